Context: an optimization exercise on an open-source flow, tuned for small area, a short achievable clock period and few clock cycles per item. The choices shown serve that exercise and are no tape-out recipe.
Function was checked by simulation only, so behaviour that the tests miss may differ from the original.
Runs are listed by start time; runs that overlapped did not see each other's results, and the first one shown may already differ from the original design.
The series may have gaps, and a smaller design here may also do less where the tests do not look.
Power and IR drop assume default switching activity.

File: design/flow/config.mk
export PLATFORM = sky130hd
export DESIGN_NAME = auxf_framer
export DESIGN_NICKNAME = auxf_framer
export VERILOG_FILES = /design/flow/design.v
export SDC_FILE = /design/flow/constraint.sdc
export NUM_CORES = 4
export LEC_CHECK = 0
export CAP_MARGIN = 20
export CORE_MARGIN = 2
export CORE_UTILIZATION = 30
export SLEW_MARGIN = 20
File: design/flow/constraint.sdc
create_clock -name core_clock -period 12.0 [get_ports {clk}]
set_input_delay 2.4000 -clock core_clock [delete_from_list [all_inputs] [get_ports {clk}]]
set_output_delay 2.4000 -clock core_clock [all_outputs]
set_load 0.01 [all_outputs]
File: design/flow/design.v
module auxf_framer (
    input  wire        clk,
    input  wire        rst,
    input  wire        op_valid,
    output wire        op_ready,
    input  wire [31:0] op_word,
    input  wire [31:0] op_now,
    input  wire        op_rx_pending,
    output reg         res_valid,
    output reg  [15:0] res_data,
    output wire        tx_valid,
    output wire [7:0]  tx_data,
    output wire        tx_last,
    input  wire        tx_ready,
    output wire        irq
);
    localparam [1:0] F_HUNT = 2'd0, F_RECV = 2'd1, F_PARSING = 2'd2;
    localparam [2:0] S_IDLE = 3'd0, S_CSUM = 3'd1, S_PFIN = 3'd2,
                     S_EFIN = 3'd3, S_SEND = 3'd4;
    localparam [3:0] OP_NOP = 4'h0, OP_RXB = 4'h1, OP_TICK = 4'h2,
                     OP_PARSE = 4'h3, OP_ENC = 4'h4, OP_TXSEND = 4'h5,
                     OP_RD = 4'h6, OP_WR = 4'h7, OP_CMDCLR = 4'h8,
                     OP_TXCLR = 4'h9, OP_RXCLR = 4'hA, OP_SRST = 4'hF;
    localparam EV_FRAME_OK = 0, EV_CSUM_ERR = 1, EV_OVERFLOW = 2,
               EV_RX_TIMEOUT = 3, EV_NOISE_FLUSH = 4, EV_NOISE_OVF = 5,
               EV_PING_RX = 6, EV_CHANGED = 7, EV_IGNORED = 8,
               EV_PONG_DROP = 9, EV_TX_DONE = 10, EV_OP_ERR = 11;
    localparam integer NF = 14;       
    localparam integer F_HSTAT = 11;  
    function integer fbyte(input integer f);
        case (f)
            0: fbyte = 12;  1: fbyte = 9;   2: fbyte = 9;   3: fbyte = 9;
            4: fbyte = 2;   5: fbyte = 4;   6: fbyte = 6;   7: fbyte = 7;
            8: fbyte = 7;   9: fbyte = 12;  10: fbyte = 12; 11: fbyte = 12;
            12: fbyte = 14; default: fbyte = 14;
        endcase
    endfunction
    function integer flo(input integer f);
        case (f)
            0: flo = 5;  1: flo = 5;  2: flo = 2;  3: flo = 3;
            4: flo = 0;  5: flo = 5;  6: flo = 5;  7: flo = 6;
            8: flo = 7;  9: flo = 2;  10: flo = 1; 11: flo = 0;
            12: flo = 4; default: flo = 3;
        endcase
    endfunction
    function integer fw(input integer f);
        case (f)
            1, 4, 5, 6: fw = 3;
            default:    fw = 1;
        endcase
    endfunction
    function [7:0] fmask(input integer f);
        fmask = (((8'd1 << fw(f)) - 8'd1) << flo(f));
    endfunction
    reg [1:0]   fstate;
    reg [271:0] rxbuf;           
    reg [5:0]   rx_count;
    reg [31:0]  rx_start;
    reg [31:0]  rx_done;
    reg         retained;
    reg [5:0]   noise_last;
    reg [271:0] txbuf;
    reg [5:0]   tx_count;
    reg [11:0]  status;
    reg [11:0]  irq_en;
    reg [15:0]  last_tx_csum;
    reg [3:0]   parse_result;
    reg [15:0]  ac_tt;
    reg [15:0]  ac_amb;
    reg [15:0]  ac_out;
    reg [8*NF-1:0] ac_raw;       
    reg         small_valid;
    reg         big_valid;
    reg [103:0] last_small;      
    reg [15:0]  cmd_tt;
    reg [NF-1:0]   cmd_vld;
    reg [8*NF-1:0] cmd_val;
    reg [2:0]  state;
    reg        cs_tx;            
    reg [5:0]  cs_n;             
    reg [3:0]  cs_k;             
    reg [19:0] cs_acc;
    reg [5:0]  send_idx;
    assign op_ready = (state == S_IDLE);
    assign irq      = |(status & irq_en);
    assign tx_valid = (state == S_SEND);
    assign tx_data  = txbuf[8*send_idx +: 8];
    assign tx_last  = (state == S_SEND) && (send_idx == tx_count - 6'd1);
    wire [3:0]  opc   = op_word[31:28];
    wire [3:0]  sub   = op_word[27:24];
    wire [7:0]  addr  = op_word[23:16];
    wire [15:0] data  = op_word[15:0];
    reg legal;
    always @* begin
        case (opc)
            OP_NOP, OP_TICK, OP_PARSE, OP_TXSEND, OP_CMDCLR, OP_TXCLR,
            OP_RXCLR, OP_SRST: legal = (op_word[27:0] == 28'd0);
            OP_RXB:            legal = (op_word[27:8] == 20'd0);
            OP_ENC:            legal = (sub <= 4'd3) && (op_word[23:0] == 24'd0);
            OP_RD:             legal = (sub == 4'd0) && (data == 16'd0);
            OP_WR:             legal = (sub == 4'd0);
            default:           legal = 1'b0;
        endcase
    end
    function rd_ok(input [7:0] a);
        rd_ok = (a <= 8'h0B) ||
                (a >= 8'h10 && a <= 8'h20) ||
                (a == 8'h30) ||
                (a >= 8'h33 && a <= 8'h3D) || (a == 8'h3F) || (a == 8'h40) ||
                (a >= 8'h60 && a <= 8'h6C) ||
                (a >= 8'h80 && a <= 8'hA1) ||
                (a >= 8'hC0 && a <= 8'hE1);
    endfunction
    function wr_ok(input [7:0] a);
        wr_ok = (a == 8'h00) || (a == 8'h01) || (a == 8'h30) ||
                (a >= 8'h33 && a <= 8'h3D) || (a == 8'h3F) || (a == 8'h40);
    endfunction
    wire hdr_avail = (rx_count >= 6'd8) && ((fstate != F_HUNT) || retained);
    wire [15:0] lstate = {9'd0, (tx_count != 6'd0), big_valid, small_valid,
                          retained, hdr_avail, fstate};
    reg [15:0] rd_val;
    reg [7:0]  rd_idx;
    always @* begin
        rd_val = 16'd0;
        rd_idx = 8'd0;
        case (addr)
            8'h00: rd_val = {4'd0, status};
            8'h01: rd_val = {4'd0, irq_en};
            8'h02: rd_val = lstate;
            8'h03: rd_val = {10'd0, rx_count};
            8'h04: rd_val = {10'd0, noise_last};
            8'h05: rd_val = {10'd0, tx_count};
            8'h06: rd_val = last_tx_csum;
            8'h07: rd_val = {12'd0, parse_result};
            8'h08: rd_val = rx_start[15:0];
            8'h09: rd_val = rx_start[31:16];
            8'h0A: rd_val = rx_done[15:0];
            8'h0B: rd_val = rx_done[31:16];
            8'h10: rd_val = ac_tt;
            8'h11: rd_val = ac_amb;
            8'h12: rd_val = ac_out;
            8'h30: rd_val = cmd_tt;
            default: begin
                if (addr >= 8'h13 && addr <= 8'h20) begin
                    rd_idx = addr - 8'h13;
                    rd_val = {8'd0, ac_raw[8*rd_idx +: 8]};
                end else if (addr >= 8'h33 && addr <= 8'h40) begin
                    rd_idx = addr - 8'h33;
                    rd_val = {cmd_vld[rd_idx[3:0]], 7'd0, cmd_val[8*rd_idx +: 8]};
                end else if (addr >= 8'h60 && addr <= 8'h6C) begin
                    rd_idx = addr - 8'h60;
                    rd_val = {8'd0, last_small[8*rd_idx +: 8]};
                end else if (addr >= 8'h80 && addr <= 8'hA1) begin
                    rd_idx = addr - 8'h80;
                    rd_val = {8'd0, rxbuf[8*rd_idx +: 8]};
                end else if (addr >= 8'hC0 && addr <= 8'hE1) begin
                    rd_idx = addr - 8'hC0;
                    rd_val = {8'd0, txbuf[8*rd_idx +: 8]};
                end
            end
        endcase
    end
    reg [119:0] setc_body;       
    reg [14:0]  setc_t;
    reg [14:0]  setc_i;
    reg         setc_h;
    integer     e;
    always @* begin
        setc_body = {last_small, 8'h01, 8'h01};
        for (e = 0; e < NF; e = e + 1) begin
            if (e != F_HSTAT && cmd_vld[e])
                setc_body[8*fbyte(e) +: 8] =
                    (setc_body[8*fbyte(e) +: 8] & ~fmask(e)) |
                    ((cmd_val[8*e +: 8] << flo(e)) & fmask(e));
        end
        setc_t = cmd_tt[14:0];
        if (setc_t < 15'd160) setc_t = 15'd160;
        if (setc_t > 15'd320) setc_t = 15'd320;
        setc_i = setc_t / 15'd10;
        setc_h = (setc_t % 15'd10) >= 15'd5;
        if (cmd_tt[15]) begin
            setc_body[8*2 + 3 +: 5] = setc_i[4:0] - 5'd8;
            setc_body[8*5 + 7]      = setc_h;
        end
    end
    wire [271:0] cs_buf = cs_tx ? txbuf : rxbuf;
    wire [5:0]   cs_b0  = {1'b0, cs_k, 1'b0};
    wire [5:0]   cs_b1  = {1'b0, cs_k, 1'b1};
    wire [7:0]   cs_hi  = cs_buf[8*cs_b0 +: 8];
    wire [7:0]   cs_lo  = (cs_b1 < cs_n) ? cs_buf[8*cs_b1 +: 8] : 8'h00;
    wire [19:0]  cs_sum = cs_acc + {4'd0, cs_hi, cs_lo};
    wire [16:0]  cs_fold = {13'd0, cs_acc[19:16]} + {1'b0, cs_acc[15:0]};
    wire [15:0]  cs_c   = ~cs_fold[15:0];
    wire [7:0] rx_type = rxbuf[8*2 +: 8];
    wire [7:0] rx_len  = rxbuf[8*6 +: 8];
    wire [7:0] rx_echo = rxbuf[8*9 +: 8];
    wire [191:0] rx_body = rxbuf[8*8 +: 192];   
    wire [7:0] body2  = rx_body[8*2 +: 8];
    wire [7:0] body3  = rx_body[8*3 +: 8];
    wire [7:0] body5  = rx_body[8*5 +: 8];
    wire [7:0] body23 = rx_body[8*23 +: 8];
    wire [15:0] new_tt = ({11'd0, body2[7:3]} + 16'd8) * 16'd10 +
                         (body5[7] ? 16'd5 : 16'd0);
    reg  [8*NF-1:0] new_raw;
    integer g;
    always @* begin
        for (g = 0; g < NF; g = g + 1)
            new_raw[8*g +: 8] = (rx_body[8*fbyte(g) +: 8] & fmask(g)) >> flo(g);
    end
    wire [15:0] new_amb = ({8'd0, body3} - 16'd32) * 16'd10 + {8'd0, body23};
    wire [15:0] new_out = ({8'd0, body5} - 16'd32) * 16'd10;
    localparam [271:0] PONG_FRAME = {
        128'd0,
        8'h1E, 8'h58, 8'h00, 8'h00, 8'h00, 8'h00, 8'h00, 8'h00, 8'h27, 8'h1C,
        8'h00, 8'h08, 8'h00, 8'h01, 8'h80, 8'h01, 8'h00, 8'hBB};
    localparam [271:0] REQS_FRAME = {
        176'd0,
        8'h2B, 8'h7E, 8'h01, 8'h11,
        8'h00, 8'h02, 8'h00, 8'h00, 8'h80, 8'h06, 8'h00, 8'hBB};
    localparam [271:0] REQB_FRAME = {
        176'd0,
        8'h1B, 8'h7E, 8'h01, 8'h21,
        8'h00, 8'h02, 8'h00, 8'h00, 8'h80, 8'h06, 8'h00, 8'hBB};
    localparam [271:0] TX_EMPTY = {
        240'd0, 8'h80, 8'h00, 8'h00, 8'hBB};
    reg [271:0] w_buf;
    reg [5:0]   w_cnt;
    reg [1:0]   w_fs;
    reg         w_ret;
    reg [11:0]  w_set;
    reg [3:0]   w_code;
    reg         w_changed;
    reg         w_timed;
    integer     f;
    task reset_all;
        begin
            state        <= S_IDLE;
            res_valid    <= 1'b0;
            res_data     <= 16'd0;
            fstate       <= F_HUNT;
            rxbuf        <= 272'd0;
            rx_count     <= 6'd0;
            rx_start     <= 32'd0;
            rx_done      <= 32'd0;
            retained     <= 1'b0;
            noise_last   <= 6'd0;
            txbuf        <= TX_EMPTY;
            tx_count     <= 6'd0;
            status       <= 12'd0;
            irq_en       <= 12'd0;
            last_tx_csum <= 16'd0;
            parse_result <= 4'd0;
            ac_tt        <= 16'd0;
            ac_amb       <= 16'd0;
            ac_out       <= 16'd0;
            ac_raw       <= {8*NF{1'b0}};
            small_valid  <= 1'b0;
            big_valid    <= 1'b0;
            last_small   <= 104'd0;
            cmd_tt       <= 16'd0;
            cmd_vld      <= {NF{1'b0}};
            cmd_val      <= {8*NF{1'b0}};
            cs_tx        <= 1'b0;
            cs_n         <= 6'd0;
            cs_k         <= 4'd0;
            cs_acc       <= 20'd0;
            send_idx     <= 6'd0;
        end
    endtask
    task finish(input [15:0] r);
        begin
            res_valid <= 1'b1;
            res_data  <= r;
        end
    endtask
    always @(posedge clk) begin
        if (rst) begin
            reset_all;
        end else begin
            res_valid <= 1'b0;
            case (state)
            S_IDLE: if (op_valid) begin
                if (!legal) begin
                    status[EV_OP_ERR] <= 1'b1;
                    finish(16'hFFFF);
                end else begin
                    case (opc)
                    OP_NOP: finish(16'h0000);
                    OP_RXB: begin
                        if (fstate == F_PARSING) begin
                            finish(16'h0000);
                        end else begin
                            w_buf   = rxbuf;
                            w_cnt   = rx_count;
                            w_fs    = fstate;
                            w_ret   = retained;
                            w_set   = 12'd0;
                            w_timed = (fstate == F_RECV) &&
                                      ((op_now - rx_start) > 32'd150);
                            if (w_timed) begin
                                w_set[EV_RX_TIMEOUT] = 1'b1;
                                w_buf = 272'd0;
                                w_cnt = 6'd0;
                                w_ret = 1'b0;
                                w_fs  = F_HUNT;
                            end
                            if (w_fs == F_HUNT) begin
                                if (w_ret) begin
                                    w_buf = 272'd0;
                                    w_cnt = 6'd0;
                                    w_ret = 1'b0;
                                end
                                if (data[7:0] == 8'hBB) begin
                                    if (w_cnt != 6'd0) begin
                                        noise_last <= w_cnt;
                                        w_set[EV_NOISE_FLUSH] = 1'b1;
                                    end
                                    w_buf = 272'd0;
                                    w_buf[7:0] = 8'hBB;
                                    w_cnt = 6'd1;
                                    rx_start <= op_now;
                                    w_fs = F_RECV;
                                end else begin
                                    w_buf[8*w_cnt +: 8] = data[7:0];
                                    w_cnt = w_cnt + 6'd1;
                                    if (w_cnt == 6'd34) begin
                                        noise_last <= 6'd34;
                                        w_set[EV_NOISE_OVF] = 1'b1;
                                        w_buf = 272'd0;
                                        w_cnt = 6'd0;
                                    end
                                end
                            end else begin
                                w_buf[8*w_cnt +: 8] = data[7:0];
                                w_cnt = w_cnt + 6'd1;
                                if (w_cnt >= 6'd8 &&
                                    {3'd0, w_cnt} == {1'b0, w_buf[8*6 +: 8]} + 9'd10) begin
                                    w_fs = F_PARSING;
                                    rx_done <= op_now;
                                end else if (w_cnt == 6'd34) begin
                                    w_set[EV_OVERFLOW] = 1'b1;
                                    w_buf = 272'd0;
                                    w_cnt = 6'd0;
                                    w_fs  = F_HUNT;
                                end
                            end
                            rxbuf    <= w_buf;
                            rx_count <= w_cnt;
                            fstate   <= w_fs;
                            retained <= w_ret;
                            status   <= status | w_set;
                            finish(16'h0001);
                        end
                    end
                    OP_TICK: begin
                        if (fstate == F_RECV && (op_now - rx_start) > 32'd150) begin
                            status[EV_RX_TIMEOUT] <= 1'b1;
                            rxbuf    <= 272'd0;
                            rx_count <= 6'd0;
                            retained <= 1'b0;
                            fstate   <= F_HUNT;
                        end
                        finish(16'h0000);
                    end
                    OP_PARSE: begin
                        if (fstate != F_PARSING) begin
                            status[EV_OP_ERR] <= 1'b1;
                            finish(16'hFFFF);
                        end else begin
                            cs_tx  <= 1'b0;
                            cs_n   <= 6'd8 + rx_len[5:0];
                            cs_k   <= 4'd0;
                            cs_acc <= 20'd0;
                            state  <= S_CSUM;
                        end
                    end
                    OP_ENC: begin
                        if (tx_count != 6'd0) begin
                            status[EV_OP_ERR] <= 1'b1;
                            finish(16'hFFFF);
                        end else begin
                            case (sub[1:0])
                            2'd0: begin
                                txbuf    <= PONG_FRAME;
                                tx_count <= 6'd18;
                                finish(16'h0001);
                            end
                            2'd1: begin
                                txbuf    <= REQS_FRAME;
                                tx_count <= 6'd12;
                                finish(16'h0001);
                            end
                            2'd2: begin
                                txbuf    <= REQB_FRAME;
                                tx_count <= 6'd12;
                                finish(16'h0001);
                            end
                            default: begin
                                if (!small_valid) begin
                                    status[EV_OP_ERR] <= 1'b1;
                                    finish(16'hFFFF);
                                end else begin
                                    txbuf <= {88'd0, setc_body,
                                              8'h00, 8'd15, 8'h00, 8'h00,
                                              8'h80, 8'h06, 8'h00, 8'hBB};
                                    cs_tx  <= 1'b1;
                                    cs_n   <= 6'd23;
                                    cs_k   <= 4'd0;
                                    cs_acc <= 20'd0;
                                    state  <= S_CSUM;
                                end
                            end
                            endcase
                        end
                    end
                    OP_TXSEND: begin
                        if (tx_count == 6'd0 || fstate != F_HUNT || op_rx_pending) begin
                            finish(16'h0000);
                        end else begin
                            send_idx <= 6'd0;
                            state    <= S_SEND;
                        end
                    end
                    OP_RD: begin
                        if (!rd_ok(addr)) begin
                            status[EV_OP_ERR] <= 1'b1;
                            finish(16'hFFFF);
                        end else begin
                            finish(rd_val);
                        end
                    end
                    OP_WR: begin
                        if (!wr_ok(addr)) begin
                            status[EV_OP_ERR] <= 1'b1;
                            finish(16'hFFFF);
                        end else begin
                            case (addr)
                            8'h00: status <= status & ~data[11:0];
                            8'h01: irq_en <= data[11:0];
                            8'h30: cmd_tt <= data;
                            default: begin
                                for (f = 0; f < NF; f = f + 1) begin
                                    if (addr == 8'h33 + f[7:0]) begin
                                        cmd_vld[f] <= data[15];
                                        cmd_val[8*f +: 8] <= data[7:0] & fmask(f);
                                    end
                                end
                            end
                            endcase
                            finish(16'h0000);
                        end
                    end
                    OP_CMDCLR: begin
                        cmd_tt  <= 16'd0;
                        cmd_vld <= {NF{1'b0}};
                        cmd_val <= {8*NF{1'b0}};
                        finish(16'h0000);
                    end
                    OP_TXCLR: begin
                        txbuf    <= TX_EMPTY;
                        tx_count <= 6'd0;
                        finish(16'h0000);
                    end
                    OP_RXCLR: begin
                        rxbuf    <= 272'd0;
                        rx_count <= 6'd0;
                        retained <= 1'b0;
                        fstate   <= F_HUNT;
                        finish(16'h0000);
                    end
                    default: begin  
                        reset_all;
                        finish(16'h0000);
                    end
                    endcase
                end
            end
            S_CSUM: begin
                cs_acc <= cs_sum;
                cs_k   <= cs_k + 4'd1;
                if (cs_b1 + 6'd1 >= cs_n)
                    state <= cs_tx ? S_EFIN : S_PFIN;
            end
            S_EFIN: begin
                txbuf[8*23 +: 8] <= cs_c[7:0];
                txbuf[8*24 +: 8] <= cs_c[15:8];
                tx_count <= 6'd25;
                state    <= S_IDLE;
                finish(16'h0001);
            end
            S_PFIN: begin
                state <= S_IDLE;
                if (rxbuf[8*(8+rx_len[5:0]) +: 8] != cs_c[7:0] ||
                    rxbuf[8*(9+rx_len[5:0]) +: 8] != cs_c[15:8]) begin
                    status[EV_CSUM_ERR] <= 1'b1;
                    parse_result <= 4'd1;
                    rxbuf    <= 272'd0;
                    rx_count <= 6'd0;
                    retained <= 1'b0;
                    fstate   <= F_HUNT;
                    finish(16'h0001);
                end else begin
                    w_set = 12'd0;
                    w_set[EV_FRAME_OK] = 1'b1;
                    w_code = 4'd9;
                    case (rx_type)
                    8'h01: begin
                        w_code = 4'd2;
                        w_set[EV_PING_RX] = 1'b1;
                        if (tx_count == 6'd0) begin
                            txbuf    <= PONG_FRAME;
                            tx_count <= 6'd18;
                        end else begin
                            w_set[EV_PONG_DROP] = 1'b1;
                        end
                    end
                    8'h06: w_code = 4'd3;
                    8'h07: begin
                        if (rx_len < 8'd2) begin
                            w_code = 4'd8;
                        end else if (rx_echo == 8'h11) begin
                            if (rx_len < 8'd15) begin
                                w_code = 4'd8;
                            end else begin
                                w_code = 4'd4;
                                w_changed = !small_valid || (new_tt != ac_tt);
                                for (f = 0; f < NF; f = f + 1)
                                    if (new_raw[8*f +: 8] != ac_raw[8*f +: 8])
                                        w_changed = 1'b1;
                                ac_tt       <= new_tt;
                                ac_raw      <= new_raw;
                                last_small  <= rxbuf[8*10 +: 104];
                                small_valid <= 1'b1;
                                if (w_changed) w_set[EV_CHANGED] = 1'b1;
                            end
                        end else if (rx_echo == 8'h21 || rx_echo == 8'h2C) begin
                            if (rx_len < 8'd24) begin
                                w_code = 4'd8;
                            end else begin
                                w_code = 4'd5;
                                w_changed = !big_valid || (new_amb != ac_amb) ||
                                            (new_out != ac_out);
                                ac_amb    <= new_amb;
                                ac_out    <= new_out;
                                big_valid <= 1'b1;
                                if (w_changed) w_set[EV_CHANGED] = 1'b1;
                            end
                        end else if (rx_echo == 8'h01) begin
                            w_code = 4'd6;
                        end else begin
                            w_code = 4'd7;
                        end
                    end
                    default: w_code = 4'd9;
                    endcase
                    if (w_code == 4'd3 || w_code >= 4'd6)
                        w_set[EV_IGNORED] = 1'b1;
                    status       <= status | w_set;
                    parse_result <= w_code;
                    retained     <= 1'b1;
                    fstate       <= F_HUNT;
                    finish({12'd0, w_code});
                end
            end
            S_SEND: if (tx_ready) begin
                if (send_idx == tx_count - 6'd1) begin
                    last_tx_csum <= {txbuf[8*send_idx +: 8],
                                     txbuf[8*(send_idx - 6'd1) +: 8]};
                    status[EV_TX_DONE] <= 1'b1;
                    txbuf    <= TX_EMPTY;
                    tx_count <= 6'd0;
                    state    <= S_IDLE;
                    finish(16'h0001);
                end else begin
                    send_idx <= send_idx + 6'd1;
                end
            end
            default: state <= S_IDLE;
            endcase
        end
    end
endmodule
File: design/flow/run.sh
#!/bin/bash
# synth_recipe.tcl (not shown) runs the flow's synth.tcl, then flattens the netlist and writes it again
# the make line also repeats each setting of config.mk as NAME=value (left out here)
make -C /OpenROAD-flow-scripts/flow DESIGN_CONFIG=/design/flow/config.mk WORK_HOME=/design/flow/orfs CLKGATE_MAP_FILE= SYNTH_SCRIPT=/design/flow/synth_recipe.tcl finish
==> results of run 1 <==
==> how the worst max path moves through the flow <==
stage,startpoint,endpoint,slack (ps),cells after the start
finish,op_now[0],rxbuf[123],870,33
global route,op_now[0],rxbuf[122],340,34
CTS,op_now[0],rxbuf[121],1230,33
detailed placement,op_now[0],rxbuf[122],460,33
global placement,op_now[0],rxbuf[126],520,34
floorplan,op_now[0],rxbuf[128],1580,36
==> critical path: cells and delay by family <==
family,cells,cell delay [ps]
adder cells (fa/ha/maj),4,1110
buffers and inverters,5,970
AND/OR/NAND/NOR,9,1750
XOR/XNOR,1,210
AO/OA/AOI/OAI,14,5310
==> placed cells by master, fill, tap and decap left out, types with 54 or more instances in the layout <==
cell type          n
a211oi_1         103
a22o_1           147
a21o_1            80
o211ai_1         139
nor2_1           643
nand3_1          324
a21oi_1          661
dfxtp_1          774
xor2_1            70
mux2_2            93
a22oi_1          203
mux4_2           360
inv_1            137
clkdlybuf4s50_1   84
o31ai_1           54
clkbuf_16         98
a31oi_1           76
mux2i_1          291
a221oi_1          64
o21ai_0          382
nor3_1           137
buf_4            211
nor4_1            55
xnor2_1          109
nand2_1          620
ha_1             142
==> cells by family after synthesis <==
group,Yosys count
compound gates,2381
xor+xnor,180
fa+ha+maj,150
buf+inv,832
flops,782
mux,747
simple gates,2150
==> flip-flops by register name (all words and copies together) (netlist names), 20 cells and up <==
name / count
rx_done: 32
txbuf: 127
rxbuf: 272
last_small: 104
rx_start: 32
cmd_val: 22
cs_acc: 20
==> metal layers <==
| layer | GRT usage | vias to the layer above | routed length, um |
|---|---|---|---|
| li1 | - | 27010 | - |
| met1 | 0.3876 | 32150 | 122400 |
| met2 | 0.4460 | 5206 | 135800 |
| met3 | 0.1106 | 1199 | 44740 |
| met4 | 0.2375 | 24 | 31320 |
| met5 | 0 | - | 178 |
==> layout make-up <==
class | instances | area, um^2 | share of cell area
Tap cell | 2656 | 3323 | 0.04937
Clock buffer | 131 | 2736 | 0.04065
Multi-Input combinational cell | 5608 | 41660 | 0.6189
Inverter | 145 | 544.3 | 0.008086
Timing Repair Buffer | 318 | 2719 | 0.04039
Clock inverter | 47 | 606.8 | 0.009015
Antenna cell | 19 | 47.55 | 0.0007064
Sequential cell | 782 | 15680 | 0.2329
==> where the power goes <==
group          internal, mW  total, mW  switching (mW)
registers              2.60       2.60         0.00268
clock network          1.82       3.20            1.38
logic                 0.120      0.442           0.322
total                  4.54       6.25            1.70
==> results_dict.tcl, run 1 <==
set metrics [dict create \
    num_rows 164 \
    areaGrowthSynthToFinish_pct 11.63 \
    drtAntennaViolNets 0 \
    worstMarginPinSlew_ps 1374 \
    finalCritPeriodShare 0.9273 \
    cp_max_fo 14 \
    cts_inserted_buffers 98 \
    reg2reg_from "rx_start[0]" \
    cts_resized 0 \
    status "timing/DRC/antenna clean" \
    chipWidth_um 452.3 \
    dp_slack_ps 460.6 \
    final-instance-count-excl-fill 9706 \
    min_from "res_data[7]" \
    worstSetupEndpointType "flop" \
    fin_hold_ws_ps 453.0 \
    die_y_um 452.3 \
    finalHoldViolCount 0 \
    synth_fa_ha_area_frac 0.03200 \
    final_core_util 0.3371 \
    critPathKind "in -> reg" \
    yosys-top-cells-count "dfxtp_1 (782), a21oi_1 (664), nor2_1 (651)" \
    start_kind "input port" \
    synth_most_common_cell "dfxtp_1" \
    synth_fp_nets 7441 \
    cp_slowest_stage_delay_ps 920 \
    worst_r2r_path_depth 31 \
    synthMuxAreaShare 0.2006 \
    ys.flop_type "dfxtp_1" \
    drc 0 \
    r2r-end "rxbuf[123]" \
    clock-sinks 782 \
    finalWorstSetupSlack_ps 872.5 \
    synth-edff-count 0 \
    total_power_mw 6.246 \
    hpwl_um 239700 \
    grt_setup_unrepaired "no" \
    grt_overflow 0 \
    syn_area_per_cell_um2 8.349 \
    synth_top_area_cell "dfxtp_1" \
    synth_area_um2 60300 \
    drv_cap 0 \
    drt_first_pass_iters 7 \
    grtUsageTotal 0.3141 \
    routed_wl_um 334500 \
    routedWlPerCell_um 34.46 \
    clkTransAtPathRegs_ps 60 \
    setup_viol 0 \
    ys_async_sr_fraction 0 \
    tns_ps 0 \
    start_util 0.3020 \
    reg2reg_slack_ps 2510 \
    root_buffer "clkbuf_16" \
    synth_comb_area_leader "compound AO/OA/AOI/OAI gates" \
    cts_setup_buffers 0 \
    synth-simple-area-share 0.1642 \
    vdd_drop_max_mv 0.1059 \
    nNetsFinal 7172 \
    synth-compound-area-share 0.2635 \
    place_inst 9506 \
    crit_slowest_cell "a211oi_4" \
    pin_count 98 \
    power_density_nw_per_um2 92.79 \
    io_buffer_count 97 \
    syn_inst 7222 \
    p_leak_nw 22.34 \
    place_area_um2 63820 \
    final_max_slew_viol_count 0 \
    grt_max_degree 200 \
    core_um2 199700 \
    cp.required_ps 12630 \
    design_area_um2 67310 \
    cts_tree "built" \
    antenna_found_initial 29 \
    grt_pass1_wl_um 465800 \
    clockBufferDepth 3 \
    hold_buffers 0 \
    synth_cell_types 101 \
    htreeDepth 3 \
    dieArea_um2 204600 \
    ys_ff_latch 782 \
    grt_pass1_vias 59240 \
    vias 65590 \
    drt_iter0_drc 10660 \
    hp-class "reg -> reg" \
    yosysTopAreaCellShare 0.2596 \
    min_to "res_data[7]" \
    place_congestion 1.065 \
    drive_gt1_frac 0.1371 \
    yosys_warnings 1 \
    insertion_delay_ps 820 \
    slew_headroom 0.08082 \
    fill_cells 20570 \
    fin_worst_skew_ps 45.58 \
    synth.area.top_cells "dfxtp_1 (26%), mux4_2 (13%), a21oi_1 (5.5%)" \
    path_common_cell "ha_1" \
    synth_xor_xnor_area_share 0.02614 \
    fin_crit_ps 11130 \
    timing.fmax_mhz 89.87 \
    cp.arrival_ps 11750 \
    hold_path_depth 2 \
    yosysSeqAreaShare 0.2596 \
    viasPerCell 6.758 \
]
Testbench counts, summed over its fixed seeds: cycles 95,355, ops 64,137.
==> run 2, diff against run 1 <==
==> design/flow/design.v (replaced) <==
module auxf_framer (
    input  wire        clk,
    input  wire        rst,
    input  wire        op_valid,
    output wire        op_ready,
    input  wire [31:0] op_word,
    input  wire [31:0] op_now,
    input  wire        op_rx_pending,
    output reg         res_valid,
    output reg  [15:0] res_data,
    output reg         tx_valid,
    output reg  [7:0]  tx_data,
    output reg         tx_last,
    input  wire        tx_ready,
    output wire        irq
);
    localparam [1:0] F_HUNT = 2'd0, F_RECV = 2'd1, F_PARSING = 2'd2;
    localparam EV_FRAME_OK = 0, EV_CSUM_ERR = 1, EV_OVERFLOW = 2,
               EV_RX_TIMEOUT = 3, EV_NOISE_FLUSH = 4, EV_NOISE_OVF = 5,
               EV_PING_RX = 6, EV_CHANGED = 7, EV_IGNORED = 8,
               EV_PONG_DROP = 9, EV_TX_DONE = 10, EV_OP_ERR = 11;
    reg        q_v;
    reg [31:0] q_w;
    reg [31:0] q_now;
    reg        q_pend;
    reg        q_legal;
    reg        q_stall;          
    reg        busy;             
    wire [3:0] i_opc = op_word[31:28];
    reg i_legal;
    always @* begin
        case (i_opc)
            4'h0, 4'h2, 4'h3, 4'h5, 4'h8, 4'h9, 4'hA, 4'hF:
                   i_legal = (op_word[27:0] == 28'd0);
            4'h1:  i_legal = (op_word[27:8] == 20'd0);
            4'h4:  i_legal = (op_word[27:26] == 2'd0) && (op_word[23:0] == 24'd0);
            4'h6:  i_legal = (op_word[27:24] == 4'd0) && (op_word[15:0] == 16'd0);
            4'h7:  i_legal = (op_word[27:24] == 4'd0);
            default: i_legal = 1'b0;
        endcase
    end
    assign op_ready = !busy && !(q_v && q_stall);
    always @(posedge clk) begin
        q_w     <= op_word;
        q_now   <= op_now;
        q_pend  <= op_rx_pending;
        q_legal <= i_legal;
        q_stall <= (i_opc == 4'h5) ||
                   (op_word[31:16] == 16'h60D7) || (op_word[31:16] == 16'h60D8);
        q_v     <= op_valid && op_ready && !rst;
    end
    wire [3:0]  opc  = q_w[31:28];
    wire [1:0]  sub  = q_w[25:24];
    wire [7:0]  addr = q_w[23:16];
    wire [15:0] data = q_w[15:0];
    wire [7:0]  b    = q_w[7:0];
    reg [1:0]   fstate;
    reg [271:0] rxbuf;
    reg [5:0]   rx_count;
    reg [31:0]  rx_start;
    reg         rx_start_v;
    reg [31:0]  rx_done;
    reg         rx_done_v;
    reg         retained;
    reg [5:0]   noise_last;
    reg [19:0]  rx_acc;
    reg         lo_ok;
    reg         csum_ok;
    reg         k_pong, k_reqs, k_reqb, k_setc;
    reg [103:0] snap;
    reg [11:0]  status;
    reg [11:0]  irq_en;
    reg [15:0]  last_tx_csum;
    reg [3:0]   parse_result;
    reg         small_valid;
    reg         big_valid;
    reg [103:0] ls;            
    reg [12:0]  amb;
    reg [7:0]   b5r;             
    reg [15:0]  cmd_tt;
    reg [13:0]  cmd_vld;
    reg         cv_power;
    reg [2:0]   cv_mode;
    reg         cv_sleep, cv_ifeel;
    reg [2:0]   cv_vl, cv_hl, cv_fan;
    reg         cv_turbo, cv_mute, cv_clean, cv_health, cv_display, cv_mildew;
    reg         dry;
    reg         dry_hi;
    reg [4:0]   nidx;
    reg [19:0]  tx_acc;
    assign irq = |(status & irq_en);
    wire k_any = k_pong | k_reqs | k_reqb | k_setc;
    wire [16:0] rx_fold = {13'd0, rx_acc[19:16]} + {1'b0, rx_acc[15:0]};
    wire [15:0] rx_c    = ~rx_fold[15:0];
    wire [16:0] tx_fold = {13'd0, tx_acc[19:16]} + {1'b0, tx_acc[15:0]};
    wire [15:0] tx_c    = ~tx_fold[15:0];
    reg [5:0] ti;
    reg [7:0] tbyte;
    always @* begin
        tbyte = 8'h00;
        case (ti)
            6'd0:  tbyte = 8'hBB;
            6'd2:  tbyte = k_pong ? 8'h01 : (k_reqs | k_reqb | k_setc) ? 8'h06 : 8'h00;
            6'd3:  tbyte = 8'h80;
            6'd4:  tbyte = k_pong ? 8'h01 : 8'h00;
            6'd6:  tbyte = k_pong ? 8'h08 : (k_reqs | k_reqb) ? 8'h02 : k_setc ? 8'h0F : 8'h00;
            6'd8:  tbyte = k_pong ? 8'h1C : k_reqs ? 8'h11 : k_reqb ? 8'h21 : k_setc ? 8'h01 : 8'h00;
            6'd9:  tbyte = k_pong ? 8'h27 : (k_reqs | k_reqb | k_setc) ? 8'h01 : 8'h00;
            6'd10: tbyte = (k_reqs | k_reqb) ? 8'h7E : k_setc ? snap[0 +: 8] : 8'h00;
            6'd11: tbyte = k_reqs ? 8'h2B : k_reqb ? 8'h1B : k_setc ? snap[8 +: 8] : 8'h00;
            6'd12: tbyte = k_setc ? snap[16 +: 8] : 8'h00;
            6'd13: tbyte = k_setc ? snap[24 +: 8] : 8'h00;
            6'd14: tbyte = k_setc ? snap[32 +: 8] : 8'h00;
            6'd15: tbyte = k_setc ? snap[40 +: 8] : 8'h00;
            6'd16: tbyte = k_pong ? 8'h58 : k_setc ? snap[48 +: 8] : 8'h00;
            6'd17: tbyte = k_pong ? 8'h1E : k_setc ? snap[56 +: 8] : 8'h00;
            6'd18: tbyte = k_setc ? snap[64 +: 8] : 8'h00;
            6'd19: tbyte = k_setc ? snap[72 +: 8] : 8'h00;
            6'd20: tbyte = k_setc ? snap[80 +: 8] : 8'h00;
            6'd21: tbyte = k_setc ? snap[88 +: 8] : 8'h00;
            6'd22: tbyte = k_setc ? snap[96 +: 8] : 8'h00;
            6'd23: tbyte = k_setc ? tx_c[7:0] : 8'h00;
            6'd24: tbyte = k_setc ? tx_c[15:8] : 8'h00;
            default: tbyte = 8'h00;
        endcase
    end
    wire [4:0] t_last = k_setc ? 5'd24 : k_pong ? 5'd17 : 5'd11;
    wire [4:0] t_csp  = k_setc ? 5'd23 : k_pong ? 5'd16 : 5'd10;
    wire [5:0] tx_count = k_setc ? 6'd25 : k_pong ? 6'd18 : (k_reqs | k_reqb) ? 6'd12 : 6'd0;
    wire [7:0] rxsel = rxbuf[8*addr[5:0] +: 8];
    wire [7:0] rx_rd = (addr[5:0] < rx_count) ? rxsel : 8'h00;
    wire [7:0]  lsb2 = ls[7:0];
    wire [5:0]  tt_v = {1'b0, lsb2[7:3]} + 6'd8;
    wire [15:0] ac_tt = small_valid ?
                        ({7'd0, tt_v, 3'd0} + {9'd0, tt_v, 1'd0} +
                         {13'd0, ls[31], 1'b0, ls[31]}) : 16'd0;
    wire [15:0] ac_amb = big_valid ? {{3{amb[12]}}, amb} : 16'd0;
    wire [15:0] ac_out = big_valid ?
                         ({5'd0, b5r, 3'd0} + {7'd0, b5r, 1'd0} - 16'd320) : 16'd0;
    reg [7:0] rawf;
    always @* begin
        rawf = 8'd0;
        if (small_valid) begin
            case (addr[4:0])
                5'h13: rawf = {7'd0, ls[85]};
                5'h14: rawf = {5'd0, ls[63:61]};
                5'h15: rawf = {7'd0, ls[58]};
                5'h16: rawf = {7'd0, ls[59]};
                5'h17: rawf = {5'd0, ls[2:0]};
                5'h18: rawf = {5'd0, ls[23:21]};
                5'h19: rawf = {5'd0, ls[39:37]};
                5'h1A: rawf = {7'd0, ls[46]};
                5'h1B: rawf = {7'd0, ls[47]};
                5'h1C: rawf = {7'd0, ls[82]};
                5'h1D: rawf = {7'd0, ls[81]};
                5'h1E: rawf = {7'd0, ls[80]};
                5'h1F: rawf = {7'd0, ls[100]};
                5'h00: rawf = {7'd0, ls[99]};    
                default: rawf = 8'd0;
            endcase
        end
    end
    reg [15:0] cmdf;
    always @* begin
        case (addr)
            8'h33: cmdf = {cmd_vld[0],  7'd0, 2'd0, cv_power, 5'd0};
            8'h34: cmdf = {cmd_vld[1],  7'd0, cv_mode, 5'd0};
            8'h35: cmdf = {cmd_vld[2],  7'd0, 5'd0, cv_sleep, 2'd0};
            8'h36: cmdf = {cmd_vld[3],  7'd0, 4'd0, cv_ifeel, 3'd0};
            8'h37: cmdf = {cmd_vld[4],  7'd0, 5'd0, cv_vl};
            8'h38: cmdf = {cmd_vld[5],  7'd0, cv_hl, 5'd0};
            8'h39: cmdf = {cmd_vld[6],  7'd0, cv_fan, 5'd0};
            8'h3A: cmdf = {cmd_vld[7],  7'd0, 1'b0, cv_turbo, 6'd0};
            8'h3B: cmdf = {cmd_vld[8],  7'd0, cv_mute, 7'd0};
            8'h3C: cmdf = {cmd_vld[9],  7'd0, 5'd0, cv_clean, 2'd0};
            8'h3D: cmdf = {cmd_vld[10], 7'd0, 6'd0, cv_health, 1'd0};
            8'h3F: cmdf = {cmd_vld[12], 7'd0, 3'd0, cv_display, 4'd0};
            8'h40: cmdf = {cmd_vld[13], 7'd0, 4'd0, cv_mildew, 3'd0};
            default: cmdf = 16'd0;
        endcase
    end
    wire hdr_avail = (rx_count >= 6'd8) && ((fstate != F_HUNT) || retained);
    wire [15:0] lstate = {9'd0, k_any, big_valid, small_valid,
                          retained, hdr_avail, fstate};
    reg        rd_ok;
    reg [15:0] rd_val;
    always @* begin
        rd_ok  = 1'b1;
        rd_val = 16'd0;
        case (addr)
            8'h00: rd_val = {4'd0, status};
            8'h01: rd_val = {4'd0, irq_en};
            8'h02: rd_val = lstate;
            8'h03: rd_val = {10'd0, rx_count};
            8'h04: rd_val = {10'd0, noise_last};
            8'h05: rd_val = {10'd0, tx_count};
            8'h06: rd_val = last_tx_csum;
            8'h07: rd_val = {12'd0, parse_result};
            8'h08: rd_val = rx_start_v ? rx_start[15:0]  : 16'd0;
            8'h09: rd_val = rx_start_v ? rx_start[31:16] : 16'd0;
            8'h0A: rd_val = rx_done_v  ? rx_done[15:0]   : 16'd0;
            8'h0B: rd_val = rx_done_v  ? rx_done[31:16]  : 16'd0;
            8'h10: rd_val = ac_tt;
            8'h11: rd_val = ac_amb;
            8'h12: rd_val = ac_out;
            8'h30: rd_val = cmd_tt;
            default: begin
                if (addr >= 8'h13 && addr <= 8'h20)
                    rd_val = {8'd0, rawf};
                else if ((addr >= 8'h33 && addr <= 8'h3D) || addr == 8'h3F || addr == 8'h40)
                    rd_val = cmdf;
                else if (addr >= 8'h60 && addr <= 8'h6C)
                    rd_val = small_valid ? {8'd0, ls[8*addr[3:0] +: 8]} : 16'd0;
                else if (addr >= 8'h80 && addr <= 8'hA1)
                    rd_val = {8'd0, rx_rd};
                else if (addr >= 8'hC0 && addr <= 8'hE1)
                    rd_val = {8'd0, tbyte};
                else
                    rd_ok = 1'b0;
            end
        endcase
    end
    wire wr_ok = (addr == 8'h00) || (addr == 8'h01) || (addr == 8'h30) ||
                 (addr >= 8'h33 && addr <= 8'h3D) || (addr == 8'h3F) || (addr == 8'h40);
    reg [14:0] st_t;
    reg [16:0] st_m;
    reg [6:0]  st_p;             
    reg [103:0] sb;
    integer    j;
    always @* begin
        sb = ls;
        if (cmd_vld[0])  sb[85]   = 1'b0;
        if (cmd_vld[1])  sb[63:61]  = 3'd0;
        if (cmd_vld[2])  sb[58]    = 1'b0;
        if (cmd_vld[3])  sb[59]    = 1'b0;
        if (cmd_vld[4])  sb[2:0]  = cv_vl;
        if (cmd_vld[5])  sb[23:21]  = 3'd0;
        if (cmd_vld[6])  sb[39:37]  = 3'd0;
        if (cmd_vld[7])  sb[46]    = 1'b0;
        if (cmd_vld[8])  sb[47]    = 1'b0;
        if (cmd_vld[9])  sb[82]   = 1'b0;
        if (cmd_vld[10]) sb[81]   = 1'b0;
        if (cmd_vld[12]) sb[100]   = 1'b0;
        if (cmd_vld[13]) sb[99]   = 1'b0;
        st_t = cmd_tt[14:0];
        if (st_t < 15'd160) st_t = 15'd160;
        if (st_t > 15'd320) st_t = 15'd320;
        st_m = {8'd0, st_t[8:0]} * 17'd205;
        st_p = st_m[16:10];
        if (cmd_tt[15]) begin
            sb[7:3] = st_p[5:1] - 5'd8;
            sb[31]   = st_p[0];
        end
    end
    wire [7:0] rx_type = rxbuf[16 +: 8];
    wire [7:0] rx_len  = rxbuf[48 +: 8];
    wire [7:0] rx_echo = rxbuf[72 +: 8];
    wire [15:0] new_amb = ({8'd0, rxbuf[88 +: 8]} - 16'd32) * 16'd10 + {8'd0, rxbuf[248 +: 8]};
    reg s_diff;
    always @* begin
        s_diff = ((rxbuf[80 +: 8] ^ ls[0 +: 8])  & 8'hFF) != 8'd0 ||
                 ((rxbuf[96 +: 8] ^ ls[16 +: 8])  & 8'hE0) != 8'd0 ||
                 ((rxbuf[104 +: 8] ^ ls[24 +: 8])  & 8'h80) != 8'd0 ||
                 ((rxbuf[112 +: 8] ^ ls[32 +: 8])  & 8'hE0) != 8'd0 ||
                 ((rxbuf[120 +: 8] ^ ls[40 +: 8])  & 8'hC0) != 8'd0 ||
                 ((rxbuf[136 +: 8] ^ ls[56 +: 8])  & 8'hEC) != 8'd0 ||
                 ((rxbuf[160 +: 8] ^ ls[80 +: 8]) & 8'h27) != 8'd0 ||
                 ((rxbuf[176 +: 8] ^ ls[96 +: 8]) & 8'h18) != 8'd0;
    end
    wire        timed  = (fstate == F_RECV) && ((q_now - rx_start) > 32'd150);
    wire [8:0]  l8     = {1'b0, rx_len} + 9'd8;    
    reg [11:0] w_set;
    reg [3:0]  w_code;
    reg [1:0]  w_fs;
    reg [5:0]  w_cnt;
    reg        w_ret;
    reg [5:0]  widx;
    reg        w_we;
    reg        w_chg;
    integer    k;
    always @* begin
        ti = {1'b0, nidx};
        if (!busy) ti = addr[5:0];
    end
    task reset_all;
        begin
            fstate       <= F_HUNT;
            rx_count     <= 6'd0;
            rx_start_v   <= 1'b0;
            rx_done_v    <= 1'b0;
            retained     <= 1'b0;
            noise_last   <= 6'd0;
            k_pong       <= 1'b0;
            k_reqs       <= 1'b0;
            k_reqb       <= 1'b0;
            k_setc       <= 1'b0;
            status       <= 12'd0;
            irq_en       <= 12'd0;
            last_tx_csum <= 16'd0;
            parse_result <= 4'd0;
            small_valid  <= 1'b0;
            big_valid    <= 1'b0;
            cmd_tt       <= 16'd0;
            cmd_vld      <= 14'd0;
            cv_power     <= 1'b0;
            cv_mode      <= 3'd0;
            cv_sleep     <= 1'b0;
            cv_ifeel     <= 1'b0;
            cv_vl        <= 3'd0;
            cv_hl        <= 3'd0;
            cv_fan       <= 3'd0;
            cv_turbo     <= 1'b0;
            cv_mute      <= 1'b0;
            cv_clean     <= 1'b0;
            cv_health    <= 1'b0;
            cv_display   <= 1'b0;
            cv_mildew    <= 1'b0;
            busy         <= 1'b0;
            dry          <= 1'b0;
            tx_valid     <= 1'b0;
        end
    endtask
    always @(posedge clk) begin
        res_valid <= 1'b0;
        if (rst) begin
            reset_all;
        end else if (busy) begin
            if (dry || tx_ready) begin
                if (!dry && tx_last) begin
                    last_tx_csum       <= tx_c;
                    status[EV_TX_DONE] <= 1'b1;
                    k_pong   <= 1'b0;
                    k_reqs   <= 1'b0;
                    k_reqb   <= 1'b0;
                    k_setc   <= 1'b0;
                    tx_valid <= 1'b0;
                    busy     <= 1'b0;
                    res_valid <= 1'b1;
                    res_data  <= 16'h0001;
                end else if (dry && nidx == 5'd23) begin
                    busy      <= 1'b0;
                    dry       <= 1'b0;
                    res_valid <= 1'b1;
                    res_data  <= {8'd0, dry_hi ? tx_c[15:8] : tx_c[7:0]};
                end else begin
                    tx_data <= tbyte;
                    tx_last <= (nidx == t_last);
                    if (nidx < t_csp)
                        tx_acc <= tx_acc + (nidx[0] ? {12'd0, tbyte} : {4'd0, tbyte, 8'd0});
                    nidx <= nidx + 5'd1;
                end
            end
        end else if (q_v) begin
            res_valid <= 1'b1;
            res_data  <= 16'h0000;
            if (!q_legal) begin
                status[EV_OP_ERR] <= 1'b1;
                res_data <= 16'hFFFF;
            end else begin
                case (opc)
                4'h1: begin  
                    if (fstate != F_PARSING) begin
                        res_data <= 16'h0001;
                        w_set = 12'd0;
                        w_fs  = fstate;
                        w_cnt = rx_count;
                        w_ret = retained;
                        if (timed) begin
                            w_set[EV_RX_TIMEOUT] = 1'b1;
                            w_cnt = 6'd0;
                            w_ret = 1'b0;
                            w_fs  = F_HUNT;
                        end
                        widx = w_cnt;
                        if (w_fs == F_HUNT) begin
                            if (w_ret) begin
                                w_cnt = 6'd0;
                                w_ret = 1'b0;
                            end
                            if (b == 8'hBB) begin
                                if (w_cnt != 6'd0) begin
                                    noise_last <= w_cnt;
                                    w_set[EV_NOISE_FLUSH] = 1'b1;
                                end
                                widx  = 6'd0;
                                w_cnt = 6'd1;
                                rx_start   <= q_now;
                                rx_start_v <= 1'b1;
                                rx_acc     <= 20'hBB00;
                                w_fs = F_RECV;
                            end else begin
                                widx  = w_cnt;
                                w_cnt = w_cnt + 6'd1;
                                if (w_cnt == 6'd34) begin
                                    noise_last <= 6'd34;
                                    w_set[EV_NOISE_OVF] = 1'b1;
                                    w_cnt = 6'd0;
                                end
                            end
                        end else begin
                            widx  = w_cnt;
                            w_cnt = w_cnt + 6'd1;
                            if (widx < 6'd8 || {3'd0, widx} < l8)
                                rx_acc <= rx_acc + (widx[0] ? {12'd0, b} : {4'd0, b, 8'd0});
                            if ({3'd0, widx} == l8)
                                lo_ok <= (b == rx_c[7:0]);
                            if (widx >= 6'd8 && {3'd0, widx} == l8 + 9'd1) begin
                                csum_ok   <= lo_ok && (b == rx_c[15:8]);
                                w_fs      = F_PARSING;
                                rx_done   <= q_now;
                                rx_done_v <= 1'b1;
                            end else if (w_cnt == 6'd34) begin
                                w_set[EV_OVERFLOW] = 1'b1;
                                w_cnt = 6'd0;
                                w_fs  = F_HUNT;
                            end
                        end
                        rxbuf[8*widx +: 8] <= b;
                        rx_count  <= w_cnt;
                        fstate    <= w_fs;
                        retained  <= w_ret;
                        status    <= status | w_set;
                    end
                end
                4'h2: begin  
                    if (timed) begin
                        status[EV_RX_TIMEOUT] <= 1'b1;
                        rx_count <= 6'd0;
                        retained <= 1'b0;
                        fstate   <= F_HUNT;
                    end
                end
                4'h3: begin  
                    if (fstate != F_PARSING) begin
                        status[EV_OP_ERR] <= 1'b1;
                        res_data <= 16'hFFFF;
                    end else if (!csum_ok) begin
                        status[EV_CSUM_ERR] <= 1'b1;
                        parse_result <= 4'd1;
                        rx_count <= 6'd0;
                        retained <= 1'b0;
                        fstate   <= F_HUNT;
                        res_data <= 16'h0001;
                    end else begin
                        w_set = 12'd0;
                        w_set[EV_FRAME_OK] = 1'b1;
                        w_code = 4'd9;
                        case (rx_type)
                        8'h01: begin
                            w_code = 4'd2;
                            w_set[EV_PING_RX] = 1'b1;
                            if (!k_any) k_pong <= 1'b1;
                            else        w_set[EV_PONG_DROP] = 1'b1;
                        end
                        8'h06: w_code = 4'd3;
                        8'h07: begin
                            if (rx_len < 8'd2) begin
                                w_code = 4'd8;
                            end else if (rx_echo == 8'h11) begin
                                if (rx_len < 8'd15) begin
                                    w_code = 4'd8;
                                end else begin
                                    w_code = 4'd4;
                                    for (k = 0; k < 13; k = k + 1)
                                        ls[8*k +: 8] <= rxbuf[8*(10 + k) +: 8];
                                    small_valid <= 1'b1;
                                    if (!small_valid || s_diff) w_set[EV_CHANGED] = 1'b1;
                                end
                            end else if (rx_echo == 8'h21 || rx_echo == 8'h2C) begin
                                if (rx_len < 8'd24) begin
                                    w_code = 4'd8;
                                end else begin
                                    w_code = 4'd5;
                                    amb       <= new_amb[12:0];
                                    b5r       <= rxbuf[104 +: 8];
                                    big_valid <= 1'b1;
                                    if (!big_valid || new_amb[12:0] != amb || rxbuf[104 +: 8] != b5r)
                                        w_set[EV_CHANGED] = 1'b1;
                                end
                            end else if (rx_echo == 8'h01) begin
                                w_code = 4'd6;
                            end else begin
                                w_code = 4'd7;
                            end
                        end
                        default: w_code = 4'd9;
                        endcase
                        if (w_code == 4'd3 || w_code >= 4'd6)
                            w_set[EV_IGNORED] = 1'b1;
                        status       <= status | w_set;
                        parse_result <= w_code;
                        retained     <= 1'b1;
                        fstate       <= F_HUNT;
                        res_data     <= {12'd0, w_code};
                    end
                end
                4'h4: begin  
                    if (k_any || (sub == 2'd3 && !small_valid)) begin
                        status[EV_OP_ERR] <= 1'b1;
                        res_data <= 16'hFFFF;
                    end else begin
                        res_data <= 16'h0001;
                        case (sub)
                        2'd0: k_pong <= 1'b1;
                        2'd1: k_reqs <= 1'b1;
                        2'd2: k_reqb <= 1'b1;
                        default: begin
                            k_setc <= 1'b1;
                            for (k = 0; k < 13; k = k + 1)
                                snap[8*k +: 8] <= sb[8*k +: 8];
                        end
                        endcase
                    end
                end
                4'h5: begin  
                    if (k_any && fstate == F_HUNT && !q_pend) begin
                        res_valid <= 1'b0;
                        busy      <= 1'b1;
                        tx_valid  <= 1'b1;
                        tx_data   <= 8'hBB;
                        tx_last   <= 1'b0;
                        tx_acc    <= 20'hBB00;
                        nidx      <= 5'd1;
                    end
                end
                4'h6: begin  
                    if (!rd_ok) begin
                        status[EV_OP_ERR] <= 1'b1;
                        res_data <= 16'hFFFF;
                    end else if (k_setc && (addr == 8'hD7 || addr == 8'hD8)) begin
                        res_valid <= 1'b0;
                        busy      <= 1'b1;
                        dry       <= 1'b1;
                        dry_hi    <= ~addr[0];
                        tx_acc    <= 20'hBB00;
                        nidx      <= 5'd1;
                    end else begin
                        res_data <= rd_val;
                    end
                end
                4'h7: begin  
                    if (!wr_ok) begin
                        status[EV_OP_ERR] <= 1'b1;
                        res_data <= 16'hFFFF;
                    end else begin
                        case (addr)
                        8'h00: status <= status & ~data[11:0];
                        8'h01: irq_en <= data[11:0];
                        8'h30: cmd_tt <= data;
                        8'h33: begin cmd_vld[0]  <= data[15]; cv_power   <= data[5];   end
                        8'h34: begin cmd_vld[1]  <= data[15]; cv_mode    <= data[7:5]; end
                        8'h35: begin cmd_vld[2]  <= data[15]; cv_sleep   <= data[2];   end
                        8'h36: begin cmd_vld[3]  <= data[15]; cv_ifeel   <= data[3];   end
                        8'h37: begin cmd_vld[4]  <= data[15]; cv_vl      <= data[2:0]; end
                        8'h38: begin cmd_vld[5]  <= data[15]; cv_hl      <= data[7:5]; end
                        8'h39: begin cmd_vld[6]  <= data[15]; cv_fan     <= data[7:5]; end
                        8'h3A: begin cmd_vld[7]  <= data[15]; cv_turbo   <= data[6];   end
                        8'h3B: begin cmd_vld[8]  <= data[15]; cv_mute    <= data[7];   end
                        8'h3C: begin cmd_vld[9]  <= data[15]; cv_clean   <= data[2];   end
                        8'h3D: begin cmd_vld[10] <= data[15]; cv_health  <= data[1];   end
                        8'h3F: begin cmd_vld[12] <= data[15]; cv_display <= data[4];   end
                        default: begin cmd_vld[13] <= data[15]; cv_mildew <= data[3]; end
                        endcase
                    end
                end
                4'h8: begin  
                    cmd_tt     <= 16'd0;
                    cmd_vld    <= 14'd0;
                    cv_power   <= 1'b0;
                    cv_mode    <= 3'd0;
                    cv_sleep   <= 1'b0;
                    cv_ifeel   <= 1'b0;
                    cv_vl      <= 3'd0;
                    cv_hl      <= 3'd0;
                    cv_fan     <= 3'd0;
                    cv_turbo   <= 1'b0;
                    cv_mute    <= 1'b0;
                    cv_clean   <= 1'b0;
                    cv_health  <= 1'b0;
                    cv_display <= 1'b0;
                    cv_mildew  <= 1'b0;
                end
                4'h9: begin  
                    k_pong <= 1'b0;
                    k_reqs <= 1'b0;
                    k_reqb <= 1'b0;
                    k_setc <= 1'b0;
                end
                4'hA: begin  
                    rx_count <= 6'd0;
                    retained <= 1'b0;
                    fstate   <= F_HUNT;
                end
                4'hF: begin  
                    reset_all;
                end
                default: ;  
                endcase
            end
        end
    end
endmodule
==> results_dict.tcl, run 2 <==
set metrics [dict create \
    p_leak_nw 17.26 \
    start_kind "flop" \
    grtUsageTotal 0.2018 \
    pin_count 98 \
    final-instance-count-excl-fill 6226 \
    ys_ff_latch 825 \
    finalCritPeriodShare 0.6719 \
    htreeDepth 3 \
    grt_pass1_wl_um 237400 \
    setup_viol 0 \
    timing.fmax_mhz 124.0 \
    drv_cap 0 \
    worstMarginPinSlew_ps 1163 \
    start_util 0.3021 \
    final_cell_mix "edfxtp_1 (638), mux2_2 (275), nor2_1 (249)" \
    die_y_um 398.1 \
    seq_power_share 0.499 \
    final_core_util 0.3429 \
    grt_pass1_vias 33950 \
    antenna_found_initial 11 \
    ys_async_sr_fraction 0 \
    hp-class "reg -> reg" \
    dieArea_um2 158500 \
    yosysSeqAreaShare 0.4916 \
    finalWorstSetupSlack_ps 3938 \
    synth_fp_nets 4336 \
    final_common_cell "edfxtp_1" \
    drc 0 \
    crit_slowest_cell "a2111oi_0" \
    swShare 0.2392 \
    root_buffer "clkbuf_16" \
    place_congestion 0.9982 \
    io_buffer_count 97 \
    seq_area_um2 22920 \
    syn_inst 4058 \
    worstSetupEndpointType "flop" \
    synth_cell_types 89 \
    status "timing/DRC/antenna clean" \
    largest_register_ffs 272 \
    cts_resized 0 \
    drt_first_pass_iters 13 \
    place_inst 6062 \
    routed_wl_um 164200 \
    cts_inserted_buffers 88 \
    tns_ps 0 \
    chipWidth_um 398.1 \
    critPathKind "reg -> reg" \
    finalHoldViolCount 0 \
    comb_power_share 0.058 \
    insertion_delay_ps 720 \
    cp.arrival_ps 8590 \
    clock_power_share 0.443 \
    power_density_nw_per_um2 116.4 \
    vdd_drop_max_mv 0.1053 \
    cp.required_ps 12520 \
    clock-sinks 825 \
    grt_setup_unrepaired "no" \
    cts_setup_buffers 0 \
    drt_iter0_drc 4608 \
    core_um2 154200 \
    place_area_um2 50040 \
    multi_input_area_um2 22330 \
    total_power_mw 6.154 \
    grt_max_degree 147 \
    synth-edff-count 638 \
    synth_area_um2 46590 \
    synth_top_area_cell "edfxtp_1" \
    cp_slowest_stage_delay_ps 560 \
    areaGrowthSynthToFinish_pct 13.49 \
    p_sw_mw 1.472 \
    final_max_slew_viol_count 0 \
    synth_most_common_cell "edfxtp_1" \
    syn_area_per_cell_um2 11.48 \
    slew_headroom 0.2248 \
    fin_crit_ps 8062 \
    p_int_mw 4.682 \
    hpwl_um 122000 \
    design_area_um2 52880 \
    clkTransAtPathRegs_ps 60 \
    fin_hold_ws_ps 438.7 \
    top_regs "rxbuf x272, ls x104, snap x104" \
    cts_tree "built" \
    viasPerCell 5.710 \
    yosys_warnings 1 \
    yosys-top-cells-count "edfxtp_1 (638), mux2_2 (275), nor2_1 (254)" \
    drive_gt1_frac 0.1584 \
    routedWlPerCell_um 26.37 \
    nNetsFinal 4387 \
    path_common_cell "o21ai_0" \
    vias 35550 \
    hold_buffers 0 \
    drtAntennaViolNets 0 \
    num_rows 144 \
    synth.area.top_cells "edfxtp_1 (41%), dfxtp_1 (8.0%), mux2_2 (6.6%)" \
    largest-register "rxbuf" \
    fill_cells 15210 \
    yosysTopAreaCellShare 0.4112 \
    fin_worst_skew_ps 47.93 \
    grt_overflow 0 \
    cp_max_fo 30 \
    dp_slack_ps 4128 \
    ys.flop_type "edfxtp_1" \
    clockBufferDepth 3 \
]
==> run 2: routing by layer <==
layer | GRT usage | part of all wire
met2 | 0.3175 | 0.45
met5 | 0 | 0.00030
met4 | 0.08504 | 0.043
met3 | 0.03477 | 0.088
met1 | 0.2735 | 0.42
==> run 2: logic make-up (layout without fill, tap and decap cells) <==
kind of cell,count (synthesis),in the layout,share of synthesized area
AO/OA/AOI/OAI,897,897,0.1307
XOR/XNOR,166,166,0.03121
adder cells (fa/ha/maj),209,209,0.05983
buffers and inverters,397,519,0.03223
flip-flops,825,825,0.4916
multiplexers,455,455,0.1333
other,0,2,0
AND/OR/NAND/NOR,1109,1109,0.1212
==> run 2: cell type report <==
class / instances / share of cell area
flip-flops and latches: 825 / 0.4335
multi-input cells: 2836 / 0.4223
diodes: 2 / 0.00009465
repair buffers: 174 / 0.02932
clock buffers: 104 / 0.04396
clock inverters: 57 / 0.009299
inverters: 184 / 0.01320
well taps: 2044 / 0.04836
==> run 2: path summary, 6_finish.rpt <==
| kind | start | end | slack, ps | cells past startpoint |
|---|---|---|---|---|
| worst max-delay path | rx_start[0] | rx_acc[18] | 3940 | 30 |
| worst min-delay path | ls[73] | snap[73] | 440 | 0 |
| worst max register to register | rx_start[0] | rx_acc[18] | 3940 | 30 |
| worst min register to register | ls[73] | snap[73] | 440 | 0 |
==> run 2: critical path: cells and delay by family (launching register included) <==
family                   cells  cell delay, ps
AND/OR/NAND/NOR              7            2250
adder cells (fa/ha/maj)      4            1180
flip-flops                   1             400
AO/OA/AOI/OAI               16            3400
buffers and inverters        3             620
==> run 2: power groups by stage <==
stage | registers, mW | clock network (mW) | logic [mW]
floorplan | 3.12 | 0 | 0.209
global placement | 3.13 | 0 | 0.348
detailed placement | 3.13 | 0 | 0.346
CTS | 3.07 | 2.76 | 0.348
global route | 3.07 | 2.87 | 0.373
finish | 3.07 | 2.73 | 0.357
Testbench counts for the RTL of run 2, summed over its fixed seeds: cycles 76,231, ops 64,137.
==> run 3, diff against run 2 <==
==> design/flow/design.v (replaced) <==
module auxf_framer (
    input  wire        clk,
    input  wire        rst,
    input  wire        op_valid,
    output wire        op_ready,
    input  wire [31:0] op_word,
    input  wire [31:0] op_now,
    input  wire        op_rx_pending,
    output reg         res_valid,
    output reg  [15:0] res_data,
    output reg         tx_valid,
    output reg  [7:0]  tx_data,
    output reg         tx_last,
    input  wire        tx_ready,
    output wire        irq
);
    localparam [1:0] F_HUNT = 2'd0, F_RECV = 2'd1, F_PARSING = 2'd2;
    localparam EV_FRAME_OK = 0, EV_CSUM_ERR = 1, EV_OVERFLOW = 2,
               EV_RX_TIMEOUT = 3, EV_NOISE_FLUSH = 4, EV_NOISE_OVF = 5,
               EV_PING_RX = 6, EV_CHANGED = 7, EV_IGNORED = 8,
               EV_PONG_DROP = 9, EV_TX_DONE = 10, EV_OP_ERR = 11;
    reg        q_v;
    reg [31:0] q_w;
    reg [31:0] q_now;
    reg        q_pend;
    reg        q_legal;
    reg        q_stall;          
    reg        q_rdok;           
    reg        q_wrok;           
    reg        busy;             
    wire [3:0] i_opc = op_word[31:28];
    reg i_legal;
    always @* begin
        case (i_opc)
            4'h0, 4'h2, 4'h3, 4'h5, 4'h8, 4'h9, 4'hA, 4'hF:
                   i_legal = (op_word[27:0] == 28'd0);
            4'h1:  i_legal = (op_word[27:8] == 20'd0);
            4'h4:  i_legal = (op_word[27:26] == 2'd0) && (op_word[23:0] == 24'd0);
            4'h6:  i_legal = (op_word[27:24] == 4'd0) && (op_word[15:0] == 16'd0);
            4'h7:  i_legal = (op_word[27:24] == 4'd0);
            default: i_legal = 1'b0;
        endcase
    end
    assign op_ready = !busy && !(q_v && q_stall);
    wire [7:0] i_addr = op_word[23:16];
    wire i_rdok = (i_addr <= 8'h0B) ||
                  (i_addr >= 8'h10 && i_addr <= 8'h20) ||
                  (i_addr == 8'h30) ||
                  (i_addr >= 8'h33 && i_addr <= 8'h3D) || (i_addr == 8'h3F) || (i_addr == 8'h40) ||
                  (i_addr >= 8'h60 && i_addr <= 8'h6C) ||
                  (i_addr >= 8'h80 && i_addr <= 8'hA1) ||
                  (i_addr >= 8'hC0 && i_addr <= 8'hE1);
    wire i_wrok = (i_addr == 8'h00) || (i_addr == 8'h01) || (i_addr == 8'h30) ||
                  (i_addr >= 8'h33 && i_addr <= 8'h3D) || (i_addr == 8'h3F) || (i_addr == 8'h40);
    always @(posedge clk) begin
        q_w     <= op_word;
        q_now   <= op_now;
        q_pend  <= op_rx_pending;
        q_legal <= i_legal;
        q_stall <= (i_opc == 4'h5) ||
                   (op_word[31:16] == 16'h60D7) || (op_word[31:16] == 16'h60D8);
        q_v     <= op_valid && op_ready && !rst;
        q_rdok  <= i_rdok;
        q_wrok  <= i_wrok;
    end
    wire [3:0]  opc  = q_w[31:28];
    wire [1:0]  sub  = q_w[25:24];
    wire [7:0]  addr = q_w[23:16];
    wire [15:0] data = q_w[15:0];
    wire [7:0]  b    = q_w[7:0];
    reg [1:0]   fstate;
    reg [271:0] rxbuf;           
    reg [5:0]   rx_count;
    reg [31:0]  rx_start;
    reg         rx_start_v;
    reg [31:0]  rx_done;
    reg         rx_done_v;
    reg         retained;
    reg [5:0]   noise_last;
    reg [19:0]  rx_acc;
    reg         lo_ok;
    reg         csum_ok;
    reg         k_pong, k_reqs, k_reqb, k_setc;
    reg [103:0] snap;            
    reg [11:0]  status;
    reg [11:0]  irq_en;
    reg [15:0]  last_tx_csum;
    reg [3:0]   parse_result;
    reg         small_valid;
    reg         big_valid;
    reg [103:0] ls;              
    reg [12:0]  amb;
    reg [7:0]   b5r;             
    reg [15:0]  cmd_tt;
    reg [13:0]  cmd_vld;         
    reg         cv_power;
    reg [2:0]   cv_mode;
    reg         cv_sleep, cv_ifeel;
    reg [2:0]   cv_vl, cv_hl, cv_fan;
    reg         cv_turbo, cv_mute, cv_clean, cv_health, cv_display, cv_mildew;
    reg         dry;
    reg         dry_hi;
    reg [4:0]   nidx;
    reg [18:0]  tx_acc;          
    reg         t_add;           
    reg         t_par;           
    assign irq = |(status & irq_en);
    wire k_any = k_pong | k_reqs | k_reqb | k_setc;
    wire [16:0] rx_fold = {13'd0, rx_acc[19:16]} + {1'b0, rx_acc[15:0]};
    wire [15:0] rx_c    = ~rx_fold[15:0];
    wire [16:0] tx_fold = {14'd0, tx_acc[18:16]} + {1'b0, tx_acc[15:0]};
    wire [15:0] tx_c    = ~tx_fold[15:0];
    wire [5:0] ti = busy ? {1'b0, nidx} : addr[5:0];
    reg  [7:0] tbyte;
    always @* begin
        case (ti)
            6'd0:  tbyte = 8'hBB;
            6'd2:  tbyte = k_pong ? 8'h01 : (k_reqs | k_reqb | k_setc) ? 8'h06 : 8'h00;
            6'd3:  tbyte = 8'h80;
            6'd4:  tbyte = k_pong ? 8'h01 : 8'h00;
            6'd6:  tbyte = k_pong ? 8'h08 : (k_reqs | k_reqb) ? 8'h02 : k_setc ? 8'h0F : 8'h00;
            6'd8:  tbyte = k_pong ? 8'h1C : k_reqs ? 8'h11 : k_reqb ? 8'h21 : k_setc ? 8'h01 : 8'h00;
            6'd9:  tbyte = k_pong ? 8'h27 : (k_reqs | k_reqb | k_setc) ? 8'h01 : 8'h00;
            6'd10: tbyte = (k_reqs | k_reqb) ? 8'h7E : k_setc ? snap[0 +: 8] : 8'h00;
            6'd11: tbyte = k_reqs ? 8'h2B : k_reqb ? 8'h1B : k_setc ? snap[8 +: 8] : 8'h00;
            6'd12: tbyte = k_setc ? snap[16 +: 8] : 8'h00;
            6'd13: tbyte = k_setc ? snap[24 +: 8] : 8'h00;
            6'd14: tbyte = k_setc ? snap[32 +: 8] : 8'h00;
            6'd15: tbyte = k_setc ? snap[40 +: 8] : 8'h00;
            6'd16: tbyte = k_pong ? 8'h58 : k_setc ? snap[48 +: 8] : 8'h00;
            6'd17: tbyte = k_pong ? 8'h1E : k_setc ? snap[56 +: 8] : 8'h00;
            6'd18: tbyte = k_setc ? snap[64 +: 8] : 8'h00;
            6'd19: tbyte = k_setc ? snap[72 +: 8] : 8'h00;
            6'd20: tbyte = k_setc ? snap[80 +: 8] : 8'h00;
            6'd21: tbyte = k_setc ? snap[88 +: 8] : 8'h00;
            6'd22: tbyte = k_setc ? snap[96 +: 8] : 8'h00;
            6'd23: tbyte = k_setc ? tx_c[7:0] : 8'h00;
            6'd24: tbyte = k_setc ? tx_c[15:8] : 8'h00;
            default: tbyte = 8'h00;
        endcase
    end
    wire [4:0] t_last   = k_setc ? 5'd24 : k_pong ? 5'd17 : 5'd11;
    wire [5:0] tx_count = k_setc ? 6'd25 : k_pong ? 6'd18 : (k_reqs | k_reqb) ? 6'd12 : 6'd0;
    reg [7:0] rxsel;
    always @* begin
        case (addr[5:0])
            6'd0:  rxsel = rxbuf[0 +: 8];     6'd1:  rxsel = rxbuf[8 +: 8];
            6'd2:  rxsel = rxbuf[16 +: 8];    6'd3:  rxsel = rxbuf[24 +: 8];
            6'd4:  rxsel = rxbuf[32 +: 8];    6'd5:  rxsel = rxbuf[40 +: 8];
            6'd6:  rxsel = rxbuf[48 +: 8];    6'd7:  rxsel = rxbuf[56 +: 8];
            6'd8:  rxsel = rxbuf[64 +: 8];    6'd9:  rxsel = rxbuf[72 +: 8];
            6'd10: rxsel = rxbuf[80 +: 8];    6'd11: rxsel = rxbuf[88 +: 8];
            6'd12: rxsel = rxbuf[96 +: 8];    6'd13: rxsel = rxbuf[104 +: 8];
            6'd14: rxsel = rxbuf[112 +: 8];   6'd15: rxsel = rxbuf[120 +: 8];
            6'd16: rxsel = rxbuf[128 +: 8];   6'd17: rxsel = rxbuf[136 +: 8];
            6'd18: rxsel = rxbuf[144 +: 8];   6'd19: rxsel = rxbuf[152 +: 8];
            6'd20: rxsel = rxbuf[160 +: 8];   6'd21: rxsel = rxbuf[168 +: 8];
            6'd22: rxsel = rxbuf[176 +: 8];   6'd23: rxsel = rxbuf[184 +: 8];
            6'd24: rxsel = rxbuf[192 +: 8];   6'd25: rxsel = rxbuf[200 +: 8];
            6'd26: rxsel = rxbuf[208 +: 8];   6'd27: rxsel = rxbuf[216 +: 8];
            6'd28: rxsel = rxbuf[224 +: 8];   6'd29: rxsel = rxbuf[232 +: 8];
            6'd30: rxsel = rxbuf[240 +: 8];   6'd31: rxsel = rxbuf[248 +: 8];
            6'd32: rxsel = rxbuf[256 +: 8];   6'd33: rxsel = rxbuf[264 +: 8];
            default: rxsel = 8'h00;
        endcase
    end
    wire [7:0] rx_rd = (addr[5:0] < rx_count) ? rxsel : 8'h00;
    reg [7:0] lssel;
    always @* begin
        case (addr[3:0])
            4'd0:  lssel = ls[0 +: 8];    4'd1:  lssel = ls[8 +: 8];
            4'd2:  lssel = ls[16 +: 8];   4'd3:  lssel = ls[24 +: 8];
            4'd4:  lssel = ls[32 +: 8];   4'd5:  lssel = ls[40 +: 8];
            4'd6:  lssel = ls[48 +: 8];   4'd7:  lssel = ls[56 +: 8];
            4'd8:  lssel = ls[64 +: 8];   4'd9:  lssel = ls[72 +: 8];
            4'd10: lssel = ls[80 +: 8];   4'd11: lssel = ls[88 +: 8];
            4'd12: lssel = ls[96 +: 8];
            default: lssel = 8'h00;
        endcase
    end
    wire [5:0]  tt_v   = {1'b0, ls[7:3]} + 6'd8;
    wire [15:0] ac_tt  = {7'd0, tt_v, 3'd0} + {9'd0, tt_v, 1'd0} +
                         {13'd0, ls[31], 1'b0, ls[31]};
    wire [15:0] ac_out = {5'd0, b5r, 3'd0} + {7'd0, b5r, 1'd0} - 16'd320;
    reg [7:0] rawf;
    always @* begin
        case (addr[4:0])
            5'h13: rawf = {7'd0, ls[85]};
            5'h14: rawf = {5'd0, ls[63:61]};
            5'h15: rawf = {7'd0, ls[58]};
            5'h16: rawf = {7'd0, ls[59]};
            5'h17: rawf = {5'd0, ls[2:0]};
            5'h18: rawf = {5'd0, ls[23:21]};
            5'h19: rawf = {5'd0, ls[39:37]};
            5'h1A: rawf = {7'd0, ls[46]};
            5'h1B: rawf = {7'd0, ls[47]};
            5'h1C: rawf = {7'd0, ls[82]};
            5'h1D: rawf = {7'd0, ls[81]};
            5'h1E: rawf = {7'd0, ls[80]};
            5'h1F: rawf = {7'd0, ls[100]};
            5'h00: rawf = {7'd0, ls[99]};      
            default: rawf = 8'd0;
        endcase
    end
    reg [15:0] cmdf;
    always @* begin
        case (addr[4:0])
            5'h13: cmdf = {cmd_vld[0],  7'd0, 2'd0, cv_power, 5'd0};
            5'h14: cmdf = {cmd_vld[1],  7'd0, cv_mode, 5'd0};
            5'h15: cmdf = {cmd_vld[2],  7'd0, 5'd0, cv_sleep, 2'd0};
            5'h16: cmdf = {cmd_vld[3],  7'd0, 4'd0, cv_ifeel, 3'd0};
            5'h17: cmdf = {cmd_vld[4],  7'd0, 5'd0, cv_vl};
            5'h18: cmdf = {cmd_vld[5],  7'd0, cv_hl, 5'd0};
            5'h19: cmdf = {cmd_vld[6],  7'd0, cv_fan, 5'd0};
            5'h1A: cmdf = {cmd_vld[7],  7'd0, 1'b0, cv_turbo, 6'd0};
            5'h1B: cmdf = {cmd_vld[8],  7'd0, cv_mute, 7'd0};
            5'h1C: cmdf = {cmd_vld[9],  7'd0, 5'd0, cv_clean, 2'd0};
            5'h1D: cmdf = {cmd_vld[10], 7'd0, 6'd0, cv_health, 1'd0};
            5'h1F: cmdf = {cmd_vld[12], 7'd0, 3'd0, cv_display, 4'd0};
            5'h00: cmdf = {cmd_vld[13], 7'd0, 4'd0, cv_mildew, 3'd0};    
            default: cmdf = 16'd0;
        endcase
    end
    wire hdr_avail = (rx_count >= 6'd8) && ((fstate != F_HUNT) || retained);
    wire [15:0] lstate = {9'd0, k_any, big_valid, small_valid,
                          retained, hdr_avail, fstate};
    reg [15:0] rd_val;
    always @* begin
        rd_val = 16'd0;
        case (addr)
            8'h00: rd_val = {4'd0, status};
            8'h01: rd_val = {4'd0, irq_en};
            8'h02: rd_val = lstate;
            8'h03: rd_val = {10'd0, rx_count};
            8'h04: rd_val = {10'd0, noise_last};
            8'h05: rd_val = {10'd0, tx_count};
            8'h06: rd_val = last_tx_csum;
            8'h07: rd_val = {12'd0, parse_result};
            8'h08: rd_val = rx_start_v ? rx_start[15:0]  : 16'd0;
            8'h09: rd_val = rx_start_v ? rx_start[31:16] : 16'd0;
            8'h0A: rd_val = rx_done_v  ? rx_done[15:0]   : 16'd0;
            8'h0B: rd_val = rx_done_v  ? rx_done[31:16]  : 16'd0;
            8'h10: rd_val = small_valid ? ac_tt : 16'd0;
            8'h11: rd_val = big_valid ? {{3{amb[12]}}, amb} : 16'd0;
            8'h12: rd_val = big_valid ? ac_out : 16'd0;
            8'h30: rd_val = cmd_tt;
            default: begin
                if (addr >= 8'h13 && addr <= 8'h20)
                    rd_val = small_valid ? {8'd0, rawf} : 16'd0;
                else if ((addr >= 8'h33 && addr <= 8'h3D) || addr == 8'h3F || addr == 8'h40)
                    rd_val = cmdf;
                else if (addr >= 8'h60 && addr <= 8'h6C)
                    rd_val = small_valid ? {8'd0, lssel} : 16'd0;
                else if (addr >= 8'h80 && addr <= 8'hA1)
                    rd_val = {8'd0, rx_rd};
                else
                    rd_val = {8'd0, tbyte};
            end
        endcase
    end
    wire rd_ok = q_rdok;
    wire wr_ok = q_wrok;
    wire       st_lo = cmd_tt[14:0] < 15'd160;
    wire       st_hi = cmd_tt[14:0] > 15'd320;
    wire [7:0] st_u  = cmd_tt[7:0] - 8'd160;
    wire [4:0] st_s  = {1'b0, st_u[7:4]} + {1'b0, st_u[3:0]};
    wire [2:0] st_d  = {2'd0, st_s >= 5'd5} + {2'd0, st_s >= 5'd10} + {2'd0, st_s >= 5'd15} +
                       {2'd0, st_s >= 5'd20} + {2'd0, st_s >= 5'd25};
    wire [5:0] st_p  = {1'b0, st_u[7:4], 1'b0} + {2'd0, st_u[7:4]} + {3'd0, st_d};
    wire [5:0] st_e  = st_lo ? {5'd8, 1'b0} : st_hi ? {5'd24, 1'b0} :
                       {5'd8 + {1'b0, st_p[4:1]} + {st_p[5], 4'd0}, st_p[0]};
    reg [103:0] sb;
    always @* begin
        sb = ls;
        if (cmd_vld[0])  sb[85]    = 1'b0;
        if (cmd_vld[1])  sb[63:61] = 3'd0;
        if (cmd_vld[2])  sb[58]    = 1'b0;
        if (cmd_vld[3])  sb[59]    = 1'b0;
        if (cmd_vld[4])  sb[2:0]   = cv_vl;
        if (cmd_vld[5])  sb[23:21] = 3'd0;
        if (cmd_vld[6])  sb[39:37] = 3'd0;
        if (cmd_vld[7])  sb[46]    = 1'b0;
        if (cmd_vld[8])  sb[47]    = 1'b0;
        if (cmd_vld[9])  sb[82]    = 1'b0;
        if (cmd_vld[10]) sb[81]    = 1'b0;
        if (cmd_vld[12]) sb[100]   = 1'b0;
        if (cmd_vld[13]) sb[99]    = 1'b0;
        if (cmd_tt[15]) begin
            sb[7:3] = st_e[5:1];
            sb[31]  = st_e[0];
        end
    end
    wire [7:0] rx_type = rxbuf[16 +: 8];
    wire [7:0] rx_len  = rxbuf[48 +: 8];
    wire [7:0] rx_echo = rxbuf[72 +: 8];
    wire [15:0] new_amb = ({8'd0, rxbuf[88 +: 8]} - 16'd32) * 16'd10 + {8'd0, rxbuf[248 +: 8]};
    wire s_diff = ((rxbuf[80 +: 8]  ^ ls[0 +: 8])  & 8'hFF) != 8'd0 ||
                  ((rxbuf[96 +: 8]  ^ ls[16 +: 8]) & 8'hE0) != 8'd0 ||
                  ((rxbuf[104 +: 8] ^ ls[24 +: 8]) & 8'h80) != 8'd0 ||
                  ((rxbuf[112 +: 8] ^ ls[32 +: 8]) & 8'hE0) != 8'd0 ||
                  ((rxbuf[120 +: 8] ^ ls[40 +: 8]) & 8'hC0) != 8'd0 ||
                  ((rxbuf[136 +: 8] ^ ls[56 +: 8]) & 8'hEC) != 8'd0 ||
                  ((rxbuf[160 +: 8] ^ ls[80 +: 8]) & 8'h27) != 8'd0 ||
                  ((rxbuf[176 +: 8] ^ ls[96 +: 8]) & 8'h18) != 8'd0;
    wire b_diff = new_amb[12:0] != amb || rxbuf[104 +: 8] != b5r;
    wire ok       = q_v && q_legal;
    wire o_rxb    = ok && opc == 4'h1;
    wire o_tick   = ok && opc == 4'h2;
    wire o_parse  = ok && opc == 4'h3;
    wire o_enc    = ok && opc == 4'h4;
    wire o_send   = ok && opc == 4'h5;
    wire o_rd     = ok && opc == 4'h6;
    wire o_wr     = ok && opc == 4'h7;
    wire o_cmdclr = ok && opc == 4'h8;
    wire o_txclr  = ok && opc == 4'h9;
    wire o_rxclr  = ok && opc == 4'hA;
    wire o_srst   = ok && opc == 4'hF;
    wire parsing  = fstate == F_PARSING;
    wire [23:0] t_nh  = q_now[31:8];
    wire [23:0] t_sh  = rx_start[31:8];
    wire [23:0] t_ns  = ~t_sh;
    wire        t_eq0 = t_nh == t_sh;
    wire [23:0] t_z1  = (t_nh ^ t_ns) ^ {(t_nh[22:0] | t_ns[22:0]), 1'b0};
    wire        t_eq1 = t_z1 == 24'd0;
    wire [8:0]  t_lo  = {1'b0, q_now[7:0]} - {1'b0, rx_start[7:0]};
    wire        t_in  = (t_lo[8] ? t_eq1 : t_eq0) && t_lo[7:0] <= 8'd150;
    wire timed    = (fstate == F_RECV) && !t_in;
    wire d_rxb    = o_rxb && !parsing;
    wire d_tick   = o_tick && timed;
    wire e_parse  = o_parse && !parsing;
    wire d_parse  = o_parse && parsing;
    wire p_bad    = d_parse && !csum_ok;
    wire p_good   = d_parse && csum_ok;
    wire e_enc    = o_enc && (k_any || (sub == 2'd3 && !small_valid));
    wire d_enc    = o_enc && !e_enc;
    wire d_send   = o_send && k_any && fstate == F_HUNT && !q_pend;
    wire e_rd     = o_rd && !rd_ok;
    wire d_dry    = o_rd && rd_ok && k_setc && (addr == 8'hD7 || addr == 8'hD8);
    wire e_wr     = o_wr && !wr_ok;
    wire d_wr     = o_wr && wr_ok;
    wire op_err   = (q_v && !q_legal) || e_parse || e_enc || e_rd || e_wr;
    wire srst     = rst || o_srst;
    wire rl_lt2   = rx_len < 8'd2;
    wire rl_lt15  = rx_len < 8'd15;
    wire rl_lt24  = rx_len < 8'd24;
    wire t_ping   = rx_type == 8'h01;
    wire t_cmd    = rx_type == 8'h06;
    wire t_stat   = rx_type == 8'h07;
    wire ec_small = rx_echo == 8'h11;
    wire ec_big   = rx_echo == 8'h21 || rx_echo == 8'h2C;
    wire ec_set   = rx_echo == 8'h01;
    wire c_small  = t_stat && !rl_lt2 && ec_small && !rl_lt15;
    wire c_big    = t_stat && !rl_lt2 && ec_big && !rl_lt24;
    reg  [3:0] p_code;
    always @* begin
        if (t_ping)                       p_code = 4'd2;
        else if (t_cmd)                   p_code = 4'd3;
        else if (!t_stat)                 p_code = 4'd9;
        else if (rl_lt2)                  p_code = 4'd8;
        else if (ec_small)                p_code = rl_lt15 ? 4'd8 : 4'd4;
        else if (ec_big)                  p_code = rl_lt24 ? 4'd8 : 4'd5;
        else if (ec_set)                  p_code = 4'd6;
        else                              p_code = 4'd7;
    end
    reg [3:0] pr_code;
    reg       pr_small, pr_big, pr_ping, pr_ign, pr_chg;
    always @(posedge clk) begin
        pr_code  <= p_code;
        pr_small <= c_small;
        pr_big   <= c_big;
        pr_ping  <= t_ping;
        pr_ign   <= t_cmd || p_code >= 4'd6;
        pr_chg   <= (c_small && (!small_valid || s_diff)) ||
                    (c_big && (!big_valid || b_diff));
    end
    wire       hunt     = fstate == F_HUNT;
    wire       recv     = fstate == F_RECV;
    wire [5:0] cnt_e    = (hunt && retained) ? 6'd0 : rx_count;
    wire       is_bb    = b == 8'hBB;
    wire       h_start  = hunt && is_bb;
    wire [5:0] widx_n   = h_start ? 6'd0 : cnt_e;
    wire [5:0] cnt1     = cnt_e + 6'd1;
    wire       at34     = cnt1 == 6'd34;
    wire [8:0] l8       = {1'b0, rx_len} + 9'd8;    
    wire       r_sum    = recv && (rx_count < 6'd8 || {3'd0, rx_count} < l8);
    wire       r_lo     = recv && {3'd0, rx_count} == l8;
    wire       r_done   = recv && {3'd0, rx_count} == l8 + 9'd1;
    wire       n_flush  = h_start && cnt_e != 6'd0;
    wire       n_ovf    = hunt && !is_bb && at34;
    wire       r_ovf    = recv && !r_done && at34;
    reg [1:0] rx_fs_n;
    reg [5:0] rx_cnt_n;
    always @* begin
        if (h_start)            begin rx_fs_n = F_RECV;    rx_cnt_n = 6'd1; end
        else if (hunt)          begin rx_fs_n = F_HUNT;    rx_cnt_n = at34 ? 6'd0 : cnt1; end
        else if (r_done)        begin rx_fs_n = F_PARSING; rx_cnt_n = cnt1; end
        else if (at34)          begin rx_fs_n = F_HUNT;    rx_cnt_n = 6'd0; end
        else                    begin rx_fs_n = F_RECV;    rx_cnt_n = cnt1; end
    end
    wire [1:0] rx_fs  = timed ? (is_bb ? F_RECV : F_HUNT) : rx_fs_n;
    wire [5:0] rx_cnt = timed ? 6'd1 : rx_cnt_n;
    wire [11:0] ev;
    assign ev[EV_FRAME_OK]    = p_good;
    assign ev[EV_CSUM_ERR]    = p_bad;
    assign ev[EV_OVERFLOW]    = d_rxb && r_ovf && !timed;
    assign ev[EV_RX_TIMEOUT]  = (d_rxb || o_tick) && timed;
    assign ev[EV_NOISE_FLUSH] = d_rxb && n_flush;
    assign ev[EV_NOISE_OVF]   = d_rxb && n_ovf;
    assign ev[EV_PING_RX]     = p_good && pr_ping;
    assign ev[EV_CHANGED]     = p_good && pr_chg;
    assign ev[EV_IGNORED]     = p_good && pr_ign;
    assign ev[EV_PONG_DROP]   = p_good && pr_ping && k_any;
    assign ev[EV_TX_DONE]     = 1'b0;
    assign ev[EV_OP_ERR]      = op_err;
    wire s_fin  = busy && !dry && tx_ready && tx_last;         
    wire s_dfin = busy && dry && nidx == 5'd23;                
    wire s_step = busy && (dry || tx_ready) && !s_fin && !s_dfin;
    integer k;
    always @(posedge clk) begin
        for (k = 0; k < 34; k = k + 1)
            if (d_rxb && (k == 0 ? (timed || widx_n == 6'd0) : (!timed && widx_n == k)))
                rxbuf[8*k +: 8] <= b;
    end
    always @(posedge clk) begin
        if (srst) begin
            fstate   <= F_HUNT;
            rx_count <= 6'd0;
            retained <= 1'b0;
        end else if (d_rxb) begin
            fstate   <= rx_fs;
            rx_count <= rx_cnt;
            retained <= 1'b0;
        end else if (d_tick || p_bad || o_rxclr) begin
            fstate   <= F_HUNT;
            rx_count <= 6'd0;
            retained <= 1'b0;
        end else if (p_good) begin
            fstate   <= F_HUNT;
            retained <= 1'b1;
        end
    end
    always @(posedge clk) begin
        if (srst)
            noise_last <= 6'd0;
        else if (d_rxb && n_flush)
            noise_last <= cnt_e;
        else if (d_rxb && n_ovf)
            noise_last <= 6'd34;
    end
    always @(posedge clk) begin
        if (srst)
            rx_start_v <= 1'b0;
        else if (d_rxb && is_bb && (hunt || timed))
            rx_start_v <= 1'b1;
        if (d_rxb && is_bb && (hunt || timed))
            rx_start <= q_now;
        if (srst)
            rx_done_v <= 1'b0;
        else if (d_rxb && r_done && !timed)
            rx_done_v <= 1'b1;
        if (d_rxb && r_done && !timed)
            rx_done <= q_now;
    end
    always @(posedge clk) begin
        if (d_rxb && (h_start || timed || r_sum))
            rx_acc <= (recv && !timed) ?
                      rx_acc + (rx_count[0] ? {12'd0, b} : {4'd0, b, 8'd0}) : 20'hBB00;
        if (d_rxb && r_lo && !timed)
            lo_ok <= b == rx_c[7:0];
        if (d_rxb && r_done && !timed)
            csum_ok <= lo_ok && b == rx_c[15:8];
    end
    always @(posedge clk) begin
        if (srst)
            status <= 12'd0;
        else
            status <= (status & ~((d_wr && addr == 8'h00) ? data[11:0] : 12'd0)) |
                      ev | {s_fin, 10'd0};
        if (srst)
            irq_en <= 12'd0;
        else if (d_wr && addr == 8'h01)
            irq_en <= data[11:0];
        if (srst)
            parse_result <= 4'd0;
        else if (p_bad)
            parse_result <= 4'd1;
        else if (p_good)
            parse_result <= pr_code;
    end
    always @(posedge clk) begin
        if (srst)
            small_valid <= 1'b0;
        else if (p_good && pr_small)
            small_valid <= 1'b1;
        if (p_good && pr_small)
            ls <= rxbuf[80 +: 104];
        if (srst)
            big_valid <= 1'b0;
        else if (p_good && pr_big)
            big_valid <= 1'b1;
        if (p_good && pr_big) begin
            amb <= new_amb[12:0];
            b5r <= rxbuf[104 +: 8];
        end
    end
    always @(posedge clk) begin
        if (srst || o_cmdclr) begin
            cmd_tt     <= 16'd0;
            cmd_vld    <= 14'd0;
            cv_power   <= 1'b0;
            cv_mode    <= 3'd0;
            cv_sleep   <= 1'b0;
            cv_ifeel   <= 1'b0;
            cv_vl      <= 3'd0;
            cv_hl      <= 3'd0;
            cv_fan     <= 3'd0;
            cv_turbo   <= 1'b0;
            cv_mute    <= 1'b0;
            cv_clean   <= 1'b0;
            cv_health  <= 1'b0;
            cv_display <= 1'b0;
            cv_mildew  <= 1'b0;
        end else if (d_wr) begin
            case (addr)
            8'h30: cmd_tt <= data;
            8'h33: begin cmd_vld[0]  <= data[15]; cv_power   <= data[5];   end
            8'h34: begin cmd_vld[1]  <= data[15]; cv_mode    <= data[7:5]; end
            8'h35: begin cmd_vld[2]  <= data[15]; cv_sleep   <= data[2];   end
            8'h36: begin cmd_vld[3]  <= data[15]; cv_ifeel   <= data[3];   end
            8'h37: begin cmd_vld[4]  <= data[15]; cv_vl      <= data[2:0]; end
            8'h38: begin cmd_vld[5]  <= data[15]; cv_hl      <= data[7:5]; end
            8'h39: begin cmd_vld[6]  <= data[15]; cv_fan     <= data[7:5]; end
            8'h3A: begin cmd_vld[7]  <= data[15]; cv_turbo   <= data[6];   end
            8'h3B: begin cmd_vld[8]  <= data[15]; cv_mute    <= data[7];   end
            8'h3C: begin cmd_vld[9]  <= data[15]; cv_clean   <= data[2];   end
            8'h3D: begin cmd_vld[10] <= data[15]; cv_health  <= data[1];   end
            8'h3F: begin cmd_vld[12] <= data[15]; cv_display <= data[4];   end
            8'h40: begin cmd_vld[13] <= data[15]; cv_mildew  <= data[3];   end
            default: ;
            endcase
        end
    end
    always @(posedge clk) begin
        if (srst || o_txclr || s_fin) begin
            k_pong <= 1'b0;
            k_reqs <= 1'b0;
            k_reqb <= 1'b0;
            k_setc <= 1'b0;
        end else begin
            if ((d_enc && sub == 2'd0) || (p_good && pr_ping && !k_any)) k_pong <= 1'b1;
            if (d_enc && sub == 2'd1) k_reqs <= 1'b1;
            if (d_enc && sub == 2'd2) k_reqb <= 1'b1;
            if (d_enc && sub == 2'd3) k_setc <= 1'b1;
        end
        if (d_enc && sub == 2'd3)
            snap <= sb;
        if (srst)
            last_tx_csum <= 16'd0;
        else if (s_fin)
            last_tx_csum <= k_setc ? tx_c : k_pong ? 16'h1E58 : k_reqs ? 16'h2B7E : 16'h1B7E;
    end
    always @(posedge clk) begin
        if (srst) begin
            busy     <= 1'b0;
            dry      <= 1'b0;
            tx_valid <= 1'b0;
        end else if (d_send) begin
            busy     <= 1'b1;
            tx_valid <= 1'b1;
        end else if (d_dry) begin
            busy     <= 1'b1;
            dry      <= 1'b1;
        end else if (s_fin) begin
            busy     <= 1'b0;
            tx_valid <= 1'b0;
        end else if (s_dfin) begin
            busy     <= 1'b0;
            dry      <= 1'b0;
        end
        if (d_dry)
            dry_hi <= ~addr[0];
        if (d_send || d_dry)
            tx_acc <= 19'h0D181 + {3'd0, snap[96 +: 8], 8'd0};
        else if (t_add)
            tx_acc <= tx_acc + (t_par ? {11'd0, tx_data} : {3'd0, tx_data, 8'd0});
        t_add <= s_step && nidx >= 5'd10 && nidx <= 5'd21;
        t_par <= nidx[0];
        if (d_send || d_dry)
            nidx <= 5'd1;
        else if (s_step)
            nidx <= nidx + 5'd1;
        if (d_send) begin
            tx_data <= 8'hBB;
            tx_last <= 1'b0;
        end else if (s_step) begin
            tx_data <= tbyte;      
            tx_last <= nidx == t_last;
        end
    end
    always @(posedge clk) begin
        res_valid <= !rst && ((q_v && !d_send && !d_dry) || s_fin || s_dfin);
        if (busy)
            res_data <= dry ? {8'd0, dry_hi ? tx_c[15:8] : tx_c[7:0]} : 16'h0001;
        else if (op_err)
            res_data <= 16'hFFFF;
        else if (d_rxb || d_enc || p_bad)
            res_data <= 16'h0001;
        else if (p_good)
            res_data <= {12'd0, pr_code};
        else if (o_rd)
            res_data <= rd_val;
        else
            res_data <= 16'h0000;
    end
endmodule
==> results_dict.tcl, run 3 <==
set metrics [dict create \
    tns_ps 0 \
    synth_top_area_cell "edfxtp_1" \
    cp.required_ps 9600 \
    synth_most_common_cell "edfxtp_1" \
    crit_slowest_cell "dfxtp_2" \
    p_leak_nw 16.41 \
    ys_async_sr_fraction 0 \
    cts_resized 0 \
    nNetsFinal 4000 \
    insertion_delay_ps 720 \
    clkTransAtPathRegs_ps 70 \
    cp_max_fo 27 \
    routedWlPerCell_um 29.33 \
    clock-sinks 837 \
    ys.flop_type "edfxtp_1" \
    final_common_cell "edfxtp_1" \
    cp_slowest_stage_delay_ps 690 \
    grt_max_degree 83 \
    ys_ff_latch 837 \
    cts_setup_buffers 0 \
    cts_tree "built" \
    slew_headroom 0.2261 \
    final_max_slew_viol_count 0 \
    routed_wl_um 165300 \
    worstSetupEndpointType "primary output" \
    chipWidth_um 374.7 \
    multi_input_area_um2 17370 \
    areaGrowthSynthToFinish_pct 15.74 \
    hold_buffers 0 \
    drv_cap 0 \
    final_core_util 0.3484 \
    setup_viol 0 \
    grt_pass1_wl_um 231200 \
    core_um2 137000 \
    yosys_warnings 1 \
    power_density_nw_per_um2 134.3 \
    start_kind "flop" \
    vias 33370 \
    dieArea_um2 140400 \
    fin_crit_ps 4895 \
    synth-edff-count 607 \
    yosys-top-cells-count "edfxtp_1 (607), nand2_1 (264), nor2_1 (246)" \
    timing.fmax_mhz 204.3 \
    drc 0 \
    die_y_um 374.7 \
    num_rows 136 \
    synth_area_um2 41230 \
    io_buffer_count 97 \
    worstMarginPinSlew_ps 1152 \
    place_congestion 1.007 \
    yosysTopAreaCellShare 0.4421 \
    synth_cell_types 97 \
    largest-register "rxbuf" \
    hp-class "reg -> reg" \
    yosysSeqAreaShare 0.5538 \
    drive_gt1_frac 0.09036 \
    cp_cell_sequence "buf_4, a21oi_1, clkdlybuf4s50_1" \
    status "timing/DRC/antenna clean" \
    fill_cells 13450 \
    htreeDepth 3 \
    synth_fp_nets 3903 \
    finalCritPeriodShare 0.4079 \
    syn_inst 3668 \
    top_regs "rxbuf x272, ls x104, snap x104" \
    finalHoldViolCount 0 \
    drtAntennaViolNets 0 \
    clockBufferDepth 3 \
    grtUsageTotal 0.2270 \
    syn_area_per_cell_um2 11.24 \
    seq_area_um2 22850 \
    grt_overflow 0 \
    reg2reg_slack_ps 7120 \
    drt_first_pass_iters 8 \
    root_buffer "clkbuf_16" \
    antenna_found_initial 6 \
    vdd_drop_max_mv 0.1193 \
    fin_worst_skew_ps 38.76 \
    hpwl_um 122800 \
    pin_count 98 \
    cp.arrival_ps 2490 \
    cts_inserted_buffers 90 \
    synth.area.top_cells "edfxtp_1 (44%), dfxtp_1 (11%), ha_1 (4.6%)" \
    grt_pass1_vias 30630 \
    largest_register_ffs 272 \
    critPathKind "reg -> out" \
    grt_setup_unrepaired "no" \
    final_cell_mix "edfxtp_1 (607), nand2_1 (264), nor2_1 (244)" \
    viasPerCell 5.921 \
    drt_iter0_drc 5454 \
    start_util 0.3010 \
]
## run 3: changes by cell type after synthesis, moves of 33 or more
cell,before,now
mux2_2,275,9
xor2_1,53,87
mux4_2,104,1
a22oi_1,79,175
inv_1,175,123
dfxtp_1,187,230
ha_1,186,153
nand3_1,131,87
a21oi_1,233,192
## run 3: area by class of cell
cell class	instances	share of cell area
multi-input combinational	2515	0.3640
timing repair buffer	197	0.03608
tap	1794	0.04704
antenna	2	0.0001049
sequential	837	0.4788
clock buffer	109	0.05108
clock inverter	58	0.01311
inverter	124	0.009806
## run 3: cell families after synthesis
group	synth area share
and+or+nand+nor	0.1477
buffers and inverters	0.02974
AOI/OAI and AO/OA	0.1625
xor gates and xnor gates	0.03942
muxes	0.01417
adders and majority gates	0.05274
DFF	0.5538
## run 3: worst paths after layout
path / to / from / cells past startpoint
setup reg to reg: snap[7] / cmd_tt[5] / 19
hold reg to reg: cmd_tt[14] / q_w[14] / 2
setup / recovery: op_ready / busy / 3
hold / removal: cmd_tt[14] / q_w[14] / 2
## run 3: per-stage QoR
stage / cell area (um^2) / std cells / setup WS [ps] / hold WS, ps / power [mW]
floorplan: 41230 / 3668 / 6829 / 397.2 / 3.379
global placement: 44630 / 5467 / 6846 / 427.5 / 3.543
detailed placement: 44630 / 5467 / 6821 / 435.3 / 3.544
CTS: 47690 / 5634 / 7114 / 443.3 / 6.423
global route: 47710 / 5634 / 6784 / 456.7 / 6.560
finish: 47720 / 5636 / 7105 / 441.6 / 6.408
## run 3: power by group
group,internal [mW],switching (mW)
Combinational,0.129,0.221
Clock,1.64,1.27
Sequential,3.10,0.0405
Total,4.87,1.53
## run 3: worst max-delay path: cells and delay by family (launching register included)
kind	cells	cell delay (ps)
buf+inv	2	940
flops	1	690
compound gates	1	140
## run 3: layer usage
metal / GRT usage / share of wire / routed length (um) / up-vias
met1: 0.3199 / 0.42 / 68960 / 16420
li1: - / - / - / 14290
met2: 0.3282 / 0.42 / 68780 / 2226
met5: 0 / 0.00028 / 46 / -
met3: 0.05439 / 0.11 / 18770 / 430
met4: 0.1013 / 0.053 / 8729 / 8
Testbench counts for the RTL of run 3, summed over its fixed seeds: cycles 76,231, ops 64,137.
==> run 4, diff against run 3 <==
==> design/flow/flow/run.sh (new file) <==
#!/bin/bash
set -o pipefail
cp standard.sh standard_sh.txt
cp config.mk config_orig.mk
echo "export SETUP_SLACK_MARGIN = 8" >> config.mk
bash standard.sh > standard.log 2>&1
==> design/flow/standard.sh (new file) <==
#!/bin/bash
# synth_recipe.tcl (not shown) runs the flow's synth.tcl, then flattens the netlist and writes it again
# the make line also repeats each setting of config.mk as NAME=value (left out here)
make -C /OpenROAD-flow-scripts/flow DESIGN_CONFIG=/design/flow/config.mk WORK_HOME=/design/flow/orfs CLKGATE_MAP_FILE= SYNTH_SCRIPT=/design/flow/synth_recipe.tcl "${@:-finish}"
--- a/design/flow/config.mk
+++ b/design/flow/config.mk
@@ -11 +11,2 @@
 export SLEW_MARGIN = 20
+export SETUP_SLACK_MARGIN = 8
removed: design/flow/run.sh
==> results_dict.tcl, run 4 <==
set metrics [dict create \
    swShare 0.2401 \
    ys.flop_type "edfxtp_1" \
    slew_headroom 0.2200 \
    largest_register_ffs 272 \
    synth_most_common_cell "edfxtp_1" \
    clkTransAtPathRegs_ps 60 \
    comb_power_share 0.055 \
    ys_ff_latch 837 \
    synth_fp_nets 3903 \
    yosysTopAreaCellShare 0.4421 \
    num_rows 136 \
    synth.area.top_cells "edfxtp_1 (44%), dfxtp_1 (11%), ha_1 (4.6%)" \
    hp-class "reg -> reg" \
    dp_slack_ps 6828 \
    yosys_warnings 1 \
    fin_worst_skew_ps 54.11 \
    top_regs "rxbuf x272, ls x104, snap x104" \
    grt_setup_unrepaired "yes" \
    drive_gt1_frac 0.1246 \
    yosysSeqAreaShare 0.5538 \
    final_cell_mix "edfxtp_1 (607), nand2_1 (263), nor2_1 (231)" \
    vias 33590 \
    p_sw_mw 1.553 \
    synth-edff-count 607 \
    total_power_mw 6.470 \
    yosys-top-cells-count "edfxtp_1 (607), nand2_1 (264), nor2_1 (246)" \
    drc 0 \
    finalWorstSetupSlack_ps 7729 \
    grt_overflow 0 \
    fill_cells 13330 \
    worstMarginPinSlew_ps 1159 \
    synth_top_area_cell "edfxtp_1" \
    htreeDepth 3 \
    root_buffer "clkbuf_16" \
    seq_power_share 0.485 \
    final_max_slew_viol_count 0 \
    dieArea_um2 140400 \
    areaGrowthSynthToFinish_pct 18.35 \
    critPathKind "reg -> out" \
    place_congestion 1.029 \
    setup_viol 0 \
    pin_count 98 \
    finalHoldViolCount 0 \
    nNetsFinal 4041 \
    drtAntennaViolNets 0 \
    routedWlPerCell_um 29.56 \
    final_common_cell "edfxtp_1" \
    power_density_nw_per_um2 132.6 \
    clockBufferDepth 3 \
    io_buffer_count 97 \
    start_kind "flop" \
    worstSetupEndpointType "primary output" \
    core_um2 137000 \
    clock-sinks 837 \
    synth_area_um2 41230 \
    hold_buffers 0 \
    place_area_um2 44730 \
    routed_wl_um 167800 \
    p_int_mw 4.917 \
    grtUsageTotal 0.2316 \
    p_leak_nw 16.97 \
    fin_crit_ps 4271 \
    drv_cap 0 \
    cp_max_fo 2 \
    grt_max_degree 83 \
    finalCritPeriodShare 0.3559 \
    tns_ps 0 \
    grt_pass1_vias 31470 \
    antenna_found_initial 8 \
    cts_inserted_buffers 91 \
    drt_iter0_drc 4951 \
    design_area_um2 48800 \
    cp.required_ps 9600 \
    vdd_drop_max_mv 0.1071 \
    largest-register "rxbuf" \
    synth_cell_types 97 \
    insertion_delay_ps 720 \
    viasPerCell 5.915 \
    die_y_um 374.7 \
    syn_inst 3668 \
    grt_pass1_wl_um 236300 \
    syn_area_per_cell_um2 11.24 \
    hpwl_um 124000 \
    drt_first_pass_iters 8 \
    chipWidth_um 374.7 \
    timing.fmax_mhz 234.1 \
    cts_tree "built" \
    start_util 0.3010 \
    status "timing/DRC/antenna clean" \
    clock_power_share 0.460 \
    ys_async_sr_fraction 0 \
    cp.arrival_ps 1870 \
]
run 4: cell counts after synthesis:
Identical to the previous run, type by type.
run 4: stage by stage:
stage               hold slack, ps  utilization  instances
global route                 445.1       0.3562       5677
CTS                          434.9       0.3544       5668
detailed placement           427.3       0.3266       5464
finish                       425.1       0.3562       5679
global placement             428.8       0.3264       5464
floorplan                    397.2            -       3668
run 4: logic make-up (layout without fill, tap and decap cells):
| logic type | Yosys count | in the layout | synth area share |
|---|---|---|---|
| adder cells (fa/ha/maj) | 166 | 166 | 0.05274 |
| XOR/XNOR | 184 | 184 | 0.03942 |
| AND/OR/NAND/NOR | 1158 | 1159 | 0.1477 |
| AO/OA/AOI/OAI | 951 | 951 | 0.1625 |
| multiplexers | 56 | 56 | 0.01417 |
| other | 0 | 2 | 0 |
| flip-flops | 837 | 837 | 0.5538 |
| buffers and inverters | 316 | 530 | 0.02974 |
run 4: path summary, 6_finish.rpt:
kind | startpoint | endpoint | slack, ps | depth (start not counted)
worst min-delay path | ls[25] | snap[25] | 430 | 0
worst max register to register | cmd_tt[5] | snap[7] | 7750 | 19
worst min register to register | ls[25] | snap[25] | 430 | 0
worst max-delay path | irq_en[3] | irq | 7730 | 4
run 4: per-layer routing:
layer	vias to the layer above	wire length, um	track usage
met1	16680	70130	0.3247
li1	14380	-	-
met4	8	8333	0.1002
met2	2137	71230	0.3422
met3	389	18100	0.05054
met5	-	49	0
run 4: worst max-delay path, stage by stage (launching register included):
cell and delay (ps):
dfxtp_4 340, a22o_1 230, a221oi_2 230, nand3_2 190, buf_6 170
run 4: power by group through the flow:
stage / Combinational (mW) / Sequential (mW) / Clock [mW]
CTS: 0.343 / 3.14 / 3.00
global route: 0.373 / 3.14 / 3.11
floorplan: 0.191 / 3.19 / 0
detailed placement: 0.342 / 3.20 / 0
finish: 0.354 / 3.14 / 2.98
global placement: 0.340 / 3.20 / 0
run 4: final cells by class:
type	instances	area, um^2	share of cell area
Clock buffer	114	2519	0.05162
Sequential cell	837	22890	0.4690
Antenna cell	2	5.005	0.0001026
Timing Repair Buffer	236	2150	0.04405
Inverter	124	473.0	0.009693
Tap cell	1794	2245	0.04600
Multi-Input combinational cell	2516	17890	0.3667
Clock inverter	56	623.1	0.01277
run 4: timing repair:
action,4_1_cts,5_1_grt
gates cloned,1,0
gates resized for setup,114,42
endpoints found under the setup margin,356,214
setup buffers,33,9
pin swaps,26,5
==> run 5, diff against run 4 <==
--- a/design/flow/design.v
+++ b/design/flow/design.v
@@ -14,3 +14,3 @@
     input  wire        tx_ready,
-    output wire        irq
+    output reg         irq
 );
@@ -94,2 +94,3 @@
     reg [15:0]  cmd_tt;
+    reg [5:0]   st_er;           
     reg [13:0]  cmd_vld;         
@@ -106,3 +107,2 @@
     reg         t_par;           
-    assign irq = |(status & irq_en);
     wire k_any = k_pong | k_reqs | k_reqb | k_setc;
@@ -262,5 +262,5 @@
     wire wr_ok = q_wrok;
-    wire       st_lo = cmd_tt[14:0] < 15'd160;
-    wire       st_hi = cmd_tt[14:0] > 15'd320;
-    wire [7:0] st_u  = cmd_tt[7:0] - 8'd160;
+    wire       st_lo = data[14:0] < 15'd160;
+    wire       st_hi = data[14:0] > 15'd320;
+    wire [7:0] st_u  = data[7:0] - 8'd160;
     wire [4:0] st_s  = {1'b0, st_u[7:4]} + {1'b0, st_u[3:0]};
@@ -288,4 +288,4 @@
         if (cmd_tt[15]) begin
-            sb[7:3] = st_e[5:1];
-            sb[31]  = st_e[0];
+            sb[7:3] = st_er[5:1];
+            sb[31]  = st_er[0];
         end
@@ -472,12 +472,10 @@
     end
+    wire [11:0] status_d = srst ? 12'd0 :
+                           (status & ~((d_wr && addr == 8'h00) ? data[11:0] : 12'd0)) |
+                           ev | {s_fin, 10'd0};
+    wire [11:0] irq_en_d = srst ? 12'd0 : (d_wr && addr == 8'h01) ? data[11:0] : irq_en;
     always @(posedge clk) begin
-        if (srst)
-            status <= 12'd0;
-        else
-            status <= (status & ~((d_wr && addr == 8'h00) ? data[11:0] : 12'd0)) |
-                      ev | {s_fin, 10'd0};
-        if (srst)
-            irq_en <= 12'd0;
-        else if (d_wr && addr == 8'h01)
-            irq_en <= data[11:0];
+        status <= status_d;
+        irq_en <= irq_en_d;
+        irq    <= |(status_d & irq_en_d);
         if (srst)
@@ -508,2 +506,3 @@
             cmd_tt     <= 16'd0;
+            st_er      <= {5'd8, 1'b0};
             cmd_vld    <= 14'd0;
@@ -524,3 +523,3 @@
             case (addr)
-            8'h30: cmd_tt <= data;
+            8'h30: begin cmd_tt <= data; st_er <= st_e; end
             8'h33: begin cmd_vld[0]  <= data[15]; cv_power   <= data[5];   end
==> results_dict.tcl, run 5 <==
set metrics [dict create \
    status "timing/DRC/antenna clean" \
    setup_viol 0 \
    start_util 0.3023 \
    synth-edff-count 607 \
    pin_count 98 \
    cts_tree "built" \
    crit_slowest_cell "fa_1" \
    cp.arrival_ps 4820 \
    power_density_nw_per_um2 133.9 \
    ys_ff_latch 844 \
    timing.fmax_mhz 232.6 \
    syn_area_per_cell_um2 11.41 \
    routed_wl_um 161600 \
    vdd_drop_max_mv 0.09761 \
    critPathKind "reg -> reg" \
    clockBufferDepth 3 \
    reg2reg_from "q_w[5]" \
    largest_register_ffs 272 \
    antenna_found_initial 9 \
    yosysTopAreaCellShare 0.4513 \
    synth_most_common_cell "edfxtp_1" \
    final_cell_mix "edfxtp_1 (607), nor2_1 (260), nand2_1 (236)" \
    finalCritPeriodShare 0.3582 \
    hpwl_um 118300 \
    grtUsageTotal 0.2281 \
    num_rows 134 \
    finalHoldViolCount 0 \
    chipWidth_um 370.9 \
    grt_overflow 0 \
    yosys-top-cells-count "edfxtp_1 (607), nor2_1 (284), nand2_1 (239)" \
    fin_crit_ps 4299 \
    insertion_delay_ps 690 \
    fin_worst_skew_ps 49.97 \
    io_buffer_count 97 \
    yosys_warnings 1 \
    yosysSeqAreaShare 0.5688 \
    drt_iter0_drc 4758 \
    root_buffer "clkbuf_16" \
    grt_max_degree 84 \
    drive_gt1_frac 0.1226 \
    fin_hold_ws_ps 453.3 \
    slew_headroom 0.2564 \
    final_common_cell "edfxtp_1" \
    worstMarginPinSlew_ps 1115 \
    ys_async_sr_fraction 0 \
    p_leak_nw 16.66 \
    hold_buffers 0 \
    synth_top_area_cell "edfxtp_1" \
    hp-class "reg -> reg" \
    drv_cap 0 \
    drt_first_pass_iters 6 \
    dp_slack_ps 6673 \
    final_core_util 0.3606 \
    cts_inserted_buffers 92 \
    final_max_slew_viol_count 0 \
    die_y_um 370.9 \
    htreeDepth 3 \
    place_congestion 1.009 \
    final-instance-count-excl-fill 5580 \
    finalWorstSetupSlack_ps 7701 \
    clock-sinks 844 \
    start_kind "flop" \
    fill_cells 12990 \
    ys.flop_type "edfxtp_1" \
    drtAntennaViolNets 0 \
    grt_pass1_vias 30140 \
    top_regs "rxbuf x272, ls x104, snap x104" \
    syn_inst 3541 \
    place_inst 5348 \
    nNetsFinal 3968 \
    r2r-end "st_er[5]" \
    core_um2 133600 \
    routedWlPerCell_um 28.97 \
    cp_cell_sequence "buf_16, clkinvlp_4, ha_4, inv_4, ha_4, a21oi_4, xor2_4, a21oi_2, fa_1, fa_1, ha_2, fa_2, a21oi_2, nor2_1, nor2_1, xnor2_1, xor2_1, xnor2_1, o211ai_1, a21oi_1" \
    reg2reg_slack_ps 7700 \
    largest-register "rxbuf" \
    clkTransAtPathRegs_ps 60 \
    dieArea_um2 137600 \
    synth_area_um2 40390 \
    synth_fp_nets 3777 \
    cp.required_ps 12520 \
    hold_path_depth 0 \
    synth_cell_types 90 \
    worst_r2r_path_depth 20 \
    synth.area.top_cells "edfxtp_1 (45%), dfxtp_1 (12%), ha_1 (4.8%)" \
    min_to "ls[95]" \
    areaGrowthSynthToFinish_pct 19.30 \
    drc 0 \
    cp_max_fo 4 \
    grt_setup_unrepaired "yes" \
    vias 32290 \
    grt_pass1_wl_um 226500 \
    viasPerCell 5.786 \
    min_from "rxbuf[175]" \
    tns_ps 0 \
    cp_slowest_stage_delay_ps 560 \
    worstSetupEndpointType "flop" \
]
## run 5: cell count changes after synthesis, moves of 21 or more
| cell | previous run | this run |
|---|---|---|
| nand2_1 | 264 | 239 |
| nor3_1 | 93 | 124 |
| nand3_1 | 87 | 112 |
| and3_1 | 55 | 30 |
| clkbuf_1 | 159 | 138 |
| xnor2_1 | 96 | 127 |
| a22oi_1 | 175 | 200 |
| o21ai_0 | 138 | 83 |
| nor2_1 | 246 | 284 |
## run 5: per-stage QoR
step                      cell area (um^2)  power (mW)
after floorplan                      40490       3.442
after global placement               43910       3.602
after detailed placement             43920       3.603
after CTS                            47870       6.455
after global routing                 48180       6.618
final                                48180       6.452
## run 5: cell families (layout without fill, tap and decap cells)
logic type,count (synthesis),in the layout,synth area share
simple gates,1113,1113,0.1373
other cells,0,2,0
fa+ha+maj,167,167,0.05415
xor+xnor,197,197,0.04272
mux,69,69,0.01744
compound gates,871,871,0.1527
flops,844,844,0.5688
buf+inv,280,549,0.02695
## run 5: power breakdown
group          internal, mW  leakage (nW)  switching [mW]
clock                  1.61          1.47            1.25
sequential             3.13          7.39          0.0289
combinational         0.179          7.81           0.255
total                  4.92          16.7            1.53
## run 5: final cells by class
type,instances,area (um^2),area share
flip-flops and latches,844,23000,0.4774
multi-input cells,2417,16980,0.3524
repair buffers,261,2529,0.05248
clock buffers,117,2501,0.05191
well taps,1768,2212,0.04591
clock inverters,55,511.7,0.01062
inverters,116,441.7,0.009166
diodes,2,5.005,0.0001039
## run 5: critical path: cells and delay by family, from the launching register on
kind                     cells  cell delay [ps]
flip-flops                   1              360
adder cells (fa/ha/maj)      6             2090
XOR/XNOR                     4              680
AND/OR/NAND/NOR              2              150
AO/OA/AOI/OAI                5              640
buffers and inverters        3              250
## run 5: worst max-delay path by stage
stage            from  endpoint  slack (ps)  depth (start not counted)
2_1_floorplan  q_w[5]  st_er[5]        7610                         19
3_3_place_gp   q_w[5]  st_er[5]        6710                         19
3_5_place_dp   q_w[5]  st_er[5]        6670                         19
4_1_cts        q_w[5]  st_er[5]        7710                         20
5_1_grt        q_w[5]  st_er[5]        7480                         20
6_report       q_w[5]  st_er[5]        7700                         20
## run 5: metal layers
layer / share of wire / global-route usage / routed length, um / vias to the layer above
met5: 0.00030 / 0 / 49 / -
met4: 0.046 / 0.09545 / 7491 / 8
met3: 0.10 / 0.04650 / 16590 / 374
met2: 0.43 / 0.3382 / 69400 / 2035
met1: 0.42 / 0.3220 / 68100 / 15960
li1: - / - / - / 13910
## run 5: repair_timing
item                                    4_1_cts  5_1_grt
endpoints found under the setup margin      330      337
resized for setup                           124       31
pin swaps                                    29       13
setup buffers                                38       18
cloned                                        2        0
Testbench counts for the RTL of run 5, summed over its fixed seeds: cycles 76,231, ops 64,137.
==> run 6, diff against run 5 <==
--- a/design/flow/design.v
+++ b/design/flow/design.v
@@ -28,2 +28,3 @@
     reg        q_rdok;           
+    reg [5:0]  q_g;              
     reg        q_wrok;           
@@ -59,3 +60,3 @@
         q_legal <= i_legal;
-        q_stall <= (i_opc == 4'h5) ||
+        q_stall <= (i_opc == 4'h5 && !op_rx_pending) ||
                    (op_word[31:16] == 16'h60D7) || (op_word[31:16] == 16'h60D8);
@@ -63,2 +64,5 @@
         q_rdok  <= i_rdok;
+        q_g     <= {i_addr[7:6] == 2'd3, i_addr[7:6] == 2'd2, i_addr[7:4] == 4'h6,
+                    i_addr == 8'h40 || i_addr[7:4] == 4'h3,
+                    i_addr == 8'h20 || i_addr[7:4] == 4'h1, i_addr[7:4] == 4'h0};
         q_wrok  <= i_wrok;
@@ -226,36 +230,36 @@
                           retained, hdr_avail, fstate};
-    reg [15:0] rd_val;
+    reg [15:0] rd_lo;
     always @* begin
-        rd_val = 16'd0;
-        case (addr)
-            8'h00: rd_val = {4'd0, status};
-            8'h01: rd_val = {4'd0, irq_en};
-            8'h02: rd_val = lstate;
-            8'h03: rd_val = {10'd0, rx_count};
-            8'h04: rd_val = {10'd0, noise_last};
-            8'h05: rd_val = {10'd0, tx_count};
-            8'h06: rd_val = last_tx_csum;
-            8'h07: rd_val = {12'd0, parse_result};
-            8'h08: rd_val = rx_start_v ? rx_start[15:0]  : 16'd0;
-            8'h09: rd_val = rx_start_v ? rx_start[31:16] : 16'd0;
-            8'h0A: rd_val = rx_done_v  ? rx_done[15:0]   : 16'd0;
-            8'h0B: rd_val = rx_done_v  ? rx_done[31:16]  : 16'd0;
-            8'h10: rd_val = small_valid ? ac_tt : 16'd0;
-            8'h11: rd_val = big_valid ? {{3{amb[12]}}, amb} : 16'd0;
-            8'h12: rd_val = big_valid ? ac_out : 16'd0;
-            8'h30: rd_val = cmd_tt;
-            default: begin
-                if (addr >= 8'h13 && addr <= 8'h20)
-                    rd_val = small_valid ? {8'd0, rawf} : 16'd0;
-                else if ((addr >= 8'h33 && addr <= 8'h3D) || addr == 8'h3F || addr == 8'h40)
-                    rd_val = cmdf;
-                else if (addr >= 8'h60 && addr <= 8'h6C)
-                    rd_val = small_valid ? {8'd0, lssel} : 16'd0;
-                else if (addr >= 8'h80 && addr <= 8'hA1)
-                    rd_val = {8'd0, rx_rd};
-                else
-                    rd_val = {8'd0, tbyte};
-            end
+        case (addr[3:0])
+            4'h0: rd_lo = {4'd0, status};
+            4'h1: rd_lo = {4'd0, irq_en};
+            4'h2: rd_lo = lstate;
+            4'h3: rd_lo = {10'd0, rx_count};
+            4'h4: rd_lo = {10'd0, noise_last};
+            4'h5: rd_lo = {10'd0, tx_count};
+            4'h6: rd_lo = last_tx_csum;
+            4'h7: rd_lo = {12'd0, parse_result};
+            4'h8: rd_lo = rx_start_v ? rx_start[15:0]  : 16'd0;
+            4'h9: rd_lo = rx_start_v ? rx_start[31:16] : 16'd0;
+            4'hA: rd_lo = rx_done_v  ? rx_done[15:0]   : 16'd0;
+            default: rd_lo = rx_done_v ? rx_done[31:16] : 16'd0;
+        endcase
+    end
+    reg [15:0] rd_ac;
+    always @* begin
+        case (addr[4:0])
+            5'h10: rd_ac = ac_tt;
+            5'h11: rd_ac = {{3{amb[12]}}, amb};
+            5'h12: rd_ac = ac_out;
+            default: rd_ac = {8'd0, rawf};
         endcase
     end
+    wire [15:0] rd_val =
+        ({16{q_g[0]}} & rd_lo) |
+        ({16{q_g[1] && (addr[4:0] == 5'h10 ? small_valid : addr[4:0] == 5'h11 || addr[4:0] == 5'h12 ?
+                        big_valid : small_valid)}} & rd_ac) |
+        ({16{q_g[2]}} & (addr[4:0] == 5'h10 ? cmd_tt : cmdf)) |
+        ({16{q_g[3] && small_valid}} & {8'd0, lssel}) |
+        ({16{q_g[4]}} & {8'd0, rx_rd}) |
+        ({16{q_g[5]}} & {8'd0, tbyte});
     wire rd_ok = q_rdok;
@@ -264,9 +268,38 @@
     wire       st_hi = data[14:0] > 15'd320;
-    wire [7:0] st_u  = data[7:0] - 8'd160;
-    wire [4:0] st_s  = {1'b0, st_u[7:4]} + {1'b0, st_u[3:0]};
-    wire [2:0] st_d  = {2'd0, st_s >= 5'd5} + {2'd0, st_s >= 5'd10} + {2'd0, st_s >= 5'd15} +
-                       {2'd0, st_s >= 5'd20} + {2'd0, st_s >= 5'd25};
-    wire [5:0] st_p  = {1'b0, st_u[7:4], 1'b0} + {2'd0, st_u[7:4]} + {3'd0, st_d};
-    wire [5:0] st_e  = st_lo ? {5'd8, 1'b0} : st_hi ? {5'd24, 1'b0} :
-                       {5'd8 + {1'b0, st_p[4:1]} + {st_p[5], 4'd0}, st_p[0]};
+    wire [8:0] st_x  = data[8:0];
+    wire [5:0] st_r;
+    assign st_r[0] = (st_x >= 9'd165 && st_x <= 9'd169) ||
+                      (st_x >= 9'd175 && st_x <= 9'd179) ||
+                      (st_x >= 9'd185 && st_x <= 9'd189) ||
+                      (st_x >= 9'd195 && st_x <= 9'd199) ||
+                      (st_x >= 9'd205 && st_x <= 9'd209) ||
+                      (st_x >= 9'd215 && st_x <= 9'd219) ||
+                      (st_x >= 9'd225 && st_x <= 9'd229) ||
+                      (st_x >= 9'd235 && st_x <= 9'd239) ||
+                      (st_x >= 9'd245 && st_x <= 9'd249) ||
+                      (st_x >= 9'd255 && st_x <= 9'd259) ||
+                      (st_x >= 9'd265 && st_x <= 9'd269) ||
+                      (st_x >= 9'd275 && st_x <= 9'd279) ||
+                      (st_x >= 9'd285 && st_x <= 9'd289) ||
+                      (st_x >= 9'd295 && st_x <= 9'd299) ||
+                      (st_x >= 9'd305 && st_x <= 9'd309) ||
+                      (st_x >= 9'd315 && st_x <= 9'd319);
+    assign st_r[1] = (st_x >= 9'd170 && st_x <= 9'd179) ||
+                      (st_x >= 9'd190 && st_x <= 9'd199) ||
+                      (st_x >= 9'd210 && st_x <= 9'd219) ||
+                      (st_x >= 9'd230 && st_x <= 9'd239) ||
+                      (st_x >= 9'd250 && st_x <= 9'd259) ||
+                      (st_x >= 9'd270 && st_x <= 9'd279) ||
+                      (st_x >= 9'd290 && st_x <= 9'd299) ||
+                      (st_x >= 9'd310 && st_x <= 9'd319);
+    assign st_r[2] = (st_x >= 9'd180 && st_x <= 9'd199) ||
+                      (st_x >= 9'd220 && st_x <= 9'd239) ||
+                      (st_x >= 9'd260 && st_x <= 9'd279) ||
+                      (st_x >= 9'd300 && st_x <= 9'd319);
+    assign st_r[3] = (st_x >= 9'd200 && st_x <= 9'd239) ||
+                      (st_x >= 9'd280 && st_x <= 9'd319);
+    assign st_r[4] = st_x <= 9'd239 ||
+                      st_x >= 9'd320;
+    assign st_r[5] = st_x >= 9'd240;
+    wire [5:0] st_e  = st_lo ? {5'd8, 1'b0} : st_hi ? {5'd24, 1'b0} : st_r;
     reg [103:0] sb;
@@ -420,3 +453,3 @@
         for (k = 0; k < 34; k = k + 1)
-            if (d_rxb && (k == 0 ? (timed || widx_n == 6'd0) : (!timed && widx_n == k)))
+            if (d_rxb && (k == 0 ? (timed || widx_n == 6'd0) : widx_n == k))
                 rxbuf[8*k +: 8] <= b;
==> design/flow/flow/run.sh (replaced) <==
#!/bin/bash
set -o pipefail
cp standard.sh standard_sh.txt
cp config.mk config_orig.mk
echo "export SETUP_SLACK_MARGIN = 9" >> config.mk
bash standard.sh > standard.log 2>&1
--- a/design/flow/config.mk
+++ b/design/flow/config.mk
@@ -11,2 +11,2 @@
 export SLEW_MARGIN = 20
-export SETUP_SLACK_MARGIN = 8
+export SETUP_SLACK_MARGIN = 9
==> results_dict.tcl, run 6 <==
set metrics [dict create \
    ys_async_sr_fraction 0 \
    yosys-top-cells-count "edfxtp_1 (607), nand2_1 (314), nor2_1 (252)" \
    worstSetupEndpointType "primary output" \
    root_buffer "clkbuf_16" \
    fin_worst_skew_ps 34.55 \
    synth_xor_xnor_area_share 0.04067 \
    min_to "rx_done[0]" \
    fill_cells 12890 \
    grt_setup_unrepaired "yes" \
    largest_register_ffs 272 \
    reg2reg_slack_ps 8700 \
    final_cell_mix "edfxtp_1 (607), nand2_1 (296), buf_4 (257)" \
    final-instance-count-excl-fill 5877 \
    ys_ff_latch 850 \
    syn_inst 3650 \
    clkTransAtPathRegs_ps 60 \
    slew_headroom 0.3666 \
    chipWidth_um 373.9 \
    cts_inserted_buffers 90 \
    antenna_found_initial 9 \
    yosysTopAreaCellShare 0.4442 \
    drt_iter0_drc 6117 \
    clockBufferDepth 3 \
    hold_path_depth 0 \
    viasPerCell 6.020 \
    cts_tree "built" \
    largest-register "rxbuf" \
    vias 35380 \
    synth.area.top_cells "edfxtp_1 (44%), dfxtp_1 (12%), ha_1 (4.1%)" \
    drc 0 \
    synth_cell_types 100 \
    grt_overflow 0 \
    nNetsFinal 4229 \
    grt_max_degree 91 \
    dieArea_um2 139800 \
    final_common_cell "edfxtp_1" \
    synth_fp_nets 3864 \
    clock-sinks 850 \
    cp.arrival_ps 1300 \
    finalCritPeriodShare 0.3081 \
    routed_wl_um 178200 \
    drt_first_pass_iters 8 \
    yosys_warnings 1 \
    start_kind "flop" \
    min_from "q_now[0]" \
    setup_viol 0 \
    drive_gt1_frac 0.2574 \
    yosysSeqAreaShare 0.5627 \
    ys.flop_type "edfxtp_1" \
    synth-edff-count 607 \
    place_inst 5436 \
    worst_r2r_path_depth 14 \
    cp_max_fo 2 \
    start_util 0.3026 \
    critPathKind "reg -> out" \
    finalHoldViolCount 0 \
    grt_pass1_vias 32540 \
    hp-class "reg -> reg" \
    top_regs "rxbuf x272, ls x104, snap x104" \
    synth_fa_ha_area_frac 0.04634 \
    fin_crit_ps 3698 \
    num_rows 135 \
    pin_count 98 \
    synth_most_common_cell "edfxtp_1" \
    timing.fmax_mhz 270.5 \
    r2r-end "pr_chg" \
    drtAntennaViolNets 0 \
    grtUsageTotal 0.2448 \
    areaGrowthSynthToFinish_pct 29.08 \
    io_buffer_count 97 \
    finalWorstSetupSlack_ps 8302 \
    drv_cap 0 \
    power_density_nw_per_um2 123.1 \
    status "timing/DRC/antenna clean" \
    cp.required_ps 9600 \
    synthMuxAreaShare 0.01335 \
    routedWlPerCell_um 30.32 \
    synth_area_um2 41040 \
    reg2reg_from "rxbuf[91]" \
    insertion_delay_ps 700 \
    final_max_slew_viol_count 0 \
    total_power_mw 6.519 \
    core_um2 135600 \
    worstMarginPinSlew_ps 950.0 \
    synth-simple-area-share 0.1426 \
    vdd_drop_max_mv 0.08983 \
    syn_area_per_cell_um2 11.24 \
    hpwl_um 122700 \
    synth_top_area_cell "edfxtp_1" \
    htreeDepth 3 \
    grt_pass1_wl_um 248000 \
    hold_buffers 0 \
    synth_comb_area_leader "compound AO/OA/AOI/OAI gates" \
    synth-compound-area-share 0.1660 \
    tns_ps 0 \
    die_y_um 373.9 \
    dp_slack_ps 7149 \
    place_congestion 1.000 \
    p_leak_nw 18.40 \
]
[run 6: cell count changes after synthesis, sizes merged, moves of 28 or more]
cell and change:
a21oi +32, xor2 +28, nand2 +75, nor2 -33, nor3 -45, buf +35
mux2i -28, a22o -31, xnor2 -37
[run 6: what timing repair did]
item | CTS | global route
pin swaps | 114 | 119
gates resized for setup | 608 | 194
endpoints found under the hold margin | 0 | 0
gates cloned | 20 | 3
endpoints found under the setup margin | 787 | 484
setup buffers | 152 | 93
[run 6: area by class of cell]
cell class	instances	area [um^2]	share of cell area
Sequential cell	850	23240	0.4388
Multi-Input combinational cell	2516	19540	0.3688
Timing Repair Buffer	436	4491	0.08477
Clock buffer	117	2531	0.04778
Tap cell	1781	2228	0.04207
Inverter	121	499.2	0.009424
Clock inverter	51	432.9	0.008173
Antenna cell	5	12.51	0.0002362
[run 6: metal layers]
| layer | vias up | wire [um] | track usage |
|---|---|---|---|
| met2 | 2639 | 74000 | 0.3571 |
| met3 | 560 | 22880 | 0.06445 |
| li1 | 14820 | - | - |
| met4 | 4 | 10050 | 0.1059 |
| met5 | - | 31 | 0 |
| met1 | 17350 | 71260 | 0.3398 |
[run 6: metrics by stage]
step                      utilization  hold slack, ps  cell area (um^2)
after global placement         0.3298           435.2             44730
final                          0.3905           431.8             52970
after detailed placement       0.3299           440.4             44750
after global routing           0.3905           455.4             52960
after CTS                      0.3782           444.7             51300
after floorplan                     -           370.7             41740
[run 6: kinds of logic after synthesis]
kind of cell | count (synthesis)
simple gates | 1155
compound gates | 964
xor+xnor | 189
flops | 850
fa+ha+maj | 147
buf+inv | 293
mux | 52
[run 6: how the worst max path moves through the flow]
| stage | from | slack, ps | cells past startpoint | to |
|---|---|---|---|---|
| after floorplan | op_word[21] | 8120 | 9 | q_legal |
| after global placement | op_word[16] | 7100 | 9 | q_legal |
| after detailed placement | rst | 7150 | 7 | irq |
| after CTS | q_v | 8280 | 2 | op_ready |
| after global routing | q_stall | 8260 | 2 | op_ready |
| final | q_stall | 8300 | 2 | op_ready |
[run 6: worst max-delay path: stages (launching register included)]
cell	delay [ps]
dfxtp_4	360
a21oi_4	150
buf_6	120
[run 6: power by group]
part	internal (mW)	leakage, nW	switching (mW)
clock	1.61	1.46	1.25
combinational	0.199	9.49	0.283
sequential	3.15	7.45	0.0402
Testbench counts for the RTL of run 6, summed over its fixed seeds: cycles 76,067, ops 64,137.
==> run 7, diff against run 6 <==
==> design/flow/flow/run.sh (replaced) <==
#!/bin/bash
set -o pipefail
cp standard.sh standard_sh.txt
cp config.mk config_orig.mk
echo "export SETUP_SLACK_MARGIN = 8" >> config.mk
bash standard.sh > standard.log 2>&1
--- a/design/flow/config.mk
+++ b/design/flow/config.mk
@@ -11,2 +11,2 @@
 export SLEW_MARGIN = 20
-export SETUP_SLACK_MARGIN = 9
+export SETUP_SLACK_MARGIN = 8
==> results_dict.tcl, run 7 <==
set metrics [dict create \
    antenna_found_initial 12 \
    fin_worst_skew_ps 45.61 \
    synth_top_area_cell "edfxtp_1" \
    grtUsageTotal 0.2315 \
    insertion_delay_ps 690 \
    num_rows 135 \
    ys_ff_latch 850 \
    reg2reg_from "q_w[18]" \
    drv_cap 0 \
    chipWidth_um 373.9 \
    critPathKind "reg -> reg" \
    top_regs "rxbuf x272, ls x104, snap x104" \
    io_buffer_count 97 \
    reg2reg_slack_ps 8040 \
    grt.busiest_layer "met2" \
    tns_ps 0 \
    grt_max_degree 81 \
    timing.fmax_mhz 252.5 \
    cts_inserted_buffers 93 \
    routed_wl_um 167700 \
    largest-register "rxbuf" \
    final-instance-count-excl-fill 5632 \
    status "timing/DRC/antenna clean" \
    place_inst 5446 \
    drc 0 \
    synth_area_um2 41040 \
    hpwl_um 124900 \
    hold_buffers 0 \
    clock-sinks 850 \
    viasPerCell 5.942 \
    synth.area.top_cells "edfxtp_1 (44%), dfxtp_1 (12%), ha_1 (4.1%)" \
    start_kind "flop" \
    drt_first_pass_iters 8 \
    nNetsFinal 3983 \
    grt_overflow 0 \
    grtUsageMet1 0.3265 \
    cts_tree "built" \
    largest_register_ffs 272 \
    p_leak_nw 16.50 \
    power_density_nw_per_um2 135.7 \
    grt_pass1_wl_um 235300 \
    finalHoldViolCount 0 \
    crit_end "res_data[5]" \
    ys.flop_type "edfxtp_1" \
    startpoint "q_w[18]" \
    cp_max_fo 30 \
    setup_viol 0 \
    drtAntennaViolNets 0 \
    grt_setup_unrepaired "yes" \
    routedWlPerCell_um 29.78 \
    pin_count 98 \
    min_from "rxbuf[149]" \
    fin_crit_ps 3960 \
    finalCritPeriodShare 0.3300 \
    syn_inst 3650 \
    drt_iter0_drc 5534 \
    worstSetupEndpointType "flop" \
    cp.required_ps 12600 \
    htreeDepth 3 \
    final_max_slew_viol_count 0 \
    r2r-end "res_data[5]" \
    die_y_um 373.9 \
    yosys_warnings 1 \
    root_buffer "clkbuf_16" \
    synth_most_common_cell "edfxtp_1" \
    hp-class "reg -> reg" \
    fin_hold_ws_ps 447.7 \
    yosysSeqAreaShare 0.5627 \
    worstMarginPinSlew_ps 1159 \
    areaGrowthSynthToFinish_pct 16.41 \
    final_common_cell "edfxtp_1" \
    syn_area_per_cell_um2 11.24 \
    synth_fp_nets 3864 \
    core_um2 135600 \
    place_congestion 1.012 \
    cp.arrival_ps 4560 \
    gr-usage-met3 0.05875 \
    start_util 0.3026 \
    vias 33470 \
    use_met2 0.3406 \
    synth_cell_types 100 \
    ys_async_sr_fraction 0 \
    slew_headroom 0.2199 \
    drive_gt1_frac 0.1032 \
    vdd_drop_max_mv 0.09318 \
    grt_pass1_vias 31190 \
    clockBufferDepth 3 \
    yosys-top-cells-count "edfxtp_1 (607), nand2_1 (314), nor2_1 (252)" \
    final_cell_mix "edfxtp_1 (607), nand2_1 (313), nor2_1 (235)" \
    worst_r2r_path_depth 9 \
    dieArea_um2 139800 \
    yosysTopAreaCellShare 0.4442 \
    clkTransAtPathRegs_ps 60 \
    synth-edff-count 607 \
]
[run 7: per-layer routing]
metal / up-vias / routed length, um
met5: - / 129
met4: 14 / 7454
met3: 426 / 19520
met2: 2295 / 70580
met1: 16480 / 70040
li1: 14250 / -
[run 7: cell families after synthesis]
kind of cell,after synthesis,synth area share
AO/OA/AOI/OAI,964,0.1660
adder cells (fa/ha/maj),147,0.04634
multiplexers,52,0.01335
XOR/XNOR,189,0.04067
AND/OR/NAND/NOR,1155,0.1426
buffers and inverters,293,0.02839
flip-flops,850,0.5627
[run 7: per-stage QoR]
step	total power, mW	util	area (um^2)	setup slack [ps]
floorplan	3.428	-	41040	8096
finish	6.481	0.3522	47770	8040
global route	6.634	0.3521	47760	7845
global placement	3.595	0.3272	44380	7038
detailed placement	3.598	0.3274	44410	7033
CTS	6.485	0.3507	47570	8005
[run 7: what timing repair did]
action / in CTS / in global routing
hold endpoints to repair: 0 / 0
setup endpoints to repair: 193 / 76
pin swaps: 0 / 0
gates resized for setup: 55 / 34
setup buffers: 1 / 7
[run 7: where the power goes]
group / internal [mW] / switching (mW) / leakage (nW) / total (mW)
registers: 3.15 / 0.0398 / 7.43 / 3.19
clock network: 1.68 / 1.25 / 1.51 / 2.93
logic: 0.130 / 0.231 / 7.56 / 0.361
[run 7: how the worst min path moves through the flow]
stage | end | depth (start not counted)
after floorplan | t_par | 0
after detailed placement | ls[69] | 0
after global placement | cv_turbo | 2
after global routing | ls[69] | 0
final | ls[69] | 0
after CTS | ls[69] | 0
[run 7: area by class of cell]
class	count	area [um^2]
antenna	4	10.01
sequential	850	23120
multi-input combinational	2507	17110
timing repair buffer	196	1749
clock buffer	118	2546
fill	13270	87870
tap	1781	2228
clock inverter	55	535.5
inverter	121	464.2
[run 7: critical path: stages (launching register included)]
cell and delay (ps):
dfxtp_2 570, buf_4 500, or4b_2 780, nor2_1 790, a22oi_1 300, and4_1 270
nand4_1 100, o41ai_2 180, a41o_1 270, o211ai_1 80
==> run 8, diff against run 7 <==
==> design/flow/flow/run.sh (replaced) <==
#!/bin/bash
set -o pipefail
cp standard.sh standard_sh.txt
cp config.mk config_orig.mk
echo "export SETUP_SLACK_MARGIN = 8.5" >> config.mk
bash standard.sh > standard.log 2>&1
--- a/design/flow/config.mk
+++ b/design/flow/config.mk
@@ -7,6 +7,6 @@
 export LEC_CHECK = 0
-export CAP_MARGIN = 20
+export CAP_MARGIN = 0
 export CORE_MARGIN = 2
 export CORE_UTILIZATION = 30
-export SLEW_MARGIN = 20
-export SETUP_SLACK_MARGIN = 8
+export SLEW_MARGIN = 0
+export SETUP_SLACK_MARGIN = 8.5
==> results_dict.tcl, run 8 <==
set metrics [dict create \
    status "timing/DRC/antenna clean" \
    final-instance-count-excl-fill 5671 \
    synth-edff-count 607 \
    drt_first_pass_iters 8 \
    synth_most_common_cell "edfxtp_1" \
    fin_crit_ps 3728 \
    ys.flop_type "edfxtp_1" \
    startpoint "q_stall" \
    final_core_util 0.3611 \
    viasPerCell 5.979 \
    final_common_cell "edfxtp_1" \
    vias 33910 \
    worst_r2r_path_depth 11 \
    grtUsageTotal 0.2342 \
    place_congestion 1.045 \
    fin_worst_skew_ps 60.35 \
    yosysSeqAreaShare 0.5627 \
    synth_cell_types 100 \
    place_inst 5437 \
    hp-class "reg -> reg" \
    cp.arrival_ps 1330 \
    antenna_found_initial 17 \
    ys_ff_latch 850 \
    areaGrowthSynthToFinish_pct 19.34 \
    slew_headroom 0.1806 \
    synth_fp_nets 3864 \
    cts_tree "built" \
    syn_area_per_cell_um2 11.24 \
    drc 0 \
    chipWidth_um 373.9 \
    critPathKind "reg -> out" \
    final_max_slew_viol_count 0 \
    nNetsFinal 4025 \
    tns_ps 0 \
    setup_viol 0 \
    cp.required_ps 9600 \
    grt_setup_unrepaired "yes" \
    p_leak_nw 16.81 \
    cts_inserted_buffers 90 \
    routed_wl_um 170100 \
    total_power_mw 6.468 \
    vdd_drop_max_mv 0.1347 \
    drive_gt1_frac 0.1515 \
    io_buffer_count 97 \
    pin_count 98 \
    drv_cap 0 \
    min_from "cmd_tt[8]" \
    synth_area_um2 41040 \
    worstMarginPinSlew_ps 1229 \
    r2r-end "res_data[3]" \
    root_buffer "clkbuf_16" \
    yosys-top-cells-count "edfxtp_1 (607), nand2_1 (314), nor2_1 (252)" \
    synth_top_area_cell "edfxtp_1" \
    final_cell_mix "edfxtp_1 (607), nand2_1 (308), nor2_1 (216)" \
    ys_async_sr_fraction 0 \
    largest-register "rxbuf" \
    htreeDepth 3 \
    grt_max_degree 89 \
    core_um2 135600 \
    grt_pass1_wl_um 237800 \
    dieArea_um2 139800 \
    fin_hold_ws_ps 451.6 \
    cp_max_fo 2 \
    largest_register_ffs 272 \
    reg2reg_slack_ps 8480 \
    num_rows 135 \
    fill_cells 13170 \
    timing.fmax_mhz 268.2 \
    grt_overflow 0 \
    clock-sinks 850 \
    drtAntennaViolNets 0 \
    syn_inst 3650 \
    grt_pass1_vias 31210 \
    min_to "cmd_tt[8]" \
    hold_path_depth 2 \
    hpwl_um 124800 \
    hold_buffers 0 \
    synth.area.top_cells "edfxtp_1 (44%), dfxtp_1 (12%), ha_1 (4.1%)" \
    start_kind "flop" \
    routedWlPerCell_um 30.00 \
    clkTransAtPathRegs_ps 60 \
    yosysTopAreaCellShare 0.4442 \
    die_y_um 373.9 \
    yosys_warnings 1 \
    power_density_nw_per_um2 132.1 \
    finalHoldViolCount 0 \
    finalCritPeriodShare 0.3107 \
    worstSetupEndpointType "primary output" \
    drt_iter0_drc 5584 \
    reg2reg_from "q_w[21]" \
    top_regs "rxbuf x272, ls x104, snap x104" \
    start_util 0.3026 \
    clockBufferDepth 3 \
    insertion_delay_ps 750 \
]
run 8: cell types whose count changed in the layout (fill, tap and decap cells not counted), moves of 10 or more:
cell | before | now
buf_6 | 1 | 32
buf_2 | 1 | 11
a21oi_1 | 211 | 201
dlygate4sd2_1 | 19 | 3
dfxtp_4 | 0 | 18
clkdlybuf4s50_1 | 71 | 54
buf_4 | 93 | 119
nor2_1 | 235 | 216
nor2_4 | 0 | 22
dfxtp_1 | 219 | 204
run 8: per-layer routing:
metal / routed length (um) / track usage / vias to the layer above
met5: 107 / 0 / -
met1: 70080 / 0.3305 / 16720
met4: 7577 / 0.09029 / 16
met3: 20650 / 0.05912 / 429
li1: - / - / 14340
met2: 71730 / 0.3423 / 2405
run 8: worst max path at each step:
stage          endpoint  cells after the start  slack [ps]
2_1_floorplan   q_legal                      9        8100
3_3_place_gp    q_legal                     10        7150
3_5_place_dp    q_legal                     10        7180
4_1_cts        op_ready                      2        8190
5_1_grt        op_ready                      2        8220
6_report       op_ready                      2        8270
run 8: area by class of cell:
cell class / instances / area, um^2 / area share
clock buffers: 105 / 2359 / 0.04816
clock inverters: 63 / 670.6 / 0.01369
well taps: 1781 / 2228 / 0.04550
diodes: 3 / 7.507 / 0.0001533
multi-input cells: 2511 / 17870 / 0.3650
flip-flops and latches: 850 / 23190 / 0.4734
repair buffers: 237 / 2168 / 0.04428
inverters: 121 / 479.2 / 0.009785
run 8: kinds of logic (layout without fill, tap and decap cells):
family	after synthesis	after routing	share of synthesized area
mux	52	52	0.01335
flops	850	850	0.5627
other cells	0	3	0
xor+xnor	189	189	0.04067
fa+ha+maj	147	147	0.04634
compound gates	964	966	0.1660
buf+inv	293	526	0.02839
simple gates	1155	1157	0.1426
run 8: repair_timing:
action / in CTS / in global routing
setup buffers: 33 / 24
pin swaps: 13 / 33
resized for setup: 297 / 144
setup endpoints to repair: 394 / 491
cloned: 1 / 5
run 8: worst max-delay path, stage by stage (launching register included):
cell     delay, ps
dfxtp_2        340
a21oi_4        160
buf_6          120
run 8: where the power goes:
part / internal, mW / switching, mW / total [mW]
clock: 1.62 / 1.28 / 2.90
combinational: 0.141 / 0.235 / 0.376
sequential: 3.15 / 0.0401 / 3.19
total: 4.91 / 1.56 / 6.47
run 8: stage by stage:
step | setup slack (ps) | cell area (um^2)
floorplan | 8102 | 41080
global placement | 7148 | 44350
detailed placement | 7179 | 44350
CTS | 8194 | 48090
global route | 8224 | 48970
finish | 8272 | 48970
==> run 9, diff against run 8 <==
--- a/design/flow/config.mk
+++ b/design/flow/config.mk
@@ -7,6 +7,6 @@
 export LEC_CHECK = 0
-export CAP_MARGIN = 0
+export CAP_MARGIN = 20
 export CORE_MARGIN = 2
 export CORE_UTILIZATION = 30
-export SLEW_MARGIN = 0
+export SLEW_MARGIN = 20
 export SETUP_SLACK_MARGIN = 8.5
==> results_dict.tcl, run 9 <==
set metrics [dict create \
    status "timing/DRC/antenna clean" \
    grt_pass1_wl_um 237200 \
    crit_buf_inv 1 \
    crit_slowest_cell "dfxtp_2" \
    viasPerCell 5.994 \
    nNetsFinal 4019 \
    timing.fmax_mhz 268.9 \
    grt_overflow 0 \
    grtUsageTotal 0.2338 \
    start_kind "flop" \
    grt_max_degree 89 \
    synth-compound-area-share 0.1660 \
    largest_register_ffs 272 \
    drt_first_pass_iters 8 \
    antenna_found_initial 11 \
    htreeDepth 3 \
    io_buffer_count 97 \
    drive_gt1_frac 0.1522 \
    synth_comb_area_leader "compound AO/OA/AOI/OAI gates" \
    synth_area_um2 41040 \
    ys_ff_latch 850 \
    synth_xor_xnor_area_share 0.04067 \
    largest-register "rxbuf" \
    synth_top_area_cell "edfxtp_1" \
    worstMarginPinSlew_ps 1253 \
    start_util 0.3026 \
    areaGrowthSynthToFinish_pct 19.43 \
    cts_inserted_buffers 91 \
    power_density_nw_per_um2 133.8 \
    synth.area.top_cells "edfxtp_1 (44%), dfxtp_1 (12%), ha_1 (4.1%)" \
    dp_slack_ps 7139 \
    chipWidth_um 373.9 \
    fin_hold_ws_ps 451.1 \
    cp_cell_sequence "a21oi_4, buf_6" \
    slew_headroom 0.1615 \
    synth_cell_types 100 \
    grt_pass1_vias 31250 \
    dieArea_um2 139800 \
    pin_count 98 \
    clkTransAtPathRegs_ps 60 \
    yosys-top-cells-count "edfxtp_1 (607), nand2_1 (314), nor2_1 (252)" \
    final_max_slew_viol_count 0 \
    vias 33980 \
    synthMuxAreaShare 0.01335 \
    final_core_util 0.3613 \
    routed_wl_um 170000 \
    finalWorstSetupSlack_ps 8282 \
    final_cell_mix "edfxtp_1 (607), nand2_1 (308), nor2_1 (223)" \
    cp_slowest_stage_delay_ps 340 \
    ys.flop_type "edfxtp_1" \
    fin_crit_ps 3718 \
    drc 0 \
    critPathKind "reg -> out" \
    finalCritPeriodShare 0.3099 \
    synth_most_common_cell "edfxtp_1" \
    syn_area_per_cell_um2 11.24 \
    tns_ps 0 \
    synth-edff-count 607 \
    setup_viol 0 \
    drtAntennaViolNets 0 \
    num_rows 135 \
    synth_fp_nets 3864 \
    cp.required_ps 9600 \
    yosys_warnings 1 \
    final_common_cell "edfxtp_1" \
    syn_inst 3650 \
    synth-simple-area-share 0.1426 \
    worstSetupEndpointType "primary output" \
    p_leak_nw 16.85 \
    cp_max_fo 2 \
    clockBufferDepth 3 \
    ys_async_sr_fraction 0 \
    top_regs "rxbuf x272, ls x104, snap x104" \
    insertion_delay_ps 720 \
    yosysTopAreaCellShare 0.4442 \
    hp-class "reg -> reg" \
    cp.arrival_ps 1320 \
    hpwl_um 124800 \
    place_congestion 1.045 \
    clock-sinks 850 \
    die_y_um 373.9 \
    fin_worst_skew_ps 38.90 \
    crit_family "flip-flops" \
    routedWlPerCell_um 29.98 \
    drt_iter0_drc 5222 \
    root_buffer "clkbuf_16" \
    drv_cap 0 \
    synth_fa_ha_area_frac 0.04634 \
    core_um2 135600 \
    cts_tree "built" \
    vdd_drop_max_mv 0.1029 \
    finalHoldViolCount 0 \
    grt_setup_unrepaired "yes" \
    yosysSeqAreaShare 0.5627 \
    total_power_mw 6.558 \
]
[run 9: kinds of logic (layout without fill, tap and decap cells)]
kind of cell	Yosys count	in the layout
mux	52	52
other cells	0	5
buf+inv	293	525
compound gates	964	964
fa+ha+maj	147	147
xor+xnor	189	189
flops	850	850
simple gates	1155	1156
[run 9: what timing repair did]
action,in CTS,in global routing
hold buffers,0,0
setup endpoints to repair,387,350
endpoints found under the hold margin,0,0
resized for setup,301,130
pin swaps,15,34
setup buffers,28,25
gates cloned,2,1
[run 9: worst paths after layout]
check / endpoint / slack [ps] / start / depth (start not counted)
setup / recovery: op_ready / 8280 / q_stall / 2
setup reg to reg: res_data[1] / 8440 / q_w[20] / 9
hold reg to reg: ls[74] / 450 / rxbuf[154] / 0
hold / removal: ls[74] / 450 / rxbuf[154] / 0
[run 9: metal layers]
layer	vias up	routed length [um]	share of wire	global-route usage
met5	-	68	0.00040	0
met4	10	7705	0.045	0.08777
met3	437	20580	0.12	0.06169
met2	2361	72050	0.42	0.3468
met1	16830	69570	0.41	0.3249
li1	14340	-	-	-
[run 9: per-stage QoR]
stage,instances,area (um^2)
after floorplan,3650,41080
after global placement,5437,44350
after detailed placement,5437,44350
after CTS,5638,48240
after global routing,5665,49000
final,5669,49010
[run 9: area by class of cell]
cell class / count / area (um^2)
fill: 13240 / 86630
sequential: 850 / 23190
multi-input combinational: 2508 / 17790
clock buffer: 119 / 2599
tap: 1781 / 2228
timing repair buffer: 233 / 2151
clock inverter: 52 / 568.0
inverter: 121 / 479.2
antenna: 5 / 12.51
[run 9: power by group]
group | switching, mW | internal, mW | total, mW
logic | 0.236 | 0.144 | 0.380
clock network | 1.29 | 1.70 | 2.99
registers | 0.0409 | 3.15 | 3.19
total | 1.57 | 4.99 | 6.56
==> run 10, diff against run 9 <==
--- a/design/flow/config.mk
+++ b/design/flow/config.mk
@@ -10,2 +10,4 @@
 export CORE_UTILIZATION = 30
+export CTS_CLUSTER_DIAMETER = 120
+export CTS_CLUSTER_SIZE = 22
 export SLEW_MARGIN = 20
==> results_dict.tcl, run 10 <==
set metrics [dict create \
    largest_register_ffs 272 \
    viasPerCell 5.996 \
    syn_inst 3650 \
    reg2reg_from "q_w[0]" \
    routedWlPerCell_um 30.27 \
    chipWidth_um 373.9 \
    design_area_um2 47450 \
    status "timing/DRC/antenna clean" \
    yosys-top-cells-count "edfxtp_1 (607), nand2_1 (314), nor2_1 (252)" \
    top_regs "rxbuf x272, ls x104, snap x104" \
    cp.required_ps 9600 \
    largest-register "rxbuf" \
    worstSetupEndpointType "primary output" \
    min_to "snap[27]" \
    dieArea_um2 139800 \
    fin_crit_ps 3720 \
    ys.flop_type "edfxtp_1" \
    timing.fmax_mhz 268.9 \
    io_buffer_count 97 \
    insertion_delay_ps 710 \
    syn_area_per_cell_um2 11.24 \
    grtUsageTotal 0.2314 \
    power_density_nw_per_um2 113.0 \
    min_from "ls[27]" \
    synth_fp_nets 3864 \
    ys_async_sr_fraction 0 \
    cts_tree "built" \
    finalHoldViolCount 0 \
    synth_area_um2 41040 \
    synth-edff-count 607 \
    num_rows 135 \
    grt_setup_unrepaired "yes" \
    r2r-end "rxbuf[7]" \
    yosysTopAreaCellShare 0.4442 \
    nNetsFinal 3980 \
    clkTransAtPathRegs_ps 100 \
    ys_ff_latch 850 \
    yosysSeqAreaShare 0.5627 \
    critPathKind "reg -> out" \
    grt_pass1_vias 30870 \
    startpoint "q_stall" \
    cp.arrival_ps 1320 \
    hp-class "reg -> reg" \
    htreeDepth 2 \
    synth_top_area_cell "edfxtp_1" \
    vdd_drop_max_mv 0.1029 \
    synth_cell_types 100 \
    cp_max_fo 2 \
    areaGrowthSynthToFinish_pct 15.62 \
    cts_inserted_buffers 46 \
    fin_worst_skew_ps 71.80 \
    final_common_cell "edfxtp_1" \
    hpwl_um 124800 \
    setup_viol 0 \
    hold_path_depth 0 \
    start_kind "flop" \
    drtAntennaViolNets 0 \
    place_congestion 1.045 \
    core_um2 135600 \
    final_max_slew_viol_count 0 \
    synth_most_common_cell "edfxtp_1" \
    grt_pass1_wl_um 235200 \
    reg2reg_slack_ps 8430 \
    routed_wl_um 169000 \
    hold_buffers 0 \
    p_leak_nw 16.03 \
    vias 33470 \
    start_util 0.3026 \
    clock-sinks 850 \
    tns_ps 0 \
    antenna_found_initial 16 \
    grt_max_degree 89 \
    die_y_um 373.9 \
    pin_count 98 \
    root_buffer "clkbuf_16" \
    place_area_um2 44350 \
    worstMarginPinSlew_ps 1205 \
    synth.area.top_cells "edfxtp_1 (44%), dfxtp_1 (12%), ha_1 (4.1%)" \
    final_cell_mix "edfxtp_1 (607), nand2_1 (307), nor2_1 (219)" \
    slew_headroom 0.1939 \
    drc 0 \
    drt_first_pass_iters 8 \
    finalCritPeriodShare 0.3100 \
    drt_iter0_drc 5603 \
    grt_overflow 0 \
    yosys_warnings 1 \
    final_core_util 0.3498 \
    clockBufferDepth 3 \
    drive_gt1_frac 0.1320 \
    worst_r2r_path_depth 9 \
    total_power_mw 5.361 \
    drv_cap 0 \
]
-- run 10: cell counts after synthesis --
No cell type changed its count.
-- run 10: critical path, stage by stage, from the launching register on --
cell and delay, ps:
dfxtp_2 350, a21oi_4 150, buf_6 120
-- run 10: layout make-up --
class                   instances  area, um^2
diodes                          5       12.51
clock inverters                 6       118.9
clock buffers                  72        1269
multi-input cells            2510       17930
inverters                     121       479.2
well taps                    1781        2228
repair buffers                237        2222
flip-flops and latches        850       23180
fillers                     13410       88190
-- run 10: report_power, final --
part / internal, mW / switching, mW
Combinational: 0.144 / 0.236
Sequential: 3.14 / 0.0414
Clock: 0.769 / 1.03
-- run 10: routing by layer --
layer | vias up | share of wire | track usage | wire length [um]
met5 | - | 0.0013 | 0 | 217
met4 | 12 | 0.042 | 0.08785 | 7052
met3 | 370 | 0.12 | 0.05590 | 19710
met2 | 2237 | 0.43 | 0.3429 | 72200
met1 | 16650 | 0.41 | 0.3247 | 69780
li1 | 14210 | - | - | -
-- run 10: per-stage QoR --
step	cells	hold slack [ps]	setup slack, ps
after CTS	5545	448.6	8226
after detailed placement	5437	435.2	7139
after floorplan	3650	370.7	8102
after global placement	5437	432.7	7148
after global routing	5578	458.4	8237
final	5582	453.3	8280
-- run 10: worst max path at each step --
stage	endpoint	cells after the start
final	op_ready	2
after global routing	op_ready	2
after CTS	op_ready	2
after detailed placement	q_legal	10
after global placement	q_legal	10
after floorplan	q_legal	9
-- run 10: cells by family after synthesis --
logic type / count (synthesis) / share of synthesized area
mux: 52 / 0.01335
xor+xnor: 189 / 0.04067
fa+ha+maj: 147 / 0.04634
buf+inv: 293 / 0.02839
compound gates: 964 / 0.1660
simple gates: 1155 / 0.1426
flops: 850 / 0.5627
-- run 10: repair_timing --
| item | 4_1_cts | 5_1_grt |
|---|---|---|
| gates resized for setup | 308 | 159 |
| endpoints found under the setup margin | 420 | 370 |
| gates cloned | 1 | 4 |
| pin swaps | 16 | 35 |
| setup buffers | 29 | 28 |
==> run 11, diff against run 10 <==
--- a/design/flow/config.mk
+++ b/design/flow/config.mk
@@ -11,3 +11,3 @@
 export CTS_CLUSTER_DIAMETER = 120
-export CTS_CLUSTER_SIZE = 22
+export CTS_CLUSTER_SIZE = 18
 export SLEW_MARGIN = 20
==> results_dict.tcl, run 11 <==
set metrics [dict create \
    grt_pass1_wl_um 235600 \
    grtUsageTotal 0.2318 \
    die_y_um 373.9 \
    synth_top_area_cell "edfxtp_1" \
    tns_ps 0 \
    vias 33620 \
    pin_count 98 \
    synth.area.top_cells "edfxtp_1 (44%), dfxtp_1 (12%), ha_1 (4.1%)" \
    drc 0 \
    fill_cells 13410 \
    hpwl_um 124800 \
    worstMarginPinSlew_ps 1242 \
    power_density_nw_per_um2 115.3 \
    fin_worst_skew_ps 63.77 \
    grt_pass1_vias 30840 \
    p_leak_nw 16.03 \
    cp.required_ps 9600 \
    yosysTopAreaCellShare 0.4442 \
    finalWorstSetupSlack_ps 8271 \
    place_congestion 1.045 \
    antenna_found_initial 15 \
    ys_ff_latch 850 \
    final_cell_mix "edfxtp_1 (607), nand2_1 (307), nor2_1 (222)" \
    grt_overflow 0 \
    largest-register "rxbuf" \
    dieArea_um2 139800 \
    cts_tree "built" \
    place_inst 5437 \
    critPathKind "reg -> out" \
    start_kind "flop" \
    synth_fp_nets 3864 \
    ys.flop_type "edfxtp_1" \
    syn_inst 3650 \
    yosysSeqAreaShare 0.5627 \
    cts_inserted_buffers 54 \
    hp-class "reg -> reg" \
    vdd_drop_max_mv 0.1179 \
    status "timing/DRC/antenna clean" \
    synth_cell_types 100 \
    startpoint "q_v" \
    largest_register_ffs 272 \
    final_common_cell "edfxtp_1" \
    place_area_um2 44350 \
    clkTransAtPathRegs_ps 80 \
    synth-edff-count 607 \
    multi_input_area_um2 17840 \
    grt_setup_unrepaired "yes" \
    setup_viol 0 \
    routedWlPerCell_um 30.22 \
    finalCritPeriodShare 0.3107 \
    design_area_um2 47400 \
    clockBufferDepth 3 \
    timing.fmax_mhz 268.2 \
    synth_most_common_cell "edfxtp_1" \
    hold_path_depth 0 \
    final_max_slew_viol_count 0 \
    worst_r2r_path_depth 9 \
    min_to "snap[27]" \
    io_buffer_count 97 \
    worstSetupEndpointType "primary output" \
    finalHoldViolCount 0 \
    min_from "ls[27]" \
    htreeDepth 2 \
    slew_headroom 0.1692 \
    top_regs "rxbuf x272, ls x104, snap x104" \
    synth_area_um2 41040 \
    reg2reg_from "q_w[20]" \
    final_core_util 0.3495 \
    nNetsFinal 3980 \
    seq_area_um2 23180 \
    root_buffer "clkbuf_16" \
    num_rows 135 \
    syn_area_per_cell_um2 11.24 \
    r2r-end "res_data[1]" \
    fin_crit_ps 3729 \
    dp_slack_ps 7139 \
    grt_max_degree 89 \
    core_um2 135600 \
    yosys-top-cells-count "edfxtp_1 (607), nand2_1 (314), nor2_1 (252)" \
    routed_wl_um 168700 \
    drive_gt1_frac 0.1306 \
    clock-sinks 850 \
    drt_iter0_drc 5523 \
    drtAntennaViolNets 0 \
    yosys_warnings 1 \
    areaGrowthSynthToFinish_pct 15.52 \
    drv_cap 0 \
    final-instance-count-excl-fill 5583 \
    hold_buffers 0 \
    start_util 0.3026 \
    ys_async_sr_fraction 0 \
    chipWidth_um 373.9 \
    cp_max_fo 3 \
    insertion_delay_ps 710 \
    cp.arrival_ps 1330 \
    reg2reg_slack_ps 8450 \
    drt_first_pass_iters 7 \
    viasPerCell 6.021 \
]
[run 11: what timing repair did]
| item | CTS | global route |
|---|---|---|
| gates cloned | 1 | 2 |
| endpoints found under the setup margin | 372 | 376 |
| pin swaps | 16 | 30 |
| setup buffers | 28 | 23 |
| gates resized for setup | 307 | 136 |
| hold endpoints to repair | 0 | 0 |
[run 11: report_power, final]
group          switching [mW]  internal [mW]  leakage, nW
Sequential             0.0408           3.14         7.44
Clock                    1.05          0.855        0.743
Combinational           0.236          0.143         7.84
[run 11: cell type report]
cell class,instances,area share
repair buffers,231,0.04463
diodes,3,0.0001584
clock inverters,5,0.001531
inverters,121,0.01011
well taps,1781,0.04701
multi-input cells,2508,0.3764
clock buffers,84,0.03117
flip-flops and latches,850,0.4890
[run 11: logic make-up after synthesis]
group | count (synthesis) | synth area share
muxes | 52 | 0.01335
and+or+nand+nor | 1155 | 0.1426
adders and majority gates | 147 | 0.04634
buffers and inverters | 293 | 0.02839
DFF | 850 | 0.5627
AOI/OAI and AO/OA | 964 | 0.1660
xor gates and xnor gates | 189 | 0.04067
[run 11: metal layers]
layer / track usage / routed length, um / up-vias
met5: 0 / 67 / -
met2: 0.3454 / 71950 / 2390
met4: 0.08196 / 7026 / 10
met1: 0.3250 / 68970 / 16640
li1: - / - / 14180
met3: 0.05723 / 20690 / 400
[run 11: worst max path at each step]
stage          slack (ps)        to  cells after the start
2_1_floorplan        8100   q_legal                      9
3_3_place_gp         7150   q_legal                     10
3_5_place_dp         7140   q_legal                     10
4_1_cts              8220  op_ready                      2
5_1_grt              8240  op_ready                      2
6_report             8270  op_ready                      2
[run 11: critical path: stages (launching register included)]
cell and delay (ps):
dfxtp_4 360, a21oi_4 150, buf_6 120
[run 11: per-stage QoR]
step           hold slack [ps]  total power, mW
2_1_floorplan            370.7            3.428
3_3_place_gp             432.7            3.591
3_5_place_dp             435.2            3.592
4_1_cts                  434.1            5.456
5_1_grt                  456.1            5.605
6_report                 444.3            5.465

-- port drivers added, routing unchanged --
No port has a modelled driver above. Below, the same layouts with a new extraction and two added sets of constraints.
Step 1 sets driving cells, clkbuf_16 on the clock port and buf_2 on the other inputs (assumed; they add their load-dependent delay and slew).
Step 2 adds t to the input delays and takes it off the output delays; t is the mean of the earliest and latest rising clock arrival at the registers after step 1. Input paths then give back, and output paths get back, about the clock's delay inside the block.
a / b / c = no drivers / after step 1 / after step 2; a / b = the first two.
run	t, ns	setup WS [ns]	hold slack, ns
run 1	0.893	0.873 / 0.947 / 0.053	0.453 / 0.453 / 0.453
run 2	0.777	3.938 / 3.938 / 3.938	0.439 / 0.439 / 0.439
run 3	0.769	7.105 / 7.035 / 7.072	0.442 / 0.442 / 0.442
run 4	0.766	7.729 / 7.655 / 7.422	0.425 / 0.425 / 0.425
run 5	0.748	7.701 / 7.701 / 7.497	0.453 / 0.453 / 0.453
run 6	0.772	8.302 / 8.209 / 7.840	0.432 / 0.432 / 0.432
run 7	0.763	8.040 / 7.976 / 7.466	0.448 / 0.448 / 0.448
run 8	0.812	8.272 / 8.180 / 7.844	0.452 / 0.452 / 0.452
run 9	0.782	8.282 / 8.198 / 7.846	0.451 / 0.451 / 0.451
run 10	0.768	8.280 / 8.187 / 7.822	0.453 / 0.453 / 0.453
run 11	0.778	8.271 / 8.175 / 7.826	0.444 / 0.444 / 0.444
After both steps setup and hold are still met in every run listed. For run 1, which loses most, drivers alone change the setup slack by +0.074 ns; drivers and shift together by -0.820 ns.
